This design comes from an exercise in tuning for small area, a short achievable clock period and few clock cycles on the open sky130 flow, not from production work. At most, simulation tests tie the RTL to the original design; equivalence was not proved. Order is by start time. A run may have started before the one above it ended, and the first run may already hold edits. The series may have gaps, and a smaller design here may also do less where the tests do not look. Function not checked in runs 2 to 5, 9, 10 and 12: the RTL went through the layout flow alone. Power figures rest on the tool's default switching activity, not on a simulated workload.

`design.v`:
```
module cc_framer (
    input  wire        clk,
    input  wire        rst,
    input  wire        cmd_valid,
    output wire        cmd_ready,
    input  wire [1:0]  cmd_op,       
    input  wire [15:0] cmd_arg,      
    input  wire [31:0] cmd_time,     
    input  wire        in_valid,
    output wire        in_ready,
    input  wire [7:0]  in_data,
    output wire        out_valid,
    input  wire        out_ready,
    output wire [7:0]  out_data,
    output wire        out_last,
    output wire        resp_valid,
    input  wire        resp_ready,
    output reg         resp_err,
    output reg         resp_desync,
    output reg  [15:0] resp_nout,
    output reg  [31:0] resp_desync_count
);
    localparam OP_FEED   = 2'd0;
    localparam OP_DISC   = 2'd1;
    localparam OP_SETMD  = 2'd2;
    localparam S_IDLE = 2'd0;
    localparam S_FEED = 2'd1;
    localparam S_EMIT = 2'd2;
    localparam S_RESP = 2'd3;
    reg [1:0]  state;
    reg [15:0] maxdelay;
    reg        lock;
    reg [31:0] last_time;
    reg        last_valid;
    reg [7:0]  buffer [0:259];
    reg [8:0]  cnt;         
    reg [7:0]  len_byte;    
    reg [8:0]  rd_idx;
    reg [15:0] remaining;
    wire [31:0] gap     = cmd_time - last_time;
    wire        timeout = (maxdelay != 16'd0) && last_valid && (gap > {16'd0, maxdelay});
    wire [8:0]  frame_len = {1'b0, len_byte} + 9'd5;
    wire        in_fire   = (state == S_FEED) && (remaining != 16'd0) && in_valid;
    wire        completes = (cnt >= 9'd2) && (cnt + 9'd1 == frame_len);
    assign cmd_ready  = (state == S_IDLE);
    assign in_ready   = (state == S_FEED) && (remaining != 16'd0);
    assign out_valid  = (state == S_EMIT);
    assign out_data   = buffer[rd_idx];
    assign out_last   = (rd_idx == cnt);
    assign resp_valid = (state == S_RESP);
    always @(posedge clk) begin
        if (in_fire)
            buffer[cnt] <= in_data;
    end
    always @(posedge clk) begin
        if (rst) begin
            state             <= S_IDLE;
            maxdelay          <= 16'd50;
            lock              <= 1'b0;
            last_time         <= 32'd0;
            last_valid        <= 1'b0;
            cnt               <= 9'd0;
            len_byte          <= 8'd0;
            rd_idx            <= 9'd0;
            remaining         <= 16'd0;
            resp_err          <= 1'b0;
            resp_desync       <= 1'b0;
            resp_nout         <= 16'd0;
            resp_desync_count <= 32'd0;
        end else begin
            case (state)
            S_IDLE: begin
                if (cmd_valid) begin
                    resp_err    <= 1'b0;
                    resp_desync <= 1'b0;
                    resp_nout   <= 16'd0;
                    state       <= S_RESP;
                    case (cmd_op)
                    OP_FEED: begin
                        lock      <= 1'b1;
                        remaining <= cmd_arg;
                        state     <= S_FEED;
                        if (maxdelay != 16'd0) begin
                            if (timeout) begin
                                if (cnt != 9'd0) begin
                                    resp_desync       <= 1'b1;
                                    resp_desync_count <= resp_desync_count + 32'd1;
                                end
                                cnt <= 9'd0;
                            end
                            last_time  <= cmd_time;
                            last_valid <= 1'b1;
                        end
                    end
                    OP_DISC: begin
                        cnt <= 9'd0;
                    end
                    OP_SETMD: begin
                        if (lock)
                            resp_err <= 1'b1;
                        else
                            maxdelay <= cmd_arg;
                    end
                    default: ;
                    endcase
                end
            end
            S_FEED: begin
                if (remaining == 16'd0) begin
                    state <= S_RESP;
                end else if (in_valid) begin
                    remaining <= remaining - 16'd1;
                    if (cnt == 9'd1)
                        len_byte <= in_data;
                    if (completes) begin
                        rd_idx <= 9'd0;
                        state  <= S_EMIT;
                    end else begin
                        cnt <= cnt + 9'd1;
                    end
                end
            end
            S_EMIT: begin
                if (out_ready) begin
                    if (out_last) begin
                        cnt       <= 9'd0;
                        resp_nout <= resp_nout + 16'd1;
                        state     <= S_FEED;
                    end else begin
                        rd_idx <= rd_idx + 9'd1;
                    end
                end
            end
            S_RESP: begin
                if (resp_ready)
                    state <= S_IDLE;
            end
            endcase
        end
    end
endmodule
```
`constraint.sdc`:
```
create_clock -name core_clock -period 8.0 [get_ports {clk}]
set_input_delay 1.6000 -clock core_clock [delete_from_list [all_inputs] [get_ports {clk}]]
set_output_delay 1.6000 -clock core_clock [all_outputs]
set_load 0.01 [all_outputs]
```
`run.sh`:
```
#!/bin/bash
# synth_recipe.tcl (not shown) runs the flow's synth.tcl, then flattens the netlist and writes it again
# the make line also repeats each setting of config.mk as NAME=value (left out here)
make -C /OpenROAD-flow-scripts/flow DESIGN_CONFIG=/design/flow/config.mk WORK_HOME=/design/flow/orfs CLKGATE_MAP_FILE= SYNTH_SCRIPT=/design/flow/synth_recipe.tcl finish
```
`config.mk`:
```
export PLATFORM = sky130hd
export DESIGN_NAME = cc_framer
export DESIGN_NICKNAME = cc_framer
export VERILOG_FILES = /design/flow/design.v
export SDC_FILE = /design/flow/constraint.sdc
export NUM_CORES = 4
export LEC_CHECK = 0
export CAP_MARGIN = 20
export CORE_MARGIN = 2
export CORE_UTILIZATION = 40
export PLACE_DENSITY = 0.6
export SLEW_MARGIN = 20
```
==> results.py, run 1 <==
metrics = {
    "status": {
        "status": "complete, no violations",
    },
    "routing": {
        "wire_per_inst_microns": 26.8,
        "detail_route.drc_violations": 0,
        "vias": 44858,
        "drt_iter0_drc": 5097,
        "detail_route.first_pass.iterations": 5,
        "postRouteWirelength_microns": 214000,
        "route.detailed.vias_per_inst": 5.62,
        "antenna_left": 0,
    },
    "clock_tree": {
        "number_of_sinks_driven_by_the_clock_tree": 2233,
        "ctsRootBufferMaster": "clkbuf_16",
        "postCtsSetupRepairBufs": 0,
        "postCtsResizedCells": 0,
        "maximum_count_of_clock_buffers_along_a_single_path": 3,
        "cts_buffers": 218,
        "clock_latency_ns": 0.85,
        "cts.reportedPaths.clkPinSlew_ns": 0.06,
        "htree_levels": 4,
        "post_cts_hold_fix_bufs": 0,
        "cts_tree": "built",
    },
    "cells_and_area": {
        "final_area_sq_mm": 0.102,
        "drive_above_1_share": 0.225,
        "fillerInstances": 19013,
        "finish.net_count": 4918,
        "instances_no_fill": 7985,
        "synth_to_layout_area_growth_pct": 13.6,
    },
    "timing": {
        "worst_slack_ns": 0.973,
        "report.final.slew_viol_count": 0,
        "fmax_mhz": 142,
        "finalWorstPathRequiredPeriod_ns": 7.03,
        "fin_tns_setup_ns": 0,
        "rsz_0062_raised_after_global_routing": "no",
        "worst_slew_margin_rel": 0.181,
        "tightest_slew_ns": 1.23,
        "finalClockSkew_ns": 0.0417,
        "post-route-period-util": 0.878,
        "number_of_setup_violations_in_the_final_report": 0,
        "report.final.hold_viol_count": 0,
    },
    "global_routing": {
        "groute.usage.overall": 0.185,
        "grt_first_pass_wirelength_microns": 314000,
        "initial_antenna_violation_count": 15,
        "via_count_of_the_first_global_routing_pass": 45483,
        "grt_overflow": 0,
        "grt_max_degree": 194,
    },
    "power": {
        "p_leak_uw": 0.0303,
        "irDropWorstVdd_v": 0.000199,
        "power_density_mw_per_mm2": 235,
    },
    "die": {
        "num_rows": 174,
        "ios": 127,
        "placeableCoreArea_sq_mm": 0.224,
        "fp.dieH_microns": 478,
        "die-area_sq_mm": 0.229,
        "initial_utilization": 0.401,
        "die_x_microns": 478,
    },
    "logic_synthesis": {
        "syn_inst": 4635,
        "edff_count_synth": 2080,
        "post_synth_most_frequent_cells": "2080 x edfxtp_1, 664 x mux4_2, 384 x nor2_1",
        "netlist.top_cell.by_area": "edfxtp_1",
        "synth_top_area_share": 0.695,
        "avgSynthCellArea_sq_um": 19.4,
        "ys_top_cells_by_area": "edfxtp_1 69%, mux4_2 17%, dfxtp_1 3.4%, nor2_1 1.6%, nand2_1 0.93%",
        "ys_ff_latch": 2233,
        "mappedNetlistNets": 4756,
        "synth.yosys.seq_area_share": 0.729,
        "dominantRegCellSynth": "edfxtp_1",
        "synthesis.area_sq_mm": 0.0899,
        "synth_async_sr_flop_share": 0,
        "post-synth-top-count-cell": "edfxtp_1",
        "post_synth_num_cell_types": 74,
        "synth_warnings": 1,
    },
    "placed_design": {
        "gpl.final_weighted_congestion": 0.821,
        "dp_hpwl_microns": 129000,
        "place_worst_setup_slack_ns": 1.41,
        "buffer_ports.inserted": 126,
        "placed_cells": 7569,
        "placedInstanceArea_sq_mm": 0.0948,
    },
    "worst_setup_path": {
        "cp.required_ns": 6.40,
        "cp_cell_sequence": "buf_4 -> mux4_2 -> mux4_2 -> mux2i_1 -> mux4_2 -> nand2_1 -> nor2_1 -> a211oi_1 -> clkdlybuf4s50_1",
        "max_fanout_on_critical_path": 45,
        "worstSetupStartpointType": "register",
        "worst_path_most_repeated_cell": "mux4_2",
        "critical_path.endpoint_type": "output port",
        "critPathMaxStageDelay_ns": 0.92,
        "cp.arrival_ns": 5.43,
        "slowest_stage": "dfxtp_4",
        "timing.setup.critical_path_class": "register to output port",
    },
    "flow_run": {
        "cap_viol_max_count": 0,
    },
    "min_path": {
        "hp-class": "register to register",
    },
}
-- flip-flops by register name, indices dropped and copies added, names as in the netlist, 2 cells and up, named ones only --
name	cells
buffer	2080
last_time	32
resp_desync_count	32
maxdelay	16
remaining	16
resp_nout	16
cnt	9
rd_idx	9
len_byte	8
state	2
-- cell usage in the layout, fill, tap and decap left out, types with 14 or more instances in the layout --
cell type,netlist,layout
inv_1,70,70
nand2_1,222,211
clkinv_1,1,54
clkbuf_1,182,39
bufinv_16,0,27
clkdlybuf4s50_1,0,117
nor3_1,36,36
nand3_1,46,42
ha_1,56,56
a21o_1,16,16
xnor2_1,35,35
mux2_2,14,14
clkbuf_16,0,220
nand4_1,28,28
xor2_1,29,29
mux4_2,664,664
o21ai_0,54,54
dfxtp_1,153,148
buf_12,0,18
a211oi_1,23,23
edfxtp_1,2080,2080
nor4_1,25,25
and3_1,18,18
clkinv_2,0,43
a21oi_1,128,128
mux2i_1,68,68
nor2_1,384,383
or3_1,18,18
buf_4,0,59
nor2b_1,31,31
-- through the flow --
stage	total power (uW)	util	hold slack [ns]
after global placement	13800	0.423	0.443
after floorplan	13400	-	0.436
after CTS	24200	0.455	0.455
final	24000	0.456	0.454
after detailed placement	13800	0.423	0.447
after global routing	24800	0.456	0.466
-- layout make-up --
cell class	count	area (sq um)	share of cell area
Antenna cell	3	7.51	0.0000735
Clock buffer	263	5710	0.0559
Clock inverter	150	1610	0.0158
Inverter	71	267	0.00261
Multi-Input combinational cell	2070	23200	0.227
Sequential cell	2233	65500	0.642
Tap cell	2992	3740	0.0366
Timing Repair Buffer	203	2110	0.0206
-- routing by layer --
metal | global-route usage | wire [microns] | share of wire | vias to the layer above
met5 | 0 | 58 | 0.00027 | -
met4 | 0.0477 | 4530 | 0.021 | 10
met3 | 0.0320 | 14200 | 0.067 | 274
met2 | 0.295 | 103000 | 0.48 | 1457
met1 | 0.265 | 92300 | 0.43 | 23870
li1 | - | - | - | 19247
-- critical path, delay by kind of cell (launching register included) --
family | cells | cell delay (ns)
muxes | 4 | 1.45
AOI/OAI and AO/OA | 1 | 0.76
buffers and inverters | 2 | 1.23
and+or+nand+nor | 2 | 0.16
DFF | 1 | 0.92
-- power breakdown --
part           internal (uW)  total, uW  switching, uW
clock                   5980      10400           4460
combinational            236        781            545
sequential             12800      12800           29.9
-- cells by family (layout without fill, tap and decap cells) --
| kind of cell | after synthesis | after routing | share of synthesized area |
|---|---|---|---|
| DFF | 2233 | 2233 | 0.729 |
| and+or+nand+nor | 877 | 877 | 0.0441 |
| muxes | 750 | 750 | 0.176 |
| buffers and inverters | 332 | 687 | 0.0145 |
| AOI/OAI and AO/OA | 322 | 322 | 0.0225 |
| xor gates and xnor gates | 64 | 64 | 0.00623 |
| adders and majority gates | 57 | 57 | 0.00801 |
| other | 0 | 3 | 0 |
-- final timing paths --
check,cells after the start,slack (ns),start,end
max,9,0.97,register,out_data[4]
min,2,0.45,last_time[24]$_SDFFE_PP0P_,last_time[24]$_SDFFE_PP0P_
min reg2reg,2,0.45,last_time[24]$_SDFFE_PP0P_,last_time[24]$_SDFFE_PP0P_
max reg2reg,11,2.90,cnt[0]$_SDFFE_PP0P_,register
Testbench counts, summed over its fixed seeds: cycles 262,676.
==> run 2: changes to the inputs <==
==> design.v (replaced) <==
module cc_framer (
    input  wire        clk,
    input  wire        rst,
    input  wire        cmd_valid,
    output wire        cmd_ready,
    input  wire [1:0]  cmd_op,       
    input  wire [15:0] cmd_arg,      
    input  wire [31:0] cmd_time,     
    input  wire        in_valid,
    output reg         in_ready,
    input  wire [7:0]  in_data,
    output reg         out_valid,
    input  wire        out_ready,
    output wire [7:0]  out_data,
    output wire        out_last,
    output reg         resp_valid,
    input  wire        resp_ready,
    output reg         resp_err,
    output reg         resp_desync,
    output reg  [15:0] resp_nout,
    output reg  [31:0] resp_desync_count
);
    localparam OP_FEED  = 2'd0;
    localparam OP_DISC  = 2'd1;
    localparam OP_SETMD = 2'd2;
    localparam N  = 260;           
    localparam M  = 13;            
    localparam K  = N / M;         
    localparam PB = 4;             
    localparam JB = 5;             
    localparam D  = 4;             
    localparam DB = 2;             
    localparam F  = 4;             
    reg  [8*N-1:0] ring;
    reg  [PB-1:0]  wp;             
    reg  [JB-1:0]  wj;             
    reg  [PB-1:0]  hp;             
    reg  [JB-1:0]  hj;             
    reg  [8:0]     cnt;            
    reg  [8:0]     fpos;           
    reg  [7:0]     flen;           
    reg            gar;            
    wire           wr;             
    wire           rd;             
    wire           empty = (cnt == 9'd0);
    wire           w_tap = (wp == {PB{1'b0}});
    wire           h_tap = (hp == {PB{1'b0}});
    reg  [7:0]     rbyte;          
    genvar gj;
    generate
        for (gj = 0; gj < K; gj = gj + 1) begin : g_tap
            wire wsel;
            if (gj == 0) begin : g_w0
                assign wsel = wr && (empty || wj == gj);
            end else begin : g_wj
                assign wsel = wr && !empty && wj == gj;
            end
            always @(posedge clk) begin
                ring[8*(gj*M)+7 -: 8] <= wsel ? in_data
                                         : ring[8*((gj*M+N-1)%N)+7 -: 8];
            end
            if (M > 1) begin : g_seg
                always @(posedge clk) begin
                    ring[8*(gj*M+M)-1 : 8*(gj*M+1)] <= ring[8*(gj*M+M-1)-1 : 8*(gj*M)];
                end
            end
        end
    endgenerate
    integer ij;
    always @(*) begin
        rbyte = 8'd0;
        for (ij = 0; ij < K; ij = ij + 1)
            if (hj == ij)
                rbyte = ring[8*((ij*M+N-1)%N) +: 8];
    end
    reg  [F-1:0] ov;               
    reg  [8:0]   oe [0:F-1];       
    assign out_data  = oe[0][7:0];
    assign out_last  = oe[0][8];
    wire         pop = out_valid && out_ready;
    wire [F-1:0] ov_s = pop ? {1'b0, ov[F-1:1]} : ov;
    wire [F-1:0] ins;
    reg  [8:0] rpos;
    reg  [7:0] rlen;
    wire   r_ok   = (gar ? !empty : (cnt != fpos)) && h_tap;
    assign rd     = r_ok && (!ov[F-1] || pop);
    wire   r_last = (rpos == {1'b0, rlen} + 9'd4);
    reg        c_v;
    reg  [1:0] c_op;
    reg [15:0] c_arg;
    reg        c_to;               
    reg [15:0] maxdelay;
    reg        lock;
    reg [31:0] last_time;
    reg        last_valid;
    reg [15:0] rem;                
    reg        cur_des;            
    reg  [6:0] fw;                 
    reg  [6:0] fr;                 
    reg [15:0] ncnt;               
    reg  [8:0]    q [0:D-1];
    reg  [DB-1:0] q_wp, q_rp;
    reg  [DB:0]   q_n;
    wire          q_nf = (q_n != D);
    assign cmd_ready = !c_v;
    wire        acc     = cmd_valid && !c_v;
    wire [31:0] gap     = cmd_time - last_time;
    wire        a_to    = (maxdelay != 16'd0) && last_valid && (gap > {16'd0, maxdelay});
    wire        c_feed  = (c_op == OP_FEED);
    wire        c_feedw = c_feed && (c_arg != 16'd0);
    wire        c_disc  = (c_op == OP_DISC) || (c_feed && c_to);
    assign wr = in_valid && in_ready;
    wire        w_comp  = (fpos == {1'b0, flen} + 9'd4);
    wire        w_c     = wr && w_comp;
    wire        fin     = wr && (rem == 16'd1);
    wire        st_idle = (rem == 16'd0) && c_v && (q_nf || c_feedw) &&
                          (!c_disc || cnt == fpos);
    wire        start   = st_idle || (fin && c_v && c_feedw && !c_disc);
    wire        st_feed = start && c_feed;
    wire        disc    = st_idle && c_disc;
    wire        push_st = st_idle && !c_feedw;
    wire        push    = fin || push_st;
    wire        st_err  = (c_op == OP_SETMD) && lock;
    wire        st_des  = c_feed && c_to && (fpos != 9'd0);
    wire [8:0]  q_in    = fin ? {fw + {6'd0, w_c}, cur_des, 1'b0}
                              : {fw, st_des, st_err};
    wire [8:0]  q_hd    = q[q_rp];
    wire        f_pop   = pop && oe[0][8];
    wire [6:0]  fr_nx   = fr + {6'd0, f_pop};
    wire [15:0] ncnt_nx = ncnt + {15'd0, f_pop};
    wire        rfree   = !resp_valid || resp_ready;
    wire        rel     = (q_n != 0) && (fr_nx == q_hd[8:2]) && rfree;
    wire [16:0] g_have  = {1'b0, rem} + {8'd0, fpos};
    wire        g_now   = (fpos[8:1] != 8'd0) && (g_have >= {9'd0, flen} + 17'd5);
    wire        wr1     = wr && !rd;
    wire        rd1     = rd && !wr;
    wire        empty_n = disc || (wr1 ? 1'b0 : rd1 ? (cnt == 9'd1) : empty);
    wire        nfull_n = wr1 ? (cnt != N - 1) : rd1 ? 1'b1 : (cnt != N);
    wire        wtap_n  = wr || (wp == M - 1);
    wire        remz_n  = st_feed ? (c_arg == 16'd0) : wr ? (rem == 16'd1) : (rem == 16'd0);
    wire        rem1_n  = st_feed ? (c_arg == 16'd1) : wr ? (rem == 16'd2) : (rem == 16'd1);
    wire [DB:0] q_n_n   = q_n + {{DB{1'b0}}, push} - {{DB{1'b0}}, rel};
    wire        ir_n    = !remz_n && (!rem1_n || q_n_n != D) &&
                          (empty_n || (wtap_n && nfull_n));
    always @(posedge clk) begin
        if (rst) begin
            c_v        <= 1'b0;
            maxdelay   <= 16'd50;
            lock       <= 1'b0;
            last_time  <= 32'd0;
            last_valid <= 1'b0;
            rem        <= 16'd0;
            cur_des    <= 1'b0;
            fpos       <= 9'd0;
            flen       <= 8'd0;
            gar        <= 1'b0;
            fw         <= 7'd0;
            fr         <= 7'd0;
            ncnt       <= 16'd0;
            rpos       <= 9'd0;
            rlen       <= 8'd0;
            wp         <= {PB{1'b0}};
            wj         <= {JB{1'b0}};
            hp         <= {PB{1'b0}};
            hj         <= {JB{1'b0}};
            cnt        <= 9'd0;
            in_ready   <= 1'b0;
            out_valid  <= 1'b0;
            q_wp       <= {DB{1'b0}};
            q_rp       <= {DB{1'b0}};
            q_n        <= {(DB+1){1'b0}};
            resp_valid <= 1'b0;
            resp_err   <= 1'b0;
            resp_desync <= 1'b0;
            resp_nout  <= 16'd0;
            resp_desync_count <= 32'd0;
        end else begin
            if (acc) begin
                c_v    <= 1'b1;
                c_op   <= cmd_op;
                c_arg  <= cmd_arg;
                c_to   <= a_to;
                if (cmd_op == OP_FEED && maxdelay != 16'd0) begin
                    last_time  <= cmd_time;
                    last_valid <= 1'b1;
                end
            end else if (start) begin
                c_v    <= 1'b0;
            end
            if (wr) begin
                rem <= rem - 16'd1;
                if (w_comp) begin
                    fpos <= 9'd0;
                    fw   <= fw + 7'd1;
                end else begin
                    fpos <= fpos + 9'd1;
                end
                if (fpos == 9'd1)
                    flen <= in_data;
            end
            if (start) begin
                case (c_op)
                OP_FEED: begin
                    lock    <= 1'b1;
                    rem     <= c_arg;
                    cur_des <= st_des;
                end
                OP_SETMD: begin
                    if (!lock)
                        maxdelay <= c_arg;
                end
                default: ;
                endcase
            end
            if (disc)
                fpos <= 9'd0;
            gar <= g_now && !w_c && !disc;
            if (wr && empty) begin
                wp <= {PB{1'b0}};
                wj <= {JB{1'b0}};
            end else if (!wr) begin
                if (wp == M - 1) begin
                    wp <= {PB{1'b0}};
                    wj <= (wj == K - 1) ? {JB{1'b0}} : wj + 1'b1;
                end else begin
                    wp <= wp + 1'b1;
                end
            end
            if (wr && empty) begin
                hp <= 1;
                hj <= {JB{1'b0}};
            end else if (!rd) begin
                if (hp == M - 1) begin
                    hp <= {PB{1'b0}};
                    hj <= (hj == K - 1) ? {JB{1'b0}} : hj + 1'b1;
                end else begin
                    hp <= hp + 1'b1;
                end
            end
            if (disc)
                cnt <= 9'd0;
            else
                cnt <= cnt + {8'd0, wr} - {8'd0, rd};
            in_ready <= ir_n;
            if (rd) begin
                if (rpos == 9'd1)
                    rlen <= rbyte;
                rpos <= r_last ? 9'd0 : rpos + 9'd1;
            end
            fr <= fr_nx;
            out_valid <= (ov_s[0] || ins[0]) && !(rel || !rfree);
            if (push)
                q_wp <= q_wp + 1'b1;
            if (rel) begin
                q_rp <= q_rp + 1'b1;
                resp_valid  <= 1'b1;
                resp_err    <= q_hd[0];
                resp_desync <= q_hd[1];
                resp_nout   <= ncnt_nx;
                resp_desync_count <= resp_desync_count + {31'd0, q_hd[1]};
                ncnt        <= 16'd0;
            end else begin
                if (resp_ready)
                    resp_valid <= 1'b0;
                ncnt <= ncnt_nx;
            end
            q_n <= q_n_n;
        end
    end
    always @(posedge clk) begin
        if (push)
            q[q_wp] <= q_in;
    end
    genvar gi;
    generate
        for (gi = 0; gi < F; gi = gi + 1) begin : g_oq
            assign ins[gi] = rd && !ov_s[gi] && (gi == 0 || ov_s[(gi+F-1)%F]);
            always @(posedge clk) begin
                if (ins[gi])
                    oe[gi] <= {r_last, rbyte};
                else if (pop && gi < F - 1)
                    oe[gi] <= oe[(gi+1)%F];
                if (rst)
                    ov[gi] <= 1'b0;
                else
                    ov[gi] <= ov_s[gi] || ins[gi];
            end
        end
    endgenerate
endmodule
==> run 2 against run 1 <==
Die area down 31%. Sequential power about the same. Clock power barely moved. Power increased by 0.68%. Wire length fell by 49%. Combinational power is 74% higher.
==> results.py, run 2 <==
metrics = {
    "routing": {
        "postRouteWirelength_microns": 108000,
        "detail_route.drc_violations": 0,
        "wire_per_inst_microns": 15.9,
        "route.detailed.vias_per_inst": 4.41,
        "detail_route.first_pass.iterations": 5,
        "drt_iter0_drc": 1453,
        "vias": 30030,
        "antenna_left": 0,
    },
    "clock_tree": {
        "cts_buffers": 211,
        "clock_latency_ns": 0.83,
        "cts_tree": "built",
        "ctsRootBufferMaster": "clkbuf_16",
        "post_cts_hold_fix_bufs": 0,
        "number_of_sinks_driven_by_the_clock_tree": 2397,
        "cts.reportedPaths.clkPinSlew_ns": 0.06,
        "postCtsSetupRepairBufs": 0,
        "htree_levels": 4,
        "postCtsResizedCells": 0,
        "maximum_count_of_clock_buffers_along_a_single_path": 3,
    },
    "die": {
        "initial_utilization": 0.403,
        "ios": 127,
        "fp.dieH_microns": 398,
        "num_rows": 144,
        "die_x_microns": 398,
        "placeableCoreArea_sq_mm": 0.154,
        "die-area_sq_mm": 0.158,
    },
    "logic_synthesis": {
        "ys_ff_latch": 2397,
        "syn_inst": 4328,
        "yosys.area_share.xor_xnor": 0.0250,
        "post_synth_num_cell_types": 90,
        "edff_count_synth": 91,
        "ys_top_cells_by_area": "dfxtp_1 74%, edfxtp_1 4.4%, mux2_2 3.3%, ha_1 2.4%, nor2_1 1.7%",
        "post_synth_most_frequent_cells": "2306 x dfxtp_1, 283 x nor2_1, 182 x mux2_2",
        "post-synth-top-count-cell": "dfxtp_1",
        "synth_warnings": 2,
        "synth_fa_ha_area_frac": 0.0255,
        "synth_simple_gate_area_share": 0.0596,
        "dominant_combinational_cell_family_by_area_after_synthesis": "simple AND/OR/NAND/NOR gates",
        "portion_of_netlist_area_occupied_by_mux_cells": 0.0512,
        "mappedNetlistNets": 4516,
        "netlist.top_cell.by_area": "dfxtp_1",
        "synth_async_sr_flop_share": 0,
        "synth_top_area_share": 0.743,
        "synth.yosys.seq_area_share": 0.787,
        "avgSynthCellArea_sq_um": 14.4,
        "synthesis.area_sq_mm": 0.0621,
        "dominantRegCellSynth": "dfxtp_1",
        "synth-compound-area-share": 0.0372,
    },
    "worst_setup_path": {
        "r2r_cells": 13,
        "slowest_stage": "clkdlybuf4s50_1",
        "cp.arrival_ns": 6.47,
        "worst_path_most_repeated_cell": "ha_1",
        "rr_startpoint": "hj[0]$_SDFFE_PP0P_",
        "cp_cell_sequence": "clkdlybuf4s50_1 -> and3_1 -> ha_1 -> ha_1 -> nand3_1 -> nor2_1 -> xor3_1 -> a2111oi_2 -> and2_1 -> ha_1 -> inv_1 -> ha_1 -> inv_1 -> fa_1 -> xor2_1 -> xnor2_1 -> nor3b_1 -> nand3_1 -> a31oi_1 -> a21oi_1 -> and3_1",
        "timing.reg2reg.setup_slack_ns": 2.91,
        "worstSetupStartpointType": "input port",
        "critPathMaxStageDelay_ns": 0.52,
        "cp.required_ns": 8.71,
        "timing.setup.critical_path_class": "input port to register",
        "max_fanout_on_critical_path": 5,
        "critical_path.reg2reg.endpoint": "oe[0][6]$_DFFE_PP_",
        "critical_path.endpoint_type": "register",
    },
    "min_path": {
        "min_path_cells": 0,
        "hold_end": "ring[268]$_DFF_P_",
        "worst_hold_startpoint": "ring[260]$_DFF_P_",
        "hp-class": "register to register",
    },
    "timing": {
        "number_of_setup_violations_in_the_final_report": 0,
        "worst_slew_margin_rel": 0.278,
        "finalWorstPathRequiredPeriod_ns": 5.76,
        "fin_tns_setup_ns": 0,
        "fmax_mhz": 174,
        "post-route-period-util": 0.720,
        "rsz_0062_raised_after_global_routing": "no",
        "finalClockSkew_ns": 0.0333,
        "report.final.slew_viol_count": 0,
        "report.final.hold_viol_count": 0,
        "tightest_slew_ns": 1.08,
    },
    "cells_and_area": {
        "layout_commonest_cell": "dfxtp_1",
        "post-route-util": 0.474,
        "layout_common_cells": "2306 x dfxtp_1, 282 x nor2_1, 216 x clkbuf_16",
        "synth_to_layout_area_growth_pct": 17.6,
        "fillerInstances": 13509,
        "finish.net_count": 4771,
        "area_of_the_multi_input_gates_sq_mm": 0.0124,
        "regs_by_ff_count": "ring (2080), oe (36), q (36)",
        "number_of_flip_flops_under_the_largest_register_name": 2080,
        "regArea_sq_mm": 0.0489,
        "drive_above_1_share": 0.127,
        "largest_register": "ring",
    },
    "global_routing": {
        "groute.usage.overall": 0.138,
        "initial_antenna_violation_count": 4,
        "via_count_of_the_first_global_routing_pass": 30023,
        "grt_max_degree": 84,
        "grt_overflow": 0,
        "met2_usage": 0.221,
        "use_met1": 0.186,
        "grt_first_pass_wirelength_microns": 170000,
        "global_route_layer_with_the_greatest_usage": "met2",
        "globalRouteMet3Util": 0.0297,
    },
    "power": {
        "power_switching_share": 0.216,
        "seqPwrFrac": 0.516,
        "p_leak_uw": 0.0293,
        "switching_power_of_the_nets_uw": 5220,
        "clock_power_share": 0.427,
        "irDropWorstVdd_v": 0.000184,
        "power_density_mw_per_mm2": 331,
        "power_frac_comb": 0.056,
        "internal-power_uw": 19000,
    },
    "placed_design": {
        "gpl.final_weighted_congestion": 0.792,
        "dp_hpwl_microns": 69500,
        "buffer_ports.inserted": 126,
    },
    "status": {
        "status": "complete, no violations",
    },
    "flow_run": {
        "cap_viol_max_count": 0,
    },
}
==> run 2: changes by cell type after synthesis, moves of 64 or more <==
| cell | previous run | this run |
|---|---|---|
| clkbuf_1 | 182 | 97 |
| mux2_2 | 14 | 182 |
| ha_1 | 56 | 120 |
| nor2_1 | 384 | 283 |
| mux4_2 | 664 | 11 |
| edfxtp_1 | 2080 | 91 |
| dfxtp_1 | 153 | 2306 |
==> run 2: power by group through the flow <==
| stage | sequential, uW | combinational [uW] | clock (uW) |
|---|---|---|---|
| 3_5_place_dp | 12800 | 1370 | 0 |
| 6_report | 12500 | 1360 | 10300 |
| 5_1_grt | 12500 | 1530 | 11100 |
| 4_1_cts | 12500 | 1380 | 10600 |
| 2_1_floorplan | 12700 | 987 | 0 |
| 3_3_place_gp | 12700 | 1350 | 0 |
==> run 2: layout make-up <==
class                      count  share of cell area
tap                         2044              0.0350
timing repair buffer         157              0.0200
sequential                  2397               0.669
inverter                     115             0.00591
multi-input combinational   1701               0.169
clock inverter                82              0.0150
clock buffer                 308              0.0853
antenna                        1           0.0000343
==> run 2: worst max-delay path: cells and delay by family <==
kind	cells	cell delay [ns]
compound gates	3	0.63
xor+xnor	3	0.67
fa+ha+maj	5	1.22
buf+inv	3	0.65
simple gates	7	1.67
==> run 2: routing by layer <==
layer	vias to the layer above	part of all wire
met4	2	0.020
met1	14380	0.49
met2	479	0.45
met3	183	0.039
li1	14986	-
met5	-	0.00012
==> run 2: cell families after synthesis <==
kind of cell,count (synthesis)
flops,2397
compound gates,348
buf+inv,230
simple gates,776
mux,281
fa+ha+maj,124
xor+xnor,172
==> run 2: through the flow <==
step	hold WS (ns)	cells	instance area, sq um	setup WS (ns)	power, uW
final	0.302	6805	73000	2.24	24200
after global routing	0.302	6804	73000	1.75	25200
after CTS	0.303	6803	73000	2.24	24500
after detailed placement	0.312	6413	65700	1.37	14100
after global placement	0.309	6413	65700	1.50	14100
after floorplan	0.310	4328	62100	2.32	13700
==> run 2: worst max-delay path by stage <==
stage | startpoint | slack [ns] | to
final | out_ready | 2.24 | in_ready$_SDFF_PP0_
after global routing | out_ready | 1.75 | in_ready$_SDFF_PP0_
after CTS | out_ready | 2.24 | in_ready$_SDFF_PP0_
after detailed placement | out_ready | 1.37 | in_ready$_SDFF_PP0_
after global placement | out_ready | 1.50 | in_ready$_SDFF_PP0_
after floorplan | out_ready | 2.32 | in_ready$_SDFF_PP0_
==> run 3: changes to the inputs <==
--- a/design.v
+++ b/design.v
@@ -19,3 +19,3 @@
     output reg         resp_desync,
-    output reg  [15:0] resp_nout,
+    output wire [15:0] resp_nout,
     output reg  [31:0] resp_desync_count
@@ -26,9 +26,9 @@
     localparam N  = 260;           
-    localparam M  = 13;            
+    localparam M  = 20;            
     localparam K  = N / M;         
-    localparam PB = 4;             
-    localparam JB = 5;             
+    localparam PB = 5;             
+    localparam JB = 4;             
     localparam D  = 4;             
     localparam DB = 2;             
-    localparam F  = 4;             
+    localparam F  = 5;             
     reg  [8*N-1:0] ring;
@@ -39,4 +39,4 @@
     reg  [8:0]     cnt;            
-    reg  [8:0]     fpos;           
-    reg  [7:0]     flen;           
+    reg  [1:0]     fph;            
+    reg  [8:0]     fneed;          
     reg            gar;            
@@ -68,8 +68,8 @@
     endgenerate
+    wire [JB-1:0]  hj_nt = (hp == M - 1) ? ((hj == K - 1) ? {JB{1'b0}} : hj + 1'b1) : hj;
     integer ij;
-    always @(*) begin
-        rbyte = 8'd0;
+    always @(posedge clk) begin
         for (ij = 0; ij < K; ij = ij + 1)
-            if (hj == ij)
-                rbyte = ring[8*((ij*M+N-1)%N) +: 8];
+            if (hj_nt == ij)
+                rbyte <= ring[8*((ij*M+N-2)%N) +: 8];
     end
@@ -82,7 +82,9 @@
     wire [F-1:0] ins;
-    reg  [8:0] rpos;
-    reg  [7:0] rlen;
-    wire   r_ok   = (gar ? !empty : (cnt != fpos)) && h_tap;
-    assign rd     = r_ok && (!ov[F-1] || pop);
-    wire   r_last = (rpos == {1'b0, rlen} + 9'd4);
+    reg  [1:0] rph;                
+    reg  [8:0] rneed;              
+    reg  [6:0] frd;                
+    reg  [6:0] fw;                 
+    wire   r_ok   = (gar ? !empty : (frd != fw)) && h_tap;
+    assign rd     = r_ok && !ov[F-1];
+    wire   r_last = rph[1] && (rneed == 9'd1);
     reg        c_v;
@@ -97,5 +99,5 @@
     reg        cur_des;            
-    reg  [6:0] fw;                 
     reg  [6:0] fr;                 
     reg [15:0] ncnt;               
+    assign resp_nout = ncnt;
     reg  [8:0]    q [0:D-1];
@@ -106,4 +108,18 @@
     wire        acc     = cmd_valid && !c_v;
-    wire [31:0] gap     = cmd_time - last_time;
-    wire        a_to    = (maxdelay != 16'd0) && last_valid && (gap > {16'd0, maxdelay});
+    wire [16:0] t_dl    = {1'b0, cmd_time[15:0]} - {1'b0, last_time[15:0]};
+    wire        t_bl    = t_dl[16];
+    wire [17:0] t_lo    = {2'b0, cmd_time[15:0]} - {2'b0, last_time[15:0]}
+                          - {2'b0, maxdelay} - 18'd1;
+    wire        t_logt  = t_bl ? (t_lo[17:16] != 2'b10) : !t_lo[17];
+    wire [15:0] t_x     = cmd_time[31:16] ^ last_time[31:16];
+    wire [16:0] t_pa;              
+    assign t_pa[0] = 1'b1;
+    genvar gt;
+    generate
+        for (gt = 0; gt < 16; gt = gt + 1) begin : g_pa
+            assign t_pa[gt+1] = t_pa[gt] & last_time[16+gt];
+        end
+    endgenerate
+    wire        t_hz    = t_bl ? (t_x == t_pa[15:0]) : (t_x == 16'd0);
+    wire        a_to    = (maxdelay != 16'd0) && last_valid && (!t_hz || t_logt);
     wire        c_feed  = (c_op == OP_FEED);
@@ -112,3 +128,3 @@
     assign wr = in_valid && in_ready;
-    wire        w_comp  = (fpos == {1'b0, flen} + 9'd4);
+    wire        w_comp  = fph[1] && (fneed == 9'd1);
     wire        w_c     = wr && w_comp;
@@ -116,3 +132,3 @@
     wire        st_idle = (rem == 16'd0) && c_v && (q_nf || c_feedw) &&
-                          (!c_disc || cnt == fpos);
+                          (!c_disc || frd == fw);
     wire        start   = st_idle || (fin && c_v && c_feedw && !c_disc);
@@ -123,3 +139,3 @@
     wire        st_err  = (c_op == OP_SETMD) && lock;
-    wire        st_des  = c_feed && c_to && (fpos != 9'd0);
+    wire        st_des  = c_feed && c_to && (fph != 2'd0);
     wire [8:0]  q_in    = fin ? {fw + {6'd0, w_c}, cur_des, 1'b0}
@@ -128,8 +144,9 @@
     wire        f_pop   = pop && oe[0][8];
-    wire [6:0]  fr_nx   = fr + {6'd0, f_pop};
-    wire [15:0] ncnt_nx = ncnt + {15'd0, f_pop};
+    wire [6:0]  fr_p1   = fr + 7'd1;
+    wire [6:0]  fr_nx   = f_pop ? fr_p1 : fr;
+    wire        hd_eq0  = (fr == q_hd[8:2]);
+    wire        hd_eq1  = (fr_p1 == q_hd[8:2]);
     wire        rfree   = !resp_valid || resp_ready;
-    wire        rel     = (q_n != 0) && (fr_nx == q_hd[8:2]) && rfree;
-    wire [16:0] g_have  = {1'b0, rem} + {8'd0, fpos};
-    wire        g_now   = (fpos[8:1] != 8'd0) && (g_have >= {9'd0, flen} + 17'd5);
+    wire        rel     = (q_n != 0) && (f_pop ? hd_eq1 : hd_eq0) && rfree;
+    wire        g_now   = fph[1] && ((rem[15:9] != 7'd0) || (rem[8:0] >= fneed));
     wire        wr1     = wr && !rd;
@@ -141,4 +158,6 @@
     wire        rem1_n  = st_feed ? (c_arg == 16'd1) : wr ? (rem == 16'd2) : (rem == 16'd1);
-    wire [DB:0] q_n_n   = q_n + {{DB{1'b0}}, push} - {{DB{1'b0}}, rel};
-    wire        ir_n    = !remz_n && (!rem1_n || q_n_n != D) &&
+    wire [DB:0] q_n_n   = (push && !rel) ? q_n + 1'b1 :
+                          (rel && !push) ? q_n - 1'b1 : q_n;
+    wire        qnf_n   = (q_n < D - 1) || ((q_n == D - 1) && !push);
+    wire        ir_n    = !remz_n && (!rem1_n || qnf_n) &&
                           (empty_n || (wtap_n && nfull_n));
@@ -153,4 +172,4 @@
             cur_des    <= 1'b0;
-            fpos       <= 9'd0;
-            flen       <= 8'd0;
+            fph        <= 2'd0;
+            fneed      <= 9'd0;
             gar        <= 1'b0;
@@ -159,4 +178,5 @@
             ncnt       <= 16'd0;
-            rpos       <= 9'd0;
-            rlen       <= 8'd0;
+            rph        <= 2'd0;
+            rneed      <= 9'd0;
+            frd        <= 7'd0;
             wp         <= {PB{1'b0}};
@@ -174,3 +194,2 @@
             resp_desync <= 1'b0;
-            resp_nout  <= 16'd0;
             resp_desync_count <= 32'd0;
@@ -192,9 +211,10 @@
                 if (w_comp) begin
-                    fpos <= 9'd0;
+                    fph  <= 2'd0;
                     fw   <= fw + 7'd1;
+                end else if (fph[1]) begin
+                    fneed <= fneed - 9'd1;
                 end else begin
-                    fpos <= fpos + 9'd1;
+                    fph  <= fph + 2'd1;
+                    fneed <= {1'b0, in_data} + 9'd3;
                 end
-                if (fpos == 9'd1)
-                    flen <= in_data;
             end
@@ -215,3 +235,3 @@
             if (disc)
-                fpos <= 9'd0;
+                fph <= 2'd0;
             gar <= g_now && !w_c && !disc;
@@ -241,9 +261,17 @@
                 cnt <= 9'd0;
-            else
-                cnt <= cnt + {8'd0, wr} - {8'd0, rd};
+            else if (wr1)
+                cnt <= cnt + 9'd1;
+            else if (rd1)
+                cnt <= cnt - 9'd1;
             in_ready <= ir_n;
             if (rd) begin
-                if (rpos == 9'd1)
-                    rlen <= rbyte;
-                rpos <= r_last ? 9'd0 : rpos + 9'd1;
+                if (r_last) begin
+                    rph  <= 2'd0;
+                    frd  <= frd + 7'd1;
+                end else if (rph[1]) begin
+                    rneed <= rneed - 9'd1;
+                end else begin
+                    rph  <= rph + 2'd1;
+                    rneed <= {1'b0, rbyte} + 9'd3;
+                end
             end
@@ -258,10 +286,10 @@
                 resp_desync <= q_hd[1];
-                resp_nout   <= ncnt_nx;
                 resp_desync_count <= resp_desync_count + {31'd0, q_hd[1]};
-                ncnt        <= 16'd0;
-            end else begin
-                if (resp_ready)
-                    resp_valid <= 1'b0;
-                ncnt <= ncnt_nx;
+            end else if (resp_ready) begin
+                resp_valid <= 1'b0;
             end
+            if (resp_valid && resp_ready)
+                ncnt <= 16'd0;
+            else if (f_pop)
+                ncnt <= ncnt + 16'd1;
             q_n <= q_n_n;
--- a/config.mk
+++ b/config.mk
@@ -11,2 +11,3 @@
 export PLACE_DENSITY = 0.6
+export SETUP_SLACK_MARGIN = 5
 export SLEW_MARGIN = 20
==> run 3 against run 2 <==
Worst hold slack lost 0.054 ns. Non-clock buffer count is 102 higher. First-iteration DRC count rose by 8.3%. Power about the same. Combinational power down 18%. Global-route usage is 0.20 points lower. Largest power group unchanged. Largest cell class unchanged.
==> results.py, run 3 <==
metrics = {
    "power": {
        "internal-power_uw": 19000,
        "power_switching_share": 0.214,
        "irDropWorstVdd_v": 0.000248,
        "seqPwrFrac": 0.515,
        "switching_power_of_the_nets_uw": 5180,
        "power_frac_comb": 0.046,
        "power_density_mw_per_mm2": 328,
        "p_leak_uw": 0.0289,
        "clock_power_share": 0.439,
    },
    "worst_setup_path": {
        "cp.arrival_ns": 4.58,
        "critPathMaxStageDelay_ns": 0.35,
        "slowest_stage": "fa_2",
        "worstSetupStartpointType": "input port",
        "cp.required_ns": 8.54,
        "critical_path.endpoint_type": "register",
        "cp_cell_sequence": "buf_6 -> inv_4 -> ha_4 -> fa_2 -> nor2b_2 -> o31a_1 -> o41ai_4 -> o211ai_1 -> nand2_1 -> xnor2_2 -> ha_1 -> a22o_1 -> nor4_2 -> a311o_1 -> nor4b_4 -> a31oi_1",
        "max_fanout_on_critical_path": 3,
        "timing.setup.critical_path_class": "input port to register",
    },
    "timing": {
        "post_route_hold_slack_ns": 0.249,
        "report.final.slew_viol_count": 0,
        "rsz_0062_raised_after_global_routing": "yes",
        "finalWorstPathRequiredPeriod_ns": 4.03,
        "fmax_mhz": 248,
        "fin_tns_setup_ns": 0,
        "worst_slew_margin_rel": 0.351,
        "tightest_slew_ns": 0.971,
        "post-route-period-util": 0.504,
        "number_of_setup_violations_in_the_final_report": 0,
        "finalClockSkew_ns": 0.108,
        "report.final.hold_viol_count": 0,
    },
    "routing": {
        "route.detailed.vias_per_inst": 4.43,
        "postRouteWirelength_microns": 105000,
        "detail_route.drc_violations": 0,
        "vias": 29637,
        "drt_iter0_drc": 1574,
        "antenna_left": 0,
        "detail_route.first_pass.iterations": 5,
        "wire_per_inst_microns": 15.7,
    },
    "cells_and_area": {
        "largest_register": "ring",
        "post-route-util": 0.491,
        "drive_above_1_share": 0.200,
        "regs_by_ff_count": "ring (2080), oe (45), q (36)",
        "finish.net_count": 4640,
        "layout_commonest_cell": "dfxtp_1",
        "final_area_sq_mm": 0.0737,
        "synth_to_layout_area_growth_pct": 21.5,
        "layout_common_cells": "2222 x dfxtp_1, 213 x clkbuf_16, 207 x nor2_1",
        "number_of_flip_flops_under_the_largest_register_name": 2080,
    },
    "die": {
        "die_x_microns": 393,
        "fp.dieH_microns": 393,
        "die-area_sq_mm": 0.155,
        "initial_utilization": 0.404,
        "num_rows": 142,
        "placeableCoreArea_sq_mm": 0.150,
        "ios": 127,
    },
    "clock_tree": {
        "htree_levels": 4,
        "cts_buffers": 213,
        "maximum_count_of_clock_buffers_along_a_single_path": 3,
        "ctsRootBufferMaster": "clkbuf_16",
        "post_cts_hold_fix_bufs": 0,
        "cts.reportedPaths.clkPinSlew_ns": 0.06,
        "number_of_sinks_driven_by_the_clock_tree": 2394,
        "clock_latency_ns": 0.87,
        "cts_tree": "built",
    },
    "logic_synthesis": {
        "synth_fa_ha_area_frac": 0.0166,
        "post_synth_most_frequent_cells": "2286 x dfxtp_1, 215 x nor2_1, 164 x nand2_1",
        "synth.yosys.seq_area_share": 0.808,
        "synth_simple_gate_area_share": 0.0595,
        "post-synth-top-count-cell": "dfxtp_1",
        "edff_count_synth": 108,
        "avgSynthCellArea_sq_um": 14.7,
        "synth-compound-area-share": 0.0424,
        "synth_top_area_share": 0.755,
        "syn_inst": 4112,
        "ys_top_cells_by_area": "dfxtp_1 75%, edfxtp_1 5.4%, mux2_2 2.5%, ha_1 1.6%, nor2_1 1.3%",
        "post_synth_num_cell_types": 93,
        "yosys.area_share.xor_xnor": 0.0191,
        "dominant_combinational_cell_family_by_area_after_synthesis": "simple AND/OR/NAND/NOR gates",
        "synth_async_sr_flop_share": 0,
        "ys_ff_latch": 2394,
        "dominantRegCellSynth": "dfxtp_1",
        "netlist.top_cell.by_area": "dfxtp_1",
        "portion_of_netlist_area_occupied_by_mux_cells": 0.0412,
        "synthesis.area_sq_mm": 0.0606,
        "synth_warnings": 2,
        "mappedNetlistNets": 4255,
    },
    "global_routing": {
        "via_count_of_the_first_global_routing_pass": 29207,
        "grt_overflow": 0,
        "use_met1": 0.185,
        "initial_antenna_violation_count": 7,
        "grt_first_pass_wirelength_microns": 163000,
        "global_route_layer_with_the_greatest_usage": "met2",
        "met2_usage": 0.207,
        "grt_max_degree": 56,
        "globalRouteMet3Util": 0.0319,
        "groute.usage.overall": 0.136,
    },
    "flow_run": {
        "cap_viol_max_count": 0,
    },
    "min_path": {
        "hp-class": "register to register",
    },
    "placed_design": {
        "gpl.final_weighted_congestion": 0.800,
        "dp_hpwl_microns": 62800,
        "buffer_ports.inserted": 126,
        "placedInstanceArea_sq_mm": 0.0645,
    },
    "status": {
        "status": "complete, no violations",
    },
}
-- run 3: cell count changes after synthesis, moves of 17 or more --
cell | previous run | this run
dfxtp_1 | 2306 | 2286
mux2_2 | 182 | 135
o21ai_0 | 72 | 89
nor2_1 | 283 | 215
xor2_1 | 84 | 50
clkbuf_1 | 97 | 75
xnor2_1 | 85 | 66
and3_1 | 32 | 15
nand3_1 | 68 | 50
edfxtp_1 | 91 | 108
ha_1 | 120 | 77
-- run 3: cells by family (layout without fill, tap and decap cells) --
kind of cell,Yosys count,after routing
AND/OR/NAND/NOR,711,712
flip-flops,2394,2394
adder cells (fa/ha/maj),79,79
XOR/XNOR,122,122
buffers and inverters,193,758
multiplexers,221,222
other,0,2
AO/OA/AOI/OAI,392,392
-- run 3: final timing paths --
check / start / endpoint / slack, ns / cells after the start
setup / recovery: cmd_time[0] / c_to$_DFFE_PP_ / 3.97 / 16
hold / removal: ring[2052]$_DFF_P_ / ring[2060]$_DFF_P_ / 0.25 / 0
setup reg to reg: last_time[0]$_SDFFE_PP0P_ / c_to$_DFFE_PP_ / 4.52 / 14
hold reg to reg: ring[2052]$_DFF_P_ / ring[2060]$_DFF_P_ / 0.25 / 0
-- run 3: final cells by class --
| cell class | instances | area, sq um |
|---|---|---|
| Fill cell | 12726 | 76500 |
| Antenna cell | 2 | 5.00 |
| Timing Repair Buffer | 259 | 2110 |
| Clock inverter | 106 | 1610 |
| Multi-Input combinational cell | 1527 | 11800 |
| Timing Repair inverter | 1 | 8.76 |
| Tap cell | 2016 | 2520 |
| Clock buffer | 291 | 6020 |
| Sequential cell | 2394 | 49100 |
| Inverter | 101 | 417 |
-- run 3: through the flow --
step	worst slack [ns]	total power, uW	instances
after global routing	3.79	25100	6695
after CTS	3.84	24400	6657
after global placement	2.55	13700	6181
final	3.97	24200	6697
after detailed placement	2.53	13700	6181
after floorplan	3.49	13400	4112
-- run 3: power groups by stage --
stage / combinational, uW / clock [uW] / sequential, uW
CTS: 1070 / 10900 / 12500
floorplan: 751 / 0 / 12700
global placement: 979 / 0 / 12700
finish: 1120 / 10600 / 12500
global route: 1250 / 11400 / 12500
detailed placement: 997 / 0 / 12700
-- run 3: timing repair --
item | in CTS | in global routing
pin swaps | 32 | 39
gates cloned | 2 | 2
resized for setup | 463 | 62
hold endpoints to repair | 0 | 0
setup buffers | 77 | 36
endpoints found under the setup margin | 366 | 88
-- run 3: metal layers --
| layer | share of wire | routed length, microns |
|---|---|---|
| met1 | 0.48 | 50500 |
| met3 | 0.049 | 5140 |
| met2 | 0.44 | 45600 |
| met5 | 0.00057 | 60 |
| met4 | 0.034 | 3560 |
-- run 3: worst max-delay path, delay by kind of cell --
kind	cells	cell delay, ns
AO/OA/AOI/OAI	6	1.25
XOR/XNOR	1	0.17
buffers and inverters	2	0.11
AND/OR/NAND/NOR	4	0.64
adder cells (fa/ha/maj)	3	0.81
==> run 4: changes to the inputs <==
--- a/config.mk
+++ b/config.mk
@@ -11,3 +11,3 @@
 export PLACE_DENSITY = 0.6
-export SETUP_SLACK_MARGIN = 5
+export SETUP_SLACK_MARGIN = 4.5
 export SLEW_MARGIN = 20
==> run 4 against run 3 <==
Synthesized cell count is the same. Cell count shrank 1.3%. Clock skew shrank 0.062 ns. Clock power is essentially flat. Combinational power shrank 9.8%. Critical path depth is the same. Area after synthesis is the same. Worst hold slack gained 0.046 ns. Design area shrank 1.9%.
==> results.py, run 4 <==
metrics = {
    "status": {
        "status": "complete, no violations",
    },
    "timing": {
        "tightest_slew_ns": 1.05,
        "worst_slew_margin_rel": 0.295,
        "fmax_mhz": 251,
        "report.final.slew_viol_count": 0,
        "rsz_0062_raised_after_global_routing": "yes",
        "post-route-period-util": 0.498,
        "number_of_setup_violations_in_the_final_report": 0,
        "fin_tns_setup_ns": 0,
        "finalClockSkew_ns": 0.0459,
        "finalWorstPathRequiredPeriod_ns": 3.98,
        "report.final.hold_viol_count": 0,
    },
    "logic_synthesis": {
        "avgSynthCellArea_sq_um": 14.7,
        "ys_top_cells_by_area": "dfxtp_1 75%, edfxtp_1 5.4%, mux2_2 2.5%, ha_1 1.6%, nor2_1 1.3%",
        "ys_ff_latch": 2394,
        "syn_inst": 4112,
        "mappedNetlistNets": 4255,
        "post_synth_most_frequent_cells": "2286 x dfxtp_1, 215 x nor2_1, 164 x nand2_1",
        "synth_async_sr_flop_share": 0,
        "edff_count_synth": 108,
        "synth.yosys.seq_area_share": 0.808,
        "dominantRegCellSynth": "dfxtp_1",
        "post_synth_num_cell_types": 93,
        "synth_top_area_share": 0.755,
        "synth_warnings": 2,
        "netlist.top_cell.by_area": "dfxtp_1",
        "post-synth-top-count-cell": "dfxtp_1",
        "synthesis.area_sq_mm": 0.0606,
    },
    "power": {
        "switching_power_of_the_nets_uw": 5080,
        "power_switching_share": 0.214,
        "clock_power_share": 0.432,
        "irDropWorstVdd_v": 0.000262,
        "seqPwrFrac": 0.525,
        "internal-power_uw": 18600,
        "power_density_mw_per_mm2": 328,
        "power_frac_comb": 0.043,
        "p_leak_uw": 0.0281,
    },
    "routing": {
        "antenna_left": 0,
        "vias": 28945,
        "drt_iter0_drc": 1201,
        "detail_route.drc_violations": 0,
        "wire_per_inst_microns": 15.3,
        "postRouteWirelength_microns": 101000,
        "route.detailed.vias_per_inst": 4.38,
        "detail_route.first_pass.iterations": 5,
    },
    "global_routing": {
        "initial_antenna_violation_count": 4,
        "grt_first_pass_wirelength_microns": 158000,
        "grt_max_degree": 78,
        "groute.usage.overall": 0.130,
        "via_count_of_the_first_global_routing_pass": 28391,
        "grt_overflow": 0,
    },
    "placed_design": {
        "buffer_ports.inserted": 126,
        "dp_hpwl_microns": 62500,
        "gpl.final_weighted_congestion": 0.829,
        "placedInstanceArea_sq_mm": 0.0643,
    },
    "min_path": {
        "min_path_cells": 0,
        "hp-class": "register to register",
    },
    "clock_tree": {
        "cts_tree": "built",
        "post_cts_hold_fix_bufs": 0,
        "cts.reportedPaths.clkPinSlew_ns": 0.06,
        "cts_buffers": 210,
        "number_of_sinks_driven_by_the_clock_tree": 2394,
        "maximum_count_of_clock_buffers_along_a_single_path": 3,
        "ctsRootBufferMaster": "clkbuf_16",
        "htree_levels": 4,
        "clock_latency_ns": 0.82,
    },
    "worst_setup_path": {
        "critPathMaxStageDelay_ns": 0.35,
        "cp_cell_sequence": "buf_6 -> inv_4 -> ha_4 -> fa_2 -> nor2b_2 -> o31a_1 -> o41ai_4 -> o211ai_1 -> a41oi_2 -> xnor2_2 -> ha_1 -> a22o_1 -> nor4_2 -> a311o_1 -> nor4b_4 -> a31oi_1",
        "cp.required_ns": 8.56,
        "timing.setup.critical_path_class": "input port to register",
        "slowest_stage": "fa_2",
        "critical_path.endpoint_type": "register",
        "timing.reg2reg.setup_slack_ns": 4.54,
        "max_fanout_on_critical_path": 3,
        "cp.arrival_ns": 4.55,
        "r2r_cells": 14,
        "worstSetupStartpointType": "input port",
    },
    "cells_and_area": {
        "largest_register": "ring",
        "final_area_sq_mm": 0.0723,
        "drive_above_1_share": 0.144,
        "finish.net_count": 4552,
        "layout_commonest_cell": "dfxtp_1",
        "regs_by_ff_count": "ring (2080), oe (45), q (36)",
        "synth_to_layout_area_growth_pct": 19.2,
        "number_of_flip_flops_under_the_largest_register_name": 2080,
        "fillerInstances": 12772,
        "layout_common_cells": "2278 x dfxtp_1, 213 x nor2_1, 211 x clkbuf_16",
    },
    "die": {
        "ios": 127,
        "die_x_microns": 393,
        "fp.dieH_microns": 393,
        "die-area_sq_mm": 0.155,
        "placeableCoreArea_sq_mm": 0.150,
        "num_rows": 142,
        "initial_utilization": 0.404,
    },
    "flow_run": {
        "cap_viol_max_count": 0,
    },
}
run 4: changes by cell type in the layout (fill, tap and decap cells not counted), sizes merged, moves of 4 or more:
cell           change
buf              -145
bufinv             -9
clkdlybuf4s50     +58
clkinv             +8
clkinvlp           -5
dlygate4sd2        +4
run 4: cell type report:
cell class	count	area, sq um	share of cell area
clock buffer	293	6020	0.0833
inverter	101	389	0.00538
clock inverter	102	1370	0.0190
multi-input combinational	1527	11300	0.157
tap	2016	2520	0.0349
sequential	2394	49000	0.678
timing repair buffer	175	1640	0.0227
antenna	2	5.00	0.0000692
run 4: final timing paths:
path,start,end
worst max-delay path,cmd_time[0],c_to$_DFFE_PP_
worst min register to register,ring[107]$_DFF_P_,ring[115]$_DFF_P_
worst min-delay path,ring[107]$_DFF_P_,ring[115]$_DFF_P_
worst max register to register,last_time[0]$_SDFFE_PP0P_,c_to$_DFFE_PP_
run 4: worst max-delay path: cells and delay by family:
kind            cells  cell delay [ns]
xor+xnor            1             0.18
fa+ha+maj           3             0.79
buf+inv             2             0.11
simple gates        3             0.49
compound gates      7             1.36
run 4: power groups by stage:
stage               sequential, uW  combinational, uW  clock (uW)
global route                 12500               1120       11000
global placement             12700                938           0
detailed placement           12700                953           0
floorplan                    12700                706           0
CTS                          12400                993       10500
finish                       12400               1010       10300
run 4: cell families (layout without fill, tap and decap cells):
group           count (synthesis)  count (layout)  share of synthesized area
flops                        2394            2394                      0.808
simple gates                  711             713                     0.0595
compound gates                392             392                     0.0424
mux                           221             221                     0.0412
buf+inv                       193             671                     0.0128
xor+xnor                      122             122                     0.0191
fa+ha+maj                      79              79                     0.0166
other cells                     0               2                          0
run 4: routing by layer:
metal,vias up,wire length [microns],global-route usage,part of all wire
met5,-,7,0,0.000069
met4,2,2630,0.0471,0.026
met3,189,4350,0.0298,0.043
met2,496,44200,0.199,0.44
met1,13800,50000,0.181,0.49
li1,14458,-,-,-
run 4: metrics by stage:
stage	hold WS, ns	setup WS [ns]	power, uW	utilization	cells
global route	0.296	3.90	24600	0.481	6608
finish	0.295	4.02	23700	0.481	6610
global placement	0.310	2.58	13600	0.428	6183
CTS	0.286	3.89	24000	0.480	6597
detailed placement	0.312	2.54	13700	0.428	6184
floorplan	0.310	3.49	13400	-	4112
run 4: what timing repair did:
action                                  in CTS  in global routing
setup buffers                               18                  8
resized for setup                           62                 40
endpoints found under the setup margin     139                 64
pin swaps                                   28                 16
gates cloned                                 0                  2
==> run 5: changes to the inputs <==
--- a/design.v
+++ b/design.v
@@ -92,3 +92,7 @@
     reg [15:0] c_arg;
+    reg        c_ok;               
     reg        c_to;               
+    reg [15:0] c_dl;               
+    reg        c_chk;              
+    reg        c_hto;              
     reg [15:0] maxdelay;
@@ -110,5 +114,2 @@
     wire        t_bl    = t_dl[16];
-    wire [17:0] t_lo    = {2'b0, cmd_time[15:0]} - {2'b0, last_time[15:0]}
-                          - {2'b0, maxdelay} - 18'd1;
-    wire        t_logt  = t_bl ? (t_lo[17:16] != 2'b10) : !t_lo[17];
     wire [15:0] t_x     = cmd_time[31:16] ^ last_time[31:16];
@@ -123,3 +124,3 @@
     wire        t_hz    = t_bl ? (t_x == t_pa[15:0]) : (t_x == 16'd0);
-    wire        a_to    = (maxdelay != 16'd0) && last_valid && (!t_hz || t_logt);
+    wire        a_chk   = (maxdelay != 16'd0) && last_valid;
     wire        c_feed  = (c_op == OP_FEED);
@@ -131,5 +132,5 @@
     wire        fin     = wr && (rem == 16'd1);
-    wire        st_idle = (rem == 16'd0) && c_v && (q_nf || c_feedw) &&
+    wire        st_idle = (rem == 16'd0) && c_v && c_ok && (q_nf || c_feedw) &&
                           (!c_disc || frd == fw);
-    wire        start   = st_idle || (fin && c_v && c_feedw && !c_disc);
+    wire        start   = st_idle || (fin && c_v && c_ok && c_feedw && !c_disc);
     wire        st_feed = start && c_feed;
@@ -166,2 +167,3 @@
             c_v        <= 1'b0;
+            c_ok       <= 1'b0;
             maxdelay   <= 16'd50;
@@ -200,3 +202,5 @@
                 c_arg  <= cmd_arg;
-                c_to   <= a_to;
+                c_dl   <= t_dl[15:0];
+                c_chk  <= a_chk;
+                c_hto  <= a_chk && !t_hz;
                 if (cmd_op == OP_FEED && maxdelay != 16'd0) begin
@@ -208,2 +212,4 @@
             end
+            c_ok <= c_v && !acc;
+            c_to <= c_hto || (c_chk && (c_dl > maxdelay));
             if (wr) begin
--- a/config.mk
+++ b/config.mk
@@ -11,3 +11,3 @@
 export PLACE_DENSITY = 0.6
-export SETUP_SLACK_MARGIN = 4.5
+export SETUP_SLACK_MARGIN = 5
 export SLEW_MARGIN = 20
==> run 5 against run 4 <==
Clock-buffer cell count up 5. Register-to-register slack better by 0.17 ns. Wire length rose by 4.4%. Cell count is 1.6% higher. Clock skew fell by 0.0035 ns. Core utilization up 0.82 points. Global-route usage rose by 0.41 points.
==> results.py, run 5 <==
metrics = {
    "logic_synthesis": {
        "mappedNetlistNets": 4276,
        "synth_top_area_share": 0.754,
        "dominant_combinational_cell_family_by_area_after_synthesis": "simple AND/OR/NAND/NOR gates",
        "synth.yosys.seq_area_share": 0.816,
        "syn_inst": 4132,
        "synth-compound-area-share": 0.0371,
        "post_synth_num_cell_types": 76,
        "netlist.top_cell.by_area": "dfxtp_1",
        "synth_simple_gate_area_share": 0.0582,
        "synth_warnings": 2,
        "yosys.area_share.xor_xnor": 0.0204,
        "ys_ff_latch": 2413,
        "avgSynthCellArea_sq_um": 14.7,
        "post_synth_most_frequent_cells": "2287 x dfxtp_1, 248 x nor2_1, 190 x nand2_1",
        "portion_of_netlist_area_occupied_by_mux_cells": 0.0397,
        "synth_fa_ha_area_frac": 0.0167,
        "synthesis.area_sq_mm": 0.0607,
        "ys_top_cells_by_area": "dfxtp_1 75%, edfxtp_1 6.2%, mux2_2 2.3%, ha_1 1.6%, nor2_1 1.5%",
        "synth_async_sr_flop_share": 0,
        "edff_count_synth": 126,
        "dominantRegCellSynth": "dfxtp_1",
        "post-synth-top-count-cell": "dfxtp_1",
    },
    "cells_and_area": {
        "final_area_sq_mm": 0.0736,
        "regs_by_ff_count": "ring (2080), oe (45), q (36)",
        "post-route-util": 0.490,
        "finish.net_count": 4668,
        "number_of_flip_flops_under_the_largest_register_name": 2080,
        "largest_register": "ring",
        "drive_above_1_share": 0.199,
        "synth_to_layout_area_growth_pct": 21.2,
        "layout_commonest_cell": "dfxtp_1",
        "layout_common_cells": "2224 x dfxtp_1, 236 x nor2_1, 215 x clkbuf_16",
    },
    "placed_design": {
        "placedInstanceArea_sq_mm": 0.0647,
        "dp_hpwl_microns": 62700,
        "place_worst_setup_slack_ns": 3.05,
        "buffer_ports.inserted": 126,
        "gpl.final_weighted_congestion": 0.791,
    },
    "timing": {
        "finalWorstPathRequiredPeriod_ns": 3.43,
        "post_route_hold_slack_ns": 0.308,
        "report.final.slew_viol_count": 0,
        "report.final.hold_viol_count": 0,
        "worst_slack_ns": 4.57,
        "tightest_slew_ns": 1.04,
        "number_of_setup_violations_in_the_final_report": 0,
        "finalClockSkew_ns": 0.0424,
        "fmax_mhz": 291,
        "post-route-period-util": 0.429,
        "worst_slew_margin_rel": 0.306,
        "rsz_0062_raised_after_global_routing": "yes",
        "fin_tns_setup_ns": 0,
    },
    "die": {
        "placeableCoreArea_sq_mm": 0.150,
        "die-area_sq_mm": 0.155,
        "initial_utilization": 0.404,
        "ios": 127,
        "num_rows": 142,
        "die_x_microns": 394,
        "fp.dieH_microns": 394,
    },
    "clock_tree": {
        "htree_levels": 4,
        "number_of_sinks_driven_by_the_clock_tree": 2413,
        "cts.reportedPaths.clkPinSlew_ns": 0.07,
        "post_cts_hold_fix_bufs": 0,
        "ctsRootBufferMaster": "clkbuf_16",
        "maximum_count_of_clock_buffers_along_a_single_path": 3,
        "cts_tree": "built",
        "cts_buffers": 210,
        "clock_latency_ns": 0.82,
    },
    "power": {
        "p_leak_uw": 0.0290,
        "power_density_mw_per_mm2": 316,
        "irDropWorstVdd_v": 0.000194,
    },
    "routing": {
        "detail_route.first_pass.iterations": 5,
        "route.detailed.vias_per_inst": 4.42,
        "detail_route.drc_violations": 0,
        "wire_per_inst_microns": 15.7,
        "drt_iter0_drc": 1706,
        "postRouteWirelength_microns": 106000,
        "antenna_left": 0,
        "vias": 29697,
    },
    "min_path": {
        "min_path_cells": 0,
        "hp-class": "register to register",
        "hold_end": "ring[1675]$_DFF_P_",
        "worst_hold_startpoint": "ring[1667]$_DFF_P_",
    },
    "worst_setup_path": {
        "critical_path.reg2reg.endpoint": "resp_desync_count[25]$_SDFFE_PP0P_",
        "path_delay_family": "simple AND/OR/NAND/NOR gates",
        "critPathBufInv": 1,
        "critPathMaxStageDelay_ns": 0.57,
        "cp.required_ns": 8.74,
        "worstSetupStartpointType": "input port",
        "slowest_stage": "or4_4",
        "critical_path.endpoint_type": "register",
        "cp.arrival_ns": 4.17,
        "cp_cell_sequence": "buf_8 -> nand4_1 -> nor3_2 -> xnor3_1 -> nand2_2 -> or4_4 -> or4_4 -> or3_1 -> a21oi_1",
        "timing.reg2reg.setup_slack_ns": 4.71,
        "max_fanout_on_critical_path": 6,
        "timing.setup.critical_path_class": "input port to register",
        "r2r_cells": 7,
        "worst_path_most_repeated_cell": "or4_4",
    },
    "global_routing": {
        "grt_max_degree": 58,
        "grt_first_pass_wirelength_microns": 164000,
        "groute.usage.overall": 0.135,
        "via_count_of_the_first_global_routing_pass": 29041,
        "grt_overflow": 0,
        "initial_antenna_violation_count": 9,
    },
    "status": {
        "status": "complete, no violations",
    },
    "flow_run": {
        "cap_viol_max_count": 0,
    },
}
run 5: repair_timing:
item | 4_1_cts | 5_1_grt
setup buffers | 87 | 30
resized for setup | 485 | 81
gates cloned | 8 | 1
endpoints found under the setup margin | 422 | 222
pin swaps | 48 | 36
run 5: stage by stage:
step | cells | total power (uW)
after global routing | 6715 | 24200
after global placement | 6202 | 13300
final | 6717 | 23300
after floorplan | 4132 | 13100
after CTS | 6684 | 23500
after detailed placement | 6202 | 13300
run 5: worst max path at each step:
stage | startpoint | cells past startpoint | slack [ns] | endpoint
2_1_floorplan | out_ready | 11 | 3.88 | resp_desync_count[29]$_SDFFE_PP0P_
3_3_place_gp | out_ready | 9 | 3.07 | resp_desync_count[29]$_SDFFE_PP0P_
3_5_place_dp | out_ready | 9 | 3.05 | resp_desync_count[29]$_SDFFE_PP0P_
4_1_cts | out_ready | 9 | 4.67 | resp_desync_count[25]$_SDFFE_PP0P_
5_1_grt | out_ready | 9 | 4.55 | resp_desync_count[25]$_SDFFE_PP0P_
6_report | out_ready | 9 | 4.57 | resp_desync_count[25]$_SDFFE_PP0P_
run 5: final cells by class:
type,instances,area [sq um]
fill,12779,76700
clock inverter,89,1060
sequential,2413,49700
inverter,86,342
timing repair buffer,266,2190
antenna,2,5.00
tap,2016,2520
multi-input combinational,1547,11700
clock buffer,298,6080
run 5: kinds of logic after synthesis:
family	after synthesis
mux	212
compound gates	367
buf+inv	179
fa+ha+maj	80
xor+xnor	135
flops	2413
simple gates	746
run 5: power by group:
part	switching, uW	leakage [uW]	internal [uW]
Combinational	363	0.00586	309
Clock	4300	0.00351	5850
Sequential	121	0.0197	12300
run 5: metal layers:
metal	track usage	share of wire
met1	0.184	0.48
met2	0.203	0.44
met3	0.0311	0.048
met4	0.0586	0.034
met5	0	0.00031
==> run 6: changes to the inputs <==
--- a/design.v
+++ b/design.v
@@ -48,2 +48,3 @@
     reg  [7:0]     rbyte;          
+    reg  [K-1:0]   wen;            
     genvar gj;
@@ -51,10 +52,4 @@
         for (gj = 0; gj < K; gj = gj + 1) begin : g_tap
-            wire wsel;
-            if (gj == 0) begin : g_w0
-                assign wsel = wr && (empty || wj == gj);
-            end else begin : g_wj
-                assign wsel = wr && !empty && wj == gj;
-            end
             always @(posedge clk) begin
-                ring[8*(gj*M)+7 -: 8] <= wsel ? in_data
+                ring[8*(gj*M)+7 -: 8] <= (in_valid && wen[gj]) ? in_data
                                          : ring[8*((gj*M+N-1)%N)+7 -: 8];
@@ -150,3 +145,4 @@
     wire        rfree   = !resp_valid || resp_ready;
-    wire        rel     = (q_n != 0) && (f_pop ? hd_eq1 : hd_eq0) && rfree;
+    wire        rel     = (q_n != 0) && rfree &&
+                          (hd_eq0 || (hd_eq1 && out_valid && oe[0][8] && out_ready));
     wire        g_now   = fph[1] && ((rem[15:9] != 7'd0) || (rem[8:0] >= fneed));
@@ -164,2 +160,5 @@
                           (empty_n || (wtap_n && nfull_n));
+    wire [JB-1:0] wj_n  = (empty_n || (wr && empty)) ? {JB{1'b0}} :
+                          (wr || wp != M - 1) ? wj :
+                          (wj == K - 1) ? {JB{1'b0}} : wj + 1'b1;
     always @(posedge clk) begin
@@ -189,2 +188,3 @@
             in_ready   <= 1'b0;
+            wen        <= {K{1'b0}};
             out_valid  <= 1'b0;
@@ -272,2 +272,4 @@
             in_ready <= ir_n;
+            for (ij = 0; ij < K; ij = ij + 1)
+                wen[ij] <= ir_n && (wj_n == ij);
             if (rd) begin
--- a/config.mk
+++ b/config.mk
@@ -10,2 +10,4 @@
 export CORE_UTILIZATION = 40
+export CTS_CLUSTER_DIAMETER = 50
+export CTS_CLUSTER_SIZE = 40
 export PLACE_DENSITY = 0.6
==> run 6 against run 5 <==
Sequential power about the same. Critical endpoint is now q_n[2]$_SDFFE_PP0P_. Worst hold slack got worse by 0.047 ns. Design area down 1.7%. Area after synthesis is 1.2% higher. Sequential share of layout area is 1.6 points higher. Largest power group unchanged. Power is 6.1% lower. Global-route usage fell by 0.59 points. Highest routed layer unchanged. Critical path depth grew 4. Die area increased by 1.2%. Fmax grew 8.1%. Critical path type is now register to register.
==> results.py, run 6 <==
metrics = {
    "logic_synthesis": {
        "synth_top_area_share": 0.749,
        "synth_warnings": 2,
        "synth_async_sr_flop_share": 0,
        "synth.yosys.seq_area_share": 0.811,
        "syn_inst": 4212,
        "post_synth_most_frequent_cells": "2300 x dfxtp_1, 248 x nor2_1, 205 x nand2_1",
        "dominantRegCellSynth": "dfxtp_1",
        "netlist.top_cell.by_area": "dfxtp_1",
        "post-synth-top-count-cell": "dfxtp_1",
        "edff_count_synth": 126,
        "post_synth_num_cell_types": 90,
        "avgSynthCellArea_sq_um": 14.6,
        "ys_top_cells_by_area": "dfxtp_1 75%, edfxtp_1 6.2%, mux2_2 2.2%, ha_1 1.5%, nor2_1 1.5%",
        "synthesis.area_sq_mm": 0.0614,
        "ys_ff_latch": 2426,
        "mappedNetlistNets": 4354,
    },
    "min_path": {
        "worst_hold_startpoint": "ring[1610]$_DFF_P_",
        "hold_end": "ring[1618]$_DFF_P_",
        "min_path_cells": 0,
        "hp-class": "register to register",
    },
    "global_routing": {
        "grt_overflow": 0,
        "groute.usage.overall": 0.129,
        "via_count_of_the_first_global_routing_pass": 28341,
        "initial_antenna_violation_count": 3,
        "grt_max_degree": 77,
        "grt_first_pass_wirelength_microns": 159000,
    },
    "cells_and_area": {
        "layout_commonest_cell": "dfxtp_1",
        "regs_by_ff_count": "ring (2080), oe (45), q (36)",
        "drive_above_1_share": 0.174,
        "number_of_flip_flops_under_the_largest_register_name": 2080,
        "final_area_sq_mm": 0.0724,
        "layout_common_cells": "2233 x dfxtp_1, 238 x nor2_1, 199 x nand2_1",
        "finish.net_count": 4634,
        "largest_register": "ring",
        "synth_to_layout_area_growth_pct": 17.7,
        "fillerInstances": 13082,
    },
    "worst_setup_path": {
        "max_fanout_on_critical_path": 8,
        "timing.reg2reg.setup_slack_ns": 4.82,
        "r2r_cells": 13,
        "cp.required_ns": 8.69,
        "critical_path.reg2reg.endpoint": "q_n[2]$_SDFFE_PP0P_",
        "cp.arrival_ns": 3.86,
        "critical_path.endpoint_type": "register",
        "timing.setup.critical_path_class": "register to register",
        "worstSetupStartpointType": "register",
    },
    "timing": {
        "rsz_0062_raised_after_global_routing": "yes",
        "fmax_mhz": 315,
        "number_of_setup_violations_in_the_final_report": 0,
        "report.final.slew_viol_count": 0,
        "post-route-period-util": 0.397,
        "tightest_slew_ns": 1.06,
        "report.final.hold_viol_count": 0,
        "fin_tns_setup_ns": 0,
        "finalClockSkew_ns": 0.0650,
        "worst_slew_margin_rel": 0.292,
        "finalWorstPathRequiredPeriod_ns": 3.18,
    },
    "placed_design": {
        "dp_hpwl_microns": 63200,
        "buffer_ports.inserted": 126,
        "gpl.final_weighted_congestion": 0.806,
        "placedInstanceArea_sq_mm": 0.0653,
    },
    "die": {
        "initial_utilization": 0.404,
        "die-area_sq_mm": 0.157,
        "placeableCoreArea_sq_mm": 0.152,
        "die_x_microns": 396,
        "ios": 127,
        "num_rows": 143,
        "fp.dieH_microns": 396,
    },
    "clock_tree": {
        "cts_buffers": 142,
        "cts.reportedPaths.clkPinSlew_ns": 0.11,
        "number_of_sinks_driven_by_the_clock_tree": 2426,
        "cts_tree": "built",
        "ctsRootBufferMaster": "clkbuf_16",
        "htree_levels": 4,
        "clock_latency_ns": 0.80,
        "maximum_count_of_clock_buffers_along_a_single_path": 3,
    },
    "routing": {
        "detail_route.first_pass.iterations": 5,
        "detailed_routed_wire_length_on_met3_microns": 4690,
        "wl_met2_microns": 44600,
        "postRouteWirelength_microns": 102000,
        "vias": 29450,
        "top_signal_layer_used": "met5",
        "m1WireLength_microns": 49400,
        "drt_iter0_drc": 1701,
        "detail_route.drc_violations": 0,
        "route.detailed.vias_per_inst": 4.43,
        "antenna_left": 0,
        "wire_per_inst_microns": 15.3,
    },
    "power": {
        "irDropWorstVdd_v": 0.000234,
        "power_density_mw_per_mm2": 302,
        "p_leak_uw": 0.0281,
    },
    "status": {
        "status": "complete, no violations",
    },
    "flow_run": {
        "cap_viol_max_count": 0,
    },
}
==> run 6: cell types whose count changed after synthesis, moves of 11 or more <==
cell / delta
a21o_1: +13
buf_2: +16
clkbuf_1: -21
dfxtp_1: +13
nand2_1: +15
nand4_1: +12
o21ai_0: -12
o21ai_1: +11
xnor2_1: -13
==> run 6: critical path, stage by stage (launching register included) <==
cell and delay [ns]:
dfxtp_4 0.44, mux4_2 0.53, or2_1 0.27, a21o_1 0.21
a31oi_4 0.20, o22a_4 0.19, nor3_4 0.05, inv_4 0.08
ha_4 0.13, inv_2 0.04, fa_2 0.34, xor2_1 0.17
or3_1 0.31, a21oi_1 0.12
==> run 6: worst max-delay path by stage <==
stage and end:
4_1_cts q_n[2]$_SDFFE_PP0P_, 6_report q_n[2]$_SDFFE_PP0P_, 5_1_grt q_n[2]$_SDFFE_PP0P_, 3_5_place_dp q_n[2]$_SDFFE_PP0P_
3_3_place_gp q_n[2]$_SDFFE_PP0P_, 2_1_floorplan c_hto$_DFFE_PP_
==> run 6: cell type report <==
type | instances | area, sq um | share of cell area
Antenna cell | 4 | 10.0 | 0.000138
Clock buffer | 148 | 3640 | 0.0503
Clock inverter | 117 | 2030 | 0.0281
Inverter | 84 | 339 | 0.00469
Multi-Input combinational cell | 1606 | 11900 | 0.164
Sequential cell | 2426 | 50000 | 0.691
Tap cell | 2030 | 2540 | 0.0351
Timing Repair Buffer | 232 | 1930 | 0.0266
==> run 6: logic make-up (layout without fill, tap and decap cells) <==
group | count (synthesis) | count (layout) | share of synthesized area
DFF | 2426 | 2426 | 0.811
and+or+nand+nor | 796 | 797 | 0.0638
AOI/OAI and AO/OA | 392 | 394 | 0.0404
muxes | 210 | 210 | 0.0385
buffers and inverters | 183 | 581 | 0.0121
xor gates and xnor gates | 127 | 127 | 0.0182
adders and majority gates | 78 | 78 | 0.0161
other | 0 | 4 | 0
==> run 6: power by group <==
group | internal (uW) | switching [uW]
combinational | 344 | 415
sequential | 12400 | 120
clock | 3970 | 4620
total | 16700 | 5160
==> run 6: what timing repair did <==
action                                 in CTS  in global routing
setup endpoints to repair                 336                115
hold buffers                                0                  0
cloned                                      2                  1
endpoints found under the hold margin       0                  0
gates resized for setup                   444                 65
pin swaps                                  27                 34
setup buffers                              69                 18
==> run 6: routing by layer <==
metal	GRT usage	vias to the layer above
met5	0	-
met4	0.0443	2
met3	0.0299	193
met2	0.200	470
met1	0.176	14072
li1	-	14713
==> run 6: stage by stage <==
step | hold slack [ns] | setup WS (ns) | total power [uW] | instances | util
after floorplan | 0.310 | 4.35 | 13200 | 4212 | -
after global placement | 0.309 | 3.08 | 13400 | 6287 | 0.429
after detailed placement | 0.312 | 3.04 | 13400 | 6287 | 0.429
after CTS | 0.261 | 4.73 | 22100 | 6623 | 0.472
after global routing | 0.288 | 4.68 | 22700 | 6643 | 0.475
final | 0.261 | 4.82 | 21900 | 6647 | 0.475
Testbench counts for the RTL of run 6, summed over its fixed seeds: cycles 135,818.
==> run 7: changes to the inputs <==
--- a/config.mk
+++ b/config.mk
@@ -10,4 +10,4 @@
 export CORE_UTILIZATION = 40
-export CTS_CLUSTER_DIAMETER = 50
-export CTS_CLUSTER_SIZE = 40
+export CTS_CLUSTER_DIAMETER = 100
+export CTS_CLUSTER_SIZE = 30
 export PLACE_DENSITY = 0.6
==> run 7 against run 6 <==
Still clean on timing, DRC and antenna. Critical path type is now input port to register. Global-route usage down 0.29 points. Fmax down 1.5%. Largest power group unchanged. Cell count down 2.1%. Sequential power about the same.
==> results.py, run 7 <==
metrics = {
    "cells_and_area": {
        "area_of_the_multi_input_gates_sq_mm": 0.0118,
        "regArea_sq_mm": 0.0500,
        "layout_commonest_cell": "dfxtp_1",
        "instances_no_fill": 6505,
        "drive_above_1_share": 0.142,
        "largest_register": "ring",
        "regs_by_ff_count": "ring (2080), oe (45), q (36)",
        "finish.net_count": 4588,
        "layout_common_cells": "2234 x dfxtp_1, 236 x nor2_1, 198 x nand2_1",
        "number_of_flip_flops_under_the_largest_register_name": 2080,
        "final_area_sq_mm": 0.0695,
        "fillerInstances": 13368,
        "synth_to_layout_area_growth_pct": 13.1,
    },
    "min_path": {
        "hp-class": "register to register",
        "worst_hold_startpoint": "ring[1607]$_DFF_P_",
    },
    "logic_synthesis": {
        "post-synth-top-count-cell": "dfxtp_1",
        "post_synth_num_cell_types": 90,
        "mappedNetlistNets": 4354,
        "avgSynthCellArea_sq_um": 14.6,
        "edff_count_synth": 126,
        "synth-compound-area-share": 0.0404,
        "dominantRegCellSynth": "dfxtp_1",
        "synth_warnings": 2,
        "syn_inst": 4212,
        "post_synth_most_frequent_cells": "2300 x dfxtp_1, 248 x nor2_1, 205 x nand2_1",
        "synth_fa_ha_area_frac": 0.0161,
        "ys_ff_latch": 2426,
        "dominant_combinational_cell_family_by_area_after_synthesis": "simple AND/OR/NAND/NOR gates",
        "netlist.top_cell.by_area": "dfxtp_1",
        "synth_top_area_share": 0.749,
        "ys_top_cells_by_area": "dfxtp_1 75%, edfxtp_1 6.2%, mux2_2 2.2%, ha_1 1.5%, nor2_1 1.5%",
        "synth_simple_gate_area_share": 0.0638,
        "synth.yosys.seq_area_share": 0.811,
        "yosys.area_share.xor_xnor": 0.0182,
        "portion_of_netlist_area_occupied_by_mux_cells": 0.0385,
        "synthesis.area_sq_mm": 0.0614,
        "synth_async_sr_flop_share": 0,
    },
    "die": {
        "placeableCoreArea_sq_mm": 0.152,
        "fp.dieH_microns": 396,
        "num_rows": 143,
        "die-area_sq_mm": 0.157,
        "ios": 127,
        "die_x_microns": 396,
        "initial_utilization": 0.404,
    },
    "clock_tree": {
        "cts.reportedPaths.clkPinSlew_ns": 0.11,
        "clock_latency_ns": 0.74,
        "number_of_sinks_driven_by_the_clock_tree": 2426,
        "cts_buffers": 94,
        "cts_tree": "built",
        "htree_levels": 3,
        "ctsRootBufferMaster": "clkbuf_16",
        "post_cts_hold_fix_bufs": 0,
        "maximum_count_of_clock_buffers_along_a_single_path": 3,
    },
    "routing": {
        "antenna_left": 0,
        "detail_route.drc_violations": 0,
        "route.detailed.vias_per_inst": 4.44,
        "vias": 28911,
        "drt_iter0_drc": 1746,
        "wire_per_inst_microns": 15.4,
        "postRouteWirelength_microns": 100000,
        "detail_route.first_pass.iterations": 5,
    },
    "global_routing": {
        "groute.usage.overall": 0.126,
        "via_count_of_the_first_global_routing_pass": 27757,
        "globalRouteMet3Util": 0.0218,
        "grt_first_pass_wirelength_microns": 156000,
        "grt_overflow": 0,
        "use_met1": 0.177,
        "grt_max_degree": 77,
        "global_route_layer_with_the_greatest_usage": "met2",
        "met2_usage": 0.197,
        "initial_antenna_violation_count": 3,
    },
    "placed_design": {
        "gpl.final_weighted_congestion": 0.806,
        "placed_cells": 6287,
        "buffer_ports.inserted": 126,
        "dp_hpwl_microns": 63200,
        "placedInstanceArea_sq_mm": 0.0653,
    },
    "worst_setup_path": {
        "critPathLaunch": "cmd_time[1]",
        "cp.required_ns": 8.48,
        "cp.arrival_ns": 3.71,
        "timing.setup.critical_path_class": "input port to register",
        "max_fanout_on_critical_path": 3,
        "worstSetupStartpointType": "input port",
        "critical_path.endpoint_type": "register",
    },
    "timing": {
        "tightest_slew_ns": 1.05,
        "finalClockSkew_ns": 0.0448,
        "fin_tns_setup_ns": 0,
        "fmax_mhz": 310,
        "worst_slew_margin_rel": 0.297,
        "number_of_setup_violations_in_the_final_report": 0,
        "finalWorstPathRequiredPeriod_ns": 3.22,
        "report.final.slew_viol_count": 0,
        "report.final.hold_viol_count": 0,
        "post_route_hold_slack_ns": 0.295,
        "post-route-period-util": 0.403,
        "rsz_0062_raised_after_global_routing": "yes",
    },
    "power": {
        "p_leak_uw": 0.0266,
        "irDropWorstVdd_v": 0.000199,
        "report.power.total_uw": 19000,
        "power_density_mw_per_mm2": 273,
    },
    "status": {
        "status": "complete, no violations",
    },
    "flow_run": {
        "cap_viol_max_count": 0,
    },
}
-- run 7: repair_timing --
action	in CTS	in global routing
resized for setup	377	76
setup buffers	68	21
endpoints found under the setup margin	363	85
gates cloned	2	1
pin swaps	25	39
-- run 7: per-stage QoR --
step | util | worst slack (ns)
finish | 0.457 | 4.78
global route | 0.457 | 4.67
CTS | 0.453 | 4.74
detailed placement | 0.429 | 3.04
global placement | 0.429 | 3.08
floorplan | - | 4.35
-- run 7: worst paths after layout --
check	endpoint	slack (ns)	cells after the start
max	c_hto$_DFFE_PP_	4.78	10
min	ring[1615]$_DFF_P_	0.29	0
max reg2reg	q_n[2]$_SDFFE_PP0P_	4.80	12
min reg2reg	ring[1615]$_DFF_P_	0.29	0
-- run 7: kinds of logic (layout without fill, tap and decap cells) --
logic type	Yosys count	count (layout)
buffers and inverters	183	440
AND/OR/NAND/NOR	796	796
adder cells (fa/ha/maj)	78	78
multiplexers	210	210
XOR/XNOR	127	127
other	0	3
flip-flops	2426	2426
AO/OA/AOI/OAI	392	395
-- run 7: power breakdown --
group	switching (uW)	total (uW)	internal (uW)
Clock	3480	5720	2240
Sequential	120	12500	12400
Combinational	415	762	347
-- run 7: worst max-delay path, stage by stage --
cell and delay [ns]:
clkdlybuf4s15_2 0.21, inv_2 0.08, fa_2 0.24, nor2b_1 0.06
o31a_1 0.28, o2111ai_4 0.21, nand2_2 0.10, a41o_1 0.23
o41a_1 0.37, o311a_1 0.30
-- run 7: per-layer routing --
layer / vias to the layer above / share of wire
met5: - / 0.00018
met4: 2 / 0.024
met3: 125 / 0.039
met2: 408 / 0.44
met1: 13880 / 0.50
li1: 14496 / -
-- run 7: layout make-up --
cell class | count | area share
sequential | 2426 | 0.719
multi-input combinational | 1606 | 0.170
tap | 2030 | 0.0365
clock buffer | 106 | 0.0348
timing repair buffer | 234 | 0.0302
inverter | 84 | 0.00488
clock inverter | 16 | 0.00427
antenna | 3 | 0.000108
==> run 8: changes to the inputs <==
--- a/design.v
+++ b/design.v
@@ -79,4 +79,4 @@
     reg  [8:0] rneed;              
-    reg  [6:0] frd;                
-    reg  [6:0] fw;                 
+    reg  [5:0] frd;                
+    reg  [5:0] fw;                 
     wire   r_ok   = (gar ? !empty : (frd != fw)) && h_tap;
@@ -91,3 +91,5 @@
     reg        c_chk;              
-    reg        c_hto;              
+    reg        c_bl;               
+    reg        c_eq0;              
+    reg        c_eq1;              
     reg [15:0] maxdelay;
@@ -98,8 +100,9 @@
     reg        cur_des;            
-    reg  [6:0] fr;                 
+    reg  [5:0] fr;                 
     reg [15:0] ncnt;               
     assign resp_nout = ncnt;
-    reg  [8:0]    q [0:D-1];
-    reg  [DB-1:0] q_wp, q_rp;
-    reg  [DB:0]   q_n;
+    reg  [7:0]    q [0:D-1];
+    reg  [DB:0]   q_wp, q_rp;      
+    wire [DB:0]   q_n  = q_wp - q_rp;
+    wire          q_nz = (q_wp != q_rp);
     wire          q_nf = (q_n != D);
@@ -118,3 +121,2 @@
     endgenerate
-    wire        t_hz    = t_bl ? (t_x == t_pa[15:0]) : (t_x == 16'd0);
     wire        a_chk   = (maxdelay != 16'd0) && last_valid;
@@ -136,12 +138,12 @@
     wire        st_des  = c_feed && c_to && (fph != 2'd0);
-    wire [8:0]  q_in    = fin ? {fw + {6'd0, w_c}, cur_des, 1'b0}
+    wire [7:0]  q_in    = fin ? {fw + {5'd0, w_c}, cur_des, 1'b0}
                               : {fw, st_des, st_err};
-    wire [8:0]  q_hd    = q[q_rp];
+    wire [7:0]  q_hd    = q[q_rp[DB-1:0]];
     wire        f_pop   = pop && oe[0][8];
-    wire [6:0]  fr_p1   = fr + 7'd1;
-    wire [6:0]  fr_nx   = f_pop ? fr_p1 : fr;
-    wire        hd_eq0  = (fr == q_hd[8:2]);
-    wire        hd_eq1  = (fr_p1 == q_hd[8:2]);
+    wire [5:0]  fr_p1   = fr + 6'd1;
+    wire [5:0]  fr_nx   = f_pop ? fr_p1 : fr;
+    wire        hd_eq0  = (fr == q_hd[7:2]);
+    wire        hd_eq1  = (fr_p1 == q_hd[7:2]);
     wire        rfree   = !resp_valid || resp_ready;
-    wire        rel     = (q_n != 0) && rfree &&
+    wire        rel     = q_nz && rfree &&
                           (hd_eq0 || (hd_eq1 && out_valid && oe[0][8] && out_ready));
@@ -155,4 +157,2 @@
     wire        rem1_n  = st_feed ? (c_arg == 16'd1) : wr ? (rem == 16'd2) : (rem == 16'd1);
-    wire [DB:0] q_n_n   = (push && !rel) ? q_n + 1'b1 :
-                          (rel && !push) ? q_n - 1'b1 : q_n;
     wire        qnf_n   = (q_n < D - 1) || ((q_n == D - 1) && !push);
@@ -176,4 +176,4 @@
             gar        <= 1'b0;
-            fw         <= 7'd0;
-            fr         <= 7'd0;
+            fw         <= 6'd0;
+            fr         <= 6'd0;
             ncnt       <= 16'd0;
@@ -181,3 +181,3 @@
             rneed      <= 9'd0;
-            frd        <= 7'd0;
+            frd        <= 6'd0;
             wp         <= {PB{1'b0}};
@@ -190,5 +190,4 @@
             out_valid  <= 1'b0;
-            q_wp       <= {DB{1'b0}};
-            q_rp       <= {DB{1'b0}};
-            q_n        <= {(DB+1){1'b0}};
+            q_wp       <= {(DB+1){1'b0}};
+            q_rp       <= {(DB+1){1'b0}};
             resp_valid <= 1'b0;
@@ -204,3 +203,5 @@
                 c_chk  <= a_chk;
-                c_hto  <= a_chk && !t_hz;
+                c_bl   <= t_bl;
+                c_eq0  <= (t_x == 16'd0);
+                c_eq1  <= (t_x == t_pa[15:0]);
                 if (cmd_op == OP_FEED && maxdelay != 16'd0) begin
@@ -213,3 +214,3 @@
             c_ok <= c_v && !acc;
-            c_to <= c_hto || (c_chk && (c_dl > maxdelay));
+            c_to <= c_chk && (!(c_bl ? c_eq1 : c_eq0) || (c_dl > maxdelay));
             if (wr) begin
@@ -218,3 +219,3 @@
                     fph  <= 2'd0;
-                    fw   <= fw + 7'd1;
+                    fw   <= fw + 6'd1;
                 end else if (fph[1]) begin
@@ -277,3 +278,3 @@
                     rph  <= 2'd0;
-                    frd  <= frd + 7'd1;
+                    frd  <= frd + 6'd1;
                 end else if (rph[1]) begin
@@ -302,3 +303,2 @@
                 ncnt <= ncnt + 16'd1;
-            q_n <= q_n_n;
         end
@@ -307,3 +307,3 @@
         if (push)
-            q[q_wp] <= q_in;
+            q[q_wp[DB-1:0]] <= q_in;
     end
==> run 8 against run 7 <==
Clock-buffer cell count increased by 3. Area after synthesis down 0.68%. Synthesized cell count fell by 1.2%. Still clean on timing, DRC and antenna. Design area shrank 0.33%. Worst setup slack better by 0.030 ns. Global-route usage is 0.13 points higher. Largest cell class unchanged. Sequential share of layout area is essentially flat. Via count is 0.91% lower. Flip-flop and latch count decreased by 6. Clock power barely moved.
==> results.py, run 8 <==
metrics = {
    "timing": {
        "rsz_0062_raised_after_global_routing": "yes",
        "report.final.hold_viol_count": 0,
        "number_of_setup_violations_in_the_final_report": 0,
        "fin_tns_setup_ns": 0,
        "finalWorstPathRequiredPeriod_ns": 3.19,
        "tightest_slew_ns": 0.983,
        "finalClockSkew_ns": 0.0346,
        "worst_slew_margin_rel": 0.345,
        "fmax_mhz": 313,
        "report.final.slew_viol_count": 0,
        "post-route-period-util": 0.399,
    },
    "cells_and_area": {
        "number_of_flip_flops_under_the_largest_register_name": 2080,
        "drive_above_1_share": 0.142,
        "finish.net_count": 4538,
        "largest_register": "ring",
        "synth_to_layout_area_growth_pct": 13.5,
        "regs_by_ff_count": "ring (2080), oe (45)",
        "layout_commonest_cell": "dfxtp_1",
        "instances_no_fill": 6454,
        "layout_common_cells": "2238 x dfxtp_1, 240 x nor2_1, 183 x nand2_1",
    },
    "placed_design": {
        "dp_hpwl_microns": 63000,
        "gpl.final_weighted_congestion": 0.805,
        "placed_cells": 6240,
        "buffer_ports.inserted": 126,
    },
    "routing": {
        "wire_per_inst_microns": 15.6,
        "route.detailed.vias_per_inst": 4.44,
        "vias": 28647,
        "detail_route.first_pass.iterations": 5,
        "detail_route.drc_violations": 0,
        "drt_iter0_drc": 1641,
        "postRouteWirelength_microns": 100000,
        "antenna_left": 0,
    },
    "worst_setup_path": {
        "max_fanout_on_critical_path": 4,
        "timing.setup.critical_path_class": "register to register",
        "cp.arrival_ns": 3.82,
        "critical_path.endpoint_type": "register",
        "cp.required_ns": 8.63,
        "worstSetupStartpointType": "register",
    },
    "power": {
        "irDropWorstVdd_v": 0.000178,
        "clock_power_share": 0.303,
        "power_frac_comb": 0.039,
        "internal-power_uw": 15000,
        "p_leak_uw": 0.0264,
        "power_density_mw_per_mm2": 273,
        "seqPwrFrac": 0.658,
        "switching_power_of_the_nets_uw": 4000,
        "power_switching_share": 0.211,
    },
    "global_routing": {
        "grt_first_pass_wirelength_microns": 158000,
        "grt_overflow": 0,
        "grt_max_degree": 91,
        "initial_antenna_violation_count": 8,
        "via_count_of_the_first_global_routing_pass": 27803,
        "groute.usage.overall": 0.127,
    },
    "logic_synthesis": {
        "synth_top_area_share": 0.753,
        "post_synth_num_cell_types": 91,
        "ys_top_cells_by_area": "dfxtp_1 75%, edfxtp_1 6.1%, mux2_2 2.4%, ha_1 1.6%, nor2_1 1.5%",
        "avgSynthCellArea_sq_um": 14.7,
        "mappedNetlistNets": 4305,
        "edff_count_synth": 124,
        "dominantRegCellSynth": "dfxtp_1",
        "synth_async_sr_flop_share": 0,
        "post-synth-top-count-cell": "dfxtp_1",
        "synth.yosys.seq_area_share": 0.814,
        "syn_inst": 4160,
        "post_synth_most_frequent_cells": "2296 x dfxtp_1, 249 x nor2_1, 195 x nand2_1",
        "synth_warnings": 2,
        "ys_ff_latch": 2420,
        "netlist.top_cell.by_area": "dfxtp_1",
        "synthesis.area_sq_mm": 0.0610,
    },
    "die": {
        "die_x_microns": 395,
        "ios": 127,
        "fp.dieH_microns": 395,
        "die-area_sq_mm": 0.156,
        "placeableCoreArea_sq_mm": 0.152,
        "initial_utilization": 0.402,
        "num_rows": 143,
    },
    "clock_tree": {
        "cts_tree": "built",
        "maximum_count_of_clock_buffers_along_a_single_path": 3,
        "ctsRootBufferMaster": "clkbuf_16",
        "number_of_sinks_driven_by_the_clock_tree": 2420,
        "cts_buffers": 94,
        "cts.reportedPaths.clkPinSlew_ns": 0.12,
        "htree_levels": 3,
        "clock_latency_ns": 0.72,
    },
    "flow_run": {
        "cap_viol_max_count": 0,
    },
    "min_path": {
        "hp-class": "register to register",
    },
    "status": {
        "status": "complete, no violations",
    },
}
-- run 8: changes by cell type in the layout (fill, tap and decap cells not counted), sizes merged, moves of 9 or more --
cell,delta
a21o,-14
a31oi,+13
buf,-14
mux2,+9
mux2i,-16
nand2,-9
nand4,-11
nor2b,+13
nor4,-15
o21ai,-28
or4,-12
xnor2,+20
-- run 8: repair_timing --
action | 4_1_cts | 5_1_grt
setup endpoints to repair | 418 | 212
cloned | 1 | 2
setup buffers | 44 | 39
pin swaps | 34 | 50
hold buffers | 0 | 0
gates resized for setup | 349 | 78
-- run 8: power groups by stage --
stage / Sequential [uW] / Combinational [uW] / Clock (uW)
final: 12500 / 740 / 5740
after global routing: 12500 / 815 / 6380
after CTS: 12500 / 702 / 5960
after detailed placement: 12700 / 655 / 0
after global placement: 12700 / 648 / 0
after floorplan: 12700 / 507 / 0
-- run 8: stage by stage --
step | hold slack (ns) | setup WS (ns) | total power (uW) | utilization | area [sq um]
final | 0.310 | 4.81 | 18900 | 0.457 | 69300
after global routing | 0.311 | 4.66 | 19700 | 0.457 | 69300
after global placement | 0.310 | 3.27 | 13400 | 0.429 | 65000
after CTS | 0.306 | 4.67 | 19100 | 0.452 | 68600
after detailed placement | 0.312 | 3.24 | 13400 | 0.429 | 65000
after floorplan | 0.310 | 4.45 | 13200 | - | 61700
-- run 8: layer usage --
metal	global-route usage	routed length (microns)	up-vias
met1	0.180	50100	13815
met5	0	14	-
met4	0.0406	2410	2
met3	0.0199	3490	143
li1	-	-	14259
met2	0.199	44400	428
-- run 8: worst max-delay path, stage by stage, from the launching register on --
cell and delay [ns]:
dfxtp_4 0.36, or4_4 0.57, nor4_4 0.19, a21boi_1 0.12
o21ai_2 0.25, buf_12 0.16, inv_12 0.03, ha_4 0.15
nor3b_2 0.16, a21oi_1 0.08, or4b_4 0.50, o21ai_4 0.09
a221oi_4 0.11, buf_4 0.20, o21ai_4 0.06, nor2_1 0.06
-- run 8: logic make-up (layout without fill, tap and decap cells) --
logic type / count (synthesis) / count (layout) / share of synthesized area
flops: 2420 / 2420 / 0.814
simple gates: 758 / 759 / 0.0588
compound gates: 383 / 383 / 0.0409
mux: 202 / 202 / 0.0377
buf+inv: 175 / 436 / 0.0113
xor+xnor: 141 / 141 / 0.0204
fa+ha+maj: 81 / 81 / 0.0169
other cells: 0 / 2 / 0
-- run 8: final timing paths --
kind	slack [ns]	end	from	cells after the start
max	4.81	wen[12]$_SDFF_PP0_	cnt[4]$_SDFFE_PP0P_	15
min	0.31	ring[493]$_DFF_P_	ring[485]$_DFF_P_	0
max reg2reg	4.81	wen[12]$_SDFF_PP0_	cnt[4]$_SDFFE_PP0P_	15
min reg2reg	0.31	ring[493]$_DFF_P_	ring[485]$_DFF_P_	0
-- run 8: final cells by class --
cell class / instances / area [sq um]
flip-flops and latches: 2420 / 49800
repair buffers: 228 / 2120
multi-input cells: 1566 / 11700
clock inverters: 16 / 262
well taps: 2030 / 2540
fillers: 13421 / 82400
diodes: 2 / 5.00
clock buffers: 109 / 2470
inverters: 83 / 360
Testbench counts for the RTL of run 8, summed over its fixed seeds: cycles 135,818.
==> run 9: changes to the inputs <==
--- a/design.v
+++ b/design.v
@@ -44,3 +44,6 @@
     wire           rd;             
-    wire           empty = (cnt == 9'd0);
+    reg            empty;          
+    reg            cnt_1;          
+    reg            cnt_f1;         
+    reg            cnt_f;          
     wire           w_tap = (wp == {PB{1'b0}});
@@ -87,9 +90,5 @@
     reg [15:0] c_arg;
+    reg [31:0] c_time;
     reg        c_ok;               
     reg        c_to;               
-    reg [15:0] c_dl;               
-    reg        c_chk;              
-    reg        c_bl;               
-    reg        c_eq0;              
-    reg        c_eq1;              
     reg [15:0] maxdelay;
@@ -110,5 +109,6 @@
     wire        acc     = cmd_valid && !c_v;
-    wire [16:0] t_dl    = {1'b0, cmd_time[15:0]} - {1'b0, last_time[15:0]};
+    wire        c_new   = c_v && !c_ok;
+    wire [16:0] t_dl    = {1'b0, c_time[15:0]} - {1'b0, last_time[15:0]};
     wire        t_bl    = t_dl[16];
-    wire [15:0] t_x     = cmd_time[31:16] ^ last_time[31:16];
+    wire [15:0] t_x     = c_time[31:16] ^ last_time[31:16];
     wire [16:0] t_pa;              
@@ -121,3 +121,5 @@
     endgenerate
-    wire        a_chk   = (maxdelay != 16'd0) && last_valid;
+    wire        t_hz    = t_bl ? (t_x == t_pa[15:0]) : (t_x == 16'd0);
+    wire        t_to    = (maxdelay != 16'd0) && last_valid &&
+                          (!t_hz || (t_dl[15:0] > maxdelay));
     wire        c_feed  = (c_op == OP_FEED);
@@ -152,4 +154,5 @@
     wire        rd1     = rd && !wr;
-    wire        empty_n = disc || (wr1 ? 1'b0 : rd1 ? (cnt == 9'd1) : empty);
-    wire        nfull_n = wr1 ? (cnt != N - 1) : rd1 ? 1'b1 : (cnt != N);
+    wire        empty_n = disc || (wr1 ? 1'b0 : rd1 ? cnt_1 : empty);
+    wire        nfull_n = wr1 ? !cnt_f1 : rd1 ? 1'b1 : !cnt_f;
+    wire [8:0]  cnt_n   = disc ? 9'd0 : wr1 ? cnt + 9'd1 : rd1 ? cnt - 9'd1 : cnt;
     wire        wtap_n  = wr || (wp == M - 1);
@@ -187,2 +190,6 @@
             cnt        <= 9'd0;
+            empty      <= 1'b1;
+            cnt_1      <= 1'b0;
+            cnt_f1     <= 1'b0;
+            cnt_f      <= 1'b0;
             in_ready   <= 1'b0;
@@ -197,20 +204,14 @@
         end else begin
-            if (acc) begin
+            if (acc)
                 c_v    <= 1'b1;
-                c_op   <= cmd_op;
-                c_arg  <= cmd_arg;
-                c_dl   <= t_dl[15:0];
-                c_chk  <= a_chk;
-                c_bl   <= t_bl;
-                c_eq0  <= (t_x == 16'd0);
-                c_eq1  <= (t_x == t_pa[15:0]);
-                if (cmd_op == OP_FEED && maxdelay != 16'd0) begin
-                    last_time  <= cmd_time;
+            else if (start)
+                c_v    <= 1'b0;
+            c_ok <= c_v && !acc;
+            if (c_new) begin
+                c_to <= t_to;
+                if (c_feed && maxdelay != 16'd0) begin
+                    last_time  <= c_time;
                     last_valid <= 1'b1;
                 end
-            end else if (start) begin
-                c_v    <= 1'b0;
             end
-            c_ok <= c_v && !acc;
-            c_to <= c_chk && (!(c_bl ? c_eq1 : c_eq0) || (c_dl > maxdelay));
             if (wr) begin
@@ -266,8 +267,7 @@
             end
-            if (disc)
-                cnt <= 9'd0;
-            else if (wr1)
-                cnt <= cnt + 9'd1;
-            else if (rd1)
-                cnt <= cnt - 9'd1;
+            cnt    <= cnt_n;
+            empty  <= (cnt_n == 9'd0);
+            cnt_1  <= (cnt_n == 9'd1);
+            cnt_f1 <= (cnt_n == N - 1);
+            cnt_f  <= (cnt_n == N);
             in_ready <= ir_n;
@@ -308,2 +308,7 @@
             q[q_wp[DB-1:0]] <= q_in;
+        if (!c_v) begin
+            c_op   <= cmd_op;
+            c_arg  <= cmd_arg;
+            c_time <= cmd_time;
+        end
     end
==> run 9 against run 8 <==
Core utilization is 0.35 points higher. Synthesized cell count up 1.3%. Via count rose by 2.3%. First-iteration DRC count rose by 4.8%. Clock-buffer cell count down 2. Sequential share of layout area fell by 0.17 points. Wire length grew 2.4%. Largest power group unchanged. Highest routed layer unchanged.
==> results.py, run 9 <==
metrics = {
    "worst_setup_path": {
        "worst_path_most_repeated_cell": "buf_6",
        "cp.arrival_ns": 4.22,
        "timing.reg2reg.setup_slack_ns": 4.46,
        "critical_path.endpoint_type": "register",
        "path_delay_family": "buffers and inverters",
        "slowest_stage": "edfxtp_1",
        "critPathMaxStageDelay_ns": 0.37,
        "max_fanout_on_critical_path": 2,
        "worstSetupStartpointType": "register",
        "timing.setup.critical_path_class": "register to register",
        "critPathBufInv": 26,
        "cp.required_ns": 8.68,
    },
    "timing": {
        "worst_slew_margin_rel": 0.244,
        "report.final.hold_viol_count": 0,
        "post-route-period-util": 0.443,
        "fmax_mhz": 282,
        "number_of_setup_violations_in_the_final_report": 0,
        "tightest_slew_ns": 1.13,
        "finalWorstPathRequiredPeriod_ns": 3.54,
        "worst_slack_ns": 4.46,
        "report.final.slew_viol_count": 0,
        "finalClockSkew_ns": 0.0439,
        "fin_tns_setup_ns": 0,
        "rsz_0062_raised_after_global_routing": "yes",
    },
    "logic_synthesis": {
        "post-synth-top-count-cell": "dfxtp_1",
        "synth_warnings": 2,
        "ys_top_cells_by_area": "dfxtp_1 75%, edfxtp_1 6.6%, mux2_2 1.9%, ha_1 1.5%, nor2_1 1.4%",
        "netlist.top_cell.by_area": "dfxtp_1",
        "syn_inst": 4215,
        "edff_count_synth": 136,
        "synthesis.area_sq_mm": 0.0615,
        "synth_top_area_share": 0.749,
        "dominantRegCellSynth": "dfxtp_1",
        "avgSynthCellArea_sq_um": 14.6,
        "post_synth_most_frequent_cells": "2300 x dfxtp_1, 226 x nor2_1, 209 x nand2_1",
        "ys_ff_latch": 2436,
        "synth_async_sr_flop_share": 0,
        "mappedNetlistNets": 4355,
        "synth.yosys.seq_area_share": 0.815,
        "post_synth_num_cell_types": 82,
    },
    "cells_and_area": {
        "layout_common_cells": "2234 x dfxtp_1, 216 x nor2_1, 201 x nand2_1",
        "largest_register": "ring",
        "regs_by_ff_count": "ring (2080), oe (45)",
        "synth_to_layout_area_growth_pct": 13.9,
        "post-route-util": 0.460,
        "finish.net_count": 4641,
        "drive_above_1_share": 0.150,
        "instances_no_fill": 6557,
        "number_of_flip_flops_under_the_largest_register_name": 2080,
        "layout_commonest_cell": "dfxtp_1",
    },
    "global_routing": {
        "groute.usage.overall": 0.128,
        "initial_antenna_violation_count": 7,
        "grt_max_degree": 88,
        "grt_overflow": 0,
        "grt_first_pass_wirelength_microns": 159000,
        "via_count_of_the_first_global_routing_pass": 28257,
    },
    "placed_design": {
        "buffer_ports.inserted": 126,
        "gpl.final_weighted_congestion": 0.817,
        "dp_hpwl_microns": 64400,
        "place_worst_setup_slack_ns": 3.26,
        "placed_cells": 6287,
    },
    "clock_tree": {
        "htree_levels": 3,
        "cts.reportedPaths.clkPinSlew_ns": 0.11,
        "clock_latency_ns": 0.75,
        "cts_buffers": 94,
        "ctsRootBufferMaster": "clkbuf_16",
        "maximum_count_of_clock_buffers_along_a_single_path": 3,
        "cts_tree": "built",
        "number_of_sinks_driven_by_the_clock_tree": 2436,
        "post_cts_hold_fix_bufs": 0,
    },
    "die": {
        "initial_utilization": 0.404,
        "placeableCoreArea_sq_mm": 0.152,
        "ios": 127,
        "die-area_sq_mm": 0.157,
        "fp.dieH_microns": 396,
        "die_x_microns": 396,
        "num_rows": 143,
    },
    "routing": {
        "postRouteWirelength_microns": 103000,
        "route.detailed.vias_per_inst": 4.47,
        "vias": 29299,
        "wire_per_inst_microns": 15.7,
        "detail_route.first_pass.iterations": 7,
        "drt_iter0_drc": 1720,
        "detail_route.drc_violations": 0,
        "antenna_left": 0,
    },
    "power": {
        "irDropWorstVdd_v": 0.000184,
        "p_leak_uw": 0.0270,
        "report.power.total_uw": 19400,
        "power_density_mw_per_mm2": 277,
    },
    "min_path": {
        "hp-class": "register to register",
    },
    "status": {
        "status": "complete, no violations",
    },
    "flow_run": {
        "cap_viol_max_count": 0,
    },
}
## run 9: cells by family (layout without fill, tap and decap cells)
group / after synthesis / in the layout / share of synthesized area
DFF: 2436 / 2436 / 0.815
and+or+nand+nor: 781 / 783 / 0.0613
AOI/OAI and AO/OA: 430 / 432 / 0.0444
buffers and inverters: 186 / 492 / 0.0116
muxes: 182 / 182 / 0.0338
xor gates and xnor gates: 124 / 124 / 0.0179
adders and majority gates: 76 / 76 / 0.0157
other: 0 / 2 / 0
## run 9: path summary, 6_finish.rpt
| kind | from | to | depth (start not counted) |
|---|---|---|---|
| worst min register to register | ring[1061]$_DFF_P_ | ring[1069]$_DFF_P_ | 0 |
| worst min-delay path | ring[1061]$_DFF_P_ | ring[1069]$_DFF_P_ | 0 |
| worst max-delay path | c_time[0]$_DFFE_PN_ | last_time[0]$_SDFFE_PP0P_ | 29 |
| worst max register to register | c_time[0]$_DFFE_PN_ | last_time[0]$_SDFFE_PP0P_ | 29 |
## run 9: area by class of cell
| class | instances | area, sq um |
|---|---|---|
| timing repair buffer | 290 | 2590 |
| antenna | 2 | 5.00 |
| tap | 2030 | 2540 |
| multi-input combinational | 1597 | 11600 |
| clock inverter | 13 | 267 |
| fill | 13205 | 82200 |
| sequential | 2436 | 50300 |
| clock buffer | 107 | 2460 |
| inverter | 82 | 322 |
## run 9: per-stage QoR
stage | hold slack [ns] | cell area [sq um]
2_1_floorplan | 0.310 | 61700
3_3_place_gp | 0.310 | 65200
3_5_place_dp | 0.312 | 65200
4_1_cts | 0.279 | 69100
5_1_grt | 0.295 | 70100
6_report | 0.294 | 70100
## run 9: what timing repair did
| item | 4_1_cts | 5_1_grt |
|---|---|---|
| gates cloned | 5 | 4 |
| setup buffers | 105 | 34 |
| pin swaps | 28 | 62 |
| endpoints found under the setup margin | 341 | 192 |
| gates resized for setup | 364 | 161 |
## run 9: where the power goes
| group | total, uW | switching, uW | internal [uW] | leakage, uW |
|---|---|---|---|---|
| Combinational | 915 | 514 | 401 | 0.00574 |
| Clock | 5760 | 3490 | 2270 | 0.00132 |
| Sequential | 12700 | 164 | 12500 | 0.0199 |
## run 9: routing by layer
layer,vias up,track usage,part of all wire
li1,14610,-,-
met2,451,0.199,0.44
met3,163,0.0197,0.035
met1,14073,0.183,0.50
met5,-,0,0.00013
met4,2,0.0400,0.023
==> run 10: changes to the inputs <==
--- a/config.mk
+++ b/config.mk
@@ -9,6 +9,6 @@
 export CORE_MARGIN = 2
-export CORE_UTILIZATION = 40
+export CORE_UTILIZATION = 70
 export CTS_CLUSTER_DIAMETER = 100
 export CTS_CLUSTER_SIZE = 30
-export PLACE_DENSITY = 0.6
+export PLACE_DENSITY = 0.8
 export SETUP_SLACK_MARGIN = 5
==> run 10 against run 9 <==
Clock-buffer cell count grew 2. Core utilization grew 33 points. Wire length up 14%. Clock power down 2%. Critical endpoint is now c_to$_DFFE_PP_. Clock skew increased by 0.0029 ns. Cell count down 15%. Combinational power down 2%. First-iteration DRC count rose by 30%. Critical path depth decreased by 14. Worst hold slack gained 0.019 ns.
==> results.py, run 10 <==
metrics = {
    "power": {
        "seqPwrFrac": 0.660,
        "irDropWorstVdd_v": 0.000282,
        "switching_power_of_the_nets_uw": 4160,
        "p_leak_uw": 0.0266,
        "power_switching_share": 0.216,
        "internal-power_uw": 15100,
        "power_density_mw_per_mm2": 282,
        "clock_power_share": 0.293,
        "power_frac_comb": 0.047,
    },
    "clock_tree": {
        "maximum_count_of_clock_buffers_along_a_single_path": 3,
        "cts.reportedPaths.clkPinSlew_ns": 0.11,
        "cts_buffers": 91,
        "htree_levels": 3,
        "ctsRootBufferMaster": "clkbuf_16",
        "cts_tree": "built",
        "clock_latency_ns": 0.70,
        "number_of_sinks_driven_by_the_clock_tree": 2436,
    },
    "worst_setup_path": {
        "timing.reg2reg.setup_slack_ns": 4.47,
        "cp.arrival_ns": 3.95,
        "timing.setup.critical_path_class": "register to register",
        "critical_path.reg2reg.endpoint": "c_to$_DFFE_PP_",
        "rr_startpoint": "c_time[1]$_DFFE_PN_",
        "critical_path.endpoint_type": "register",
        "r2r_cells": 15,
        "worstSetupStartpointType": "register",
        "critPathLaunch": "c_time[1]$_DFFE_PN_",
        "max_fanout_on_critical_path": 4,
        "cp.required_ns": 8.43,
    },
    "logic_synthesis": {
        "synth_warnings": 2,
        "avgSynthCellArea_sq_um": 14.6,
        "netlist.top_cell.by_area": "dfxtp_1",
        "synth_simple_gate_area_share": 0.0613,
        "post_synth_num_cell_types": 82,
        "synth-compound-area-share": 0.0444,
        "post-synth-top-count-cell": "dfxtp_1",
        "yosys.area_share.xor_xnor": 0.0179,
        "ys_ff_latch": 2436,
        "synthesis.area_sq_mm": 0.0615,
        "dominantRegCellSynth": "dfxtp_1",
        "synth_fa_ha_area_frac": 0.0157,
        "dominant_combinational_cell_family_by_area_after_synthesis": "simple AND/OR/NAND/NOR gates",
        "ys_top_cells_by_area": "dfxtp_1 75%, edfxtp_1 6.6%, mux2_2 1.9%, ha_1 1.5%, nor2_1 1.4%",
        "synth_top_area_share": 0.749,
        "post_synth_most_frequent_cells": "2300 x dfxtp_1, 226 x nor2_1, 209 x nand2_1",
        "edff_count_synth": 136,
        "synth.yosys.seq_area_share": 0.815,
        "syn_inst": 4215,
        "portion_of_netlist_area_occupied_by_mux_cells": 0.0338,
        "mappedNetlistNets": 4355,
        "synth_async_sr_flop_share": 0,
    },
    "cells_and_area": {
        "number_of_flip_flops_under_the_largest_register_name": 2080,
        "final_area_sq_mm": 0.0684,
        "post-route-util": 0.787,
        "drive_above_1_share": 0.123,
        "largest_register": "ring",
        "instances_no_fill": 5604,
        "layout_common_cells": "2245 x dfxtp_1, 215 x nor2_1, 199 x nand2_1",
        "finish.net_count": 4566,
        "synth_to_layout_area_growth_pct": 11.2,
        "regs_by_ff_count": "ring (2080), oe (45)",
        "layout_commonest_cell": "dfxtp_1",
        "area_of_the_multi_input_gates_sq_mm": 0.0118,
        "regArea_sq_mm": 0.0502,
        "fillerInstances": 4577,
    },
    "min_path": {
        "hold_end": "ring[1751]$_DFF_P_",
        "worst_hold_startpoint": "ring[1743]$_DFF_P_",
        "min_path_cells": 0,
        "hp-class": "register to register",
    },
    "placed_design": {
        "dp_hpwl_microns": 67600,
        "buffer_ports.inserted": 126,
        "placed_cells": 5415,
        "gpl.final_weighted_congestion": 0.850,
        "placedInstanceArea_sq_mm": 0.0641,
    },
    "timing": {
        "finalClockSkew_ns": 0.0468,
        "number_of_setup_violations_in_the_final_report": 0,
        "report.final.hold_viol_count": 0,
        "worst_slew_margin_rel": 0.344,
        "fin_tns_setup_ns": 0,
        "rsz_0062_raised_after_global_routing": "yes",
        "finalWorstPathRequiredPeriod_ns": 3.53,
        "post_route_hold_slack_ns": 0.313,
        "post-route-period-util": 0.441,
        "report.final.slew_viol_count": 0,
        "fmax_mhz": 284,
        "tightest_slew_ns": 0.982,
    },
    "routing": {
        "drt_iter0_drc": 2242,
        "detail_route.drc_violations": 0,
        "postRouteWirelength_microns": 117000,
        "detail_route.first_pass.iterations": 5,
        "antenna_left": 0,
        "vias": 30234,
        "route.detailed.vias_per_inst": 5.40,
        "wire_per_inst_microns": 20.9,
    },
    "global_routing": {
        "via_count_of_the_first_global_routing_pass": 30343,
        "grt_first_pass_wirelength_microns": 175000,
        "initial_antenna_violation_count": 4,
        "grt_max_degree": 77,
        "grt_overflow": 0,
        "groute.usage.overall": 0.253,
    },
    "die": {
        "num_rows": 108,
        "die-area_sq_mm": 0.0902,
        "fp.dieH_microns": 300,
        "initial_utilization": 0.708,
        "die_x_microns": 300,
        "placeableCoreArea_sq_mm": 0.0869,
        "ios": 127,
    },
    "status": {
        "status": "complete, no violations",
    },
    "flow_run": {
        "cap_viol_max_count": 0,
    },
}
run 10: changes by cell type in the layout (fill, tap and decap cells not counted), moves of 4 or more:
| cell | before | now |
|---|---|---|
| a31oi_1 | 16 | 12 |
| a31oi_2 | 1 | 5 |
| buf_2 | 31 | 1 |
| buf_4 | 128 | 74 |
| buf_6 | 31 | 8 |
| clkbuf_1 | 10 | 15 |
| clkbuf_2 | 2 | 6 |
| clkdlybuf4s15_1 | 3 | 22 |
| clkdlybuf4s15_2 | 25 | 1 |
| dfxtp_1 | 2234 | 2245 |
| dfxtp_2 | 44 | 39 |
| dfxtp_4 | 22 | 16 |
| dlygate4sd2_1 | 1 | 33 |
run 10: layout make-up:
cell class                      instances  share of cell area
Timing Repair Buffer                  218              0.0303
Clock buffer                          109              0.0352
Sequential cell                      2436               0.735
Antenna cell                            1           0.0000366
Inverter                               82             0.00467
Multi-Input combinational cell       1597               0.172
Tap cell                             1155              0.0211
Clock inverter                          6             0.00178
run 10: worst max-delay path: stages, from the launching register on:
cell and delay (ns):
edfxtp_1 0.42, ha_1 0.28, nor2b_1 0.14, o31a_1 0.38, o2111ai_4 0.28, a311oi_2 0.15
o21a_1 0.24, o21ai_2 0.16, nand2b_4 0.15, nand3_4 0.07, ha_4 0.30, nand4_1 0.09
nor3_2 0.29, nand2_1 0.09, o211ai_1 0.13, o22ai_2 0.11
run 10: worst max-delay path by stage:
stage	endpoint	slack (ns)	depth (start not counted)
2_1_floorplan	empty$_SDFF_PP1_	4.66	9
3_3_place_gp	resp_desync_count[28]$_SDFFE_PP0P_	3.44	7
3_5_place_dp	resp_desync_count[28]$_SDFFE_PP0P_	3.34	7
4_1_cts	c_to$_DFFE_PP_	4.51	17
5_1_grt	c_to$_DFFE_PP_	4.31	15
6_report	c_to$_DFFE_PP_	4.47	15
run 10: logic make-up (layout without fill, tap and decap cells):
family / after synthesis / in the layout
AOI/OAI and AO/OA: 430 / 431
xor gates and xnor gates: 124 / 124
adders and majority gates: 76 / 76
buffers and inverters: 186 / 415
DFF: 2436 / 2436
muxes: 182 / 182
other: 0 / 1
and+or+nand+nor: 781 / 784
run 10: what timing repair did:
item / 4_1_cts / 5_1_grt
hold endpoints to repair: 0 / 0
setup buffers: 45 / 18
cloned: 5 / 5
hold buffers: 0 / 0
pin swaps: 35 / 62
setup endpoints to repair: 310 / 193
resized for setup: 251 / 142
run 10: power by group through the flow:
stage               logic [uW]  clock network, uW  registers [uW]
floorplan                  578                  0           12900
global placement           747                  0           13000
detailed placement         775                  0           13000
CTS                        850               5690           12700
global route               984               6090           12800
finish                     899               5640           12700
run 10: routing by layer:
layer / vias up / track usage / share of wire
met5: - / 0 / 0.00011
met4: 2 / 0.0843 / 0.032
met3: 216 / 0.0289 / 0.041
met2: 762 / 0.438 / 0.50
met1: 14790 / 0.336 / 0.43
li1: 14464 / - / -
run 10: per-stage QoR:
step | worst slack (ns) | total power [uW]
global route | 4.31 | 19800
CTS | 4.51 | 19300
detailed placement | 3.34 | 13800
global placement | 3.44 | 13700
finish | 4.47 | 19300
floorplan | 4.66 | 13500
==> run 11: changes to the inputs <==
==> design.v: back to that of run 8 <==
--- a/config.mk
+++ b/config.mk
@@ -9,6 +9,6 @@
 export CORE_MARGIN = 2
-export CORE_UTILIZATION = 70
+export CORE_UTILIZATION = 60
 export CTS_CLUSTER_DIAMETER = 100
 export CTS_CLUSTER_SIZE = 30
-export PLACE_DENSITY = 0.8
+export PLACE_DENSITY = 0.75
 export SETUP_SLACK_MARGIN = 5
==> run 11 against run 10 <==
Largest power group unchanged. Clock-buffer cell count unchanged. Synthesized cell count shrank 1.3%. Design area fell by 0.35%. Critical endpoint is now wen[12]$_SDFF_PP0_. Worst setup slack improved by 0.39 ns.
==> results.py, run 11 <==
metrics = {
    "cells_and_area": {
        "largest_register": "ring",
        "final_area_sq_mm": 0.0681,
        "number_of_flip_flops_under_the_largest_register_name": 2080,
        "finish.net_count": 4520,
        "regs_by_ff_count": "ring (2080), oe (45)",
        "fillerInstances": 6755,
        "synth_to_layout_area_growth_pct": 11.6,
        "drive_above_1_share": 0.141,
        "layout_common_cells": "2230 x dfxtp_1, 238 x nor2_1, 186 x nand2_1",
        "layout_commonest_cell": "dfxtp_1",
    },
    "die": {
        "placeableCoreArea_sq_mm": 0.100,
        "die-area_sq_mm": 0.104,
        "die_x_microns": 323,
        "initial_utilization": 0.608,
        "num_rows": 116,
        "fp.dieH_microns": 323,
        "ios": 127,
    },
    "timing": {
        "post-route-period-util": 0.392,
        "rsz_0062_raised_after_global_routing": "yes",
        "report.final.hold_viol_count": 0,
        "fin_tns_setup_ns": 0,
        "number_of_setup_violations_in_the_final_report": 0,
        "report.final.slew_viol_count": 0,
        "fmax_mhz": 319,
        "post_route_hold_slack_ns": 0.304,
        "worst_slew_margin_rel": 0.310,
        "finalWorstPathRequiredPeriod_ns": 3.14,
        "finalClockSkew_ns": 0.0440,
        "tightest_slew_ns": 1.03,
    },
    "logic_synthesis": {
        "synth_fa_ha_area_frac": 0.0169,
        "dominant_combinational_cell_family_by_area_after_synthesis": "simple AND/OR/NAND/NOR gates",
        "synth_top_area_share": 0.753,
        "post-synth-top-count-cell": "dfxtp_1",
        "synth_warnings": 2,
        "ys_ff_latch": 2420,
        "mappedNetlistNets": 4305,
        "edff_count_synth": 124,
        "synth-compound-area-share": 0.0409,
        "portion_of_netlist_area_occupied_by_mux_cells": 0.0377,
        "post_synth_most_frequent_cells": "2296 x dfxtp_1, 249 x nor2_1, 195 x nand2_1",
        "post_synth_num_cell_types": 91,
        "synthesis.area_sq_mm": 0.0610,
        "ys_top_cells_by_area": "dfxtp_1 75%, edfxtp_1 6.1%, mux2_2 2.4%, ha_1 1.6%, nor2_1 1.5%",
        "yosys.area_share.xor_xnor": 0.0204,
        "avgSynthCellArea_sq_um": 14.7,
        "synth_simple_gate_area_share": 0.0588,
        "dominantRegCellSynth": "dfxtp_1",
        "syn_inst": 4160,
        "netlist.top_cell.by_area": "dfxtp_1",
        "synth_async_sr_flop_share": 0,
        "synth.yosys.seq_area_share": 0.814,
    },
    "global_routing": {
        "grt_max_degree": 88,
        "grt_first_pass_wirelength_microns": 156000,
        "via_count_of_the_first_global_routing_pass": 27978,
        "grt_overflow": 0,
        "initial_antenna_violation_count": 2,
        "groute.usage.overall": 0.192,
    },
    "worst_setup_path": {
        "cp.arrival_ns": 3.74,
        "critPathBufInv": 3,
        "max_fanout_on_critical_path": 4,
        "rr_startpoint": "cnt[5]$_SDFFE_PP0P_",
        "path_delay_family": "simple AND/OR/NAND/NOR gates",
        "timing.reg2reg.setup_slack_ns": 4.86,
        "cp.required_ns": 8.60,
        "critPathMaxStageDelay_ns": 0.56,
        "slowest_stage": "or4_4",
        "worstSetupStartpointType": "register",
        "cp_cell_sequence": "or4_4 -> nor4_4 -> a21boi_2 -> o21ai_2 -> buf_12 -> buf_12 -> ha_4 -> nand2_4 -> nor2_4 -> a21oi_1 -> or4b_4 -> o21ai_4 -> a221oi_4 -> buf_4 -> o21ai_4 -> nor2_1",
        "critical_path.reg2reg.endpoint": "wen[12]$_SDFF_PP0_",
        "timing.setup.critical_path_class": "register to register",
        "r2r_cells": 16,
        "critical_path.endpoint_type": "register",
        "critPathLaunch": "cnt[5]$_SDFFE_PP0P_",
    },
    "routing": {
        "detail_route.first_pass.iterations": 5,
        "postRouteWirelength_microns": 101000,
        "detail_route.drc_violations": 0,
        "vias": 28529,
        "antenna_left": 0,
        "route.detailed.vias_per_inst": 4.95,
        "wire_per_inst_microns": 17.5,
        "drt_iter0_drc": 1705,
    },
    "clock_tree": {
        "number_of_sinks_driven_by_the_clock_tree": 2420,
        "cts_buffers": 91,
        "cts.reportedPaths.clkPinSlew_ns": 0.11,
        "htree_levels": 3,
        "ctsRootBufferMaster": "clkbuf_16",
        "clock_latency_ns": 0.71,
        "cts_tree": "built",
        "maximum_count_of_clock_buffers_along_a_single_path": 3,
    },
    "placed_design": {
        "gpl.final_weighted_congestion": 0.840,
        "dp_hpwl_microns": 62200,
        "placedInstanceArea_sq_mm": 0.0642,
        "buffer_ports.inserted": 126,
    },
    "power": {
        "power_switching_share": 0.207,
        "p_leak_uw": 0.0263,
        "seqPwrFrac": 0.663,
        "switching_power_of_the_nets_uw": 3900,
        "clock_power_share": 0.296,
        "internal-power_uw": 14900,
        "irDropWorstVdd_v": 0.000198,
        "power_density_mw_per_mm2": 276,
        "power_frac_comb": 0.040,
    },
    "status": {
        "status": "complete, no violations",
    },
    "min_path": {
        "hp-class": "register to register",
        "hold_end": "ring[884]$_DFF_P_",
        "min_path_cells": 0,
        "worst_hold_startpoint": "ring[876]$_DFF_P_",
    },
    "flow_run": {
        "cap_viol_max_count": 0,
    },
}
==> run 11: cells by family (layout without fill, tap and decap cells) <==
logic type / after synthesis / count (layout)
AOI/OAI and AO/OA: 383 / 383
and+or+nand+nor: 758 / 758
adders and majority gates: 81 / 81
muxes: 202 / 202
other: 0 / 1
DFF: 2420 / 2420
xor gates and xnor gates: 141 / 141
buffers and inverters: 175 / 416
==> run 11: repair_timing <==
action	CTS	global route
endpoints found under the setup margin	410	194
gates resized for setup	329	118
pin swaps	37	51
hold buffers	0	0
setup buffers	42	31
cloned	1	0
==> run 11: cell type report <==
| class | count | area (sq um) | area share |
|---|---|---|---|
| clock buffer | 109 | 2430 | 0.0357 |
| clock inverter | 10 | 133 | 0.00195 |
| tap | 1357 | 1700 | 0.0249 |
| inverter | 83 | 357 | 0.00524 |
| timing repair buffer | 214 | 1900 | 0.0279 |
| sequential | 2420 | 49800 | 0.732 |
| antenna | 1 | 2.50 | 0.0000367 |
| multi-input combinational | 1565 | 11800 | 0.173 |
==> run 11: how the worst max path moves through the flow <==
| stage | endpoint | slack [ns] | depth (start not counted) |
|---|---|---|---|
| final | wen[12]$_SDFF_PP0_ | 4.86 | 16 |
| after global routing | wen[12]$_SDFF_PP0_ | 4.77 | 16 |
| after CTS | wen[7]$_SDFF_PP0_ | 4.81 | 15 |
| after detailed placement | rem[10]$_SDFF_PP0_ | 3.22 | 9 |
| after global placement | rem[1]$_SDFF_PP0_ | 3.33 | 9 |
| after floorplan | c_bl$_DFFE_PP_ | 4.45 | 11 |
==> run 11: metal layers <==
metal / vias to the layer above / routed length [microns] / track usage
met1: 13637 / 48100 / 0.269
met2: 523 / 46300 / 0.310
met3: 131 / 3700 / 0.0265
met4: 0 / 2400 / 0.0609
met5: - / 0 / 0
li1: 14238 / - / -
==> run 11: metrics by stage <==
step	setup slack, ns	instances	util	total power, uW
global placement	3.33	5564	0.639	13400
finish	4.86	5759	0.678	18800
floorplan	4.45	4160	-	13200
global route	4.77	5758	0.678	19500
CTS	4.81	5726	0.672	18900
detailed placement	3.22	5564	0.639	13400
==> run 11: power groups by stage <==
| stage | logic, uW | registers, uW | clock network (uW) |
|---|---|---|---|
| 2_1_floorplan | 507 | 12700 | 0 |
| 3_3_place_gp | 640 | 12700 | 0 |
| 3_5_place_dp | 653 | 12700 | 0 |
| 4_1_cts | 701 | 12500 | 5720 |
| 5_1_grt | 836 | 12500 | 6150 |
| 6_report | 762 | 12500 | 5570 |
Testbench counts for the RTL of run 11, summed over its fixed seeds: cycles 135,818.
==> run 12: changes to the inputs <==
--- a/design.v
+++ b/design.v
@@ -44,3 +44,6 @@
     wire           rd;             
-    wire           empty = (cnt == 9'd0);
+    reg            empty;          
+    reg            cnt_1;          
+    reg            cnt_f1;         
+    reg            cnt_f;          
     wire           w_tap = (wp == {PB{1'b0}});
@@ -152,4 +155,5 @@
     wire        rd1     = rd && !wr;
-    wire        empty_n = disc || (wr1 ? 1'b0 : rd1 ? (cnt == 9'd1) : empty);
-    wire        nfull_n = wr1 ? (cnt != N - 1) : rd1 ? 1'b1 : (cnt != N);
+    wire        empty_n = disc || (wr1 ? 1'b0 : rd1 ? cnt_1 : empty);
+    wire        nfull_n = wr1 ? !cnt_f1 : rd1 ? 1'b1 : !cnt_f;
+    wire [8:0]  cnt_n   = disc ? 9'd0 : wr1 ? cnt + 9'd1 : rd1 ? cnt - 9'd1 : cnt;
     wire        wtap_n  = wr || (wp == M - 1);
@@ -187,2 +191,6 @@
             cnt        <= 9'd0;
+            empty      <= 1'b1;
+            cnt_1      <= 1'b0;
+            cnt_f1     <= 1'b0;
+            cnt_f      <= 1'b0;
             in_ready   <= 1'b0;
@@ -266,8 +274,7 @@
             end
-            if (disc)
-                cnt <= 9'd0;
-            else if (wr1)
-                cnt <= cnt + 9'd1;
-            else if (rd1)
-                cnt <= cnt - 9'd1;
+            cnt    <= cnt_n;
+            empty  <= (cnt_n == 9'd0);
+            cnt_1  <= (cnt_n == 9'd1);
+            cnt_f1 <= (cnt_n == N - 1);
+            cnt_f  <= (cnt_n == N);
             in_ready <= ir_n;
==> run 12 against run 11 <==
Fmax is 0.41% lower. Power rose by 1.0%. Via count rose by 2.9%. Clock skew shrank 0.010 ns. Sequential power about the same.
==> results.py, run 12 <==
metrics = {
    "status": {
        "status": "complete, no violations",
    },
    "logic_synthesis": {
        "dominantRegCellSynth": "dfxtp_1",
        "post_synth_num_cell_types": 77,
        "ys_top_cells_by_area": "dfxtp_1 75%, edfxtp_1 6.1%, mux2_2 2.2%, ha_1 1.5%, nor2_1 1.4%",
        "synth.yosys.seq_area_share": 0.813,
        "synth_async_sr_flop_share": 0,
        "avgSynthCellArea_sq_um": 14.6,
        "synth_warnings": 2,
        "syn_inst": 4199,
        "edff_count_synth": 124,
        "mappedNetlistNets": 4340,
        "ys_ff_latch": 2424,
        "netlist.top_cell.by_area": "dfxtp_1",
        "synthesis.area_sq_mm": 0.0612,
        "post-synth-top-count-cell": "dfxtp_1",
        "post_synth_most_frequent_cells": "2300 x dfxtp_1, 223 x nor2_1, 210 x nand2_1",
        "synth_top_area_share": 0.752,
    },
    "cells_and_area": {
        "finish.net_count": 4561,
        "regs_by_ff_count": "ring (2080), oe (45)",
        "largest_register": "ring",
        "instances_no_fill": 5815,
        "synth_to_layout_area_growth_pct": 11.2,
        "regArea_sq_mm": 0.0499,
        "fillerInstances": 6858,
        "layout_common_cells": "2247 x dfxtp_1, 210 x nor2_1, 199 x nand2_1",
        "drive_above_1_share": 0.125,
        "layout_commonest_cell": "dfxtp_1",
        "area_of_the_multi_input_gates_sq_mm": 0.0116,
        "number_of_flip_flops_under_the_largest_register_name": 2080,
    },
    "power": {
        "power_frac_comb": 0.047,
        "power_switching_share": 0.210,
        "p_leak_uw": 0.0265,
        "internal-power_uw": 15000,
        "clock_power_share": 0.290,
        "seqPwrFrac": 0.663,
        "irDropWorstVdd_v": 0.000210,
        "switching_power_of_the_nets_uw": 3980,
        "power_density_mw_per_mm2": 279,
    },
    "placed_design": {
        "dp_hpwl_microns": 65200,
        "buffer_ports.inserted": 126,
        "gpl.final_weighted_congestion": 0.843,
        "placed_cells": 5614,
    },
    "clock_tree": {
        "clock_latency_ns": 0.70,
        "cts_tree": "built",
        "post_cts_hold_fix_bufs": 0,
        "ctsRootBufferMaster": "clkbuf_16",
        "number_of_sinks_driven_by_the_clock_tree": 2424,
        "cts.reportedPaths.clkPinSlew_ns": 0.10,
        "htree_levels": 3,
        "cts_buffers": 91,
        "maximum_count_of_clock_buffers_along_a_single_path": 3,
    },
    "timing": {
        "finalClockSkew_ns": 0.0336,
        "rsz_0062_raised_after_global_routing": "yes",
        "finalWorstPathRequiredPeriod_ns": 3.15,
        "report.final.slew_viol_count": 0,
        "tightest_slew_ns": 1.08,
        "fmax_mhz": 317,
        "worst_slew_margin_rel": 0.276,
        "number_of_setup_violations_in_the_final_report": 0,
        "report.final.hold_viol_count": 0,
        "fin_tns_setup_ns": 0,
        "post-route-period-util": 0.394,
    },
    "routing": {
        "detail_route.first_pass.iterations": 5,
        "wire_per_inst_microns": 17.8,
        "vias": 29362,
        "postRouteWirelength_microns": 104000,
        "drt_iter0_drc": 2204,
        "route.detailed.vias_per_inst": 5.05,
        "antenna_left": 0,
        "detail_route.drc_violations": 0,
    },
    "global_routing": {
        "groute.usage.overall": 0.196,
        "initial_antenna_violation_count": 9,
        "via_count_of_the_first_global_routing_pass": 28535,
        "grt_max_degree": 59,
        "grt_overflow": 0,
        "grt_first_pass_wirelength_microns": 158000,
    },
    "die": {
        "die-area_sq_mm": 0.105,
        "die_x_microns": 323,
        "num_rows": 117,
        "placeableCoreArea_sq_mm": 0.101,
        "fp.dieH_microns": 323,
        "initial_utilization": 0.603,
        "ios": 127,
    },
    "worst_setup_path": {
        "max_fanout_on_critical_path": 6,
        "cp.required_ns": 8.63,
        "cp.arrival_ns": 3.78,
        "worstSetupStartpointType": "input port",
        "critical_path.endpoint_type": "register",
        "timing.setup.critical_path_class": "input port to register",
    },
    "min_path": {
        "hp-class": "register to register",
    },
    "flow_run": {
        "cap_viol_max_count": 0,
    },
}
-- run 12: final timing paths --
check | cells after the start | from | end | slack (ns)
setup / recovery | 8 | out_ready | resp_desync_count[28]$_SDFFE_PP0P_ | 4.85
hold / removal | 0 | ring[1824]$_DFF_P_ | ring[1832]$_DFF_P_ | 0.31
setup reg to reg | 8 | register | resp_desync_count[28]$_SDFFE_PP0P_ | 4.89
hold reg to reg | 0 | ring[1824]$_DFF_P_ | ring[1832]$_DFF_P_ | 0.31
-- run 12: routing by layer --
layer / GRT usage / up-vias / part of all wire
met5: 0 / - / 0.00021
met4: 0.0618 / 4 / 0.024
met3: 0.0287 / 159 / 0.043
met2: 0.320 / 619 / 0.46
met1: 0.271 / 14173 / 0.47
li1: - / 14407 / -
-- run 12: per-stage QoR --
step | cell area [sq um] | worst slack, ns | util | power [uW] | hold slack, ns
4_1_cts | 67500 | 4.87 | 0.666 | 19000 | 0.308
2_1_floorplan | 61600 | 4.45 | - | 13300 | 0.310
3_5_place_dp | 64200 | 3.18 | 0.633 | 13600 | 0.312
6_report | 68100 | 4.85 | 0.671 | 19000 | 0.312
3_3_place_gp | 64200 | 3.27 | 0.633 | 13500 | 0.310
5_1_grt | 68000 | 4.79 | 0.671 | 19600 | 0.314
-- run 12: cell type report --
class	instances	area share
Sequential cell	2424	0.733
Multi-Input combinational cell	1595	0.171
Clock buffer	109	0.0357
Timing Repair Buffer	215	0.0288
Tap cell	1368	0.0252
Inverter	93	0.00546
Clock inverter	5	0.000754
Antenna cell	6	0.000221
-- run 12: kinds of logic (layout without fill, tap and decap cells) --
logic type / after synthesis / count (layout) / synth area share
flops: 2424 / 2424 / 0.813
buf+inv: 185 / 422 / 0.0117
other cells: 0 / 6 / 0
fa+ha+maj: 77 / 77 / 0.0160
compound gates: 422 / 422 / 0.0428
simple gates: 768 / 772 / 0.0606
xor+xnor: 129 / 129 / 0.0192
mux: 194 / 195 / 0.0365
-- run 12: critical path, stage by stage --
cell and delay [ns]:
dlygate4sd2_1 0.23, and3_4 0.27, nand3_2 0.11, nor2_4 0.15, o221ai_4 0.14, or4_4 0.62, or4_4 0.54, a21oi_2 0.11
-- run 12: power groups by stage --
| stage | registers, uW | clock network (uW) | logic, uW |
|---|---|---|---|
| 2_1_floorplan | 12800 | 0 | 547 |
| 3_3_place_gp | 12800 | 0 | 705 |
| 3_5_place_dp | 12900 | 0 | 721 |
| 4_1_cts | 12600 | 5640 | 790 |
| 5_1_grt | 12600 | 6050 | 971 |
| 6_report | 12600 | 5520 | 894 |
-- run 12: what timing repair did --
| action | 4_1_cts | 5_1_grt |
|---|---|---|
| setup buffers | 44 | 30 |
| pin swaps | 36 | 43 |
| gates resized for setup | 254 | 99 |
| endpoints found under the setup margin | 371 | 161 |
| cloned | 5 | 1 |
==> run 13: changes to the inputs <==
--- a/design.v
+++ b/design.v
@@ -41,3 +41,2 @@
     reg  [8:0]     fneed;          
-    reg            gar;            
     wire           wr;             
@@ -84,3 +83,3 @@
     reg  [5:0] fw;                 
-    wire   r_ok   = (gar ? !empty : (frd != fw)) && h_tap;
+    wire   r_ok   = (frd != fw) && h_tap;
     assign rd     = r_ok && !ov[F-1];
@@ -152,3 +151,2 @@
                           (hd_eq0 || (hd_eq1 && out_valid && oe[0][8] && out_ready));
-    wire        g_now   = fph[1] && ((rem[15:9] != 7'd0) || (rem[8:0] >= fneed));
     wire        wr1     = wr && !rd;
@@ -179,3 +177,2 @@
             fneed      <= 9'd0;
-            gar        <= 1'b0;
             fw         <= 6'd0;
@@ -251,3 +248,2 @@
                 fph <= 2'd0;
-            gar <= g_now && !w_c && !disc;
             if (wr && empty) begin
==> run 13 against run 12 <==
Sequential share of layout area fell by 0.20 points. Design area is 0.32% higher. Fmax grew 1.2%. Combinational power shrank 23%. Largest cell class unchanged.
==> results.py, run 13 <==
metrics = {
    "worst_setup_path": {
        "max_fanout_on_critical_path": 11,
        "cp.arrival_ns": 3.61,
        "path_delay_family": "compound AO/OA/AOI/OAI gates",
        "critical_path.endpoint_type": "register",
        "timing.reg2reg.setup_slack_ns": 4.88,
        "critPathBufInv": 2,
        "worst_path_most_repeated_cell": "nor2_1",
        "worstSetupStartpointType": "register",
        "cp_cell_sequence": "inv_1 -> ha_2 -> and3_1 -> nor2_1 -> nor2_1 -> nor2_1 -> buf_6 -> a2bb2oi_4 -> o22ai_1 -> o211a_1 -> o41ai_4",
        "slowest_stage": "dfxtp_4",
        "cp.required_ns": 8.49,
        "timing.setup.critical_path_class": "register to register",
        "critPathMaxStageDelay_ns": 0.44,
    },
    "logic_synthesis": {
        "post_synth_num_cell_types": 101,
        "ys_ff_latch": 2423,
        "netlist.top_cell.by_area": "dfxtp_1",
        "syn_inst": 4153,
        "synth_top_area_share": 0.756,
        "synthesis.area_sq_mm": 0.0609,
        "avgSynthCellArea_sq_um": 14.7,
        "edff_count_synth": 124,
        "mappedNetlistNets": 4285,
        "post-synth-top-count-cell": "dfxtp_1",
        "synth.yosys.seq_area_share": 0.817,
        "dominantRegCellSynth": "dfxtp_1",
        "ys_top_cells_by_area": "dfxtp_1 76%, edfxtp_1 6.1%, mux2_2 2.0%, nand2_1 1.5%, nor2_1 1.4%",
        "post_synth_most_frequent_cells": "2299 x dfxtp_1, 238 x nand2_1, 227 x nor2_1",
        "synth_async_sr_flop_share": 0,
        "synth_warnings": 2,
    },
    "min_path": {
        "hp-class": "register to register",
    },
    "global_routing": {
        "grt_overflow": 0,
        "grt_max_degree": 87,
        "groute.usage.overall": 0.192,
        "via_count_of_the_first_global_routing_pass": 28336,
        "grt_first_pass_wirelength_microns": 156000,
        "initial_antenna_violation_count": 4,
    },
    "clock_tree": {
        "post_cts_hold_fix_bufs": 0,
        "cts.reportedPaths.clkPinSlew_ns": 0.11,
        "maximum_count_of_clock_buffers_along_a_single_path": 3,
        "cts_tree": "built",
        "cts_buffers": 92,
        "ctsRootBufferMaster": "clkbuf_16",
        "number_of_sinks_driven_by_the_clock_tree": 2423,
        "htree_levels": 3,
        "clock_latency_ns": 0.70,
    },
    "timing": {
        "report.final.slew_viol_count": 0,
        "fmax_mhz": 321,
        "finalWorstPathRequiredPeriod_ns": 3.12,
        "finalClockSkew_ns": 0.0417,
        "report.final.hold_viol_count": 0,
        "tightest_slew_ns": 0.957,
        "fin_tns_setup_ns": 0,
        "number_of_setup_violations_in_the_final_report": 0,
        "rsz_0062_raised_after_global_routing": "yes",
        "post-route-period-util": 0.389,
        "worst_slew_margin_rel": 0.362,
    },
    "routing": {
        "postRouteWirelength_microns": 102000,
        "detail_route.drc_violations": 0,
        "vias": 28965,
        "route.detailed.vias_per_inst": 5.02,
        "detail_route.first_pass.iterations": 5,
        "wire_per_inst_microns": 17.7,
        "drt_iter0_drc": 2065,
        "antenna_left": 0,
    },
    "power": {
        "irDropWorstVdd_v": 0.000206,
        "report.power.total_uw": 18900,
        "power_density_mw_per_mm2": 276,
        "p_leak_uw": 0.0266,
    },
    "cells_and_area": {
        "finish.net_count": 4516,
        "layout_common_cells": "2244 x dfxtp_1, 225 x nand2_1, 221 x nor2_1",
        "largest_register": "ring",
        "drive_above_1_share": 0.134,
        "number_of_flip_flops_under_the_largest_register_name": 2080,
        "layout_commonest_cell": "dfxtp_1",
        "synth_to_layout_area_growth_pct": 12.1,
        "final_area_sq_mm": 0.0683,
        "regs_by_ff_count": "ring (2080), oe (45)",
    },
    "die": {
        "die_x_microns": 323,
        "ios": 127,
        "num_rows": 116,
        "fp.dieH_microns": 323,
        "placeableCoreArea_sq_mm": 0.100,
        "die-area_sq_mm": 0.104,
        "initial_utilization": 0.607,
    },
    "placed_design": {
        "dp_hpwl_microns": 61400,
        "gpl.final_weighted_congestion": 0.820,
        "buffer_ports.inserted": 126,
        "placedInstanceArea_sq_mm": 0.0641,
    },
    "flow_run": {
        "cap_viol_max_count": 0,
    },
    "status": {
        "status": "complete, no violations",
    },
}
==> run 13: cell count changes after synthesis, sizes merged, moves of 12 or more <==
cell,change
nand2b,+12
o21ai,-17
a21oi,-22
mux2,-14
nand3,-21
nand2,+28
nor3,+20
inv,-12
==> run 13: layout make-up <==
type	count	area, sq um
multi-input cells	1563	11700
clock buffers	106	2420
repair buffers	222	2110
flip-flops and latches	2423	49900
diodes	2	5.00
fillers	6674	32000
inverters	82	329
clock inverters	11	151
well taps	1357	1700
==> run 13: routing by layer <==
layer	track usage	part of all wire
met5	0	0.00011
met4	0.0595	0.030
met3	0.0254	0.040
met2	0.311	0.46
met1	0.271	0.47
==> run 13: worst paths after layout <==
kind,startpoint,endpoint,depth (start not counted)
worst max register to register,hj[0]$_SDFFE_PP0P_,rbyte[1]$_DFFE_PP_,11
worst max-delay path,hj[0]$_SDFFE_PP0P_,rbyte[1]$_DFFE_PP_,11
worst min-delay path,ring[521]$_DFF_P_,ring[529]$_DFF_P_,0
worst min register to register,ring[521]$_DFF_P_,ring[529]$_DFF_P_,0
==> run 13: stage by stage <==
step | std cells | util | hold WS [ns] | setup WS [ns]
floorplan | 4153 | - | 0.310 | 4.43
global placement | 5561 | 0.639 | 0.309 | 2.93
detailed placement | 5561 | 0.639 | 0.312 | 2.89
CTS | 5723 | 0.672 | 0.307 | 4.87
global route | 5764 | 0.681 | 0.309 | 4.76
finish | 5766 | 0.681 | 0.304 | 4.88
==> run 13: worst reg2reg max path, cell delays in order (launching register included) <==
cell	delay, ns
dfxtp_4	0.44
inv_1	0.09
ha_2	0.22
and3_1	0.28
nor2_1	0.25
nor2_1	0.11
nor2_1	0.19
buf_6	0.23
a2bb2oi_4	0.23
o22ai_1	0.12
o211a_1	0.32
o41ai_4	0.44
==> run 13: cell families after synthesis <==
group | after synthesis | share of synthesized area
simple gates | 794 | 0.0632
fa+ha+maj | 68 | 0.0142
xor+xnor | 140 | 0.0201
compound gates | 388 | 0.0423
mux | 172 | 0.0322
buf+inv | 168 | 0.0109
flops | 2423 | 0.817
==> run 13: repair_timing <==
action | CTS | global route
pin swaps | 26 | 59
setup buffers | 44 | 35
hold endpoints to repair | 0 | 0
gates resized for setup | 294 | 111
setup endpoints to repair | 414 | 112
gates cloned | 1 | 5
==> run 13: power by group <==
group	switching [uW]	internal [uW]
logic	386	301
clock network	3380	2230
registers	143	12400
total	3910	15000
Testbench counts for the RTL of run 13, summed over its fixed seeds: cycles 137,058.
==> run 14: changes to the inputs <==
--- a/config.mk
+++ b/config.mk
@@ -9,6 +9,6 @@
 export CORE_MARGIN = 2
-export CORE_UTILIZATION = 60
+export CORE_UTILIZATION = 70
 export CTS_CLUSTER_DIAMETER = 100
 export CTS_CLUSTER_SIZE = 30
-export PLACE_DENSITY = 0.75
+export PLACE_DENSITY = 0.8
 export SETUP_SLACK_MARGIN = 5
==> run 14 against run 13 <==
Core utilization increased by 10 points. Largest power group unchanged. Critical endpoint is now rbyte[6]$_DFFE_PP_. Largest cell class unchanged. Clock power is essentially flat. Cell count down 3.5%. Die area shrank 14%. Still clean.
==> results.py, run 14 <==
metrics = {
    "timing": {
        "finalClockSkew_ns": 0.0505,
        "report.final.slew_viol_count": 0,
        "post-route-period-util": 0.411,
        "tightest_slew_ns": 0.963,
        "rsz_0062_raised_after_global_routing": "yes",
        "report.final.hold_viol_count": 0,
        "number_of_setup_violations_in_the_final_report": 0,
        "finalWorstPathRequiredPeriod_ns": 3.29,
        "worst_slew_margin_rel": 0.356,
        "fin_tns_setup_ns": 0,
        "fmax_mhz": 304,
    },
    "cells_and_area": {
        "regs_by_ff_count": "ring (2080), oe (45)",
        "layout_common_cells": "2249 x dfxtp_1, 226 x nand2_1, 218 x nor2_1",
        "drive_above_1_share": 0.132,
        "finish.net_count": 4519,
        "largest_register": "ring",
        "number_of_flip_flops_under_the_largest_register_name": 2080,
        "layout_commonest_cell": "dfxtp_1",
        "synth_to_layout_area_growth_pct": 11.5,
    },
    "logic_synthesis": {
        "netlist.top_cell.by_area": "dfxtp_1",
        "dominantRegCellSynth": "dfxtp_1",
        "yosys.area_share.xor_xnor": 0.0201,
        "avgSynthCellArea_sq_um": 14.7,
        "synthesis.area_sq_mm": 0.0609,
        "post_synth_most_frequent_cells": "2299 x dfxtp_1, 238 x nand2_1, 227 x nor2_1",
        "edff_count_synth": 124,
        "ys_ff_latch": 2423,
        "synth_warnings": 2,
        "synth.yosys.seq_area_share": 0.817,
        "post_synth_num_cell_types": 101,
        "synth_top_area_share": 0.756,
        "syn_inst": 4153,
        "dominant_combinational_cell_family_by_area_after_synthesis": "simple AND/OR/NAND/NOR gates",
        "synth_simple_gate_area_share": 0.0632,
        "ys_top_cells_by_area": "dfxtp_1 76%, edfxtp_1 6.1%, mux2_2 2.0%, nand2_1 1.5%, nor2_1 1.4%",
        "synth_fa_ha_area_frac": 0.0142,
        "mappedNetlistNets": 4285,
        "portion_of_netlist_area_occupied_by_mux_cells": 0.0322,
        "synth_async_sr_flop_share": 0,
        "synth-compound-area-share": 0.0423,
        "post-synth-top-count-cell": "dfxtp_1",
    },
    "die": {
        "placeableCoreArea_sq_mm": 0.0865,
        "die-area_sq_mm": 0.0894,
        "num_rows": 108,
        "initial_utilization": 0.704,
        "fp.dieH_microns": 299,
        "die_x_microns": 299,
        "ios": 127,
    },
    "worst_setup_path": {
        "max_fanout_on_critical_path": 9,
        "critical_path.reg2reg.endpoint": "rbyte[6]$_DFFE_PP_",
        "r2r_cells": 10,
        "critPathLaunch": "hj[1]$_SDFFE_PP0P_",
        "timing.reg2reg.setup_slack_ns": 4.71,
        "cp.required_ns": 8.50,
        "worstSetupStartpointType": "register",
        "critical_path.endpoint_type": "register",
        "cp.arrival_ns": 3.79,
        "rr_startpoint": "hj[1]$_SDFFE_PP0P_",
        "timing.setup.critical_path_class": "register to register",
        "worst_setup_path_endpoint": "rbyte[6]$_DFFE_PP_",
    },
    "global_routing": {
        "grt_max_degree": 87,
        "grt_overflow": 0,
        "via_count_of_the_first_global_routing_pass": 30031,
        "grt_first_pass_wirelength_microns": 172000,
        "groute.usage.overall": 0.250,
        "initial_antenna_violation_count": 3,
    },
    "status": {
        "status": "complete, no violations",
    },
    "power": {
        "p_leak_uw": 0.0267,
        "irDropWorstVdd_v": 0.000266,
        "report.power.total_uw": 18900,
        "power_density_mw_per_mm2": 279,
    },
    "routing": {
        "vias": 29932,
        "antenna_left": 0,
        "route.detailed.vias_per_inst": 5.38,
        "detail_route.drc_violations": 0,
        "postRouteWirelength_microns": 119000,
        "wire_per_inst_microns": 21.4,
        "drt_iter0_drc": 2556,
        "detail_route.first_pass.iterations": 6,
    },
    "clock_tree": {
        "number_of_sinks_driven_by_the_clock_tree": 2423,
        "htree_levels": 3,
        "cts_buffers": 90,
        "cts.reportedPaths.clkPinSlew_ns": 0.11,
        "cts_tree": "built",
        "maximum_count_of_clock_buffers_along_a_single_path": 3,
        "clock_latency_ns": 0.71,
        "ctsRootBufferMaster": "clkbuf_16",
    },
    "placed_design": {
        "dp_hpwl_microns": 64800,
        "buffer_ports.inserted": 126,
        "gpl.final_weighted_congestion": 0.853,
    },
    "min_path": {
        "hp-class": "register to register",
    },
    "flow_run": {
        "cap_viol_max_count": 0,
    },
}
run 14: cell counts after synthesis:
Identical to the previous run, type by type.
run 14: kinds of logic (layout without fill, tap and decap cells):
kind of cell,after synthesis,after routing
AO/OA/AOI/OAI,388,388
XOR/XNOR,140,140
adder cells (fa/ha/maj),68,68
buffers and inverters,168,423
flip-flops,2423,2423
multiplexers,172,172
other,0,2
AND/OR/NAND/NOR,794,794
run 14: how the worst min path moves through the flow:
stage / startpoint / endpoint / cells past startpoint
6_report: ring[1958]$_DFF_P_ / ring[1966]$_DFF_P_ / 0
5_1_grt: ring[1257]$_DFF_P_ / ring[1265]$_DFF_P_ / 0
4_1_cts: ring[1958]$_DFF_P_ / ring[1966]$_DFF_P_ / 0
3_5_place_dp: ring[1233]$_DFF_P_ / ring[1241]$_DFF_P_ / 0
3_3_place_gp: ring[1074]$_DFF_P_ / ring[1082]$_DFF_P_ / 0
2_1_floorplan: ring[992]$_DFF_P_ / ring[1000]$_DFF_P_ / 0
run 14: what timing repair did:
action                                 CTS  global route
endpoints found under the hold margin    0             0
resized for setup                      241           111
hold buffers                             0             0
setup buffers                           38            48
pin swaps                               23            39
setup endpoints to repair              387            70
gates cloned                             2             1
run 14: per-layer routing:
metal	up-vias	wire (microns)	GRT usage
met2	796	59500	0.429
met3	262	4910	0.0284
li1	14231	-	-
met5	-	0	0
met1	14643	50100	0.333
met4	0	4330	0.0873
run 14: critical path, stage by stage (launching register included):
cell and delay (ns):
dfxtp_4 0.45, ha_1 0.42, a21oi_1 0.07, o21ai_0 0.35, o21ai_4 0.13, a22oi_2 0.35, buf_2 0.27, nor2_4 0.10
o311ai_2 0.44, a21oi_1 0.18, o21ai_0 0.33
run 14: report_power, final:
part	switching (uW)	total [uW]	internal [uW]
clock	3460	5620	2160
sequential	171	12600	12400
combinational	393	706	313
run 14: area by class of cell:
class,count,area [sq um]
Clock inverter,6,93.8
Antenna cell,2,5.00
Multi-Input combinational cell,1562,11600
Timing Repair Buffer,228,2130
Inverter,82,328
Sequential cell,2423,49800
Tap cell,1155,1450
Clock buffer,107,2390
Fill cell,4599,18600
run 14: stage by stage:
stage               std cells  cell area (sq um)  hold WS, ns  utilization  worst slack, ns
floorplan                4153              61500        0.310            -             4.43
global placement         5360              63900        0.310        0.738             3.16
detailed placement       5360              63900        0.312        0.738             3.07
CTS                      5513              67100        0.303        0.776             4.98
global route             5563              67900        0.314        0.785             4.69
finish                   5565              67900        0.299        0.785             4.71
==> run 15: changes to the inputs <==
--- a/config.mk
+++ b/config.mk
@@ -9,6 +9,6 @@
 export CORE_MARGIN = 2
-export CORE_UTILIZATION = 70
-export CTS_CLUSTER_DIAMETER = 100
-export CTS_CLUSTER_SIZE = 30
-export PLACE_DENSITY = 0.8
+export CORE_UTILIZATION = 60
+export CTS_CLUSTER_DIAMETER = 90
+export CTS_CLUSTER_SIZE = 25
+export PLACE_DENSITY = 0.75
 export SETUP_SLACK_MARGIN = 5
==> run 15 against run 14 <==
Worst setup slack improved by 0.16 ns. Design area rose by 0.92%. Clock skew rose by 0.0061 ns. Wire length fell by 14%. Non-clock buffer count fell by 12. Still clean. Global-route usage fell by 5.5 points. Flip-flop and latch count did not move. Largest power group unchanged. Register-to-register slack improved by 0.16 ns. Fmax rose by 5.1%. Clock power rose by 6.8%.
==> results.py, run 15 <==
metrics = {
    "logic_synthesis": {
        "ys_ff_latch": 2423,
        "ys_top_cells_by_area": "dfxtp_1 76%, edfxtp_1 6.1%, mux2_2 2.0%, nand2_1 1.5%, nor2_1 1.4%",
        "post-synth-top-count-cell": "dfxtp_1",
        "syn_inst": 4153,
        "synth_warnings": 2,
        "post_synth_num_cell_types": 101,
        "synthesis.area_sq_mm": 0.0609,
        "dominantRegCellSynth": "dfxtp_1",
        "edff_count_synth": 124,
        "post_synth_most_frequent_cells": "2299 x dfxtp_1, 238 x nand2_1, 227 x nor2_1",
        "synth_async_sr_flop_share": 0,
        "synth.yosys.seq_area_share": 0.817,
        "mappedNetlistNets": 4285,
        "avgSynthCellArea_sq_um": 14.7,
        "netlist.top_cell.by_area": "dfxtp_1",
        "synth_top_area_share": 0.756,
    },
    "worst_setup_path": {
        "worstSetupStartpointType": "register",
        "cp.required_ns": 8.55,
        "worst_path_most_repeated_cell": "buf_4",
        "timing.setup.critical_path_class": "register to register",
        "cp_cell_sequence": "ha_4 -> nor4bb_4 -> buf_6 -> buf_4 -> buf_4 -> a21oi_1 -> o21ai_0 -> o31ai_1 -> and2_4 -> or2_4 -> or3_1 -> o21ai_2",
        "critPathMaxStageDelay_ns": 0.37,
        "cp.arrival_ns": 3.68,
        "critical_path.endpoint_type": "register",
        "max_fanout_on_critical_path": 9,
        "slowest_stage": "dfxtp_4",
    },
    "power": {
        "internal-power_uw": 15300,
        "switching_power_of_the_nets_uw": 3990,
        "power_frac_comb": 0.035,
        "power_switching_share": 0.207,
        "p_leak_uw": 0.0267,
        "irDropWorstVdd_v": 0.000197,
        "seqPwrFrac": 0.653,
        "report.power.total_uw": 19200,
        "clock_power_share": 0.312,
        "power_density_mw_per_mm2": 281,
    },
    "routing": {
        "detail_route.drc_violations": 0,
        "postRouteWirelength_microns": 102000,
        "antenna_left": 0,
        "wire_per_inst_microns": 17.7,
        "route.detailed.vias_per_inst": 5.02,
        "detail_route.first_pass.iterations": 7,
        "drt_iter0_drc": 1933,
        "vias": 29005,
    },
    "placed_design": {
        "gpl.final_weighted_congestion": 0.820,
        "placedInstanceArea_sq_mm": 0.0641,
        "placed_cells": 5561,
        "buffer_ports.inserted": 126,
        "dp_hpwl_microns": 61400,
    },
    "die": {
        "die-area_sq_mm": 0.104,
        "num_rows": 116,
        "fp.dieH_microns": 323,
        "placeableCoreArea_sq_mm": 0.100,
        "die_x_microns": 323,
        "initial_utilization": 0.607,
        "ios": 127,
    },
    "cells_and_area": {
        "regs_by_ff_count": "ring (2080), oe (45)",
        "layout_common_cells": "2241 x dfxtp_1, 225 x nand2_1, 221 x nor2_1",
        "finish.net_count": 4525,
        "layout_commonest_cell": "dfxtp_1",
        "synth_to_layout_area_growth_pct": 12.5,
        "final_area_sq_mm": 0.0685,
        "drive_above_1_share": 0.143,
        "largest_register": "ring",
        "instances_no_fill": 5777,
        "number_of_flip_flops_under_the_largest_register_name": 2080,
    },
    "min_path": {
        "hp-class": "register to register",
    },
    "timing": {
        "report.final.slew_viol_count": 0,
        "rsz_0062_raised_after_global_routing": "yes",
        "report.final.hold_viol_count": 0,
        "post-route-period-util": 0.391,
        "finalClockSkew_ns": 0.0566,
        "number_of_setup_violations_in_the_final_report": 0,
        "fin_tns_setup_ns": 0,
        "tightest_slew_ns": 0.984,
        "post_route_hold_slack_ns": 0.317,
        "worst_slew_margin_rel": 0.343,
        "finalWorstPathRequiredPeriod_ns": 3.12,
        "fmax_mhz": 320,
    },
    "global_routing": {
        "grt_first_pass_wirelength_microns": 158000,
        "via_count_of_the_first_global_routing_pass": 28698,
        "groute.usage.overall": 0.195,
        "initial_antenna_violation_count": 6,
        "grt_max_degree": 87,
        "grt_overflow": 0,
    },
    "clock_tree": {
        "cts_buffers": 108,
        "number_of_sinks_driven_by_the_clock_tree": 2423,
        "clock_latency_ns": 0.73,
        "htree_levels": 3,
        "cts_tree": "built",
        "ctsRootBufferMaster": "clkbuf_16",
        "cts.reportedPaths.clkPinSlew_ns": 0.10,
        "maximum_count_of_clock_buffers_along_a_single_path": 3,
    },
    "status": {
        "status": "complete, no violations",
    },
    "flow_run": {
        "cap_viol_max_count": 0,
    },
}
[run 15: power by group through the flow]
stage / logic (uW) / registers, uW / clock network (uW)
after detailed placement: 612 / 12800 / 0
after floorplan: 460 / 12800 / 0
final: 679 / 12600 / 6000
after global placement: 602 / 12800 / 0
after global routing: 747 / 12600 / 6560
after CTS: 651 / 12600 / 6140
[run 15: cells by family after synthesis]
kind of cell | share of synthesized area
XOR/XNOR | 0.0201
adder cells (fa/ha/maj) | 0.0142
flip-flops | 0.817
buffers and inverters | 0.0109
AND/OR/NAND/NOR | 0.0632
multiplexers | 0.0322
AO/OA/AOI/OAI | 0.0423
[run 15: metrics by stage]
stage                      util  setup WS, ns
after CTS                 0.678          4.83
after detailed placement  0.639          2.89
final                     0.683          4.88
after global placement    0.639          2.93
after floorplan               -          4.43
after global routing      0.683          4.84
[run 15: critical path: cells and delay by family, from the launching register on]
family                   cells  cell delay (ns)
AO/OA/AOI/OAI                4             0.82
adder cells (fa/ha/maj)      1             0.17
AND/OR/NAND/NOR              4             1.18
flip-flops                   1             0.37
buffers and inverters        3             0.41
[run 15: worst paths after layout]
check	from	to	slack (ns)	cells after the start
setup / recovery	hp[0]$_SDFFE_PP0P_	rbyte[2]$_DFFE_PP_	4.88	12
hold / removal	ring[1664]$_DFF_P_	ring[1672]$_DFF_P_	0.32	0
setup reg to reg	hp[0]$_SDFFE_PP0P_	rbyte[2]$_DFFE_PP_	4.88	12
hold reg to reg	ring[1664]$_DFF_P_	ring[1672]$_DFF_P_	0.32	0
[run 15: repair_timing]
item | 4_1_cts | 5_1_grt
resized for setup | 356 | 97
gates cloned | 2 | 2
pin swaps | 30 | 44
endpoints found under the setup margin | 406 | 89
setup buffers | 45 | 29
hold endpoints to repair | 0 | 0
hold buffers | 0 | 0
[run 15: layer usage]
layer,vias to the layer above,wire length (microns),GRT usage
met5,-,27,0
met1,13895,47400,0.270
met4,4,3600,0.0688
met2,623,46900,0.315
li1,14273,-,-
met3,210,4240,0.0308
[run 15: cell type report]
| class | count | area [sq um] |
|---|---|---|
| antenna | 2 | 5.00 |
| clock buffer | 123 | 2800 |
| timing repair buffer | 216 | 2020 |
| fill | 6585 | 31800 |
| multi-input combinational | 1562 | 11600 |
| sequential | 2423 | 49900 |
| inverter | 82 | 329 |
| tap | 1357 | 1700 |
| clock inverter | 12 | 170 |
==> run 16: changes to the inputs <==
--- a/design.v
+++ b/design.v
@@ -32,3 +32,3 @@
     localparam DB = 2;             
-    localparam F  = 5;             
+    localparam F  = 4;             
     reg  [8*N-1:0] ring;
@@ -84,3 +84,3 @@
     wire   r_ok   = (frd != fw) && h_tap;
-    assign rd     = r_ok && !ov[F-1];
+    assign rd     = r_ok && (!ov[F-1] || pop);
     wire   r_last = rph[1] && (rneed == 9'd1);
--- a/config.mk
+++ b/config.mk
@@ -10,4 +10,4 @@
 export CORE_UTILIZATION = 60
-export CTS_CLUSTER_DIAMETER = 90
-export CTS_CLUSTER_SIZE = 25
+export CTS_CLUSTER_DIAMETER = 100
+export CTS_CLUSTER_SIZE = 30
 export PLACE_DENSITY = 0.75
==> run 16 against run 15 <==
Die area shrank 1.1%. Design area shrank 1.9%. Flip-flop and latch count shrank 10. Worst setup slack gained 0.080 ns. Cell count shrank 2.3%. Critical path type is now input port to register. Largest cell class unchanged.
==> results.py, run 16 <==
metrics = {
    "status": {
        "status": "complete, no violations",
    },
    "cells_and_area": {
        "instances_no_fill": 5647,
        "synth_to_layout_area_growth_pct": 11.7,
        "layout_commonest_cell": "dfxtp_1",
        "largest_register": "ring",
        "drive_above_1_share": 0.131,
        "regs_by_ff_count": "ring (2080), oe (36)",
        "fillerInstances": 6600,
        "post-route-util": 0.674,
        "finish.net_count": 4456,
        "final_area_sq_mm": 0.0672,
        "number_of_flip_flops_under_the_largest_register_name": 2080,
        "layout_common_cells": "2243 x dfxtp_1, 247 x nor2_1, 199 x nand2_1",
    },
    "logic_synthesis": {
        "post_synth_most_frequent_cells": "2298 x dfxtp_1, 261 x nor2_1, 212 x nand2_1",
        "syn_inst": 4079,
        "synthesis.area_sq_mm": 0.0602,
        "synth_top_area_share": 0.764,
        "synth_warnings": 2,
        "edff_count_synth": 115,
        "avgSynthCellArea_sq_um": 14.8,
        "ys_ff_latch": 2413,
        "synth.yosys.seq_area_share": 0.822,
        "dominantRegCellSynth": "dfxtp_1",
        "mappedNetlistNets": 4211,
        "post-synth-top-count-cell": "dfxtp_1",
        "post_synth_num_cell_types": 84,
        "netlist.top_cell.by_area": "dfxtp_1",
        "synth_async_sr_flop_share": 0,
        "ys_top_cells_by_area": "dfxtp_1 76%, edfxtp_1 5.7%, mux2_2 1.9%, nor2_1 1.6%, mux2i_1 1.4%",
    },
    "worst_setup_path": {
        "timing.reg2reg.setup_slack_ns": 5.00,
        "worstSetupStartpointType": "input port",
        "cp.arrival_ns": 3.58,
        "timing.setup.critical_path_class": "input port to register",
        "r2r_cells": 9,
        "critical_path.reg2reg.endpoint": "resp_desync_count[28]$_SDFFE_PP0P_",
        "worst_setup_path_endpoint": "c_dl[15]$_DFFE_PP_",
        "cp.required_ns": 8.53,
        "critPathLaunch": "cmd_time[9]",
        "critical_path.endpoint_type": "register",
        "max_fanout_on_critical_path": 4,
    },
    "global_routing": {
        "initial_antenna_violation_count": 4,
        "grt_max_degree": 92,
        "via_count_of_the_first_global_routing_pass": 28021,
        "groute.usage.overall": 0.194,
        "grt_first_pass_wirelength_microns": 156000,
        "grt_overflow": 0,
    },
    "power": {
        "report.power.total_uw": 19000,
        "irDropWorstVdd_v": 0.000224,
        "power_density_mw_per_mm2": 283,
        "p_leak_uw": 0.0265,
    },
    "placed_design": {
        "dp_hpwl_microns": 60200,
        "buffer_ports.inserted": 126,
        "gpl.final_weighted_congestion": 0.830,
        "placed_cells": 5436,
        "placedInstanceArea_sq_mm": 0.0632,
    },
    "timing": {
        "finalClockSkew_ns": 0.0308,
        "worst_slew_margin_rel": 0.287,
        "report.final.hold_viol_count": 0,
        "number_of_setup_violations_in_the_final_report": 0,
        "tightest_slew_ns": 1.07,
        "post-route-period-util": 0.381,
        "report.final.slew_viol_count": 0,
        "finalWorstPathRequiredPeriod_ns": 3.04,
        "fmax_mhz": 328,
        "rsz_0062_raised_after_global_routing": "yes",
        "fin_tns_setup_ns": 0,
    },
    "die": {
        "die-area_sq_mm": 0.103,
        "num_rows": 116,
        "initial_utilization": 0.604,
        "fp.dieH_microns": 321,
        "placeableCoreArea_sq_mm": 0.0997,
        "die_x_microns": 321,
        "ios": 127,
    },
    "routing": {
        "antenna_left": 0,
        "wire_per_inst_microns": 17.8,
        "postRouteWirelength_microns": 101000,
        "detail_route.drc_violations": 0,
        "detail_route.first_pass.iterations": 5,
        "vias": 28291,
        "route.detailed.vias_per_inst": 5.01,
        "drt_iter0_drc": 2015,
    },
    "min_path": {
        "hp-class": "register to register",
        "min_path_cells": 0,
    },
    "flow_run": {
        "cap_viol_max_count": 0,
    },
    "clock_tree": {
        "cts_buffers": 92,
        "clock_latency_ns": 0.72,
        "post_cts_hold_fix_bufs": 0,
        "maximum_count_of_clock_buffers_along_a_single_path": 3,
        "number_of_sinks_driven_by_the_clock_tree": 2413,
        "htree_levels": 3,
        "cts.reportedPaths.clkPinSlew_ns": 0.10,
        "ctsRootBufferMaster": "clkbuf_16",
        "cts_tree": "built",
    },
}
-- run 16: cell count changes in the layout (fill, tap and decap cells not counted), sizes merged, moves of 10 or more --
cell	change
a21oi	-25
a31oi	+16
buf	+12
clkbuf	-26
dlygate4sd2	+12
mux2i	+28
nand2	-26
nand2b	-10
nor2	+33
nor3	-14
xor2	+18
-- run 16: logic make-up (layout without fill, tap and decap cells) --
kind of cell	count (synthesis)	in the layout	synth area share
adder cells (fa/ha/maj)	68	68	0.0144
AO/OA/AOI/OAI	334	335	0.0351
multiplexers	191	192	0.0355
buffers and inverters	164	428	0.0108
XOR/XNOR	150	150	0.0221
flip-flops	2413	2413	0.822
AND/OR/NAND/NOR	759	761	0.0607
other	0	2	0
-- run 16: repair_timing --
| action | CTS | global route |
|---|---|---|
| setup endpoints to repair | 413 | 127 |
| resized for setup | 276 | 105 |
| setup buffers | 59 | 28 |
| pin swaps | 40 | 33 |
| gates cloned | 4 | 1 |
-- run 16: worst max-delay path, stage by stage --
cell and delay [ns]:
clkdlybuf4s50_1 0.49, ha_1 0.40, o31ai_1 0.42, a311oi_2 0.11, o21a_1 0.23, o21ai_2 0.14, nand3_1 0.09, o311ai_1 0.09
-- run 16: worst min path at each step --
stage | startpoint | endpoint | slack [ns]
final | ring[1471]$_DFF_P_ | ring[1479]$_DFF_P_ | 0.32
after global routing | ring[1471]$_DFF_P_ | ring[1479]$_DFF_P_ | 0.32
after CTS | ring[1671]$_DFF_P_ | ring[1679]$_DFF_P_ | 0.32
after detailed placement | ring[1164]$_DFF_P_ | ring[1172]$_DFF_P_ | 0.31
after global placement | ring[1890]$_DFF_P_ | ring[1898]$_DFF_P_ | 0.31
after floorplan | ring[992]$_DFF_P_ | ring[1000]$_DFF_P_ | 0.31
-- run 16: routing by layer --
metal,GRT usage,vias to the layer above,part of all wire
li1,-,13928,-
met1,0.273,13641,0.48
met2,0.315,557,0.46
met3,0.0260,165,0.036
met4,0.0616,0,0.028
met5,0,-,0
-- run 16: where the power goes --
part | switching, uW | internal [uW] | total [uW]
Clock | 3410 | 2180 | 5580
Sequential | 158 | 12400 | 12600
Combinational | 477 | 417 | 894
-- run 16: layout make-up --
type                            count  area (sq um)  share of cell area
Antenna cell                        2          5.00           0.0000744
Clock buffer                      104          2370              0.0352
Clock inverter                     13           196             0.00292
Inverter                           83           333             0.00495
Multi-Input combinational cell   1506         11100               0.165
Sequential cell                  2413         49600               0.737
Tap cell                         1298          1620              0.0242
Timing Repair Buffer              228          2060              0.0306
-- run 16: metrics by stage --
step	worst slack (ns)	hold slack, ns
2_1_floorplan	4.40	0.310
3_3_place_gp	3.07	0.309
3_5_place_dp	2.95	0.312
4_1_cts	4.92	0.317
5_1_grt	4.88	0.321
6_report	4.96	0.318
Testbench counts for the RTL of run 16, summed over its fixed seeds: cycles 137,058.
==> run 17: changes to the inputs <==
--- a/config.mk
+++ b/config.mk
@@ -12,3 +12,3 @@
 export CTS_CLUSTER_SIZE = 30
-export PLACE_DENSITY = 0.75
+export PLACE_DENSITY = 0.68
 export SETUP_SLACK_MARGIN = 5
==> run 17 against run 16 <==
Still clean. Wire length is 2.9% lower. Combinational power grew 2%. Worst setup slack lost 0.027 ns. Sequential share of layout area about the same. Global-route usage is 0.73 points lower. Critical path depth increased by 3. Flip-flop and latch count is the same. Cell count grew 0.14%. Fmax fell by 0.90%. Critical path type is now register to register. Highest routed layer is now met5.
==> results.py, run 17 <==
metrics = {
    "logic_synthesis": {
        "avgSynthCellArea_sq_um": 14.8,
        "ys_ff_latch": 2413,
        "synth.yosys.seq_area_share": 0.822,
        "portion_of_netlist_area_occupied_by_mux_cells": 0.0355,
        "post_synth_num_cell_types": 84,
        "yosys.area_share.xor_xnor": 0.0221,
        "edff_count_synth": 115,
        "synthesis.area_sq_mm": 0.0602,
        "synth_fa_ha_area_frac": 0.0144,
        "synth_simple_gate_area_share": 0.0607,
        "post_synth_most_frequent_cells": "2298 x dfxtp_1, 261 x nor2_1, 212 x nand2_1",
        "synth_async_sr_flop_share": 0,
        "synth-compound-area-share": 0.0351,
        "dominant_combinational_cell_family_by_area_after_synthesis": "simple AND/OR/NAND/NOR gates",
        "netlist.top_cell.by_area": "dfxtp_1",
        "mappedNetlistNets": 4211,
        "ys_top_cells_by_area": "dfxtp_1 76%, edfxtp_1 5.7%, mux2_2 1.9%, nor2_1 1.6%, mux2i_1 1.4%",
        "syn_inst": 4079,
        "dominantRegCellSynth": "dfxtp_1",
        "synth_top_area_share": 0.764,
        "post-synth-top-count-cell": "dfxtp_1",
        "synth_warnings": 2,
    },
    "cells_and_area": {
        "instances_no_fill": 5655,
        "layout_common_cells": "2239 x dfxtp_1, 249 x nor2_1, 199 x nand2_1",
        "layout_commonest_cell": "dfxtp_1",
        "drive_above_1_share": 0.133,
        "largest_register": "ring",
        "synth_to_layout_area_growth_pct": 11.7,
        "final_area_sq_mm": 0.0672,
        "post-route-util": 0.674,
        "regs_by_ff_count": "ring (2080), oe (36)",
        "number_of_flip_flops_under_the_largest_register_name": 2080,
        "finish.net_count": 4461,
    },
    "die": {
        "placeableCoreArea_sq_mm": 0.0997,
        "die-area_sq_mm": 0.103,
        "ios": 127,
        "initial_utilization": 0.604,
        "die_x_microns": 321,
        "num_rows": 116,
        "fp.dieH_microns": 321,
    },
    "worst_setup_path": {
        "cp.arrival_ns": 3.69,
        "critPathMaxStageDelay_ns": 0.55,
        "max_fanout_on_critical_path": 6,
        "slowest_stage": "or4_4",
        "worstSetupStartpointType": "register",
        "worst_path_most_repeated_cell": "buf_6",
        "cp.required_ns": 8.62,
        "critPathBufInv": 3,
        "timing.setup.critical_path_class": "register to register",
        "critical_path.endpoint_type": "register",
        "path_delay_family": "simple AND/OR/NAND/NOR gates",
        "cp_cell_sequence": "or4_4 -> nor4_4 -> nand4_4 -> o32ai_4 -> buf_6 -> nand3b_4 -> buf_6 -> a211oi_4 -> nand4_1 -> buf_6 -> nor3_4",
    },
    "placed_design": {
        "dp_hpwl_microns": 58900,
        "placedInstanceArea_sq_mm": 0.0632,
        "gpl.final_weighted_congestion": 0.821,
        "placed_cells": 5435,
        "buffer_ports.inserted": 126,
    },
    "routing": {
        "detail_route.first_pass.iterations": 5,
        "route.detailed.vias_per_inst": 4.91,
        "detail_route.drc_violations": 0,
        "vias": 27764,
        "wire_per_inst_microns": 17.3,
        "postRouteWirelength_microns": 97800,
        "drt_iter0_drc": 1742,
        "antenna_left": 0,
    },
    "global_routing": {
        "via_count_of_the_first_global_routing_pass": 26573,
        "grt_first_pass_wirelength_microns": 150000,
        "groute.usage.overall": 0.187,
        "grt_max_degree": 81,
        "initial_antenna_violation_count": 2,
        "grt_overflow": 0,
    },
    "clock_tree": {
        "cts.reportedPaths.clkPinSlew_ns": 0.11,
        "maximum_count_of_clock_buffers_along_a_single_path": 3,
        "ctsRootBufferMaster": "clkbuf_16",
        "post_cts_hold_fix_bufs": 0,
        "number_of_sinks_driven_by_the_clock_tree": 2413,
        "cts_tree": "built",
        "clock_latency_ns": 0.70,
        "cts_buffers": 91,
        "htree_levels": 3,
    },
    "flow_run": {
        "cap_viol_max_count": 0,
    },
    "timing": {
        "post-route-period-util": 0.384,
        "fmax_mhz": 326,
        "worst_slew_margin_rel": 0.315,
        "report.final.slew_viol_count": 0,
        "rsz_0062_raised_after_global_routing": "yes",
        "finalClockSkew_ns": 0.0313,
        "post_route_hold_slack_ns": 0.316,
        "finalWorstPathRequiredPeriod_ns": 3.07,
        "number_of_setup_violations_in_the_final_report": 0,
        "tightest_slew_ns": 1.02,
        "fin_tns_setup_ns": 0,
        "report.final.hold_viol_count": 0,
    },
    "min_path": {
        "hp-class": "register to register",
    },
    "power": {
        "irDropWorstVdd_v": 0.000261,
        "p_leak_uw": 0.0265,
        "power_density_mw_per_mm2": 283,
    },
    "status": {
        "status": "complete, no violations",
    },
}
run 17: path summary, 6_finish.rpt:
kind	cells after the start	start	slack, ns	endpoint
max	11	rem[4]$_SDFF_PP0_	4.93	wen[10]$_SDFF_PP0_
min	0	ring[1724]$_DFF_P_	0.32	ring[1732]$_DFF_P_
max reg2reg	11	rem[4]$_SDFF_PP0_	4.93	wen[10]$_SDFF_PP0_
min reg2reg	0	ring[1724]$_DFF_P_	0.32	ring[1732]$_DFF_P_
run 17: what timing repair did:
action,in CTS,in global routing
pin swaps,41,39
setup buffers,49,43
gates cloned,5,2
hold endpoints to repair,0,0
gates resized for setup,330,80
endpoints found under the setup margin,438,109
run 17: power breakdown:
group	total (uW)	switching (uW)	internal, uW
combinational	909	478	431
sequential	12600	151	12400
clock	5540	3360	2180
total	19000	3990	15000
run 17: metrics by stage:
| step | total power, uW | worst slack (ns) |
|---|---|---|
| floorplan | 13300 | 4.40 |
| global placement | 13600 | 2.97 |
| detailed placement | 13600 | 2.87 |
| CTS | 19100 | 4.94 |
| global route | 19700 | 4.83 |
| finish | 19000 | 4.93 |
run 17: logic make-up after synthesis:
kind of cell,after synthesis
flip-flops,2413
AND/OR/NAND/NOR,759
AO/OA/AOI/OAI,334
multiplexers,191
buffers and inverters,164
XOR/XNOR,150
adder cells (fa/ha/maj),68
run 17: layout make-up:
type,count,area (sq um)
Timing Repair Buffer,232,2060
Antenna cell,3,7.51
Inverter,83,333
Clock inverter,10,153
Sequential cell,2413,49600
Multi-Input combinational cell,1508,11100
Clock buffer,108,2400
Tap cell,1298,1620
Fill cell,6887,32500
run 17: per-layer routing:
layer	global-route usage	wire [microns]	part of all wire	vias up
met5	0	13	0.00013	-
met4	0.0552	2560	0.026	2
met3	0.0275	3190	0.033	137
met2	0.294	44000	0.45	411
met1	0.270	48000	0.49	13273
li1	-	-	-	13941
==> run 18: changes to the inputs <==
--- a/config.mk
+++ b/config.mk
@@ -10,4 +10,4 @@
 export CORE_UTILIZATION = 60
-export CTS_CLUSTER_DIAMETER = 100
-export CTS_CLUSTER_SIZE = 30
+export CTS_CLUSTER_DIAMETER = 120
+export CTS_CLUSTER_SIZE = 28
 export PLACE_DENSITY = 0.68
==> run 18 against run 17 <==
Still clean on timing, DRC and antenna. Critical endpoint is now wen[9]$_SDFF_PP0_. Area after synthesis unchanged. Wire length increased by 0.13%. Core utilization increased by 0.13 points. Non-clock buffer count increased by 3. Design area increased by 0.19%. Flip-flop and latch count unchanged. Highest routed layer unchanged. Die area unchanged. Clock-buffer cell count increased by 8.
==> results.py, run 18 <==
metrics = {
    "clock_tree": {
        "cts.reportedPaths.clkPinSlew_ns": 0.11,
        "cts_buffers": 96,
        "ctsRootBufferMaster": "clkbuf_16",
        "cts_tree": "built",
        "clock_latency_ns": 0.71,
        "maximum_count_of_clock_buffers_along_a_single_path": 3,
        "post_cts_hold_fix_bufs": 0,
        "number_of_sinks_driven_by_the_clock_tree": 2413,
        "htree_levels": 3,
    },
    "logic_synthesis": {
        "edff_count_synth": 115,
        "mappedNetlistNets": 4211,
        "netlist.top_cell.by_area": "dfxtp_1",
        "synth_async_sr_flop_share": 0,
        "ys_ff_latch": 2413,
        "synth_top_area_share": 0.764,
        "post_synth_num_cell_types": 84,
        "avgSynthCellArea_sq_um": 14.8,
        "dominantRegCellSynth": "dfxtp_1",
        "synth_fa_ha_area_frac": 0.0144,
        "syn_inst": 4079,
        "ys_top_cells_by_area": "dfxtp_1 76%, edfxtp_1 5.7%, mux2_2 1.9%, nor2_1 1.6%, mux2i_1 1.4%",
        "portion_of_netlist_area_occupied_by_mux_cells": 0.0355,
        "synthesis.area_sq_mm": 0.0602,
        "yosys.area_share.xor_xnor": 0.0221,
        "synth_simple_gate_area_share": 0.0607,
        "synth_warnings": 2,
        "synth.yosys.seq_area_share": 0.822,
        "post-synth-top-count-cell": "dfxtp_1",
        "post_synth_most_frequent_cells": "2298 x dfxtp_1, 261 x nor2_1, 212 x nand2_1",
        "dominant_combinational_cell_family_by_area_after_synthesis": "simple AND/OR/NAND/NOR gates",
        "synth-compound-area-share": 0.0351,
    },
    "routing": {
        "postRouteWirelength_microns": 97900,
        "drt_iter0_drc": 1836,
        "vias": 27934,
        "detail_route.first_pass.iterations": 5,
        "detail_route.drc_violations": 0,
        "wire_per_inst_microns": 17.3,
        "antenna_left": 0,
        "route.detailed.vias_per_inst": 4.94,
    },
    "timing": {
        "finalClockSkew_ns": 0.0308,
        "finalWorstPathRequiredPeriod_ns": 3.15,
        "worst_slew_margin_rel": 0.337,
        "post-route-period-util": 0.394,
        "rsz_0062_raised_after_global_routing": "yes",
        "fin_tns_setup_ns": 0,
        "tightest_slew_ns": 0.992,
        "report.final.hold_viol_count": 0,
        "number_of_setup_violations_in_the_final_report": 0,
        "report.final.slew_viol_count": 0,
        "fmax_mhz": 317,
    },
    "worst_setup_path": {
        "worstSetupStartpointType": "register",
        "worst_path_most_repeated_cell": "buf_6",
        "critical_path.reg2reg.endpoint": "wen[9]$_SDFF_PP0_",
        "r2r_cells": 11,
        "path_delay_family": "simple AND/OR/NAND/NOR gates",
        "timing.setup.critical_path_class": "register to register",
        "critPathMaxStageDelay_ns": 0.56,
        "critPathBufInv": 3,
        "critical_path.endpoint_type": "register",
        "max_fanout_on_critical_path": 4,
        "cp_cell_sequence": "or4_4 -> nor4_4 -> nand4_4 -> o32ai_4 -> buf_6 -> nand3b_4 -> buf_6 -> a211oi_4 -> buf_4 -> nand3_2 -> nor4_1",
        "timing.reg2reg.setup_slack_ns": 4.85,
        "cp.required_ns": 8.60,
        "rr_startpoint": "rem[4]$_SDFF_PP0_",
        "path_depth": 11,
        "cp.arrival_ns": 3.75,
        "slowest_stage": "or4_4",
    },
    "cells_and_area": {
        "instances_no_fill": 5659,
        "largest_register": "ring",
        "regs_by_ff_count": "ring (2080), oe (36)",
        "drive_above_1_share": 0.132,
        "layout_commonest_cell": "dfxtp_1",
        "synth_to_layout_area_growth_pct": 11.9,
        "finish.net_count": 4469,
        "number_of_flip_flops_under_the_largest_register_name": 2080,
        "antennaDiodeCount": 0,
        "layout_common_cells": "2243 x dfxtp_1, 249 x nor2_1, 199 x nand2_1",
        "fillerInstances": 6865,
    },
    "placed_design": {
        "dp_hpwl_microns": 58900,
        "buffer_ports.inserted": 126,
        "gpl.final_weighted_congestion": 0.821,
        "placed_cells": 5435,
    },
    "global_routing": {
        "groute.usage.overall": 0.188,
        "grt_overflow": 0,
        "initial_antenna_violation_count": 3,
        "grt_first_pass_wirelength_microns": 150000,
        "grt_max_degree": 81,
        "via_count_of_the_first_global_routing_pass": 26774,
    },
    "power": {
        "irDropWorstVdd_v": 0.000223,
        "power_density_mw_per_mm2": 283,
        "p_leak_uw": 0.0266,
        "report.power.total_uw": 19100,
    },
    "die": {
        "fp.dieH_microns": 321,
        "num_rows": 116,
        "initial_utilization": 0.604,
        "ios": 127,
        "die_x_microns": 321,
        "placeableCoreArea_sq_mm": 0.0997,
        "die-area_sq_mm": 0.103,
    },
    "min_path": {
        "hold_end": "ring[207]$_DFF_P_",
        "min_path_cells": 0,
        "hp-class": "register to register",
        "worst_hold_startpoint": "ring[199]$_DFF_P_",
    },
    "flow_run": {
        "cap_viol_max_count": 0,
    },
    "status": {
        "status": "complete, no violations",
    },
}
run 18: cell counts after synthesis:
No cell type changed its count.
run 18: routing by layer:
layer  GRT usage  wire length [microns]
met1       0.269                  47700
met2       0.295                  44000
met3      0.0287                   3520
met4      0.0600                   2670
met5           0                     11
run 18: logic make-up (layout without fill, tap and decap cells):
family / after synthesis / in the layout
multiplexers: 191 / 193
AO/OA/AOI/OAI: 334 / 335
XOR/XNOR: 150 / 150
adder cells (fa/ha/maj): 68 / 68
AND/OR/NAND/NOR: 759 / 762
buffers and inverters: 164 / 440
flip-flops: 2413 / 2413
run 18: repair_timing:
| action | in CTS | in global routing |
|---|---|---|
| pin swaps | 40 | 45 |
| resized for setup | 312 | 98 |
| endpoints found under the setup margin | 431 | 122 |
| gates cloned | 5 | 1 |
| setup buffers | 44 | 52 |
run 18: final cells by class:
type,count,area (sq um),area share
clock inverters,6,149,0.00221
multi-input cells,1508,11100,0.165
clock buffers,116,2500,0.0371
well taps,1298,1620,0.0241
repair buffers,235,2090,0.0310
flip-flops and latches,2413,49600,0.736
inverters,83,333,0.00494
run 18: power breakdown:
| part | internal (uW) | total [uW] | switching [uW] | leakage, uW |
|---|---|---|---|---|
| logic | 435 | 916 | 481 | 0.00565 |
| clock network | 2250 | 5620 | 3370 | 0.00128 |
| registers | 12400 | 12600 | 152 | 0.0197 |
run 18: worst max path at each step:
stage                             startpoint                 end  slack [ns]
final                      rem[4]$_SDFF_PP0_   wen[9]$_SDFF_PP0_        4.85
after global routing       rem[4]$_SDFF_PP0_   wen[9]$_SDFF_PP0_        4.78
after CTS                 rem[10]$_SDFF_PP0_   wen[6]$_SDFF_PP0_        4.93
after detailed placement            in_valid   wen[2]$_SDFF_PP0_        2.87
after global placement              in_valid  wen[10]$_SDFF_PP0_        2.97
after floorplan                  cmd_time[0]      c_bl$_DFFE_PP_        4.40
run 18: metrics by stage:
stage               hold slack (ns)  cell area, sq um  worst slack (ns)   util
detailed placement            0.312             63200              2.87  0.634
CTS                           0.316             66700              4.93  0.669
finish                        0.310             67400              4.85  0.676
global placement              0.310             63200              2.97  0.634
global route                  0.319             67400              4.78  0.676
floorplan                     0.310             60600              4.40      -
==> run 19: changes to the inputs <==
--- a/config.mk
+++ b/config.mk
@@ -7,2 +7,3 @@
 export LEC_CHECK = 0
+export ABC_AREA = 1
 export CAP_MARGIN = 20
@@ -10,4 +11,4 @@
 export CORE_UTILIZATION = 60
-export CTS_CLUSTER_DIAMETER = 120
-export CTS_CLUSTER_SIZE = 28
+export CTS_CLUSTER_DIAMETER = 100
+export CTS_CLUSTER_SIZE = 30
 export PLACE_DENSITY = 0.68
==> run 19 against run 18 <==
Critical path depth increased by 8. Fmax increased by 2.7%. Sequential share of layout area increased by 0.064 points.
==> results.py, run 19 <==
metrics = {
    "worst_setup_path": {
        "worstSetupStartpointType": "register",
        "max_fanout_on_critical_path": 8,
        "r2r_cells": 19,
        "timing.setup.critical_path_class": "register to register",
        "critical_path.endpoint_type": "register",
        "cp.required_ns": 8.44,
        "cp.arrival_ns": 3.51,
    },
    "timing": {
        "report.final.slew_viol_count": 0,
        "tightest_slew_ns": 1.05,
        "post-route-period-util": 0.383,
        "fin_tns_setup_ns": 0,
        "finalWorstPathRequiredPeriod_ns": 3.07,
        "rsz_0062_raised_after_global_routing": "yes",
        "report.final.hold_viol_count": 0,
        "worst_slew_margin_rel": 0.300,
        "number_of_setup_violations_in_the_final_report": 0,
        "finalClockSkew_ns": 0.0316,
        "post_route_hold_slack_ns": 0.315,
        "fmax_mhz": 326,
    },
    "logic_synthesis": {
        "dominantRegCellSynth": "dfxtp_1",
        "edff_count_synth": 115,
        "yosys.area_share.xor_xnor": 0.0140,
        "synth_fa_ha_area_frac": 0.0143,
        "dominant_combinational_cell_family_by_area_after_synthesis": "simple AND/OR/NAND/NOR gates",
        "portion_of_netlist_area_occupied_by_mux_cells": 0.000372,
        "synth.yosys.seq_area_share": 0.816,
        "synth_async_sr_flop_share": 0,
        "synth_simple_gate_area_share": 0.0783,
        "synthesis.area_sq_mm": 0.0606,
        "post-synth-top-count-cell": "dfxtp_1",
        "synth_warnings": 2,
        "post_synth_most_frequent_cells": "2298 x dfxtp_1, 538 x nand2_1, 307 x inv_1",
        "ys_ff_latch": 2413,
        "ys_top_cells_by_area": "dfxtp_1 76%, edfxtp_1 5.7%, nand2_1 3.3%, o21ai_0 2.4%, inv_1 1.9%",
        "synth-compound-area-share": 0.0504,
        "synth_top_area_share": 0.759,
        "netlist.top_cell.by_area": "dfxtp_1",
        "syn_inst": 4640,
        "post_synth_num_cell_types": 61,
        "avgSynthCellArea_sq_um": 13.1,
        "mappedNetlistNets": 4772,
    },
    "clock_tree": {
        "htree_levels": 3,
        "post_cts_hold_fix_bufs": 0,
        "cts_buffers": 91,
        "cts.reportedPaths.clkPinSlew_ns": 0.12,
        "maximum_count_of_clock_buffers_along_a_single_path": 3,
        "cts_tree": "built",
        "ctsRootBufferMaster": "clkbuf_16",
        "number_of_sinks_driven_by_the_clock_tree": 2413,
        "clock_latency_ns": 0.70,
    },
    "routing": {
        "vias": 29737,
        "route.detailed.vias_per_inst": 4.81,
        "drt_iter0_drc": 1881,
        "detail_route.first_pass.iterations": 5,
        "antenna_left": 0,
        "wire_per_inst_microns": 15.8,
        "detail_route.drc_violations": 0,
        "postRouteWirelength_microns": 97700,
    },
    "cells_and_area": {
        "fillerInstances": 7212,
        "area_of_the_multi_input_gates_sq_mm": 0.0105,
        "drive_above_1_share": 0.108,
        "layout_commonest_cell": "dfxtp_1",
        "instances_no_fill": 6179,
        "regs_by_ff_count": "ring (2080), oe (36)",
        "number_of_flip_flops_under_the_largest_register_name": 2080,
        "synth_to_layout_area_growth_pct": 11.1,
        "largest_register": "ring",
        "finish.net_count": 4992,
        "layout_common_cells": "2250 x dfxtp_1, 482 x nand2_1, 289 x inv_1",
        "post-route-util": 0.672,
        "regArea_sq_mm": 0.0496,
    },
    "power": {
        "irDropWorstVdd_v": 0.000221,
        "p_leak_uw": 0.0265,
        "power_density_mw_per_mm2": 278,
        "report.power.total_uw": 18700,
        "switching_power_of_the_nets_uw": 3860,
        "clock_power_share": 0.296,
        "power_frac_comb": 0.039,
        "internal-power_uw": 14800,
        "power_switching_share": 0.206,
        "seqPwrFrac": 0.666,
    },
    "placed_design": {
        "dp_hpwl_microns": 61600,
        "gpl.final_weighted_congestion": 0.869,
        "buffer_ports.inserted": 126,
        "placed_cells": 5992,
    },
    "status": {
        "status": "complete, no violations",
    },
    "global_routing": {
        "via_count_of_the_first_global_routing_pass": 28154,
        "initial_antenna_violation_count": 2,
        "grt_max_degree": 78,
        "groute.usage.overall": 0.187,
        "grt_first_pass_wirelength_microns": 152000,
        "grt_overflow": 0,
    },
    "min_path": {
        "min_path_cells": 0,
        "hp-class": "register to register",
    },
    "die": {
        "placeableCoreArea_sq_mm": 0.100,
        "die_x_microns": 322,
        "ios": 127,
        "fp.dieH_microns": 322,
        "initial_utilization": 0.605,
        "die-area_sq_mm": 0.104,
        "num_rows": 116,
    },
    "flow_run": {
        "cap_viol_max_count": 0,
    },
}
-- run 19: cell types whose count changed after synthesis, sizes merged, moves of 17 or more --
cell and delta:
a21oi +108, a22oi -17, inv +237, mux2 -97, mux2i -84, nand2 +340
nand3 +56, nor2b -20, o21ai +202, xnor2 -47
-- run 19: layout make-up --
cell class | instances | share of cell area
tap | 1298 | 0.0241
timing repair buffer | 205 | 0.0268
timing repair inverter | 1 | 0.000130
antenna | 1 | 0.0000372
sequential | 2413 | 0.736
multi-input combinational | 1823 | 0.156
clock inverter | 8 | 0.00162
clock buffer | 105 | 0.0359
inverter | 325 | 0.0192
-- run 19: final timing paths --
| kind | from | endpoint | slack, ns |
|---|---|---|---|
| worst max-delay path | hp[0]$_SDFFE_PP0P_ | rbyte[2]$_DFFE_PP_ | 4.93 |
| worst min-delay path | ring[743]$_DFF_P_ | ring[751]$_DFF_P_ | 0.32 |
| worst max register to register | hp[0]$_SDFFE_PP0P_ | rbyte[2]$_DFFE_PP_ | 4.93 |
| worst min register to register | ring[743]$_DFF_P_ | ring[751]$_DFF_P_ | 0.32 |
-- run 19: repair_timing --
item                       CTS  global route
gates resized for setup    323           119
pin swaps                   35            68
setup buffers               37            33
cloned                       2             1
setup endpoints to repair  414           119
-- run 19: logic make-up (layout without fill, tap and decap cells) --
| logic type | Yosys count | after routing |
|---|---|---|
| buf+inv | 406 | 644 |
| simple gates | 1086 | 1088 |
| other cells | 0 | 1 |
| mux | 2 | 2 |
| flops | 2413 | 2413 |
| fa+ha+maj | 68 | 68 |
| xor+xnor | 97 | 97 |
| compound gates | 568 | 568 |
-- run 19: critical path, cell delays in order, from the launching register on --
cell,delay (ns)
dfxtp_4,0.38
ha_4,0.16
nand2_4,0.07
nor2_4,0.21
nor2_4,0.05
nor2_4,0.27
buf_12,0.15
nand3_4,0.14
o211ai_1,0.41
nand3_1,0.13
nand3_1,0.11
nand2_2,0.07
nand2_2,0.09
nand2_2,0.07
nand3_2,0.09
nand3_2,0.09
nand2_2,0.10
nand2_2,0.08
nand2_2,0.08
nand2_1,0.05
-- run 19: routing by layer --
metal	wire, microns	GRT usage
met5	11	0
met4	2390	0.0582
met3	3500	0.0270
met2	44100	0.302
met1	47700	0.263
-- run 19: power groups by stage --
stage	clock (uW)	combinational, uW	sequential, uW
finish	5520	723	12400
global route	6120	809	12500
CTS	5690	672	12400
detailed placement	0	642	12700
global placement	0	636	12700
floorplan	0	474	12700
-- run 19: per-stage QoR --
step | setup slack, ns | instance area (sq um)
after floorplan | 4.38 | 60900
after global placement | 3.48 | 63500
after detailed placement | 3.45 | 63500
after CTS | 4.95 | 66700
after global routing | 4.83 | 67300
final | 4.93 | 67300

[what the ideal ports hide]
How much do the figures lean on ideal ports? The routed layouts below were timed once more, with nothing changed but the port constraints. Step 1 (the two cells are an assumption about what drives the block):
set clk [get_ports {clk}]
set_driving_cell -lib_cell sky130_fd_sc_hd__clkbuf_16 $clk
set_driving_cell -lib_cell sky130_fd_sc_hd__buf_2 [delete_from_list [all_inputs] $clk]
Step 2 moves the port delays by t, midway between the first and last clock arrival at a register: inputs arrive t later, outputs are due t later. That takes back most of the time a late clock gives input paths. Three values: no drivers, after step 1, after step 2; two values: the first two.
run	shift t [ns]	setup WS [ns]	worst setup path after step 2	latest minus earliest clock arrival (ns)
run 1	0.922	0.973 / 0.888 / 1.360	input to register	0.057 / 0.057
run 2	0.887	2.238 / 2.263 / 1.376	input to register	0.037 / 0.037
run 3	0.883	3.965 / 3.981 / 3.097	input to register	0.111 / 0.111
run 4	0.871	4.016 / 4.037 / 3.167	input to register	0.062 / 0.063
run 5	0.875	4.566 / 4.589 / 3.714	input to register	0.042 / 0.043
run 6	0.843	4.824 / 4.824 / 4.002	input to register	0.079 / 0.078
run 7	0.790	4.777 / 4.786 / 3.995	input to register	0.049 / 0.049
run 8	0.782	4.806 / 4.806 / 4.104	input to register	0.048 / 0.048
run 9	0.798	4.458 / 4.458 / 4.147	input to register	0.051 / 0.050
run 10	0.745	4.475 / 4.475 / 4.231	input to register	0.048 / 0.048
run 11	0.762	4.861 / 4.861 / 4.216	input to register	0.049 / 0.048
run 12	0.748	4.848 / 4.876 / 4.128	input to register	0.048 / 0.048
run 13	0.751	4.884 / 4.877 / 4.126	input to register	0.046 / 0.046
run 14	0.754	4.714 / 4.714 / 4.172	input to register	0.062 / 0.062
run 15	0.762	4.875 / 4.875 / 4.223	input to register	0.064 / 0.063
run 16	0.771	4.956 / 4.912 / 4.188	input to register	0.040 / 0.040
run 17	0.750	4.928 / 4.928 / 4.206	input to register	0.039 / 0.039
run 18	0.753	4.850 / 4.850 / 4.188	input to register	0.038 / 0.038
run 19	0.744	4.932 / 4.932 / 4.230	input to register	0.040 / 0.039
After both steps every run listed still meets setup and hold. The setup slack of run 3, which loses most, moves by +0.016 ns with the drivers and by -0.868 ns with both steps.
